This design comes from an exercise in tuning for small area, a short achievable clock period and few clock cycles on the open sky130 flow, not from production work.
At most, simulation tests tie the RTL to the original design; equivalence was not proved.
The runs stand in the order in which they began. Some may have run side by side, so a run need not build on the results above it, and the first need not be the original design.
The series may have gaps, and a smaller design here may also do less where the tests do not look.
Only the layout flow was run in runs 2 and 7; the RTL was not checked for function there.
No activity file was given, so power comes from the tool's default toggle rates.

File: config.mk
export PLATFORM = sky130hd
export DESIGN_NAME = plx_top
export DESIGN_NICKNAME = plx_top
export VERILOG_FILES = /design/flow/design.v
export SDC_FILE = /design/flow/constraint.sdc
export NUM_CORES = 4
export LEC_CHECK = 0
export CAP_MARGIN = 20
export CORE_MARGIN = 2
export CORE_UTILIZATION = 40
export PLACE_DENSITY = 0.6
export SETUP_SLACK_MARGIN = 0.3
export SLEW_MARGIN = 20
File: constraint.sdc
create_clock -name core_clock -period 13.0 [get_ports {clk}]
set_input_delay 2.6000 -clock core_clock [delete_from_list [all_inputs] [get_ports {clk}]]
set_output_delay 2.6000 -clock core_clock [all_outputs]
set_load 0.01 [all_outputs]
File: design.v
module plx_top (
    input             clk,
    input             rst,
    input             host_valid,
    input             host_write,
    input      [4:0]  host_addr,      
    input      [31:0] host_wdata,
    output            host_ready,
    output reg        host_rvalid,
    output reg [31:0] host_rdata,
    output            mem_rreq,
    output     [31:0] mem_raddr,
    input             mem_rgnt,
    input             mem_rvalid,
    input      [7:0]  mem_rdata,
    output            mem_wreq,
    output     [31:0] mem_waddr,
    output     [7:0]  mem_wdata,
    input             mem_wgnt
);
    localparam [1:0] ST_UNCONF = 2'd0, ST_CONF = 2'd1, ST_HALT = 2'd3;
    localparam [1:0] C_IDLE = 2'd0, C_CHECK = 2'd1, C_COPY = 2'd2;
    localparam [2:0] K_STRIDE = 3'd0, K_RINIT = 3'd1, K_RITER = 3'd2, K_ABINIT = 3'd3,
                     K_ABITER = 3'd4, K_CAP = 3'd5, K_DST = 3'd6;
    reg [1:0]  state;
    reg [7:0]  sg_format;
    reg [31:0] sg_width, sg_height;
    reg        sg_crop_en;
    reg [31:0] sg_crop_w, sg_crop_h;
    reg [31:0] spd_addr, spd_stride;
    reg [31:0] dst_addr, dst_cap;
    reg [7:0]  g_format;
    reg [31:0] g_width, g_height;
    reg        g_crop_en;
    reg [31:0] g_crop_w, g_crop_h;
    reg [2:0]  pd_valid;
    reg [31:0] pd_addr0, pd_addr1, pd_addr2;
    reg [31:0] pd_stride0, pd_stride1, pd_stride2;
    reg        badplane;
    reg [1:0]  err_e;             
    reg [1:0]  err_s;
    reg        out_valid;
    reg [31:0] out_addr;
    reg [29:0] ab;                
    reg        cmderr;
    reg        ready_q;
    reg        t_v, t_w;
    reg [4:0]  t_a;
    reg [31:0] t_d;
    assign host_ready = ready_q;
    wire host_fire = host_valid && ready_q;
    wire host_ext = host_fire && host_write && (host_addr == 5'd0) && (host_wdata == 32'd3);
    wire [31:0] eff_w = g_crop_en ? g_crop_w : g_width;
    wire [31:0] eff_h = g_crop_en ? g_crop_h : g_height;
    wire [30:0] half_w = eff_w[31:1];
    wire [30:0] half_h = eff_h[31:1];
    wire fmt_ok  = (g_format == 8'd1) || (g_format == 8'd2);
    wire odd_dim = g_width[0] || g_height[0] || (g_crop_en && (g_crop_w[0] || g_crop_h[0]));
    wire [7:0] opc = t_d[7:0];
    wire [7:0] arg = t_d[15:8];
    wire rsv_zero = (t_d[31:16] == 16'd0);
    wire is_cfg  = rsv_zero && (opc == 8'h01) && (arg == 8'd0);
    wire is_set  = rsv_zero && (opc == 8'h02);
    wire is_ext  = rsv_zero && (opc == 8'h03) && (arg == 8'd0);
    wire is_srst = rsv_zero && (opc == 8'h04) && (arg == 8'd0);
    wire legal   = is_cfg || is_set || is_ext || is_srst;
    wire t_cmd   = t_v && t_w && (t_a == 5'd0);
    wire rejected = !legal || ((state == ST_HALT) && !is_srst);
    wire [31:0] ab4 = {ab, 2'b00};
    wire [31:0] ab5 = ab4 + {2'b00, ab};
    wire [31:0] ab6 = ab4 + {1'b0, ab, 1'b0};
    wire [31:0] status = {8'd0, 2'b00, err_e, 2'b00, err_s, 2'd0, pd_valid, cmderr, badplane,
                          out_valid, 2'b00, err_e, 2'd0, state};
    wire [1:0] sem1 = out_valid ? g_format[1:0] : 2'd0;
    wire [1:0] sem2 = out_valid ? {g_format[0], g_format[1]} : 2'd0;
    reg [31:0] rd_mux;
    always @(*) begin
        case (t_a)
            5'd1:  rd_mux = status;
            5'd2:  rd_mux = {24'd0, sg_format};
            5'd3:  rd_mux = sg_width;
            5'd4:  rd_mux = sg_height;
            5'd5:  rd_mux = {31'd0, sg_crop_en};
            5'd6:  rd_mux = sg_crop_w;
            5'd7:  rd_mux = sg_crop_h;
            5'd8:  rd_mux = spd_addr;
            5'd9:  rd_mux = spd_stride;
            5'd10: rd_mux = dst_addr;
            5'd11: rd_mux = dst_cap;
            5'd12: rd_mux = {24'd0, g_format};
            5'd13: rd_mux = g_width;
            5'd14: rd_mux = g_height;
            5'd15: rd_mux = {31'd0, g_crop_en};
            5'd16: rd_mux = g_crop_w;
            5'd17: rd_mux = g_crop_h;
            5'd18: rd_mux = ab6;
            5'd19: rd_mux = out_addr;
            5'd21: rd_mux = ab4;
            5'd24: rd_mux = ab4;
            5'd25: rd_mux = {2'b00, ab};
            5'd26: rd_mux = {30'd0, sem1};
            5'd28: rd_mux = ab5;
            5'd29: rd_mux = {2'b00, ab};
            5'd30: rd_mux = {30'd0, sem2};
            default: rd_mux = 32'd0;
        endcase
    end
    reg [1:0]  ctl;
    reg [2:0]  step;
    reg [1:0]  pl;                
    reg [32:0] acc;               
    reg [32:0] mc;                
    reg [31:0] mr;                
    reg [31:0] raddr, waddr;
    reg        rreq_q, wreq_q, rdone;
    reg [2:0]  cnt;               
    reg [2:0]  fc;                
    reg [1:0]  fwp, frp;
    reg [7:0]  fifo0, fifo1, fifo2, fifo3;
    wire [31:0] p_w = (pl == 2'd0) ? eff_w : {1'b0, half_w};
    wire [31:0] p_h = (pl == 2'd0) ? eff_h : {1'b0, half_h};
    wire [31:0] p_addr = (pl == 2'd0) ? pd_addr0 : (pl == 2'd1) ? pd_addr1 : pd_addr2;
    wire [31:0] p_stride = (pl == 2'd0) ? pd_stride0 : (pl == 2'd1) ? pd_stride1 : pd_stride2;
    wire [31:0] n_addr = (pl == 2'd0) ? pd_addr1 : pd_addr2;
    wire        mr_zero = (mr == 32'd0);
    wire [32:0] acc_add = acc + mc;
    wire        range_over = acc[32] && (acc[31:0] != 32'd0);
    wire        ab_big = (acc[32:30] != 3'd0) || (!mr_zero && (mc[32:30] != 3'd0));
    wire [32:0] len = {acc[30:0], 2'b00} + {1'b0, acc[30:0], 1'b0};
    wire        cap_bad = len > {1'b0, dst_cap};
    wire [33:0] dst_end = {2'b00, dst_addr} + {1'b0, len};
    wire        dst_bad = dst_end > 34'h1_0000_0000;
    wire last_col = (mc[31:0] == 32'd1);
    wire last_row = (mr == 32'd1);
    wire [31:0] row_next = acc[31:0] + p_stride;
    wire racc = rreq_q && mem_rgnt;
    wire wacc = wreq_q && mem_wgnt;
    wire last_rd = last_col && last_row && (pl == 2'd2);
    wire rdone_n = rdone || (racc && last_rd);
    wire [2:0] cnt_n = cnt + {2'b00, racc} - {2'b00, wacc};
    wire [2:0] fc_n = fc + {2'b00, mem_rvalid} - {2'b00, wacc};
    assign mem_rreq  = rreq_q;
    assign mem_raddr = raddr;
    assign mem_wreq  = wreq_q;
    assign mem_waddr = waddr;
    assign mem_wdata = (frp == 2'd0) ? fifo0 : (frp == 2'd1) ? fifo1 : (frp == 2'd2) ? fifo2 : fifo3;
    task automatic clear_frame;
        begin
            pd_valid <= 3'd0;
            pd_addr0 <= 32'd0; pd_addr1 <= 32'd0; pd_addr2 <= 32'd0;
            pd_stride0 <= 32'd0; pd_stride1 <= 32'd0; pd_stride2 <= 32'd0;
            badplane <= 1'b0;
        end
    endtask
    task automatic clear_results;
        begin
            err_e <= 2'd0; err_s <= 2'd0;
            out_valid <= 1'b0; out_addr <= 32'd0; ab <= 30'd0;
        end
    endtask
    task automatic clear_all;
        begin
            state <= ST_UNCONF;
            sg_format <= 8'd0; sg_width <= 32'd0; sg_height <= 32'd0;
            sg_crop_en <= 1'b0; sg_crop_w <= 32'd0; sg_crop_h <= 32'd0;
            spd_addr <= 32'd0; spd_stride <= 32'd0;
            dst_addr <= 32'd0; dst_cap <= 32'd0;
            g_format <= 8'd0; g_width <= 32'd0; g_height <= 32'd0;
            g_crop_en <= 1'b0; g_crop_w <= 32'd0; g_crop_h <= 32'd0;
            cmderr <= 1'b0;
            clear_frame;
            clear_results;
        end
    endtask
    task automatic fail(input [1:0] e, input [1:0] s);
        begin
            clear_results;
            err_e <= e;
            err_s <= s;
            clear_frame;
            if (e == 2'd2)
                state <= ST_HALT;
            ctl <= C_IDLE;
            ready_q <= 1'b1;
        end
    endtask
    always @(posedge clk) begin
        if (rst) begin
            clear_all;
            ready_q <= 1'b1;
            t_v <= 1'b0;
            host_rvalid <= 1'b0;
            ctl <= C_IDLE;
            rreq_q <= 1'b0;
            wreq_q <= 1'b0;
        end else begin
            t_v <= host_fire;
            t_w <= host_write;
            t_a <= host_addr;
            t_d <= host_wdata;
            host_rvalid <= t_v && !t_w;
            host_rdata <= rd_mux;
            if (ctl == C_IDLE)
                ready_q <= !host_ext && !(t_cmd && is_ext && !rejected);
            if (t_v && t_w) begin
                case (t_a)
                    5'd2:  sg_format  <= t_d[7:0];
                    5'd3:  sg_width   <= t_d;
                    5'd4:  sg_height  <= t_d;
                    5'd5:  sg_crop_en <= t_d[0];
                    5'd6:  sg_crop_w  <= t_d;
                    5'd7:  sg_crop_h  <= t_d;
                    5'd8:  spd_addr   <= t_d;
                    5'd9:  spd_stride <= t_d;
                    5'd10: dst_addr   <= t_d;
                    5'd11: dst_cap    <= t_d;
                    default: ;
                endcase
            end
            if (t_cmd) begin
                if (rejected) begin
                    cmderr <= 1'b1;
                end else begin
                    cmderr <= 1'b0;
                    if (is_srst) begin
                        clear_all;
                    end else if (is_cfg) begin
                        g_format  <= sg_format;
                        g_width   <= sg_width;
                        g_height  <= sg_height;
                        g_crop_en <= sg_crop_en;
                        g_crop_w  <= sg_crop_w;
                        g_crop_h  <= sg_crop_h;
                        clear_frame;
                        clear_results;
                        state <= ST_CONF;
                    end else if (is_set) begin
                        if (arg >= 8'd3) begin
                            badplane <= 1'b1;
                        end else if (arg == 8'd0) begin
                            pd_valid[0] <= 1'b1; pd_addr0 <= spd_addr; pd_stride0 <= spd_stride;
                        end else if (arg == 8'd1) begin
                            pd_valid[1] <= 1'b1; pd_addr1 <= spd_addr; pd_stride1 <= spd_stride;
                        end else begin
                            pd_valid[2] <= 1'b1; pd_addr2 <= spd_addr; pd_stride2 <= spd_stride;
                        end
                    end else begin
                        if (state == ST_UNCONF)
                            fail(2'd1, 2'd3);
                        else if (!fmt_ok)
                            fail(2'd1, 2'd0);
                        else if (badplane)
                            fail(2'd1, 2'd1);
                        else if (odd_dim)
                            fail(2'd1, 2'd2);
                        else if (pd_valid != 3'b111)
                            fail(2'd2, 2'd0);
                        else begin
                            ctl <= C_CHECK;
                            step <= K_STRIDE;
                            pl <= 2'd0;
                        end
                    end
                end
            end
            case (ctl)
            C_CHECK: begin
                case (step)
                K_STRIDE: begin
                    if (p_stride < p_w)
                        fail(2'd2, 2'd1);
                    else if (pl == 2'd2) begin
                        pl <= 2'd0;
                        step <= K_RINIT;
                    end else
                        pl <= pl + 2'd1;
                end
                K_RINIT: begin
                    acc <= {1'b0, p_addr} + {1'b0, p_w};
                    mc <= {1'b0, p_stride};
                    mr <= p_h - 32'd1;
                    if (p_w == 32'd0 || p_h == 32'd0)
                        step <= K_ABINIT;    
                    else
                        step <= K_RITER;
                end
                K_RITER: begin
                    if (range_over || (!mr_zero && mc[32]))
                        fail(2'd2, 2'd2);
                    else if (mr_zero) begin
                        if (pl == 2'd2) begin
                            step <= K_ABINIT;
                        end else begin
                            pl <= pl + 2'd1;
                            step <= K_RINIT;
                        end
                    end else begin
                        if (mr[0])
                            acc <= acc_add;
                        mc <= {mc[32] | mc[31], mc[30:0], 1'b0};
                        mr <= {1'b0, mr[31:1]};
                    end
                end
                K_ABINIT: begin
                    acc <= 33'd0;
                    mc <= {2'b00, half_w};
                    mr <= {1'b0, half_h};
                    step <= K_ABITER;
                end
                K_ABITER: begin
                    if (ab_big)
                        fail(2'd3, 2'd0);
                    else if (mr_zero)
                        step <= K_CAP;
                    else begin
                        if (mr[0])
                            acc <= acc_add;
                        mc <= {mc[32] | mc[31], mc[30:0], 1'b0};
                        mr <= {1'b0, mr[31:1]};
                    end
                end
                K_CAP: begin
                    if (cap_bad)
                        fail(2'd3, 2'd0);
                    else
                        step <= K_DST;
                end
                default: begin  
                    if (dst_bad) begin
                        fail(2'd3, 2'd1);
                    end else begin
                        err_e <= 2'd0; err_s <= 2'd0;
                        out_valid <= 1'b1;
                        out_addr <= dst_addr;
                        ab <= acc[29:0];
                        if (acc[29:0] == 30'd0) begin
                            clear_frame;
                            state <= ST_CONF;
                            ctl <= C_IDLE;
                            ready_q <= 1'b1;
                        end else begin
                            ctl <= C_COPY;
                            pl <= 2'd0;
                            acc <= {1'b0, pd_addr0};
                            raddr <= pd_addr0;
                            mc <= {1'b0, eff_w};
                            mr <= eff_h;
                            waddr <= dst_addr;
                            rreq_q <= 1'b1;
                            wreq_q <= 1'b0;
                            rdone <= 1'b0;
                            cnt <= 3'd0;
                            fc <= 3'd0;
                            fwp <= 2'd0;
                            frp <= 2'd0;
                        end
                    end
                end
                endcase
            end
            C_COPY: begin
                if (racc) begin
                    if (!last_col) begin
                        mc[31:0] <= mc[31:0] - 32'd1;
                        raddr <= raddr + 32'd1;
                    end else if (!last_row) begin
                        mc[31:0] <= p_w;
                        mr <= mr - 32'd1;
                        acc[31:0] <= row_next;
                        raddr <= row_next;
                    end else if (pl != 2'd2) begin
                        pl <= pl + 2'd1;
                        mc[31:0] <= {1'b0, half_w};
                        mr <= {1'b0, half_h};
                        acc[31:0] <= n_addr;
                        raddr <= n_addr;
                    end
                end
                rdone <= rdone_n;
                cnt <= cnt_n;
                rreq_q <= !rdone_n && (cnt_n != 3'd4);
                if (mem_rvalid) begin
                    case (fwp)
                        2'd0: fifo0 <= mem_rdata;
                        2'd1: fifo1 <= mem_rdata;
                        2'd2: fifo2 <= mem_rdata;
                        default: fifo3 <= mem_rdata;
                    endcase
                    fwp <= fwp + 2'd1;
                end
                if (wacc) begin
                    waddr <= waddr + 32'd1;
                    frp <= frp + 2'd1;
                end
                fc <= fc_n;
                wreq_q <= (fc_n != 3'd0);
                if (rdone && cnt == 3'd0) begin
                    clear_frame;
                    state <= ST_CONF;
                    ctl <= C_IDLE;
                    ready_q <= 1'b1;
                    rreq_q <= 1'b0;
                    wreq_q <= 1'b0;
                end
            end
            default: ;
            endcase
        end
    end
endmodule
File: run.sh
#!/bin/bash
# synth_recipe.tcl (not shown) runs the flow's synth.tcl, then flattens the netlist and writes it again
# the make line also repeats each setting of config.mk as NAME=value (left out here)
make -C /OpenROAD-flow-scripts/flow DESIGN_CONFIG=/design/flow/config.mk WORK_HOME=/design/flow/orfs CLKGATE_MAP_FILE= SYNTH_SCRIPT=/design/flow/synth_recipe.tcl finish
==> notes.md, run 1 <==
TritonCTS built the clock tree. The total power of the final layout is 6.835 mW. The count of instances resized after the clock tree is built is 0. In this run the standard cell core region covers 152300 sq um. The clock insertion delay at the later pin of the skew report is 820 ps. The worst reg2reg path startpoint is acc[0]$_DFFE_PP_. In the synthesized netlist the dominant register cell turns out to be dfxtp_1. The maximum buffer depth of the clock tree is 3. The share of the yosys chip area belonging to registers is 35.67%. In the layout the commonest cells are nand2_1 (1227), a21oi_1 (840), dfxtp_1 (674). The fraction of final layout cells with drive strength greater than 1 came out at 9.501%. The cell depth of the worst min-delay path is 2. The required time reported for the critical path endpoint is 13390 ps.

The number of clock sinks seen by CTS is 955. The achievable frequency is 112.4 MHz. By startpoint and endpoint, the worst setup path is classified as flop to flop. Synthesis produced 7551 cells. The area added between synthesis and finish is 12.76%. After synthesis the netlist holds a flip-flop and latch count of 955. After clock tree synthesis, the clock-pin slew on the worst setup and hold paths is 70 ps. Clock tree synthesis selected as its root buffer the cell clkbuf_16.

The initial antenna violation count was 15. In the post-route analysis, the smallest setup slack over all paths is 4102 ps. The area fraction in compound gates after synthesis is 27.21%. Summing over every cut layer, the via total after detailed routing is 63260. After detailed routing, the average wire length per cell comes to 31.38 um.

The number of enable flip-flop cells after synthesis came out at 280. Once layout is done, the placed cells without fillers occupy 69300 sq um. Along the worst path, the maximum fanout reaches 32.

Including well taps, the total number of placed cells is 9403. After Yosys synthesis, and, or, nand and nor cells account for 17.44% of the synthesized area. The number of failing setup endpoints in the final timing report is 0.

The floorplan row count came out at 143. The power density normalized to cell area came out at 98.63 nW/um^2. In this design, the critical path's most frequently occurring cell is a21o_1. The most common library cell in the layout ignoring fill and taps is nand2_1. The sum of negative setup slack came out at 0 ps. The run finished with no timing, DRC or antenna violations. The largest stage delay on the critical path came out at 640 ps. The number of hold buffers added after cts came out at 0. The worst-case vdd ir drop came out at 0.0001420 V.

The synthesized area per cell came out at 8.139 sq um. Summed over all cells, the static leakage comes to 24.74 nW. The share of synthesized area spent on multiplexers is 4.677%. For this run, design rule violations remaining after detail routing come to 0. The net count reported at finish is 7831. The worst path uses 68.45% of the clock period. The area share of xor/xnor cells in the synthesized design came out at 4.033%.

The largest registers in the layout are acc x33, mc x33. The worst path needs 8898 ps of the cycle, external delays included. The final non-filler cell total is 9614. The worst hold slack came out at 438.3 ps.

The global-route total usage across every layer came out at 36.85%. The HPWL after detailed placement came out at 216500 um. The maximum level of the CTS H-tree came out at 3. The worst setup path is launched from a flop. After synthesis, the largest family of logic cells by area is compound AO/OA/AOI/OAI gates. During placement, the flow inserted port buffers numbering 159.

The die area is 156800 sq um. At the placement stage, the worst setup path has a slack of 4271 ps. The cell area that synthesis handed to floorplanning was 61460 sq um. The starting density of the core came out at 40.36%.

The warning count from the yosys run came out at 1. The startpoint identified for the worst hold timing path is sg_height[27]$_SDFF_PP0_. The slew at the pin with the worst max-slew slack is 1306 ps.

For hold timing, the worst endpoint is g_height[27]$_SDFFE_PP0P_. The weighted congestion reported at the end of routability-driven placement is 1.067. The post-placement cell area came out at 65380 sq um.

The type of element capturing the critical path is a flop. Measured against its own limit, the worst slew margin works out to 12.95%. The detailed-router iteration count before antenna repair is 8.

The worst register-to-register path ends at raddr[22]$_DFFE_PP_. The first routing iteration left 9531 violations. For this block, the routed nets add up to 301700 um of wire.

The y dimension of the die came out at 396.0 um. The first global-routing pass estimated 422000 um of wire. Once detail routing completed, the nets flagged for antenna violations numbered 0. The register-to-register setup slack is 4100 ps.

The type of the tightest min-delay check is flop to flop. Buffers added to address setup during post-CTS repair amount to 0. The via count of the first global-routing pass came out at 57240. The share of flip-flops with an asynchronous set or reset after synthesis is 0%. The number of clock buffers inserted by TritonCTS is 110. The number of nets handed over by synthesis was 7896. Summing the areas of all fa, ha and maj instances in the mapped netlist gives 6.079% of the synthesized area. Among all stages on the critical path, the largest delay is contributed by edfxtp_1. The maximum number of pins on one net before global-route repair came out at 135. The I/O pin count is 160. The number of failing hold endpoints at the final stage came to 0. The overall die width is 396.0 um. The via density per instance is 6.579. The data arrival at the endpoint of the critical path came out at 9280 ps. The global-route congestion overflow total is 0. The max capacitance violation total is 0. The count of pins over their slew limit is 0. The number of distinct library cells after synthesis came out at 98. Measured in cells, the most critical reg-to-reg path has a length of 27. At the end of the flow the core is filled with cells to 45.51%.

Setup repair after global routing left no endpoint under its margin. The post-route clock skew came out at 104.6 ps.
## worst max-delay path by stage
stage / startpoint / endpoint / slack [ps] / depth (start not counted)
finish: acc[0]$_DFFE_PP_ / raddr[22]$_DFFE_PP_ / 4100 / 27
global route: acc[0]$_DFFE_PP_ / raddr[18]$_DFFE_PP_ / 3750 / 26
CTS: acc[0]$_DFFE_PP_ / pd_addr0[22]$_SDFF_PP0_ / 4220 / 27
detailed placement: acc[0]$_DFFE_PP_ / pd_stride2[9]$_SDFF_PP0_ / 4270 / 27
global placement: acc[0]$_DFFE_PP_ / pd_stride2[9]$_SDFF_PP0_ / 4300 / 27
floorplan: acc[1]$_DFFE_PP_ / frp[0]$_SDFFCE_PN0P_ / 3990 / 27
## metal layers
metal | routed length [um] | track usage, %
met4 | 20140 | 21.06
met2 | 117900 | 50.62
met5 | 149 | 0.3387
met1 | 118600 | 48.80
met3 | 44880 | 14.13
## final cells by class
type / count / area (sq um)
repair buffers: 380 / 3321
flip-flops and latches: 955 / 21920
diodes: 6 / 15.01
well taps: 2030 / 2540
clock buffers: 152 / 3209
multi-input cells: 5845 / 36940
inverters: 194 / 730.7
fillers: 14960 / 82960
clock inverters: 52 / 620.6
## cell usage after synthesis (all sizes together) (34+ instances only)
| cell type | count | area (sq um) |
|---|---|---|
| clkbuf | 479 | 1798 |
| nand2 | 1236 | 4642 |
| a21o | 104 | 780.8 |
| edfxtp | 280 | 8408 |
| nand2b | 37 | 231.5 |
| a21oi | 981 | 5435 |
| xnor2 | 155 | 1358 |
| nor4 | 59 | 369.1 |
| a22oi | 304 | 2282 |
| nor2 | 432 | 1622 |
| inv | 191 | 716.9 |
| a221oi | 48 | 420.4 |
| o211ai | 80 | 605.6 |
| nand4 | 87 | 544.3 |
| o21ai | 408 | 2042 |
| a211oi | 166 | 1264 |
| nand3 | 282 | 1411 |
| a222oi | 39 | 390.4 |
| xor2 | 128 | 1121 |
| ha | 285 | 3566 |
| mux2 | 71 | 799.5 |
| a22o | 98 | 858.3 |
| o22ai | 34 | 212.7 |
| buf | 78 | 480.5 |
| o21a | 35 | 262.8 |
| nor3 | 101 | 510.5 |
| dfxtp | 675 | 13510 |
| mux2i | 205 | 2052 |
| and3 | 47 | 294.0 |
## worst max-delay path, delay by kind of cell, from the launching register on
family / cells / cell delay, ps
compound gates: 11 / 3330
simple gates: 9 / 2300
fa+ha+maj: 3 / 1130
flops: 1 / 640
buf+inv: 2 / 500
mux: 1 / 410
xor+xnor: 1 / 170
## where the power goes
part | total, mW | internal (mW) | leakage (nW) | switching, mW
registers | 3.13 | 3.08 | 8.06 | 0.0497
clock network | 3.34 | 1.90 | 1.88 | 1.44
logic | 0.373 | 0.104 | 14.8 | 0.269
total | 6.83 | 5.08 | 24.7 | 1.76
## cells by family (layout without fill, tap and decap cells)
family / after synthesis / count (layout)
xor gates and xnor gates: 283 / 283
buffers and inverters: 751 / 778
DFF: 955 / 955
adders and majority gates: 294 / 294
muxes: 277 / 277
and+or+nand+nor: 2436 / 2436
other: 0 / 6
AOI/OAI and AO/OA: 2555 / 2555
Testbench counts, summed over its fixed seeds: cycles 53,465.
==> inputs of run 2 (changes only) <==
==> design.v (replaced) <==
module plx_top (
    input             clk,
    input             rst,
    input             host_valid,
    input             host_write,
    input      [4:0]  host_addr,      
    input      [31:0] host_wdata,
    output            host_ready,
    output reg        host_rvalid,
    output reg [31:0] host_rdata,
    output            mem_rreq,
    output     [31:0] mem_raddr,
    input             mem_rgnt,
    input             mem_rvalid,
    input      [7:0]  mem_rdata,
    output            mem_wreq,
    output     [31:0] mem_waddr,
    output     [7:0]  mem_wdata,
    input             mem_wgnt
);
    localparam [1:0] ST_UNCONF = 2'd0, ST_CONF = 2'd1, ST_HALT = 2'd3;
    localparam [1:0] C_IDLE = 2'd0, C_CHECK = 2'd1, C_COPY = 2'd2;
    localparam [3:0] K_STR = 4'd0, K_RINIT = 4'd1, K_RADD = 4'd2, K_RITER = 4'd3,
                     K_ABINIT = 4'd4, K_ABITER = 4'd5, K_LEN1 = 4'd6, K_LEN2 = 4'd7,
                     K_CAP = 4'd8, K_DST = 4'd9, K_GO = 4'd10;
    reg [1:0]  state;
    reg [7:0]  sg_format;
    reg [31:0] sg_width, sg_height;
    reg        sg_crop_en;
    reg [31:0] sg_crop_w, sg_crop_h;
    reg [31:0] spd_addr, spd_stride;
    reg [31:0] dst_addr, dst_cap;
    reg [7:0]  g_format;
    reg [31:0] g_width, g_height;
    reg        g_crop_en;
    reg [31:0] g_crop_w, g_crop_h;
    reg [2:0]  pd_valid;
    reg [31:0] pd_addr0, pd_addr1, pd_addr2;
    reg [31:0] pd_stride0, pd_stride1, pd_stride2;
    reg        badplane;
    reg [1:0]  err_e;             
    reg [1:0]  err_s;
    reg        out_valid;
    reg [31:0] out_addr;
    reg [29:0] ab;                
    reg        cmderr;
    reg        ready_q;
    reg        t_v, t_w;
    reg [4:0]  t_a;
    reg [31:0] t_d;
    reg        tc_cfg, tc_set, tc_ext, tc_srst, tc_bad;
    assign host_ready = ready_q;
    wire host_fire = host_valid && ready_q;
    wire h_cmd   = host_fire && host_write && (host_addr == 5'd0);
    wire h_rsv0  = (host_wdata[31:16] == 16'd0);
    wire h_arg0  = (host_wdata[15:8] == 8'd0);
    wire h_cfg   = h_rsv0 && h_arg0 && (host_wdata[7:0] == 8'h01);
    wire h_set   = h_rsv0 && (host_wdata[7:0] == 8'h02);
    wire h_ext   = h_rsv0 && h_arg0 && (host_wdata[7:0] == 8'h03);
    wire h_srst  = h_rsv0 && h_arg0 && (host_wdata[7:0] == 8'h04);
    wire [31:0] eff_w = g_crop_en ? g_crop_w : g_width;
    wire [31:0] eff_h = g_crop_en ? g_crop_h : g_height;
    wire [30:0] half_w = eff_w[31:1];
    wire [30:0] half_h = eff_h[31:1];
    wire        hw_one = (half_w == 31'd1);
    wire        hh_one = (half_h == 31'd1);
    wire fmt_ok  = (g_format == 8'd1) || (g_format == 8'd2);
    wire odd_dim = g_width[0] || g_height[0] || (g_crop_en && (g_crop_w[0] || g_crop_h[0]));
    wire t_cmd    = tc_cfg || tc_set || tc_ext || tc_srst || tc_bad;
    wire rejected = tc_bad || ((state == ST_HALT) && !tc_srst);
    wire [7:0] arg = t_d[15:8];
    wire early_fail = (state == ST_UNCONF) || !fmt_ok || badplane || odd_dim ||
                      (pd_valid != 3'b111);
    reg  [1:0]  ctl;
    wire [32:0] ab4 = {1'b0, ab, 2'b00};
    wire        ab_sel1 = (ctl == C_IDLE) && t_a[3];    
    wire [32:0] ab_sum = ab4 + (ab_sel1 ? {3'b000, ab} : {2'b00, ab, 1'b0});
    wire [31:0] status = {8'd0, 2'b00, err_e, 2'b00, err_s, 2'd0, pd_valid, cmderr, badplane,
                          out_valid, 2'b00, err_e, 2'd0, state};
    wire [1:0] sem1 = out_valid ? g_format[1:0] : 2'd0;
    wire [1:0] sem2 = out_valid ? {g_format[0], g_format[1]} : 2'd0;
    reg [31:0] rd_mux;
    always @(*) begin
        case (t_a)
            5'd1:  rd_mux = status;
            5'd2:  rd_mux = {24'd0, sg_format};
            5'd3:  rd_mux = sg_width;
            5'd4:  rd_mux = sg_height;
            5'd5:  rd_mux = {31'd0, sg_crop_en};
            5'd6:  rd_mux = sg_crop_w;
            5'd7:  rd_mux = sg_crop_h;
            5'd8:  rd_mux = spd_addr;
            5'd9:  rd_mux = spd_stride;
            5'd10: rd_mux = dst_addr;
            5'd11: rd_mux = dst_cap;
            5'd12: rd_mux = {24'd0, g_format};
            5'd13: rd_mux = g_width;
            5'd14: rd_mux = g_height;
            5'd15: rd_mux = {31'd0, g_crop_en};
            5'd16: rd_mux = g_crop_w;
            5'd17: rd_mux = g_crop_h;
            5'd18: rd_mux = ab_sum[31:0];
            5'd19: rd_mux = out_addr;
            5'd21: rd_mux = ab4[31:0];
            5'd24: rd_mux = ab4[31:0];
            5'd25: rd_mux = {2'b00, ab};
            5'd26: rd_mux = {30'd0, sem1};
            5'd28: rd_mux = ab_sum[31:0];
            5'd29: rd_mux = {2'b00, ab};
            5'd30: rd_mux = {30'd0, sem2};
            default: rd_mux = 32'd0;
        endcase
    end
    reg [3:0]  step;
    reg [1:0]  pl;                
    reg        fl_v;              
    reg [1:0]  fl_e, fl_s;
    reg [32:0] acc;               
    reg [32:0] mc;                
    reg [31:0] mr;                
    reg [31:0] raddr, waddr;
    reg        lc_q, lr_q;        
    reg        rreq_q, wreq_q, rdone;
    reg [2:0]  cnt;               
    reg [2:0]  fc;                
    reg [7:0]  q0, q1, q2, q3;    
    wire [31:0] p_w = (pl == 2'd0) ? eff_w : {1'b0, half_w};
    wire [31:0] p_h = (pl == 2'd0) ? eff_h : {1'b0, half_h};
    wire [31:0] p_addr = (pl == 2'd0) ? pd_addr0 : (pl == 2'd1) ? pd_addr1 : pd_addr2;
    wire [31:0] p_stride = (pl == 2'd0) ? pd_stride0 : (pl == 2'd1) ? pd_stride1 : pd_stride2;
    wire [31:0] n_addr = (pl == 2'd0) ? pd_addr1 : pd_addr2;
    wire        empty = (eff_w == 32'd0) || (eff_h == 32'd0);
    wire        mr_zero = (mr == 32'd0);
    wire [32:0] add_b = (ctl == C_COPY) ? {1'b0, p_stride} : mc;
    wire [32:0] acc_add = acc + add_b;
    wire        range_over = acc[32] && (acc[31:0] != 32'd0);
    wire        ab_big = (acc[32:30] != 3'd0) || (!mr_zero && (mc[32:30] != 3'd0));
    wire        cap_bad = acc[32] || (acc[31:0] > dst_cap);
    wire        dst_bad = acc_add[32] && (acc_add[31:0] != 32'd0);
    wire racc = rreq_q && mem_rgnt;
    wire wacc = wreq_q && mem_wgnt;
    wire rdone_n = rdone || (racc && lc_q && lr_q && (pl == 2'd2));
    wire [2:0] cnt_n = cnt + {2'b00, racc} - {2'b00, wacc};
    wire [2:0] fc_w  = fc - {2'b00, wacc};           
    wire [2:0] fc_n  = fc_w + {2'b00, mem_rvalid};
    assign mem_rreq  = rreq_q;
    assign mem_raddr = raddr;
    assign mem_wreq  = wreq_q;
    assign mem_waddr = waddr;
    assign mem_wdata = q0;
    task automatic clear_frame;
        begin
            pd_valid <= 3'd0;
            badplane <= 1'b0;
        end
    endtask
    task automatic clear_results;
        begin
            err_e <= 2'd0; err_s <= 2'd0;
            out_valid <= 1'b0; out_addr <= 32'd0; ab <= 30'd0;
        end
    endtask
    task automatic clear_all;
        begin
            state <= ST_UNCONF;
            sg_format <= 8'd0; sg_width <= 32'd0; sg_height <= 32'd0;
            sg_crop_en <= 1'b0; sg_crop_w <= 32'd0; sg_crop_h <= 32'd0;
            spd_addr <= 32'd0; spd_stride <= 32'd0;
            dst_addr <= 32'd0; dst_cap <= 32'd0;
            g_format <= 8'd0; g_width <= 32'd0; g_height <= 32'd0;
            g_crop_en <= 1'b0; g_crop_w <= 32'd0; g_crop_h <= 32'd0;
            cmderr <= 1'b0;
            clear_frame;
            clear_results;
        end
    endtask
    task automatic fail(input [1:0] e, input [1:0] s);
        begin
            clear_results;
            err_e <= e;
            err_s <= s;
            clear_frame;
            if (e == 2'd2)
                state <= ST_HALT;
            ctl <= C_IDLE;
            ready_q <= 1'b1;
        end
    endtask
    always @(posedge clk) begin
        if (rst) begin
            clear_all;
            ready_q <= 1'b1;
            t_v <= 1'b0;
            tc_cfg <= 1'b0; tc_set <= 1'b0; tc_ext <= 1'b0; tc_srst <= 1'b0; tc_bad <= 1'b0;
            host_rvalid <= 1'b0;
            ctl <= C_IDLE;
            rreq_q <= 1'b0;
            wreq_q <= 1'b0;
            fl_v <= 1'b0;
        end else begin
            t_v <= host_fire;
            t_w <= host_write;
            t_a <= host_addr;
            t_d <= host_wdata;
            tc_cfg  <= h_cmd && h_cfg;
            tc_set  <= h_cmd && h_set;
            tc_ext  <= h_cmd && h_ext;
            tc_srst <= h_cmd && h_srst;
            tc_bad  <= h_cmd && !(h_cfg || h_set || h_ext || h_srst);
            host_rvalid <= t_v && !t_w;
            host_rdata <= rd_mux;
            if (ctl == C_IDLE && !tc_ext)
                ready_q <= !(h_cmd && h_ext);
            if (t_v && t_w) begin
                case (t_a)
                    5'd2:  sg_format  <= t_d[7:0];
                    5'd3:  sg_width   <= t_d;
                    5'd4:  sg_height  <= t_d;
                    5'd5:  sg_crop_en <= t_d[0];
                    5'd6:  sg_crop_w  <= t_d;
                    5'd7:  sg_crop_h  <= t_d;
                    5'd8:  spd_addr   <= t_d;
                    5'd9:  spd_stride <= t_d;
                    5'd10: dst_addr   <= t_d;
                    5'd11: dst_cap    <= t_d;
                    default: ;
                endcase
            end
            if (t_cmd) begin
                if (rejected) begin
                    cmderr <= 1'b1;
                    if (tc_ext)
                        ready_q <= 1'b1;
                end else begin
                    cmderr <= 1'b0;
                    if (tc_srst) begin
                        clear_all;
                    end else if (tc_cfg) begin
                        g_format  <= sg_format;
                        g_width   <= sg_width;
                        g_height  <= sg_height;
                        g_crop_en <= sg_crop_en;
                        g_crop_w  <= sg_crop_w;
                        g_crop_h  <= sg_crop_h;
                        clear_frame;
                        clear_results;
                        state <= ST_CONF;
                    end else if (tc_set) begin
                        if (arg >= 8'd3) begin
                            badplane <= 1'b1;
                        end else if (arg == 8'd0) begin
                            pd_valid[0] <= 1'b1; pd_addr0 <= spd_addr; pd_stride0 <= spd_stride;
                        end else if (arg == 8'd1) begin
                            pd_valid[1] <= 1'b1; pd_addr1 <= spd_addr; pd_stride1 <= spd_stride;
                        end else begin
                            pd_valid[2] <= 1'b1; pd_addr2 <= spd_addr; pd_stride2 <= spd_stride;
                        end
                    end else begin
                        if (state == ST_UNCONF)
                            fail(2'd1, 2'd3);
                        else if (!fmt_ok)
                            fail(2'd1, 2'd0);
                        else if (badplane)
                            fail(2'd1, 2'd1);
                        else if (odd_dim)
                            fail(2'd1, 2'd2);
                        else if (pd_valid != 3'b111)
                            fail(2'd2, 2'd0);
                        else begin
                            ctl <= C_CHECK;
                            step <= K_STR;
                            pl <= 2'd0;
                            fl_v <= 1'b0;
                        end
                    end
                end
            end
            case (ctl)
            C_CHECK: begin
                if (fl_v) begin
                    fail(fl_e, fl_s);
                end else begin
                    case (step)
                    K_STR: begin
                        fl_v <= (p_stride < p_w);
                        fl_e <= 2'd2; fl_s <= 2'd1;
                        if (pl == 2'd2) begin
                            pl <= 2'd0;
                            step <= empty ? K_ABINIT : K_RINIT;
                        end else
                            pl <= pl + 2'd1;
                    end
                    K_RINIT: begin
                        acc <= {1'b0, p_addr};
                        mc <= {1'b0, p_w};
                        step <= K_RADD;
                    end
                    K_RADD: begin
                        acc <= acc_add;
                        mc <= {1'b0, p_stride};
                        mr <= p_h - 32'd1;
                        step <= K_RITER;
                    end
                    K_RITER: begin
                        fl_v <= range_over || (!mr_zero && mc[32]);
                        fl_e <= 2'd2; fl_s <= 2'd2;
                        if (mr_zero) begin
                            if (pl == 2'd2) begin
                                step <= K_ABINIT;
                            end else begin
                                pl <= pl + 2'd1;
                                step <= K_RINIT;
                            end
                        end else begin
                            if (mr[0])
                                acc <= acc_add;
                            mc <= {mc[32] | mc[31], mc[30:0], 1'b0};
                            mr <= {1'b0, mr[31:1]};
                        end
                    end
                    K_ABINIT: begin
                        acc <= 33'd0;
                        mc <= {2'b00, half_w};
                        mr <= {1'b0, half_h};
                        step <= K_ABITER;
                    end
                    K_ABITER: begin
                        fl_v <= ab_big;
                        fl_e <= 2'd3; fl_s <= 2'd0;
                        if (mr_zero)
                            step <= K_LEN1;
                        else begin
                            if (mr[0])
                                acc <= acc_add;
                            mc <= {mc[32] | mc[31], mc[30:0], 1'b0};
                            mr <= {1'b0, mr[31:1]};
                        end
                    end
                    K_LEN1: begin
                        ab <= acc[29:0];
                        step <= K_LEN2;
                    end
                    K_LEN2: begin
                        acc <= ab_sum;
                        mc <= {1'b0, dst_addr};
                        step <= K_CAP;
                    end
                    K_CAP: begin
                        fl_v <= cap_bad;
                        fl_e <= 2'd3; fl_s <= 2'd0;
                        step <= K_DST;
                    end
                    K_DST: begin
                        fl_v <= dst_bad;
                        fl_e <= 2'd3; fl_s <= 2'd1;
                        step <= K_GO;
                    end
                    default: begin  
                        err_e <= 2'd0; err_s <= 2'd0;
                        out_valid <= 1'b1;
                        out_addr <= dst_addr;
                        clear_frame;
                        state <= ST_CONF;
                        if (ab == 30'd0) begin
                            ctl <= C_IDLE;
                            ready_q <= 1'b1;
                        end else begin
                            ctl <= C_COPY;
                            pl <= 2'd0;
                            acc <= {1'b0, pd_addr0};
                            raddr <= pd_addr0;
                            mc <= {1'b0, eff_w};
                            mr <= eff_h;
                            lc_q <= 1'b0;       
                            lr_q <= 1'b0;       
                            waddr <= dst_addr;
                            rreq_q <= 1'b1;
                            wreq_q <= 1'b0;
                            rdone <= 1'b0;
                            cnt <= 3'd0;
                            fc <= 3'd0;
                        end
                    end
                    endcase
                end
            end
            C_COPY: begin
                if (racc) begin
                    if (!lc_q) begin
                        mc[31:0] <= mc[31:0] - 32'd1;
                        raddr <= raddr + 32'd1;
                        lc_q <= (mc[31:0] == 32'd2);
                    end else if (!lr_q) begin
                        mc[31:0] <= p_w;
                        mr <= mr - 32'd1;
                        acc <= acc_add;
                        raddr <= acc_add[31:0];
                        lc_q <= (pl != 2'd0) && hw_one;
                        lr_q <= (mr == 32'd2);
                    end else if (pl != 2'd2) begin
                        pl <= pl + 2'd1;
                        mc[31:0] <= {1'b0, half_w};
                        mr <= {1'b0, half_h};
                        acc <= {1'b0, n_addr};
                        raddr <= n_addr;
                        lc_q <= hw_one;
                        lr_q <= hh_one;
                    end
                end
                rdone <= rdone_n;
                cnt <= cnt_n;
                rreq_q <= !rdone_n && (cnt_n != 3'd4);
                if (wacc) begin
                    waddr <= waddr + 32'd1;
                    q0 <= q1; q1 <= q2; q2 <= q3;
                end
                if (mem_rvalid) begin
                    case (fc_w)
                        3'd0: q0 <= mem_rdata;
                        3'd1: q1 <= mem_rdata;
                        3'd2: q2 <= mem_rdata;
                        default: q3 <= mem_rdata;
                    endcase
                end
                fc <= fc_n;
                wreq_q <= (fc_n != 3'd0);
                if (rdone && cnt == 3'd0) begin
                    ctl <= C_IDLE;
                    ready_q <= 1'b1;
                    rreq_q <= 1'b0;
                    wreq_q <= 1'b0;
                end
            end
            default: ;
            endcase
        end
    end
endmodule
==> run 2 against run 1 <==
  * Sequential power up 4%
  * Count of clock-buffer cells in the layout down 10
  * Fmax grew 57%
  * Power rose by 0.98%
  * Worst hold slack improved by 9.3 ps
  * Die area fell by 12%
  * Register-to-register slack improved by 3200 ps
  * First-iteration DRC count fell by 5.2%
  * Synthesized cell count down 19%
  * Routed wire length fell by 15%
  * Via count shrank 17%
  * Sequential cell count grew 8
  * Critical endpoint is now mr[30]$_DFFE_PP_
==> notes.md, run 2 <==
Result of the run: finished clean (unchanged). The most frequent cell after synthesis was nand2_1 (unchanged). The area used by sequential logic in the layout is 24030 sq um (was 21920 sq um). The cell count after synthesis is 6117 (was 7551). The clock insertion delay at the later pin of the skew report is 760 ps (was 820 ps). RSZ-0062 raised after global routing: false (unchanged). The post-route fraction of the period consumed by the critical path was 43.64% (was 68.45%). The cell type with the highest aggregate area in the netlist is edfxtp_1 (was dfxtp_1). The fraction of final layout cells with drive strength greater than 1 is 8.623% (was 9.501%). The overall die width came out at 371.1 um (was 396.0 um). The share of flip-flops with an asynchronous set or reset after synthesis was 0% (unchanged). The via density per instance came out at 6.625 (was 6.579). The warning count from the yosys run came out at 1 (unchanged).

The number of clock sinks seen by CTS was 963 (was 955). The maximum number of pins on one net before global-route repair came out at 170 (was 135). The via count of the first global-routing pass came out at 47460 (was 57240). The number of hold buffers added after cts is 0 (unchanged). The worst-case vdd ir drop was 0.0001151 V (was 0.0001420 V). The weighted congestion reported at the end of routability-driven placement is 1.031 (was 1.067). The via count of the routed design was 52450 (was 63260).

The number of failing hold endpoints at the final stage is 0 (unchanged). The post-layout minimum cycle time is 5673 ps (was 8898 ps). The area share of the largest cell type after synthesis was 26.40% (was 21.99%).

The maximum buffer depth of the clock tree came out at 3 (unchanged). The fraction of the core area covered by cells at the end of the flow is 45.73% (was 45.51%). The number of nets in the synthesized netlist came out at 6315 (was 7896). The post-route clock skew came out at 43.86 ps (was 104.6 ps).

The required time reported for the critical path endpoint came out at 13450 ps (was 13390 ps). The routed length per instance came out at 32.52 um (was 31.38 um). The net count reported at finish was 6240 (was 7831). The global-route total usage across every layer came out at 36.33% (was 36.85%). Top cells by area, synth: edfxtp_1 (26%), dfxtp_1 (18%), nand2_1 (7.5%) (was dfxtp_1 (22%), edfxtp_1 (14%), nand2_1 (7.5%)). The y dimension of the die was 371.1 um (was 396.0 um). The startpoint class of the critical path is a flop (unchanged). The maximum level of the CTS H-tree came to 3 (unchanged). The type of element capturing the critical path was a flop (unchanged). The detailed-router iteration count before antenna repair is 8 (unchanged). The number of distinct library cells after synthesis came out at 95 (was 98). The setup fix buffers added after clock tree synthesis came to 0 (unchanged). The worst-case headroom to the max-slew limit came out at 18.71% (was 12.95%). The total wire length is 257500 um (was 301700 um). The number of fillers in the final layout came out at 12770 (was 14960). The worst slack at placement came to 7388 ps (was 4271 ps). The wire length of the first global-routing pass is 359500 um (was 422000 um). The remaining antenna violation count after routing came out at 0 (unchanged). The power density normalized to cell area came out at 113.0 nW/um^2 (was 98.63 nW/um^2). The number of clock buffers inserted by TritonCTS came to 108 (was 110).

The synthesized area per cell is 8.813 sq um (was 8.139 sq um). The sum of negative setup slack came to 0 ps (unchanged). The I/O pin count is 160 (unchanged). The number of failing setup endpoints in the final timing report is 0 (unchanged). The cell at the root of the clock tree is clkbuf_16 (unchanged). Most instantiated cells after synthesis: nand2_1 (1082), a21oi_1 (726), dfxtp_1 (489) (was nand2_1 (1235), a21oi_1 (841), dfxtp_1 (675)).

The initial antenna violation count was 21 (was 15). The data arrival at the endpoint of the critical path came to 6120 ps (was 9280 ps). The achievable frequency is 176.3 MHz (was 112.4 MHz). The number of enable flip-flop cells after synthesis is 474 (was 280). The residual DRC count is 0 (unchanged). The number of synthesized register bits is 963 (was 955). The max capacitance violation total came to 0 (unchanged). The highest fanout seen on the critical path is 76 (was 32).

The multi-input logic area came out at 28080 sq um (was 36940 sq um). The floorplan core area came to 133600 sq um (was 152300 sq um). The type of the tightest min-delay check is flop to flop (unchanged). The leakage power figure came out at 21.23 nW (was 24.74 nW). The type of the worst setup path was flop to flop (unchanged). The count of buffers inserted at the top-level ports came to 159 (unchanged). The die area came to 137700 sq um (was 156800 sq um). The clock transition at the register clock pins on the worst setup and hold paths after CTS is 60 ps (was 70 ps).

The violation count after the first detailed-routing iteration came to 9032 (was 9531). Most used cells in the layout excluding fill and tap cells: nand2_1 (1073), a21oi_1 (724), dfxtp_1 (488) (was nand2_1 (1227), a21oi_1 (840), dfxtp_1 (674)). Registers with the highest flip-flop counts: acc x33, mc x33 (unchanged).

The starting density of the core came out at 40.34% (was 40.36%). The count of instances resized after the clock tree is built came out at 0 (unchanged). The clock tree from TritonCTS is built (unchanged). The post-synthesis instance area was 53910 sq um (was 61460 sq um). The global-route congestion overflow total is 0 (unchanged). The worst-case setup margin in the final layout came to 7327 ps (was 4102 ps). The area added between synthesis and finish is 13.35% (was 12.76%). The count of pins over their slew limit came to 0 (unchanged). The slew at the pin with the worst max-slew slack is 1218 ps (was 1306 ps). The dominant synthesized flop cell is dfxtp_1 (unchanged). The most common library cell in the layout ignoring fill and taps is nand2_1 (unchanged). The floorplan row count is 134 (was 143). The HPWL after detailed placement is 178200 um (was 216500 um). The share of the yosys chip area belonging to registers is 44.56% (was 35.67%).
[run 2: power by group]
group	leakage (nW)	internal, mW	switching (mW)
combinational	10.6	0.0980	0.227
clock	1.86	1.94	1.40
sequential	8.81	3.18	0.0559
[run 2: routing by layer]
layer / vias to the layer above / share of wire (%) / global-route usage, %
met5: - / 0.045 / 0
met4: 18 / 7.0 / 21.83
met3: 713 / 15 / 12.42
met2: 3882 / 40 / 49.81
met1: 25370 / 39 / 48.95
li1: 22470 / - / -
[run 2: through the flow]
stage               cell area, sq um  hold slack (ps)  power, mW  std cells
finish                         61110            447.6      6.902       7918
global route                   61070            459.4      7.029       7903
CTS                            60960            445.6      6.891       7898
detailed placement             57160            436.3      3.614       7695
global placement               57150            425.1      3.612       7695
floorplan                      53910            407.7      3.464       6117
[run 2: cell type report]
cell class / count / share of cell area, %
diodes: 15 / 0.06143
clock buffers: 142 / 4.861
clock inverters: 61 / 1.358
inverters: 96 / 0.5979
multi-input cells: 4595 / 45.96
flip-flops and latches: 963 / 39.32
well taps: 1768 / 3.620
repair buffers: 278 / 4.224
[run 2: cell families after synthesis]
logic type / count (synthesis) / synth area share, %
AO/OA/AOI/OAI: 1852 / 22.14
XOR/XNOR: 184 / 2.989
adder cells (fa/ha/maj): 146 / 3.430
buffers and inverters: 559 / 3.994
flip-flops: 963 / 44.56
multiplexers: 279 / 5.512
AND/OR/NAND/NOR: 2134 / 17.37
[run 2: final timing paths]
| path | startpoint | end | slack (ps) | depth (start not counted) |
|---|---|---|---|---|
| setup / recovery | pl[1]$_DFFE_PN_ | mr[30]$_DFFE_PP_ | 7330 | 16 |
| hold / removal | t_w$_DFFE_PN_ | host_rvalid$_SDFF_PP0_ | 450 | 1 |
| hold reg to reg | t_w$_DFFE_PN_ | host_rvalid$_SDFF_PP0_ | 450 | 1 |
| setup reg to reg | pl[1]$_DFFE_PN_ | mr[30]$_DFFE_PP_ | 7330 | 16 |
[run 2: worst max-delay path, cell delays in order, from the launching register on]
cell and delay, ps:
edfxtp_1 560, buf_4 510, buf_12 360, or2_4 570, buf_12 360, nand2_1 90
o21ai_0 90, ha_1 280, nand2_1 140, a2111oi_4 550, nand4_1 390, nor4_2 580
nand2_1 200, nor3_1 170, a211oi_1 70, a31oi_1 180, o31ai_1 80
==> inputs of run 3 (changes only) <==
--- a/design.v
+++ b/design.v
@@ -44,6 +44,22 @@
     reg [31:0] out_addr;
     reg [29:0] ab;                
     reg        cmderr;
+    reg        v_sf, v_sw, v_sh, v_scw, v_sch, v_pda, v_pds, v_dsta, v_dstc;
+    reg        v_gf, v_gw, v_gh, v_gcw, v_gch;
+    wire [7:0]  sg_format_v  = v_sf  ? sg_format  : 8'd0;
+    wire [31:0] sg_width_v   = v_sw  ? sg_width   : 32'd0;
+    wire [31:0] sg_height_v  = v_sh  ? sg_height  : 32'd0;
+    wire [31:0] sg_crop_w_v  = v_scw ? sg_crop_w  : 32'd0;
+    wire [31:0] sg_crop_h_v  = v_sch ? sg_crop_h  : 32'd0;
+    wire [31:0] spd_addr_v   = v_pda ? spd_addr   : 32'd0;
+    wire [31:0] spd_stride_v = v_pds ? spd_stride : 32'd0;
+    wire [31:0] dst_addr_v   = v_dsta ? dst_addr  : 32'd0;
+    wire [31:0] dst_cap_v    = v_dstc ? dst_cap   : 32'd0;
+    wire [7:0]  g_format_v   = v_gf  ? g_format   : 8'd0;
+    wire [31:0] g_width_v    = v_gw  ? g_width    : 32'd0;
+    wire [31:0] g_height_v   = v_gh  ? g_height   : 32'd0;
+    wire [31:0] g_crop_w_v   = v_gcw ? g_crop_w   : 32'd0;
+    wire [31:0] g_crop_h_v   = v_gch ? g_crop_h   : 32'd0;
     reg        ready_q;
     reg        t_v, t_w;
     reg [4:0]  t_a;
@@ -58,14 +74,14 @@
     wire h_set   = h_rsv0 && (host_wdata[7:0] == 8'h02);
     wire h_ext   = h_rsv0 && h_arg0 && (host_wdata[7:0] == 8'h03);
     wire h_srst  = h_rsv0 && h_arg0 && (host_wdata[7:0] == 8'h04);
-    wire [31:0] eff_w = g_crop_en ? g_crop_w : g_width;
-    wire [31:0] eff_h = g_crop_en ? g_crop_h : g_height;
+    wire [31:0] eff_w = g_crop_en ? g_crop_w_v : g_width_v;
+    wire [31:0] eff_h = g_crop_en ? g_crop_h_v : g_height_v;
     wire [30:0] half_w = eff_w[31:1];
     wire [30:0] half_h = eff_h[31:1];
     wire        hw_one = (half_w == 31'd1);
     wire        hh_one = (half_h == 31'd1);
-    wire fmt_ok  = (g_format == 8'd1) || (g_format == 8'd2);
-    wire odd_dim = g_width[0] || g_height[0] || (g_crop_en && (g_crop_w[0] || g_crop_h[0]));
+    wire fmt_ok  = (g_format_v == 8'd1) || (g_format_v == 8'd2);
+    wire odd_dim = g_width_v[0] || g_height_v[0] || (g_crop_en && (g_crop_w_v[0] || g_crop_h_v[0]));
     wire t_cmd    = tc_cfg || tc_set || tc_ext || tc_srst || tc_bad;
     wire rejected = tc_bad || ((state == ST_HALT) && !tc_srst);
     wire [7:0] arg = t_d[15:8];
@@ -79,38 +95,33 @@
                           out_valid, 2'b00, err_e, 2'd0, state};
     wire [1:0] sem1 = out_valid ? g_format[1:0] : 2'd0;
     wire [1:0] sem2 = out_valid ? {g_format[0], g_format[1]} : 2'd0;
-    reg [31:0] rd_mux;
-    always @(*) begin
-        case (t_a)
-            5'd1:  rd_mux = status;
-            5'd2:  rd_mux = {24'd0, sg_format};
-            5'd3:  rd_mux = sg_width;
-            5'd4:  rd_mux = sg_height;
-            5'd5:  rd_mux = {31'd0, sg_crop_en};
-            5'd6:  rd_mux = sg_crop_w;
-            5'd7:  rd_mux = sg_crop_h;
-            5'd8:  rd_mux = spd_addr;
-            5'd9:  rd_mux = spd_stride;
-            5'd10: rd_mux = dst_addr;
-            5'd11: rd_mux = dst_cap;
-            5'd12: rd_mux = {24'd0, g_format};
-            5'd13: rd_mux = g_width;
-            5'd14: rd_mux = g_height;
-            5'd15: rd_mux = {31'd0, g_crop_en};
-            5'd16: rd_mux = g_crop_w;
-            5'd17: rd_mux = g_crop_h;
-            5'd18: rd_mux = ab_sum[31:0];
-            5'd19: rd_mux = out_addr;
-            5'd21: rd_mux = ab4[31:0];
-            5'd24: rd_mux = ab4[31:0];
-            5'd25: rd_mux = {2'b00, ab};
-            5'd26: rd_mux = {30'd0, sem1};
-            5'd28: rd_mux = ab_sum[31:0];
-            5'd29: rd_mux = {2'b00, ab};
-            5'd30: rd_mux = {30'd0, sem2};
-            default: rd_mux = 32'd0;
-        endcase
-    end
+    wire [31:0] rd_mux =
+        ({32{(t_a == 5'd1)}} & status) |
+        ({32{(t_a == 5'd2 && v_sf)}} & {24'd0, sg_format}) |
+        ({32{(t_a == 5'd3 && v_sw)}} & sg_width) |
+        ({32{(t_a == 5'd4 && v_sh)}} & sg_height) |
+        ({32{(t_a == 5'd5)}} & {31'd0, sg_crop_en}) |
+        ({32{(t_a == 5'd6 && v_scw)}} & sg_crop_w) |
+        ({32{(t_a == 5'd7 && v_sch)}} & sg_crop_h) |
+        ({32{(t_a == 5'd8 && v_pda)}} & spd_addr) |
+        ({32{(t_a == 5'd9 && v_pds)}} & spd_stride) |
+        ({32{(t_a == 5'd10 && v_dsta)}} & dst_addr) |
+        ({32{(t_a == 5'd11 && v_dstc)}} & dst_cap) |
+        ({32{(t_a == 5'd12 && v_gf)}} & {24'd0, g_format}) |
+        ({32{(t_a == 5'd13 && v_gw)}} & g_width) |
+        ({32{(t_a == 5'd14 && v_gh)}} & g_height) |
+        ({32{(t_a == 5'd15)}} & {31'd0, g_crop_en}) |
+        ({32{(t_a == 5'd16 && v_gcw)}} & g_crop_w) |
+        ({32{(t_a == 5'd17 && v_gch)}} & g_crop_h) |
+        ({32{(t_a == 5'd18 && out_valid)}} & ab_sum[31:0]) |
+        ({32{(t_a == 5'd19 && out_valid)}} & out_addr) |
+        ({32{(t_a == 5'd21 && out_valid)}} & ab4[31:0]) |
+        ({32{(t_a == 5'd24 && out_valid)}} & ab4[31:0]) |
+        ({32{(t_a == 5'd25 && out_valid)}} & {2'b00, ab}) |
+        ({32{(t_a == 5'd26)}} & {30'd0, sem1}) |
+        ({32{(t_a == 5'd28 && out_valid)}} & ab_sum[31:0]) |
+        ({32{(t_a == 5'd29 && out_valid)}} & {2'b00, ab}) |
+        ({32{(t_a == 5'd30)}} & {30'd0, sem2});
     reg [3:0]  step;
     reg [1:0]  pl;                
     reg        fl_v;              
@@ -120,6 +131,9 @@
     reg [31:0] mr;                
     reg [31:0] raddr, waddr;
     reg        lc_q, lr_q;        
+    reg [2:0]  fr_ok;             
+    reg [2:0]  pd_sbad;           
+    reg [2:0]  pd_small;          
     reg        rreq_q, wreq_q, rdone;
     reg [2:0]  cnt;               
     reg [2:0]  fc;                
@@ -130,12 +144,16 @@
     wire [31:0] p_stride = (pl == 2'd0) ? pd_stride0 : (pl == 2'd1) ? pd_stride1 : pd_stride2;
     wire [31:0] n_addr = (pl == 2'd0) ? pd_addr1 : pd_addr2;
     wire        empty = (eff_w == 32'd0) || (eff_h == 32'd0);
+    wire        geo_small = (eff_w[31:30] == 2'd0) && (eff_h[31:16] == 16'd0);
+    wire [2:0]  fast_ok = {3{geo_small}} & pd_small;
+    wire        set_sbad = spd_stride_v < ((arg == 8'd0) ? eff_w : {1'b0, half_w});
+    wire        set_small = (spd_addr_v[31:30] == 2'd0) && (spd_stride_v[31:15] == 17'd0);
     wire        mr_zero = (mr == 32'd0);
     wire [32:0] add_b = (ctl == C_COPY) ? {1'b0, p_stride} : mc;
     wire [32:0] acc_add = acc + add_b;
     wire        range_over = acc[32] && (acc[31:0] != 32'd0);
     wire        ab_big = (acc[32:30] != 3'd0) || (!mr_zero && (mc[32:30] != 3'd0));
-    wire        cap_bad = acc[32] || (acc[31:0] > dst_cap);
+    wire        cap_bad = acc[32] || (acc[31:0] > dst_cap_v);
     wire        dst_bad = acc_add[32] && (acc_add[31:0] != 32'd0);
     wire racc = rreq_q && mem_rgnt;
     wire wacc = wreq_q && mem_wgnt;
@@ -157,18 +175,16 @@
     task automatic clear_results;
         begin
             err_e <= 2'd0; err_s <= 2'd0;
-            out_valid <= 1'b0; out_addr <= 32'd0; ab <= 30'd0;
+            out_valid <= 1'b0;
         end
     endtask
     task automatic clear_all;
         begin
             state <= ST_UNCONF;
-            sg_format <= 8'd0; sg_width <= 32'd0; sg_height <= 32'd0;
-            sg_crop_en <= 1'b0; sg_crop_w <= 32'd0; sg_crop_h <= 32'd0;
-            spd_addr <= 32'd0; spd_stride <= 32'd0;
-            dst_addr <= 32'd0; dst_cap <= 32'd0;
-            g_format <= 8'd0; g_width <= 32'd0; g_height <= 32'd0;
-            g_crop_en <= 1'b0; g_crop_w <= 32'd0; g_crop_h <= 32'd0;
+            v_sf <= 1'b0; v_sw <= 1'b0; v_sh <= 1'b0; v_scw <= 1'b0; v_sch <= 1'b0;
+            v_pda <= 1'b0; v_pds <= 1'b0; v_dsta <= 1'b0; v_dstc <= 1'b0;
+            v_gf <= 1'b0; v_gw <= 1'b0; v_gh <= 1'b0; v_gcw <= 1'b0; v_gch <= 1'b0;
+            sg_crop_en <= 1'b0; g_crop_en <= 1'b0;
             cmderr <= 1'b0;
             clear_frame;
             clear_results;
@@ -187,6 +203,12 @@
         end
     endtask
     always @(posedge clk) begin
+        t_w <= host_write;
+        t_a <= host_addr;
+        t_d <= host_wdata;
+        host_rdata <= rd_mux;
+    end
+    always @(posedge clk) begin
         if (rst) begin
             clear_all;
             ready_q <= 1'b1;
@@ -199,30 +221,26 @@
             fl_v <= 1'b0;
         end else begin
             t_v <= host_fire;
-            t_w <= host_write;
-            t_a <= host_addr;
-            t_d <= host_wdata;
             tc_cfg  <= h_cmd && h_cfg;
             tc_set  <= h_cmd && h_set;
             tc_ext  <= h_cmd && h_ext;
             tc_srst <= h_cmd && h_srst;
             tc_bad  <= h_cmd && !(h_cfg || h_set || h_ext || h_srst);
             host_rvalid <= t_v && !t_w;
-            host_rdata <= rd_mux;
             if (ctl == C_IDLE && !tc_ext)
                 ready_q <= !(h_cmd && h_ext);
             if (t_v && t_w) begin
                 case (t_a)
-                    5'd2:  sg_format  <= t_d[7:0];
-                    5'd3:  sg_width   <= t_d;
-                    5'd4:  sg_height  <= t_d;
+                    5'd2:  begin sg_format  <= t_d[7:0]; v_sf <= 1'b1; end
+                    5'd3:  begin sg_width   <= t_d; v_sw <= 1'b1; end
+                    5'd4:  begin sg_height  <= t_d; v_sh <= 1'b1; end
                     5'd5:  sg_crop_en <= t_d[0];
-                    5'd6:  sg_crop_w  <= t_d;
-                    5'd7:  sg_crop_h  <= t_d;
-                    5'd8:  spd_addr   <= t_d;
-                    5'd9:  spd_stride <= t_d;
-                    5'd10: dst_addr   <= t_d;
-                    5'd11: dst_cap    <= t_d;
+                    5'd6:  begin sg_crop_w  <= t_d; v_scw <= 1'b1; end
+                    5'd7:  begin sg_crop_h  <= t_d; v_sch <= 1'b1; end
+                    5'd8:  begin spd_addr   <= t_d; v_pda <= 1'b1; end
+                    5'd9:  begin spd_stride <= t_d; v_pds <= 1'b1; end
+                    5'd10: begin dst_addr   <= t_d; v_dsta <= 1'b1; end
+                    5'd11: begin dst_cap    <= t_d; v_dstc <= 1'b1; end
                     default: ;
                 endcase
             end
@@ -242,6 +260,7 @@
                         g_crop_en <= sg_crop_en;
                         g_crop_w  <= sg_crop_w;
                         g_crop_h  <= sg_crop_h;
+                        v_gf <= v_sf; v_gw <= v_sw; v_gh <= v_sh; v_gcw <= v_scw; v_gch <= v_sch;
                         clear_frame;
                         clear_results;
                         state <= ST_CONF;
@@ -249,11 +268,14 @@
                         if (arg >= 8'd3) begin
                             badplane <= 1'b1;
                         end else if (arg == 8'd0) begin
-                            pd_valid[0] <= 1'b1; pd_addr0 <= spd_addr; pd_stride0 <= spd_stride;
+                            pd_valid[0] <= 1'b1; pd_addr0 <= spd_addr_v; pd_stride0 <= spd_stride_v;
+                            pd_sbad[0] <= set_sbad; pd_small[0] <= set_small;
                         end else if (arg == 8'd1) begin
-                            pd_valid[1] <= 1'b1; pd_addr1 <= spd_addr; pd_stride1 <= spd_stride;
+                            pd_valid[1] <= 1'b1; pd_addr1 <= spd_addr_v; pd_stride1 <= spd_stride_v;
+                            pd_sbad[1] <= set_sbad; pd_small[1] <= set_small;
                         end else begin
-                            pd_valid[2] <= 1'b1; pd_addr2 <= spd_addr; pd_stride2 <= spd_stride;
+                            pd_valid[2] <= 1'b1; pd_addr2 <= spd_addr_v; pd_stride2 <= spd_stride_v;
+                            pd_sbad[2] <= set_sbad; pd_small[2] <= set_small;
                         end
                     end else begin
                         if (state == ST_UNCONF)
@@ -266,9 +288,12 @@
                             fail(2'd1, 2'd2);
                         else if (pd_valid != 3'b111)
                             fail(2'd2, 2'd0);
+                        else if (pd_sbad != 3'd0)
+                            fail(2'd2, 2'd1);
                         else begin
                             ctl <= C_CHECK;
-                            step <= K_STR;
+                            step <= (empty || fast_ok == 3'b111) ? K_ABINIT : K_RINIT;
+                            fr_ok <= fast_ok;
                             pl <= 2'd0;
                             fl_v <= 1'b0;
                         end
@@ -281,19 +306,16 @@
                     fail(fl_e, fl_s);
                 end else begin
                     case (step)
-                    K_STR: begin
-                        fl_v <= (p_stride < p_w);
-                        fl_e <= 2'd2; fl_s <= 2'd1;
-                        if (pl == 2'd2) begin
-                            pl <= 2'd0;
-                            step <= empty ? K_ABINIT : K_RINIT;
-                        end else
-                            pl <= pl + 2'd1;
-                    end
                     K_RINIT: begin
                         acc <= {1'b0, p_addr};
                         mc <= {1'b0, p_w};
-                        step <= K_RADD;
+                        if (fr_ok[pl]) begin
+                            if (pl == 2'd2)
+                                step <= K_ABINIT;
+                            else
+                                pl <= pl + 2'd1;
+                        end else
+                            step <= K_RADD;
                     end
                     K_RADD: begin
                         acc <= acc_add;
@@ -342,23 +364,18 @@
                     end
                     K_LEN2: begin
                         acc <= ab_sum;
-                        mc <= {1'b0, dst_addr};
+                        mc <= {1'b0, dst_addr_v};
                         step <= K_CAP;
                     end
                     K_CAP: begin
-                        fl_v <= cap_bad;
-                        fl_e <= 2'd3; fl_s <= 2'd0;
-                        step <= K_DST;
-                    end
-                    K_DST: begin
-                        fl_v <= dst_bad;
-                        fl_e <= 2'd3; fl_s <= 2'd1;
+                        fl_v <= cap_bad || dst_bad;
+                        fl_e <= 2'd3; fl_s <= {1'b0, !cap_bad};
                         step <= K_GO;
                     end
                     default: begin  
                         err_e <= 2'd0; err_s <= 2'd0;
                         out_valid <= 1'b1;
-                        out_addr <= dst_addr;
+                        out_addr <= dst_addr_v;
                         clear_frame;
                         state <= ST_CONF;
                         if (ab == 30'd0) begin
@@ -373,7 +390,7 @@
                             mr <= eff_h;
                             lc_q <= 1'b0;       
                             lr_q <= 1'b0;       
-                            waddr <= dst_addr;
+                            waddr <= dst_addr_v;
                             rreq_q <= 1'b1;
                             wreq_q <= 1'b0;
                             rdone <= 1'b0;
@@ -424,7 +441,7 @@
                 end
                 fc <= fc_n;
                 wreq_q <= (fc_n != 3'd0);
-                if (rdone && cnt == 3'd0) begin
+                if (rdone && cnt_n == 3'd0) begin
                     ctl <= C_IDLE;
                     ready_q <= 1'b1;
                     rreq_q <= 1'b0;
==> run 3 against run 2 <==
  * Clock skew rose by 19 ps
  * Synthesized cell count decreased by 23%
  * Count of clock-buffer cells in the layout down 3
  * Critical path depth unchanged
  * Register-to-register slack got worse by 420 ps
  * First-iteration DRC count is 10% lower
==> notes.md, run 3 <==
The required time reported for the critical path endpoint is 13620 ps (was 13450 ps). The type of element capturing the critical path is a flop (unchanged). The detailed-router iteration count before antenna repair was 8 (unchanged).

The maximum level of the CTS H-tree is 3 (unchanged). The met2 track demand over resource in global routing came to 46.24% (was 49.81%). The number of hold buffers added after cts is 0 (unchanged). Most instantiated cells after synthesis: edfxtp_1 (875), nand2_1 (418), nor2_1 (356) (was nand2_1 (1082), a21oi_1 (726), dfxtp_1 (489)). The maximum buffer depth of the clock tree is 3 (unchanged). The via count of the first global-routing pass came out at 40550 (was 47460).

The dominant synthesized flop cell is edfxtp_1 (was dfxtp_1). Most used cells in the layout excluding fill and tap cells: edfxtp_1 (875), nand2_1 (418), nor2_1 (342) (was nand2_1 (1073), a21oi_1 (724), dfxtp_1 (488)). The post-route fraction of the period consumed by the critical path is 46.87% (was 43.64%).

The area used by sequential logic in the layout is 28500 sq um (was 24030 sq um). The setup fix buffers added after clock tree synthesis is 0 (unchanged). The via density per instance is 6.607 (was 6.625). The launching element of the worst setup path is ctl[0]$_SDFF_PP0_ (was pl[1]$_DFFE_PN_). The number of enable flip-flop cells after synthesis is 875 (was 474). The most frequent cell after synthesis is edfxtp_1 (was nand2_1). The number of synthesized register bits came to 986 (was 963). The clock insertion delay at the later pin of the skew report came out at 770 ps (was 760 ps).

The floorplan core area came out at 129300 sq um (was 133600 sq um). The worst-case headroom to the max-slew limit came out at 16.69% (was 18.71%). The worst-case vdd ir drop came out at 0.0001085 V (was 0.0001151 V). The die area was 133000 sq um (was 137700 sq um). The cell type with the highest aggregate area in the netlist was edfxtp_1 (unchanged). The slew at the pin with the worst max-slew slack came out at 1241 ps (was 1218 ps). The count of pins over their slew limit is 0 (unchanged). RSZ-0062 raised after global routing: false (unchanged). The number of failing setup endpoints in the final timing report was 0 (unchanged). The number of distinct library cells after synthesis came out at 96 (was 95). The area added between synthesis and finish is 14.58% (was 13.35%). The count of instances resized after the clock tree is built came out at 0 (unchanged).

The global-route total usage across every layer is 33.01% (was 36.33%). The post-synthesis instance area is 52060 sq um (was 53910 sq um). The data arrival at the endpoint of the critical path was 6720 ps (was 6120 ps).

The floorplan row count is 132 (was 134). The number of failing hold endpoints at the final stage is 0 (unchanged). The routed length per instance came to 33.85 um (was 32.52 um). The multi-input logic area is 22520 sq um (was 28080 sq um). The share of flip-flops with an asynchronous set or reset after synthesis came to 0% (unchanged). The met1 usage is 44.12% (was 48.95%). The I/O pin count came out at 160 (unchanged). The weighted congestion reported at the end of routability-driven placement is 1.024 (was 1.031).

The leakage power figure came to 20.49 nW (was 21.23 nW). The starting density of the core came out at 40.26% (was 40.34%). The fraction of final layout cells with drive strength greater than 1 is 9.178% (was 8.623%). The via count of the routed design was 43870 (was 52450). The sum of negative setup slack is 0 ps (unchanged).

The number of clock sinks seen by CTS was 986 (was 963). The number of fillers in the final layout came out at 11690 (was 12770). The global-route congestion overflow total was 0 (unchanged). The worst reg2reg path startpoint is ctl[0]$_SDFF_PP0_ (was pl[1]$_DFFE_PN_).

The maximum number of pins on one net before global-route repair came out at 67 (was 170). The type of the worst setup path is flop to flop (unchanged). The y dimension of the die was 364.8 um (was 371.1 um). The register-to-register setup slack is 6910 ps (was 7330 ps). The cell at the root of the clock tree is clkbuf_16 (unchanged). The worst slack at placement came to 7044 ps (was 7388 ps). Top cells by area, synth: edfxtp_1 (50%), dfxtp_1 (4.3%), ha_1 (3.4%) (was edfxtp_1 (26%), dfxtp_1 (18%), nand2_1 (7.5%)). The type of the tightest min-delay check is flop to flop (unchanged).

The max capacitance violation total was 0 (unchanged). The count of buffers inserted at the top-level ports came out at 159 (unchanged). The residual DRC count came to 0 (unchanged). The worst hold path startpoint is sg_crop_w[3]$_DFFE_PP_ (was t_w$_DFFE_PN_).

The cell count after synthesis came out at 4706 (was 6117). The violation count after the first detailed-routing iteration came out at 8095 (was 9032). The remaining antenna violation count after routing came out at 0 (unchanged). The clock transition at the register clock pins on the worst setup and hold paths after CTS came out at 70 ps (was 60 ps). The post-route clock skew came to 62.43 ps (was 43.86 ps).

The net count reported at finish came to 4992 (was 6240). The share of the yosys chip area belonging to registers came out at 54.74% (was 44.56%). The global routing met3 resource utilization is 12.05% (was 12.42%). The synthesized area per cell was 11.06 sq um (was 8.813 sq um).

The warning count from the yosys run is 1 (unchanged). The clock tree from TritonCTS is built (unchanged). The number of nets in the synthesized netlist is 4901 (was 6315).

The startpoint class of the critical path is a flop (unchanged). The HPWL after detailed placement came to 162400 um (was 178200 um). The most utilized layer in the global route result was met2 (unchanged). The highest fanout seen on the critical path came to 66 (was 76). The final standard cell area without fillers is 59650 sq um (was 61110 sq um). The area share of the largest cell type after synthesis is 50.47% (was 26.40%). The number of clock buffers inserted by TritonCTS is 108 (unchanged). The post-layout minimum cycle time came to 6093 ps (was 5673 ps). The total wire length is 224700 um (was 257500 um).

The power density normalized to cell area came out at 117.1 nW/um^2 (was 113.0 nW/um^2). The worst-case setup margin in the final layout was 6907 ps (was 7327 ps). Registers with the highest flip-flop counts: acc x33, mc x33 (unchanged). The achievable frequency came to 164.1 MHz (was 176.3 MHz). The initial antenna violation count was 19 (was 21). The wire length of the first global-routing pass is 310100 um (was 359500 um). The overall die width came out at 364.8 um (was 371.1 um). The total power of the final layout is 6.983 mW (was 6.902 mW). The most common library cell in the layout ignoring fill and taps is edfxtp_1 (was nand2_1). Result of the run: finished clean (unchanged). The post-placement cell area came out at 55810 sq um (was 57160 sq um).
==> run 3: cell types whose count changed in the layout (fill, tap and decap cells not counted), moves of 55 or more <==
cell      before  now
nand3_1      240  161
and2_1        16  129
dfxtp_1      488  110
nand2_1     1073  418
nor2_1       397  342
a21oi_1      724  297
edfxtp_1     474  875
==> run 3: cell type report <==
type | instances | share of cell area (%)
Clock inverter | 66 | 1.309
Antenna cell | 5 | 0.02098
Multi-Input combinational cell | 3381 | 37.76
Tap cell | 1742 | 3.654
Sequential cell | 986 | 47.78
Timing Repair Buffer | 272 | 4.157
Clock buffer | 139 | 5.022
Inverter | 48 | 0.3021
==> run 3: path summary, 6_finish.rpt <==
check	to	cells after the start
setup / recovery	fl_v$_SDFF_PP0_	16
hold / removal	g_crop_w[3]$_DFFE_PP_	0
setup reg to reg	fl_v$_SDFF_PP0_	16
hold reg to reg	g_crop_w[3]$_DFFE_PP_	0
==> run 3: power breakdown <==
group          total [mW]  internal, mW  switching [mW]  leakage, nW
Combinational       0.247        0.0831           0.164         9.26
Sequential           3.45          3.43          0.0246         9.39
Clock                3.28          1.91            1.37         1.83
Total                6.98          5.42            1.56         20.5
==> run 3: logic make-up (layout without fill, tap and decap cells) <==
logic type / count (synthesis) / in the layout / share of synthesized area (%)
AOI/OAI and AO/OA: 1390 / 1390 / 18.42
adders and majority gates: 144 / 144 / 3.500
xor gates and xnor gates: 198 / 198 / 3.331
muxes: 187 / 187 / 3.790
buffers and inverters: 339 / 525 / 2.526
and+or+nand+nor: 1462 / 1462 / 13.69
DFF: 986 / 986 / 54.74
other: 0 / 5 / 0
==> run 3: worst max-delay path: stages (launching register included) <==
cell and delay [ps]:
dfxtp_1 330, inv_1 120, ha_4 610, buf_4 540, buf_4 730, mux2_2 420, ha_1 380, a21oi_1 220
o21ai_1 180, a2111oi_0 540, a21oi_1 220, a31oi_1 420, a21oi_1 140, nor2_1 130, xnor2_1 130, or4_1 550
o31a_1 280
==> run 3: metal layers <==
| layer | vias up | share of wire [%] |
|---|---|---|
| li1 | 18570 | - |
| met1 | 21550 | 38 |
| met2 | 3194 | 41 |
| met3 | 545 | 15 |
| met4 | 10 | 6.1 |
| met5 | - | 0.041 |
==> run 3: metrics by stage <==
step                      util, %  cells  hold WS [ps]
after CTS                   46.07   6631         411.1
final                       46.13   6639         397.7
after floorplan                 -   4706         387.9
after global placement      43.12   6424         400.5
after global routing        46.12   6634         426.3
after detailed placement    43.15   6426         405.8
Testbench counts for the RTL of run 3, summed over its fixed seeds: cycles 52,013.
==> inputs of run 4 (changes only) <==
--- a/design.v
+++ b/design.v
@@ -123,13 +123,13 @@
         ({32{(t_a == 5'd29 && out_valid)}} & {2'b00, ab}) |
         ({32{(t_a == 5'd30)}} & {30'd0, sem2});
     reg [3:0]  step;
-    reg [1:0]  pl;                
+    reg [2:0]  ph;                
     reg        fl_v;              
     reg [1:0]  fl_e, fl_s;
     reg [32:0] acc;               
     reg [32:0] mc;                
     reg [31:0] mr;                
-    reg [31:0] raddr, waddr;
+    reg [31:0] raddr;
     reg        lc_q, lr_q;        
     reg [2:0]  fr_ok;             
     reg [2:0]  pd_sbad;           
@@ -138,11 +138,13 @@
     reg [2:0]  cnt;               
     reg [2:0]  fc;                
     reg [7:0]  q0, q1, q2, q3;    
-    wire [31:0] p_w = (pl == 2'd0) ? eff_w : {1'b0, half_w};
-    wire [31:0] p_h = (pl == 2'd0) ? eff_h : {1'b0, half_h};
-    wire [31:0] p_addr = (pl == 2'd0) ? pd_addr0 : (pl == 2'd1) ? pd_addr1 : pd_addr2;
-    wire [31:0] p_stride = (pl == 2'd0) ? pd_stride0 : (pl == 2'd1) ? pd_stride1 : pd_stride2;
-    wire [31:0] n_addr = (pl == 2'd0) ? pd_addr1 : pd_addr2;
+    wire [31:0] p_w = ph[0] ? eff_w : {1'b0, half_w};
+    wire [30:0] hh_m1 = half_h - 31'd1;
+    wire [31:0] p_hm1 = ph[0] ? {hh_m1, 1'b1} : {1'b0, hh_m1};
+    wire [31:0] p_addr = ({32{ph[0]}} & pd_addr0) | ({32{ph[1]}} & pd_addr1) | ({32{ph[2]}} & pd_addr2);
+    wire [31:0] p_stride = ({32{ph[0]}} & pd_stride0) | ({32{ph[1]}} & pd_stride1) |
+                           ({32{ph[2]}} & pd_stride2);
+    wire [31:0] n_addr = ph[0] ? pd_addr1 : pd_addr2;
     wire        empty = (eff_w == 32'd0) || (eff_h == 32'd0);
     wire        geo_small = (eff_w[31:30] == 2'd0) && (eff_h[31:16] == 16'd0);
     wire [2:0]  fast_ok = {3{geo_small}} & pd_small;
@@ -157,14 +159,14 @@
     wire        dst_bad = acc_add[32] && (acc_add[31:0] != 32'd0);
     wire racc = rreq_q && mem_rgnt;
     wire wacc = wreq_q && mem_wgnt;
-    wire rdone_n = rdone || (racc && lc_q && lr_q && (pl == 2'd2));
+    wire rdone_n = rdone || (racc && lc_q && lr_q && ph[2]);
     wire [2:0] cnt_n = cnt + {2'b00, racc} - {2'b00, wacc};
     wire [2:0] fc_w  = fc - {2'b00, wacc};           
     wire [2:0] fc_n  = fc_w + {2'b00, mem_rvalid};
     assign mem_rreq  = rreq_q;
     assign mem_raddr = raddr;
     assign mem_wreq  = wreq_q;
-    assign mem_waddr = waddr;
+    assign mem_waddr = out_addr;    
     assign mem_wdata = q0;
     task automatic clear_frame;
         begin
@@ -294,7 +296,7 @@
                             ctl <= C_CHECK;
                             step <= (empty || fast_ok == 3'b111) ? K_ABINIT : K_RINIT;
                             fr_ok <= fast_ok;
-                            pl <= 2'd0;
+                            ph <= 3'b001;
                             fl_v <= 1'b0;
                         end
                     end
@@ -309,28 +311,28 @@
                     K_RINIT: begin
                         acc <= {1'b0, p_addr};
                         mc <= {1'b0, p_w};
-                        if (fr_ok[pl]) begin
-                            if (pl == 2'd2)
+                        if ((fr_ok & ph) != 3'd0) begin
+                            if (ph[2])
                                 step <= K_ABINIT;
                             else
-                                pl <= pl + 2'd1;
+                                ph <= {ph[1:0], 1'b0};
                         end else
                             step <= K_RADD;
                     end
                     K_RADD: begin
                         acc <= acc_add;
                         mc <= {1'b0, p_stride};
-                        mr <= p_h - 32'd1;
+                        mr <= p_hm1;
                         step <= K_RITER;
                     end
                     K_RITER: begin
                         fl_v <= range_over || (!mr_zero && mc[32]);
                         fl_e <= 2'd2; fl_s <= 2'd2;
                         if (mr_zero) begin
-                            if (pl == 2'd2) begin
+                            if (ph[2]) begin
                                 step <= K_ABINIT;
                             end else begin
-                                pl <= pl + 2'd1;
+                                ph <= {ph[1:0], 1'b0};
                                 step <= K_RINIT;
                             end
                         end else begin
@@ -383,14 +385,13 @@
                             ready_q <= 1'b1;
                         end else begin
                             ctl <= C_COPY;
-                            pl <= 2'd0;
+                            ph <= 3'b001;
                             acc <= {1'b0, pd_addr0};
                             raddr <= pd_addr0;
                             mc <= {1'b0, eff_w};
                             mr <= eff_h;
                             lc_q <= 1'b0;       
                             lr_q <= 1'b0;       
-                            waddr <= dst_addr_v;
                             rreq_q <= 1'b1;
                             wreq_q <= 1'b0;
                             rdone <= 1'b0;
@@ -412,10 +413,10 @@
                         mr <= mr - 32'd1;
                         acc <= acc_add;
                         raddr <= acc_add[31:0];
-                        lc_q <= (pl != 2'd0) && hw_one;
+                        lc_q <= !ph[0] && hw_one;
                         lr_q <= (mr == 32'd2);
-                    end else if (pl != 2'd2) begin
-                        pl <= pl + 2'd1;
+                    end else if (!ph[2]) begin
+                        ph <= {ph[1:0], 1'b0};
                         mc[31:0] <= {1'b0, half_w};
                         mr <= {1'b0, half_h};
                         acc <= {1'b0, n_addr};
@@ -428,7 +429,7 @@
                 cnt <= cnt_n;
                 rreq_q <= !rdone_n && (cnt_n != 3'd4);
                 if (wacc) begin
-                    waddr <= waddr + 32'd1;
+                    out_addr <= out_addr + 32'd1;
                     q0 <= q1; q1 <= q2; q2 <= q3;
                 end
                 if (mem_rvalid) begin
@@ -442,6 +443,7 @@
                 fc <= fc_n;
                 wreq_q <= (fc_n != 3'd0);
                 if (rdone && cnt_n == 3'd0) begin
+                    out_addr <= dst_addr_v;
                     ctl <= C_IDLE;
                     ready_q <= 1'b1;
                     rreq_q <= 1'b0;
==> flow/run.sh (new file) <==
#!/bin/bash
# Standard ORFS layout (standard synthesis unchanged); the only difference is a larger setup
# margin for the flow's timing repair, so that it keeps improving paths well inside the period.
set -euo pipefail
bash standard.sh SETUP_SLACK_MARGIN=8.5 finish > layout.log 2>&1
==> standard.sh (new file) <==
#!/bin/bash
# synth_recipe.tcl (not shown) runs the flow's synth.tcl, then flattens the netlist and writes it again
# the make line also repeats each setting of config.mk as NAME=value (left out here)
make -C /OpenROAD-flow-scripts/flow DESIGN_CONFIG=/design/flow/config.mk WORK_HOME=/design/flow/orfs CLKGATE_MAP_FILE= SYNTH_SCRIPT=/design/flow/synth_recipe.tcl "${@:-finish}"
--- a/config.mk
+++ b/config.mk
@@ -9,5 +9,4 @@
 export CORE_MARGIN = 2
 export CORE_UTILIZATION = 40
 export PLACE_DENSITY = 0.6
-export SETUP_SLACK_MARGIN = 0.3
 export SLEW_MARGIN = 20
removed: run.sh
==> run 4 against run 3 <==
  * Setup slack improved by 1600 ps
  * Highest routed layer unchanged
  * Critical path type unchanged
  * Critical path depth did not move
  * Utilization rose by 0.79 points
  * Non-clock buffer count rose by 34
  * Critical endpoint is now pd_sbad[1]$_DFFE_PP_
  * Sequential share of layout area fell by 0.44 points
  * Worst hold slack improved by 22 ps
==> notes.md, run 4 <==
Top cells by area, synth: edfxtp_1 (51%), dfxtp_1 (4.4%), ha_1 (3.5%) (was edfxtp_1 (50%), dfxtp_1 (4.3%), ha_1 (3.4%)). The area share of the largest cell type after synthesis is 50.54% (was 50.47%). The worst slack at placement is 6527 ps (was 7044 ps). The net count reported at finish came out at 4842 (was 4992). The clock tree from TritonCTS is built (unchanged).

The achievable frequency came to 222.0 MHz (was 164.1 MHz). The number of enable flip-flop cells after synthesis is 844 (was 875). The share of the yosys chip area belonging to registers is 54.97% (was 54.74%). The fraction of final layout cells with drive strength greater than 1 was 10.67% (was 9.178%).

The starting density of the core is 40.41% (was 40.26%). The floorplan row count came out at 129 (was 132). The number of clock buffers inserted by TritonCTS is 104 (was 108). The number of failing hold endpoints at the final stage came to 0 (unchanged). The capture point of the worst reg-to-reg path is pd_sbad[1]$_DFFE_PP_ (was fl_v$_SDFF_PP0_). The clock insertion delay at the later pin of the skew report is 730 ps (was 770 ps). The most frequent cell after synthesis is edfxtp_1 (unchanged). The worst hold path startpoint is t_w$_DFF_P_ (was sg_crop_w[3]$_DFFE_PP_). The worst reg2reg path startpoint is g_crop_en$_SDFFE_PP0P_ (was ctl[0]$_SDFF_PP0_). The residual DRC count was 0 (unchanged).

The final standard cell area without fillers was 58230 sq um (was 59650 sq um). The slew at the pin with the worst max-slew slack is 1289 ps (was 1241 ps). The number of clock sinks seen by CTS is 955 (was 986). The via density per instance is 6.739 (was 6.607).

The cell at the root of the clock tree is clkbuf_16 (unchanged). The number of synthesized register bits was 955 (was 986). The global-route total usage across every layer came out at 32.33% (was 33.01%).

The I/O pin count came out at 160 (unchanged). The data arrival at the endpoint of the critical path came out at 5050 ps (was 6720 ps). The detailed-router iteration count before antenna repair is 9 (was 8). The HPWL after detailed placement is 151800 um (was 162400 um).

The post-placement cell area is 53790 sq um (was 55810 sq um). The wire length of the first global-routing pass came out at 295500 um (was 310100 um). The violation count after the first detailed-routing iteration came out at 7700 (was 8095). The warning count from the yosys run is 1 (unchanged). RSZ-0062 raised after global routing: true (was false). The type of the worst setup path was flop to flop (unchanged). The cell type with the highest aggregate area in the netlist is edfxtp_1 (unchanged). The count of pins over their slew limit is 0 (unchanged). The count of buffers inserted at the top-level ports is 159 (unchanged). The die area came to 128200 sq um (was 133000 sq um). The number of nets in the synthesized netlist was 4720 (was 4901). The weighted congestion reported at the end of routability-driven placement is 0.9781 (was 1.024). The overall die width came out at 358.1 um (was 364.8 um). The area added between synthesis and finish came to 16.12% (was 14.58%).

The synthesized area per cell is 11.09 sq um (was 11.06 sq um). The post-synthesis instance area came out at 50150 sq um (was 52060 sq um). The remaining antenna violation count after routing is 0 (unchanged). The cell count after synthesis came out at 4524 (was 4706).

Result of the run: finished clean (unchanged). The maximum number of pins on one net before global-route repair came out at 77 (was 67). The maximum level of the CTS H-tree is 3 (unchanged). The required time reported for the critical path endpoint came out at 13550 ps (was 13620 ps). The post-layout minimum cycle time came out at 4504 ps (was 6093 ps). The clock transition at the register clock pins on the worst setup and hold paths after CTS came out at 60 ps (was 70 ps). The type of the tightest min-delay check is flop to flop (unchanged). Registers with the highest flip-flop counts: acc x33, mc x33 (unchanged). The maximum buffer depth of the clock tree is 3 (unchanged). The global-route congestion overflow total came out at 0 (unchanged). The cell depth of the worst flop-to-flop path came out at 16 (unchanged).

The routed length per instance came out at 33.61 um (was 33.85 um). The via count of the routed design is 42940 (was 43870). The share of flip-flops with an asynchronous set or reset after synthesis is 0% (unchanged). The max capacitance violation total is 0 (unchanged). The type of element capturing the critical path was a flop (unchanged). The worst-case headroom to the max-slew limit came out at 14.06% (was 16.69%). The dominant synthesized flop cell is edfxtp_1 (unchanged). The power density normalized to cell area came to 111.3 nW/um^2 (was 117.1 nW/um^2). The sum of negative setup slack is 0 ps (unchanged). The initial antenna violation count is 10 (was 19).

The post-route fraction of the period consumed by the critical path was 34.64% (was 46.87%). Most instantiated cells after synthesis: edfxtp_1 (844), nor2_1 (356), nand2_1 (340) (was edfxtp_1 (875), nand2_1 (418), nor2_1 (356)). The worst min-delay path endpoint is host_rvalid$_SDFF_PP0_ (was g_crop_w[3]$_DFFE_PP_). The total wire length is 214100 um (was 224700 um). The highest fanout seen on the critical path came out at 42 (was 66). The floorplan core area is 124100 sq um (was 129300 sq um). The register-to-register setup slack is 8500 ps (was 6910 ps). The number of failing setup endpoints in the final timing report came to 0 (unchanged). The y dimension of the die came to 358.1 um (was 364.8 um). The worst-case setup margin in the final layout came to 8496 ps (was 6907 ps). The via count of the first global-routing pass came out at 39690 (was 40550). Most used cells in the layout excluding fill and tap cells: edfxtp_1 (844), nor2_1 (344), nand2_1 (335) (was edfxtp_1 (875), nand2_1 (418), nor2_1 (342)).

The post-route clock skew is 37.98 ps (was 62.43 ps). The number of distinct library cells after synthesis is 93 (was 96). The cell depth of the worst min-delay path is 1 (was 0).

The worst-case vdd ir drop came to 0.00009100 V (was 0.0001085 V). The leakage power figure was 19.86 nW (was 20.49 nW). The most common library cell in the layout ignoring fill and taps is edfxtp_1 (unchanged). The startpoint class of the critical path is a flop (unchanged).
run 4: cell types whose count changed after synthesis, sizes merged, moves of 26 or more:
cell    previous run  this run
edfxtp           875       844
and2             131        89
nand2            418       340
a222oi            74       123
mux2              81        39
o21ai            281       318
o211ai            46        72
mux2i            106        76
a22oi            178       149
run 4: what timing repair did:
action	in CTS	in global routing
endpoints found under the setup margin	200	165
setup buffers	22	18
hold buffers	0	0
resized for setup	75	60
pin swaps	17	23
gates cloned	9	2
run 4: layout make-up:
type	instances	area (sq um)
Clock inverter	52	409.1
Timing Repair Buffer	306	2939
Inverter	56	235.2
Antenna cell	1	2.502
Multi-Input combinational cell	3223	22140
Sequential cell	955	27570
Tap cell	1637	2048
Clock buffer	141	2897
Fill cell	11280	65890
run 4: cells by family after synthesis:
logic type	synth area share [%]
compound gates	19.91
xor+xnor	3.440
fa+ha+maj	3.657
buf+inv	2.784
flops	54.97
mux	2.393
simple gates	12.85
run 4: where the power goes:
| group | switching (mW) | leakage [nW] | total, mW | internal [mW] |
|---|---|---|---|---|
| Combinational | 0.157 | 9.19 | 0.233 | 0.0765 |
| Sequential | 0.0236 | 9.07 | 3.34 | 3.32 |
| Clock | 1.30 | 1.60 | 2.90 | 1.61 |
run 4: per-layer routing:
| metal | vias up | share of wire, % | global-route usage, % |
|---|---|---|---|
| met5 | - | 0.11 | 0 |
| met3 | 464 | 16 | 12.12 |
| li1 | 18060 | - | - |
| met2 | 3225 | 41 | 45.88 |
| met4 | 14 | 4.5 | 13.05 |
| met1 | 21170 | 39 | 44.33 |
run 4: worst max-delay path by stage:
stage,startpoint,end
2_1_floorplan,mem_wgnt,out_addr[0]$_DFFE_PP_
3_3_place_gp,mem_wgnt,out_addr[26]$_DFFE_PP_
3_5_place_dp,mem_wgnt,out_addr[26]$_DFFE_PP_
4_1_cts,wreq_q$_SDFFE_PP0P_,mem_wreq
5_1_grt,ph[1]$_DFFE_PN_,fl_v$_SDFF_PP0_
6_report,g_crop_en$_SDFFE_PP0P_,pd_sbad[1]$_DFFE_PP_
run 4: critical path, stage by stage, from the launching register on:
cell	delay (ps)
dfxtp_1	620
and2_1	200
buf_4	520
a22oi_1	470
nand2_1	170
o21ai_0	100
ha_1	320
a21o_1	170
a21o_1	180
a21o_1	170
a21o_1	170
a21oi_1	140
nor2b_1	50
o21ai_0	180
o211ai_1	210
a21oi_1	340
o31a_1	240
run 4: through the flow:
step / power, mW / std cells / utilization, % / hold WS, ps
after floorplan: 3.522 / 4524 / - / 387.9
after global placement: 3.619 / 6126 / 43.34 / 401.4
after detailed placement: 3.621 / 6126 / 43.34 / 408.5
after CTS: 6.485 / 6350 / 46.52 / 412.4
after global routing: 6.625 / 6370 / 46.92 / 446.4
final: 6.481 / 6371 / 46.92 / 419.4
Testbench counts for the RTL of run 4, summed over its fixed seeds: cycles 52,013.
==> inputs of run 5 (changes only) <==
==> flow/run.sh (replaced) <==
#!/bin/bash
# Standard ORFS layout (standard synthesis unchanged); the only difference is a larger setup
# margin for the flow's timing repair, so that it keeps improving paths well inside the period.
set -euo pipefail
bash standard.sh SETUP_SLACK_MARGIN=9.2 finish > layout.log 2>&1
==> run 5 against run 4 <==
  * Still clean on timing, DRC and antenna
  * Sequential share of layout area decreased by 3.9 points
  * Fmax increased by 0.54%
  * Cell count increased by 5.5%
  * Die area unchanged
  * Cell area increased by 9.1%
  * Clock skew increased by 66 ps
  * First-iteration DRC count increased by 14%
  * Critical path depth increased by 3
  * Highest routed layer unchanged
  * Setup slack improved by 24 ps
  * Register-to-register slack improved by 20 ps
==> notes.md, run 5 <==
Result of the run: finished clean (unchanged). The clock transition at the register clock pins on the worst setup and hold paths after CTS came out at 60 ps (about the same). The violation count after the first detailed-routing iteration is 8772 (was 7700). Most instantiated cells after synthesis: edfxtp_1 (844), nor2_1 (356), nand2_1 (340) (unchanged). The slew at the pin with the worst max-slew slack is 1341 ps (was 1289 ps). The largest family of logic cells by synthesized area is compound AO/OA/AOI/OAI gates (unchanged).

The number of failing setup endpoints in the final timing report is 0 (unchanged). The floorplan core area is 124100 sq um (unchanged). The startpoint class of the critical path is a flop (unchanged).

The number of synthesized register bits came out at 955 (unchanged). The most common library cell in the layout ignoring fill and taps is edfxtp_1 (unchanged). The maximum level of the CTS H-tree is 3 (unchanged). The number of failing hold endpoints at the final stage came out at 0 (unchanged). The post-layout minimum cycle time was 4479 ps (was 4504 ps). The clock tree from TritonCTS is built (unchanged). The share of the yosys chip area belonging to registers came to 54.97% (unchanged). The net count reported at finish is 5168 (was 4842). The cell type with the highest aggregate area in the netlist is edfxtp_1 (unchanged). The dominant synthesized flop cell is edfxtp_1 (unchanged). The area fraction in and, or, nand and nor cells after synthesis came out at 12.85% (unchanged). The via count of the routed design came out at 45530 (was 42940).

The number of clock sinks seen by CTS came to 955 (unchanged). The routed length per instance came to 35.14 um (was 33.61 um). The initial antenna violation count came out at 14 (was 10). The global-route total usage across every layer is 35.57% (was 32.33%). The data arrival at the endpoint of the critical path is 5010 ps (was 5050 ps). The worst hold slack is 420.8 ps (was 419.4 ps).

The wire length of the first global-routing pass is 320000 um (was 295500 um). The area share of xor/xnor cells in the synthesized design is 3.440% (unchanged). The worst reg2reg path startpoint is ph[1]$_DFFE_PN_ (was g_crop_en$_SDFFE_PP0P_). The global-route congestion overflow total is 0 (unchanged). The adder and majority gate portion of the synthesized area came out at 3.657% (unchanged).

The most frequent cell after synthesis is edfxtp_1 (unchanged). Registers with the highest flip-flop counts: acc x33, mc x33 (unchanged). RSZ-0062 raised after global routing: true (unchanged).

The end of the critical path is acc[27]$_DFFE_PP_ (was pd_sbad[1]$_DFFE_PP_). The HPWL after detailed placement came out at 154600 um (was 151800 um). The total wire length came out at 236100 um (was 214100 um).

The achievable frequency is 223.2 MHz (was 222.0 MHz). The die area came out at 128200 sq um (unchanged). The sum of negative setup slack came out at 0 ps (unchanged).

The warning count from the yosys run came to 1 (unchanged). The highest fanout seen on the critical path came to 7 (was 42). The residual DRC count came out at 0 (unchanged). The I/O pin count came out at 160 (unchanged). The cell at the root of the clock tree is clkbuf_16 (unchanged). The post-synthesis instance area came out at 50150 sq um (unchanged). The launching element of the worst setup path is ph[1]$_DFFE_PN_ (was g_crop_en$_SDFFE_PP0P_).

The capture point of the worst reg-to-reg path is acc[27]$_DFFE_PP_ (was pd_sbad[1]$_DFFE_PP_). The number of nets in the synthesized netlist is 4720 (unchanged). The type of the worst setup path is flop to flop (unchanged). The number of distinct library cells after synthesis is 93 (unchanged). The power density normalized to cell area came out at 107.0 nW/um^2 (was 111.3 nW/um^2).

The register-to-register setup slack is 8520 ps (was 8500 ps). The number of clock buffers inserted by TritonCTS came to 105 (was 104). The post-route clock skew came out at 103.6 ps (was 37.98 ps). The number of enable flip-flop cells after synthesis was 844 (unchanged). The area fraction in compound gates after synthesis is 19.91% (unchanged). The via count of the first global-routing pass came to 41440 (was 39690). The floorplan row count came out at 129 (unchanged). The starting density of the core came to 40.41% (unchanged). The required time reported for the critical path endpoint came out at 13540 ps (was 13550 ps).

The synthesized area per cell came out at 11.09 sq um (unchanged). The cell depth of the worst flop-to-flop path is 19 (was 16). The number of hold buffers added after cts is 0 (unchanged). The maximum number of pins on one net before global-route repair is 67 (was 77). The worst-case vdd ir drop came out at 0.0001139 V (was 0.00009100 V).

The worst-case headroom to the max-slew limit came out at 9.634% (was 14.06%). The overall die width came to 358.1 um (unchanged). The area added between synthesis and finish is 26.74% (was 16.12%). The fraction of final layout cells with drive strength greater than 1 came out at 25.26% (was 10.67%). The weighted congestion reported at the end of routability-driven placement is 1.037 (was 0.9781).

The y dimension of the die came out at 358.1 um (unchanged). The detailed-router iteration count before antenna repair is 13 (was 9). Most used cells in the layout excluding fill and tap cells: edfxtp_1 (844), buf_4 (369), nor2_1 (332) (was edfxtp_1 (844), nor2_1 (344), nand2_1 (335)).

The max capacitance violation total is 0 (unchanged). The clock insertion delay at the later pin of the skew report is 800 ps (was 730 ps). The leakage power figure came to 22.47 nW (was 19.86 nW). The via density per instance is 6.776 (was 6.739). Top cells by area, synth: edfxtp_1 (51%), dfxtp_1 (4.4%), ha_1 (3.5%) (unchanged). The count of pins over their slew limit came to 0 (unchanged). The cell count after synthesis is 4524 (unchanged). The type of the tightest min-delay check is flop to flop (unchanged). The share of synthesized area spent on multiplexers came out at 2.393% (unchanged). The count of buffers inserted at the top-level ports came to 159 (unchanged).

The maximum buffer depth of the clock tree is 3 (unchanged). The share of flip-flops with an asynchronous set or reset after synthesis came out at 0% (unchanged). The type of element capturing the critical path is a flop (unchanged).

The area share of the largest cell type after synthesis came out at 50.54% (unchanged). The post-route fraction of the period consumed by the critical path came out at 34.46% (was 34.64%). The remaining antenna violation count after routing is 0 (unchanged).
[run 5: final cells by class]
cell class	instances	area [sq um]
sequential	955	27630
fill	10770	60560
clock buffer	123	2781
timing repair buffer	620	5687
multi-input combinational	3234	24290
clock inverter	75	842.1
antenna	19	47.55
tap	1637	2048
inverter	56	240.2
[run 5: kinds of logic (layout without fill, tap and decap cells)]
logic type,Yosys count,count (layout)
fa+ha+maj,145,145
simple gates,1324,1340
buf+inv,353,874
flops,955,955
compound gates,1435,1437
mux,115,115
other cells,0,19
xor+xnor,197,197
[run 5: metal layers]
| metal | vias up | track usage (%) | routed length (um) |
|---|---|---|---|
| li1 | 18790 | - | - |
| met1 | 22120 | 45.11 | 83560 |
| met2 | 3892 | 49.32 | 95280 |
| met3 | 719 | 15.79 | 39230 |
| met4 | 8 | 22.18 | 17970 |
| met5 | - | 0 | 54 |
[run 5: timing repair]
action                     4_1_cts  5_1_grt
setup endpoints to repair      726      662
setup buffers                  256       87
cloned                          32        3
pin swaps                      189      142
resized for setup              921      241
[run 5: metrics by stage]
step                      power (mW)  setup WS (ps)  area (sq um)  cells  util, %
after floorplan                3.525           7942         50820   4524        -
after global placement         3.629           6608         53920   6123    43.44
after detailed placement       3.631           6567         53920   6123    43.44
after CTS                      6.762           8679         61620   6609    49.64
after global routing           6.913           8427         63520   6701    51.17
final                          6.800           8521         63560   6719    51.21
[run 5: worst min path at each step]
stage,start,slack [ps],end,cells after the start
after global placement,t_w$_DFF_P_,410,host_rvalid$_SDFF_PP0_,1
after global routing,t_w$_DFF_P_,430,host_rvalid$_SDFF_PP0_,1
after detailed placement,t_w$_DFF_P_,410,host_rvalid$_SDFF_PP0_,1
after floorplan,t_w$_DFF_P_,390,host_rvalid$_SDFF_PP0_,1
after CTS,sg_crop_h[21]$_DFFE_PP_,420,g_crop_h[21]$_DFFE_PP_,0
final,t_w$_DFF_P_,420,host_rvalid$_SDFF_PP0_,1
[run 5: critical path: stages (launching register included)]
cell and delay, ps:
edfxtp_1 420, buf_6 150, buf_12 140, buf_4 130, buf_6 110, a222oi_1 400, a21oi_1 210, ha_2 400
o211ai_1 90, buf_4 160, a2111oi_4 340, a21oi_2 160, a21boi_2 230, a41oi_2 230, o21ai_2 290, a311oi_2 150
xor2_1 180, buf_4 150, o21ai_2 50, a22o_1 230
[run 5: power by group]
part | leakage (nW) | internal [mW] | switching, mW
registers | 9.09 | 3.32 | 0.0269
logic | 11.6 | 0.108 | 0.187
clock network | 1.76 | 1.77 | 1.39
total | 22.5 | 5.20 | 1.60
==> inputs of run 6 (changes only) <==
==> flow/run.sh (replaced) <==
#!/bin/bash
# The standard layout (standard synthesis unchanged) with two changes to how it is made:
# - the timing repair aims at a larger setup margin, so it keeps improving paths that are
#   already well inside the clock period;
# - the port buffers are buf_4 cells instead of the resizer's default pick.
# The make output goes to layout.log; each ORFS step's own log is under orfs/logs/.
set -euo pipefail
bash standard.sh SETUP_SLACK_MARGIN=8.5 "BUFFER_PORTS_ARGS=-buffer_cell sky130_fd_sc_hd__buf_4" finish > layout.log 2>&1
==> run 6 against run 5 <==
  * Utilization is 4.3 points lower
  * Fmax is 1.6% lower
  * Sequential cell count stayed put
  * Highest routed layer unchanged
  * Clock power hardly changed
  * Critical endpoint is now out_addr[8]$_DFFE_PP_
==> notes.md, run 6 <==
Result of the run: finished clean (unchanged). The wire length of the first global-routing pass came out at 297900 um (was 320000 um). The share of flip-flops with an asynchronous set or reset after synthesis came out at 0% (unchanged).

The starting density of the core is 40.41% (unchanged). The weighted congestion reported at the end of routability-driven placement came to 0.9901 (was 1.037). The routed length per instance is 33.97 um (was 35.14 um). The worst-case setup margin in the final layout is 8446 ps (was 8521 ps). The via count of the first global-routing pass came out at 39760 (was 41440). The achievable frequency came out at 219.6 MHz (was 223.2 MHz). The area share of the largest cell type after synthesis came to 50.54% (unchanged). The count of buffers inserted at the top-level ports is 159 (unchanged). The area added between synthesis and finish is 16.19% (was 26.74%). Most instantiated cells after synthesis: edfxtp_1 (844), nor2_1 (356), nand2_1 (340) (unchanged). The type of the worst setup path is input pin to flop (was flop to flop).

Most used cells in the layout excluding fill and tap cells: edfxtp_1 (844), nor2_1 (343), nand2_1 (335) (was edfxtp_1 (844), buf_4 (369), nor2_1 (332)). RSZ-0062 raised after global routing: true (unchanged). The dominant synthesized flop cell was edfxtp_1 (unchanged). The leakage power figure was 20.26 nW (was 22.47 nW). The most frequent cell after synthesis is edfxtp_1 (unchanged). The number of failing setup endpoints in the final timing report is 0 (unchanged). Top cells by area, synth: edfxtp_1 (51%), dfxtp_1 (4.4%), ha_1 (3.5%) (unchanged).

The detailed-router iteration count before antenna repair was 13 (unchanged). The slew at the pin with the worst max-slew slack is 1248 ps (was 1341 ps). The area fraction in and, or, nand and nor cells after synthesis came out at 12.85% (unchanged). Registers with the highest flip-flop counts: acc x33, mc x33 (unchanged). The worst-case vdd ir drop is 0.00009957 V (was 0.0001139 V). The global-route total usage across every layer is 32.62% (was 35.57%). The cell type with the highest aggregate area in the netlist is edfxtp_1 (unchanged).

The clock insertion delay at the later pin of the skew report came out at 730 ps (was 800 ps). The overall die width came out at 358.1 um (unchanged). The net count reported at finish came out at 4845 (was 5168).

The synthesized area per cell came out at 11.09 sq um (unchanged). The maximum buffer depth of the clock tree is 3 (unchanged). The share of synthesized area spent on multiplexers came out at 2.393% (unchanged).

The cell count after synthesis was 4524 (unchanged). The post-route fraction of the period consumed by the critical path came out at 35.03% (was 34.46%). The global-route congestion overflow total is 0 (unchanged). The cell at the root of the clock tree is clkbuf_16 (unchanged). The residual DRC count is 0 (unchanged). The worst slack at placement was 7076 ps (was 6567 ps). The number of nets in the synthesized netlist is 4720 (unchanged). The die area is 128200 sq um (unchanged). The data arrival at the endpoint of the critical path was 5020 ps (was 5010 ps). The count of pins over their slew limit came out at 0 (unchanged). The via count of the routed design came out at 43000 (was 45530).

The maximum level of the CTS H-tree is 3 (unchanged). The number of synthesized register bits came to 955 (unchanged). The HPWL after detailed placement is 153300 um (was 154600 um). The violation count after the first detailed-routing iteration came out at 7626 (was 8772). The maximum number of pins on one net before global-route repair is 95 (was 67).

The largest family of logic cells by synthesized area is compound AO/OA/AOI/OAI gates (unchanged). The most common library cell in the layout ignoring fill and taps was edfxtp_1 (unchanged). The post-synthesis instance area came out at 50150 sq um (unchanged). The floorplan row count was 129 (unchanged).

The startpoint class of the critical path is an input pin (was flop). The highest fanout seen on the critical path came out at 7 (unchanged). The number of clock buffers inserted by TritonCTS came to 102 (was 105). The adder and majority gate portion of the synthesized area is 3.657% (unchanged). The remaining antenna violation count after routing came to 0 (unchanged).

The via density per instance came out at 6.738 (was 6.776). The number of clock sinks seen by CTS is 955 (unchanged). The worst-case headroom to the max-slew limit came out at 16.82% (was 9.634%).

The number of failing hold endpoints at the final stage came out at 0 (unchanged). The total power of the final layout came to 6.703 mW (was 6.800 mW). The area share of xor/xnor cells in the synthesized design came out at 3.440% (unchanged). The area fraction in compound gates after synthesis is 19.91% (unchanged). The type of the tightest min-delay check is flop to flop (unchanged). The required time reported for the critical path endpoint came out at 13470 ps (was 13540 ps).

The clock transition at the register clock pins on the worst setup and hold paths after CTS was 70 ps (was 60 ps). The number of hold buffers added after cts is 0 (unchanged). The type of element capturing the critical path is a flop (unchanged).

The number of distinct library cells after synthesis came to 93 (unchanged). The post-layout minimum cycle time was 4554 ps (was 4479 ps). The power density normalized to cell area is 115.0 nW/um^2 (was 107.0 nW/um^2). The I/O pin count is 160 (unchanged). The max capacitance violation total was 0 (unchanged). The y dimension of the die is 358.1 um (unchanged).

The warning count from the yosys run is 1 (unchanged). The post-route clock skew came out at 52.10 ps (was 103.6 ps). The sum of negative setup slack is 0 ps (unchanged). The clock tree from TritonCTS is built (unchanged). The number of enable flip-flop cells after synthesis is 844 (unchanged). The share of the yosys chip area belonging to registers came out at 54.97% (unchanged). The fraction of final layout cells with drive strength greater than 1 came to 14.52% (was 25.26%).

The initial antenna violation count is 9 (was 14). The floorplan core area came out at 124100 sq um (unchanged). The total wire length is 216800 um (was 236100 um).
## run 6: cell count changes in the layout (fill, tap and decap cells not counted), sizes merged, moves of 2 or more
cell	before	now
buf	558	307
clkdlybuf4s50	29	0
clkdlybuf4s15	2	0
dlygate4sd2	7	0
dlymetal6s2s	7	0
inv	58	56
clkbuf	130	147
diode	19	6
clkinv	56	38
nand2b	32	26
nor2	362	359
bufbuf	10	0
clkinvlp	6	2
## run 6: per-layer routing
metal  wire length [um]  up-vias  global-route usage [%]
met4               9766        8                   12.98
met1              85150    21270                   45.86
met2              89490     3186                   46.47
met5                 50        -                       0
met3              32330      442                   10.37
li1                   -    18090                       -
## run 6: kinds of logic (layout without fill, tap and decap cells)
logic type	count (synthesis)	count (layout)
simple gates	1324	1329
compound gates	1435	1436
buf+inv	353	561
xor+xnor	197	197
other cells	0	6
mux	115	115
flops	955	955
fa+ha+maj	145	145
## run 6: power by group
group	total [mW]	internal, mW	switching [mW]
clock network	3.13	1.83	1.30
logic	0.231	0.0732	0.158
registers	3.34	3.32	0.0238
total	6.70	5.22	1.49
## run 6: worst paths after layout
kind                   startpoint                     end  slack [ps]  cells after the start
setup / recovery         mem_wgnt   out_addr[8]$_DFFE_PP_        8450                     18
hold / removal        t_w$_DFF_P_  host_rvalid$_SDFF_PP0_         420                      1
setup reg to reg  ph[2]$_DFFE_PN_         fl_v$_SDFF_PP0_        8540                     16
hold reg to reg       t_w$_DFF_P_  host_rvalid$_SDFF_PP0_         420                      1
## run 6: critical path, cell delays in order
cell and delay [ps]:
buf_12 110, nand2_8 80, inv_12 40, ha_4 210
inv_4 50, ha_4 110, inv_2 30, fa_2 340
xor2_2 160, xnor2_1 150, and3_4 210, buf_12 150
buf_6 110, buf_6 100, nand2b_4 190, buf_12 190
nand3_1 80, o21ai_0 90
## run 6: repair_timing
action / CTS / global route
endpoints found under the setup margin: 192 / 177
setup buffers: 22 / 25
pin swaps: 19 / 24
resized for setup: 41 / 84
endpoints found under the hold margin: 0 / 0
gates cloned: 4 / 7
## run 6: cell type report
cell class	count	area [sq um]
Fill cell	11270	65850
Sequential cell	955	27570
Multi-Input combinational cell	3222	22090
Clock buffer	142	2970
Timing Repair Buffer	312	2691
Tap cell	1637	2048
Clock inverter	51	645.6
Inverter	56	237.7
Antenna cell	6	15.01
## run 6: stage by stage
stage                     cells  instance area, sq um  hold WS [ps]  utilization, %
final                      6381                 58270         419.8           46.95
after floorplan            4524                 50470         387.9               -
after global routing       6375                 58250         452.6           46.93
after detailed placement   6122                 53360         405.3           42.99
after global placement     6122                 53360         401.9           42.99
after CTS                  6341                 57410         413.9           46.25
==> inputs of run 7 (changes only) <==
--- a/design.v
+++ b/design.v
@@ -63,7 +63,7 @@
     reg        ready_q;
     reg        t_v, t_w;
     reg [4:0]  t_a;
-    reg [31:0] t_d;
+    reg [31:0] t_d;               
     reg        tc_cfg, tc_set, tc_ext, tc_srst, tc_bad;
     assign host_ready = ready_q;
     wire host_fire = host_valid && ready_q;
@@ -145,19 +145,20 @@
     wire [31:0] p_stride = ({32{ph[0]}} & pd_stride0) | ({32{ph[1]}} & pd_stride1) |
                            ({32{ph[2]}} & pd_stride2);
     wire [31:0] n_addr = ph[0] ? pd_addr1 : pd_addr2;
+    wire [31:0] n_stride = ph[0] ? pd_stride1 : pd_stride2;
     wire        empty = (eff_w == 32'd0) || (eff_h == 32'd0);
     wire        geo_small = (eff_w[31:30] == 2'd0) && (eff_h[31:16] == 16'd0);
     wire [2:0]  fast_ok = {3{geo_small}} & pd_small;
     wire        set_sbad = spd_stride_v < ((arg == 8'd0) ? eff_w : {1'b0, half_w});
     wire        set_small = (spd_addr_v[31:30] == 2'd0) && (spd_stride_v[31:15] == 17'd0);
     wire        mr_zero = (mr == 32'd0);
-    wire [32:0] add_b = (ctl == C_COPY) ? {1'b0, p_stride} : mc;
-    wire [32:0] acc_add = acc + add_b;
+    wire [32:0] acc_add = acc + mc;
     wire        range_over = acc[32] && (acc[31:0] != 32'd0);
     wire        ab_big = (acc[32:30] != 3'd0) || (!mr_zero && (mc[32:30] != 3'd0));
     wire        cap_bad = acc[32] || (acc[31:0] > dst_cap_v);
-    wire        dst_bad = acc_add[32] && (acc_add[31:0] != 32'd0);
+    wire        dst_bad = acc[32] && (acc[31:0] != 32'd0);
     wire racc = rreq_q && mem_rgnt;
+    wire go_copy = (ctl == C_CHECK) && !fl_v && (step == K_GO) && (ab != 30'd0);
     wire wacc = wreq_q && mem_wgnt;
     wire rdone_n = rdone || (racc && lc_q && lr_q && ph[2]);
     wire [2:0] cnt_n = cnt + {2'b00, racc} - {2'b00, wacc};
@@ -207,7 +208,20 @@
     always @(posedge clk) begin
         t_w <= host_write;
         t_a <= host_addr;
-        t_d <= host_wdata;
+        if (ctl == C_COPY) begin
+            if (racc) begin
+                if (!lc_q)
+                    t_d <= t_d - 32'd1;
+                else if (!lr_q)
+                    t_d <= p_w;
+                else if (!ph[2])
+                    t_d <= {1'b0, half_w};
+            end
+        end else if (go_copy) begin
+            t_d <= eff_w;
+        end else begin
+            t_d <= host_wdata;
+        end
         host_rdata <= rd_mux;
     end
     always @(posedge clk) begin
@@ -370,11 +384,17 @@
                         step <= K_CAP;
                     end
                     K_CAP: begin
-                        fl_v <= cap_bad || dst_bad;
-                        fl_e <= 2'd3; fl_s <= {1'b0, !cap_bad};
+                        fl_v <= cap_bad;
+                        fl_e <= 2'd3; fl_s <= 2'd0;
+                        acc <= acc_add;         
+                        step <= K_DST;
+                    end
+                    K_DST: begin
+                        fl_v <= dst_bad;
+                        fl_e <= 2'd3; fl_s <= 2'd1;
                         step <= K_GO;
                     end
-                    default: begin  
+                    K_GO: begin  
                         err_e <= 2'd0; err_s <= 2'd0;
                         out_valid <= 1'b1;
                         out_addr <= dst_addr_v;
@@ -388,7 +408,7 @@
                             ph <= 3'b001;
                             acc <= {1'b0, pd_addr0};
                             raddr <= pd_addr0;
-                            mc <= {1'b0, eff_w};
+                            mc <= {1'b0, pd_stride0};
                             mr <= eff_h;
                             lc_q <= 1'b0;       
                             lr_q <= 1'b0;       
@@ -399,17 +419,16 @@
                             fc <= 3'd0;
                         end
                     end
+                    default: ;
                     endcase
                 end
             end
             C_COPY: begin
                 if (racc) begin
                     if (!lc_q) begin
-                        mc[31:0] <= mc[31:0] - 32'd1;
                         raddr <= raddr + 32'd1;
-                        lc_q <= (mc[31:0] == 32'd2);
+                        lc_q <= (t_d == 32'd2);
                     end else if (!lr_q) begin
-                        mc[31:0] <= p_w;
                         mr <= mr - 32'd1;
                         acc <= acc_add;
                         raddr <= acc_add[31:0];
@@ -417,7 +436,7 @@
                         lr_q <= (mr == 32'd2);
                     end else if (!ph[2]) begin
                         ph <= {ph[1:0], 1'b0};
-                        mc[31:0] <= {1'b0, half_w};
+                        mc <= {1'b0, n_stride};
                         mr <= {1'b0, half_h};
                         acc <= {1'b0, n_addr};
                         raddr <= n_addr;
==> run 7 against run 6 <==
  * Critical endpoint is now out_addr[23]$_DFFE_PP_
  * Synthesized cell count is 3.6% higher
  * Sequential share of layout area decreased by 0.19 points
  * Power is 4.0% higher
  * Register-to-register slack lost 40 ps
  * Cell area is 1.6% higher
  * Worst hold slack improved by 6.3 ps
  * Critical path type unchanged
  * Routed wire length grew 6.6%
  * Critical path depth shrank 2
  * Still clean
==> notes.md, run 7 <==
The type of the worst setup path was input pin to flop (unchanged). The cell at the root of the clock tree is clkbuf_16 (unchanged). The residual DRC count came out at 0 (unchanged). The number of failing setup endpoints in the final timing report came out at 0 (unchanged). The post-route fraction of the period consumed by the critical path is 34.72% (was 35.03%). The most frequent cell after synthesis is edfxtp_1 (unchanged). The violation count after the first detailed-routing iteration came out at 7747 (was 7626). The achievable frequency is 221.5 MHz (was 219.6 MHz). The clock transition at the register clock pins on the worst setup and hold paths after CTS is 70 ps (about the same). The met1 layer wirelength in the final routing is 84890 um (was 85150 um). The global-route total usage across every layer came to 34.12% (was 32.62%).

The number of nets in the synthesized netlist came out at 4882 (was 4720). The number of distinct library cells after synthesis is 88 (was 93). The sum of negative setup slack was 0 ps (unchanged).

The via count of the first global-routing pass came out at 41580 (was 39760). The cell depth of the worst flop-to-flop path came out at 14 (was 16). The max capacitance violation total is 0 (unchanged). The startpoint class of the critical path is an input pin (unchanged). The worst-case headroom to the max-slew limit is 23.65% (was 16.82%). The number of enable flip-flop cells after synthesis came out at 876 (was 844). The post-layout minimum cycle time is 4514 ps (was 4554 ps).

The slew at the pin with the worst max-slew slack is 1145 ps (was 1248 ps). Result of the run: finished clean (unchanged). The total wire length is 231100 um (was 216800 um). The total met3 wirelength after detailed routing came out at 30070 um (was 32330 um). The clock tree from TritonCTS is built (unchanged). The weighted congestion reported at the end of routability-driven placement came out at 1.014 (was 0.9901). The top routing layer in use was met5 (unchanged).

The dominant synthesized flop cell is edfxtp_1 (unchanged). The number of synthesized register bits came to 955 (unchanged). The via count of the routed design is 45090 (was 43000).

The I/O pin count was 160 (unchanged). The via density per instance is 6.884 (was 6.738). The number of clock sinks seen by CTS came out at 955 (unchanged). The power density normalized to cell area came out at 117.8 nW/um^2 (was 115.0 nW/um^2). The maximum buffer depth of the clock tree is 3 (unchanged).

The share of flip-flops with an asynchronous set or reset after synthesis came out at 0% (unchanged). The type of the tightest min-delay check is flop to flop (unchanged). The number of fillers in the final layout was 11670 (was 11270). The clock insertion delay at the later pin of the skew report is 760 ps (was 730 ps). The highest fanout seen on the critical path is 8 (was 7).

The post-route clock skew is 36.24 ps (was 52.10 ps). The starting density of the core came out at 40.28% (was 40.41%). The type of element capturing the critical path was a flop (unchanged).

The maximum level of the CTS H-tree is 3 (unchanged). Most used cells in the layout excluding fill and tap cells: edfxtp_1 (876), nand2_1 (408), nor2_1 (315) (was edfxtp_1 (844), nor2_1 (343), nand2_1 (335)). The share of the yosys chip area belonging to registers was 54.30% (was 54.97%). Most instantiated cells after synthesis: edfxtp_1 (876), nand2_1 (413), nor2_1 (330) (was edfxtp_1 (844), nor2_1 (356), nand2_1 (340)). The overall die width came out at 362.3 um (was 358.1 um). The die area came to 131300 sq um (was 128200 sq um). The count of pins over their slew limit came out at 0 (unchanged). The area share of the largest cell type after synthesis came out at 51.22% (was 50.54%).

The worst-case vdd ir drop was 0.0001215 V (was 0.00009957 V). The fraction of final layout cells with drive strength greater than 1 came out at 13.75% (was 14.52%). The number of clock buffers inserted by TritonCTS is 103 (was 102). The required time reported for the critical path endpoint is 13450 ps (was 13470 ps).

The most common library cell in the layout ignoring fill and taps is edfxtp_1 (unchanged). The cell type with the highest aggregate area in the netlist is edfxtp_1 (unchanged). The routed length per instance is 35.28 um (was 33.97 um). The data arrival at the endpoint of the critical path was 4970 ps (was 5020 ps). Registers with the highest flip-flop counts: acc x33, mc x33 (unchanged). The cell count after synthesis is 4686 (was 4524). RSZ-0062 raised after global routing: true (unchanged). The leakage power figure was 20.14 nW (was 20.26 nW). The warning count from the yosys run is 1 (unchanged). The detailed-router iteration count before antenna repair came out at 10 (was 13). The initial antenna violation count came out at 9 (unchanged).

The maximum number of pins on one net before global-route repair came to 70 (was 95). The routed length on met2 is 97120 um (was 89490 um). The HPWL after detailed placement is 159600 um (was 153300 um). The net count reported at finish was 4987 (was 4845). The global-route congestion overflow total came out at 0 (unchanged). The area added between synthesis and finish came to 15.24% (was 16.19%).

The post-synthesis instance area was 51360 sq um (was 50150 sq um). The cell depth of the worst min-delay path came out at 0 (was 1). The worst hold slack is 426.0 ps (was 419.8 ps). The remaining antenna violation count after routing is 0 (unchanged). The number of failing hold endpoints at the final stage was 0 (unchanged).

Top cells by area, synth: edfxtp_1 (51%), ha_1 (3.4%), o21ai_0 (3.2%) (was edfxtp_1 (51%), dfxtp_1 (4.4%), ha_1 (3.5%)). The synthesized area per cell is 10.96 sq um (was 11.09 sq um). The wire length of the first global-routing pass was 318900 um (was 297900 um).

The y dimension of the die is 362.3 um (was 358.1 um). The floorplan core area is 127500 sq um (was 124100 sq um). The floorplan row count came out at 131 (was 129). The count of buffers inserted at the top-level ports was 159 (unchanged).
-- run 7: cell types whose count changed after synthesis, sizes merged, moves of 25 or more --
cell / change
a222oi: -48
mux2i: +33
clkbuf: +25
edfxtp: +32
a22oi: +49
nor2: -27
a21oi: +39
nand2: +73
dfxtp: -32
-- run 7: cell families after synthesis --
family / synth area share [%]
compound gates: 20.20
xor+xnor: 3.376
fa+ha+maj: 3.552
buf+inv: 2.841
flops: 54.30
mux: 3.089
simple gates: 12.64
-- run 7: per-stage QoR --
step           setup slack [ps]  total power, mW  utilization (%)  cells  area (sq um)
5_1_grt                    8424            7.107            46.40   6541         59160
3_5_place_dp               7196            3.709            43.08   6324         54930
6_report                   8486            6.973            46.41   6550         59190
3_3_place_gp               7262            3.706            43.06   6321         54910
2_1_floorplan              7380            3.590                -   4686         51880
4_1_cts                    8440            6.956            46.24   6533         58970
-- run 7: layer usage --
metal  vias to the layer above  global-route usage (%)
met5                         -                       0
met4                         4                   23.61
met3                       823                   10.63
met2                      3535                   49.43
met1                     22140                   43.41
li1                      18590                       -
-- run 7: worst paths after layout --
path              slack [ps]                endpoint              startpoint
setup / recovery        8490  out_addr[23]$_DFFE_PP_                mem_wgnt
setup reg to reg        8500  host_rdata[25]$_DFF_P_       ctl[0]$_SDFF_PP0_
hold reg to reg          430   g_width[12]$_DFFE_PP_  sg_width[12]$_DFFE_PP_
hold / removal           430   g_width[12]$_DFFE_PP_  sg_width[12]$_DFFE_PP_
-- run 7: area by class of cell --
type | count | area (sq um) | share of cell area, %
flip-flops and latches | 955 | 27890 | 47.12
multi-input cells | 3356 | 22690 | 38.33
clock buffers | 126 | 2734 | 4.619
repair buffers | 310 | 2539 | 4.289
well taps | 1662 | 2079 | 3.513
clock inverters | 67 | 984.7 | 1.664
inverters | 65 | 250.2 | 0.4228
diodes | 9 | 22.52 | 0.03805
-- run 7: what timing repair did --
| action | in CTS | in global routing |
|---|---|---|
| gates resized for setup | 25 | 28 |
| setup buffers | 12 | 7 |
| hold endpoints to repair | 0 | 0 |
| cloned | 4 | 1 |
| pin swaps | 3 | 6 |
| hold buffers | 0 | 0 |
| setup endpoints to repair | 151 | 114 |
-- run 7: critical path, stage by stage --
cell and delay (ps):
buf_12 110, nand2_8 70, inv_6 40, ha_4 200
inv_2 60, ha_4 110, inv_2 30, fa_2 350
xor2_2 160, xnor2_1 210, and3_4 210, nand2b_4 130
o2111a_2 240, buf_12 130, buf_12 130, buf_16 160
-- run 7: report_power, final --
group / switching (mW) / total, mW / internal [mW]
Sequential: 0.0345 / 3.37 / 3.34
Clock: 1.36 / 3.31 / 1.96
Combinational: 0.186 / 0.284 / 0.0983
==> inputs of run 8 (changes only) <==
--- a/design.v
+++ b/design.v
@@ -63,7 +63,7 @@
     reg        ready_q;
     reg        t_v, t_w;
     reg [4:0]  t_a;
-    reg [31:0] t_d;               
+    reg [31:0] t_d;
     reg        tc_cfg, tc_set, tc_ext, tc_srst, tc_bad;
     assign host_ready = ready_q;
     wire host_fire = host_valid && ready_q;
@@ -145,25 +145,29 @@
     wire [31:0] p_stride = ({32{ph[0]}} & pd_stride0) | ({32{ph[1]}} & pd_stride1) |
                            ({32{ph[2]}} & pd_stride2);
     wire [31:0] n_addr = ph[0] ? pd_addr1 : pd_addr2;
-    wire [31:0] n_stride = ph[0] ? pd_stride1 : pd_stride2;
     wire        empty = (eff_w == 32'd0) || (eff_h == 32'd0);
     wire        geo_small = (eff_w[31:30] == 2'd0) && (eff_h[31:16] == 16'd0);
     wire [2:0]  fast_ok = {3{geo_small}} & pd_small;
     wire        set_sbad = spd_stride_v < ((arg == 8'd0) ? eff_w : {1'b0, half_w});
     wire        set_small = (spd_addr_v[31:30] == 2'd0) && (spd_stride_v[31:15] == 17'd0);
     wire        mr_zero = (mr == 32'd0);
-    wire [32:0] acc_add = acc + mc;
+    wire [32:0] add_b = (ctl == C_COPY) ? {1'b0, p_stride} : mc;
+    wire [32:0] acc_add = acc + add_b;
     wire        range_over = acc[32] && (acc[31:0] != 32'd0);
     wire        ab_big = (acc[32:30] != 3'd0) || (!mr_zero && (mc[32:30] != 3'd0));
     wire        cap_bad = acc[32] || (acc[31:0] > dst_cap_v);
-    wire        dst_bad = acc[32] && (acc[31:0] != 32'd0);
+    wire        dst_bad = acc_add[32] && (acc_add[31:0] != 32'd0);
     wire racc = rreq_q && mem_rgnt;
-    wire go_copy = (ctl == C_CHECK) && !fl_v && (step == K_GO) && (ab != 30'd0);
     wire wacc = wreq_q && mem_wgnt;
     wire rdone_n = rdone || (racc && lc_q && lr_q && ph[2]);
     wire [2:0] cnt_n = cnt + {2'b00, racc} - {2'b00, wacc};
-    wire [2:0] fc_w  = fc - {2'b00, wacc};           
-    wire [2:0] fc_n  = fc_w + {2'b00, mem_rvalid};
+    wire [2:0] fc_n  = fc + {2'b00, mem_rvalid} - {2'b00, wacc};
+    wire full_n  = ((cnt == 3'd4) && !wacc) || ((cnt == 3'd3) && racc && !wacc);
+    wire empty_n = ((fc == 3'd0) && !mem_rvalid) || ((fc == 3'd1) && wacc && !mem_rvalid);
+    wire fin     = rdone && ((cnt == 3'd0) || ((cnt == 3'd1) && wacc));
+    wire [3:0] push = {4{mem_rvalid}} &
+                      (wacc ? {fc == 3'd4, fc == 3'd3, fc == 3'd2, fc == 3'd1}
+                            : {fc == 3'd3, fc == 3'd2, fc == 3'd1, fc == 3'd0});
     assign mem_rreq  = rreq_q;
     assign mem_raddr = raddr;
     assign mem_wreq  = wreq_q;
@@ -208,20 +212,7 @@
     always @(posedge clk) begin
         t_w <= host_write;
         t_a <= host_addr;
-        if (ctl == C_COPY) begin
-            if (racc) begin
-                if (!lc_q)
-                    t_d <= t_d - 32'd1;
-                else if (!lr_q)
-                    t_d <= p_w;
-                else if (!ph[2])
-                    t_d <= {1'b0, half_w};
-            end
-        end else if (go_copy) begin
-            t_d <= eff_w;
-        end else begin
-            t_d <= host_wdata;
-        end
+        t_d <= host_wdata;
         host_rdata <= rd_mux;
     end
     always @(posedge clk) begin
@@ -384,17 +375,11 @@
                         step <= K_CAP;
                     end
                     K_CAP: begin
-                        fl_v <= cap_bad;
-                        fl_e <= 2'd3; fl_s <= 2'd0;
-                        acc <= acc_add;         
-                        step <= K_DST;
-                    end
-                    K_DST: begin
-                        fl_v <= dst_bad;
-                        fl_e <= 2'd3; fl_s <= 2'd1;
+                        fl_v <= cap_bad || dst_bad;
+                        fl_e <= 2'd3; fl_s <= {1'b0, !cap_bad};
                         step <= K_GO;
                     end
-                    K_GO: begin  
+                    default: begin  
                         err_e <= 2'd0; err_s <= 2'd0;
                         out_valid <= 1'b1;
                         out_addr <= dst_addr_v;
@@ -408,7 +393,7 @@
                             ph <= 3'b001;
                             acc <= {1'b0, pd_addr0};
                             raddr <= pd_addr0;
-                            mc <= {1'b0, pd_stride0};
+                            mc <= {1'b0, eff_w};
                             mr <= eff_h;
                             lc_q <= 1'b0;       
                             lr_q <= 1'b0;       
@@ -419,16 +404,17 @@
                             fc <= 3'd0;
                         end
                     end
-                    default: ;
                     endcase
                 end
             end
             C_COPY: begin
                 if (racc) begin
                     if (!lc_q) begin
+                        mc[31:0] <= mc[31:0] - 32'd1;
                         raddr <= raddr + 32'd1;
-                        lc_q <= (t_d == 32'd2);
+                        lc_q <= (mc[31:0] == 32'd2);
                     end else if (!lr_q) begin
+                        mc[31:0] <= p_w;
                         mr <= mr - 32'd1;
                         acc <= acc_add;
                         raddr <= acc_add[31:0];
@@ -436,7 +422,7 @@
                         lr_q <= (mr == 32'd2);
                     end else if (!ph[2]) begin
                         ph <= {ph[1:0], 1'b0};
-                        mc <= {1'b0, n_stride};
+                        mc[31:0] <= {1'b0, half_w};
                         mr <= {1'b0, half_h};
                         acc <= {1'b0, n_addr};
                         raddr <= n_addr;
@@ -446,22 +432,20 @@
                 end
                 rdone <= rdone_n;
                 cnt <= cnt_n;
-                rreq_q <= !rdone_n && (cnt_n != 3'd4);
+                rreq_q <= !rdone_n && !full_n;
                 if (wacc) begin
                     out_addr <= out_addr + 32'd1;
                     q0 <= q1; q1 <= q2; q2 <= q3;
                 end
                 if (mem_rvalid) begin
-                    case (fc_w)
-                        3'd0: q0 <= mem_rdata;
-                        3'd1: q1 <= mem_rdata;
-                        3'd2: q2 <= mem_rdata;
-                        default: q3 <= mem_rdata;
-                    endcase
+                    if (push[0]) q0 <= mem_rdata;
+                    if (push[1]) q1 <= mem_rdata;
+                    if (push[2]) q2 <= mem_rdata;
+                    if (push[3]) q3 <= mem_rdata;
                 end
                 fc <= fc_n;
-                wreq_q <= (fc_n != 3'd0);
-                if (rdone && cnt_n == 3'd0) begin
+                wreq_q <= !empty_n;
+                if (fin) begin
                     out_addr <= dst_addr_v;
                     ctl <= C_IDLE;
                     ready_q <= 1'b1;
==> run 8 against run 7 <==
  * Still clean
  * Synthesized area decreased by 1.4%
  * Sequential cell count unchanged
  * Cell area decreased by 1.4%
  * Clock power decreased by 8.5%
  * Critical path type is now flop to flop
  * Highest routed layer unchanged
==> notes.md, run 8 <==
The HPWL after detailed placement is 152700 um (was 159600 um). The share of flip-flops with an asynchronous set or reset after synthesis is 0% (unchanged). The I/O pin count is 160 (unchanged). The post-route clock skew was 59.47 ps (was 36.24 ps). The largest stage delay on the critical path is 500 ps (was 350 ps).

The detailed-router iteration count before antenna repair is 7 (was 10). The share of the yosys chip area belonging to registers is 54.43% (was 54.30%). The number of clock buffers inserted by TritonCTS is 100 (was 103). The die area is 129500 sq um (was 131300 sq um).

The count of pins over their slew limit came to 0 (unchanged). The number of failing setup endpoints in the final timing report was 0 (unchanged). The area share of the largest cell type after synthesis came to 50.04% (was 51.22%).

The type of element capturing the critical path was a flop (unchanged). The residual DRC count is 0 (unchanged). The most frequent cell after synthesis is edfxtp_1 (unchanged). The most numerous cell on the critical path is nor4b_4 (was buf_12). The number of clock sinks seen by CTS came out at 955 (unchanged). The count of buffers inserted at the top-level ports came out at 159 (unchanged). The routed length per instance came to 32.93 um (was 35.28 um). The dominant synthesized flop cell is edfxtp_1 (unchanged). The floorplan row count came out at 130 (was 131). The required time reported for the critical path endpoint is 13610 ps (was 13450 ps). The fraction of final layout cells with drive strength greater than 1 is 13.48% (was 13.75%). The worst reg2reg path startpoint is ph[1]$_DFFE_PN_ (was ctl[0]$_SDFF_PP0_). The worst-case vdd ir drop is 0.0001170 V (was 0.0001215 V). The met1 layer wirelength in the final routing was 82820 um (was 84890 um). The capture point of the worst reg-to-reg path is fl_v$_SDFF_PP0_ (was host_rdata[25]$_DFF_P_). The worst hold slack is 408.8 ps (was 426.0 ps).

The data arrival at the endpoint of the critical path is 5280 ps (was 4970 ps). The type of the worst setup path is flop to flop (was input pin to flop). The clock insertion delay at the later pin of the skew report is 760 ps (about the same). The highest-delay cell along the critical path is or4b_4 (was fa_2). The maximum level of the CTS H-tree came to 3 (unchanged).

The number of nets in the synthesized netlist came out at 4853 (was 4882). The top routing layer in use is met5 (unchanged). The global-route congestion overflow total was 0 (unchanged). The clock transition at the register clock pins on the worst setup and hold paths after CTS is 70 ps (about the same). The power density normalized to cell area was 113.5 nW/um^2 (was 117.8 nW/um^2).

The register-to-register setup slack came out at 8340 ps (was 8500 ps). The remaining antenna violation count after routing came out at 0 (unchanged). The number of synthesized register bits came out at 955 (unchanged).

The worst hold path startpoint is t_w$_DFF_P_ (was sg_width[12]$_DFFE_PP_). The number of enable flip-flop cells after synthesis came to 844 (was 876). The global-route total usage across every layer is 32.01% (was 34.12%).

The number of fillers in the final layout is 11630 (was 11670). The number of failing hold endpoints at the final stage is 0 (unchanged). The cell depth of the worst flop-to-flop path is 16 (was 14). The multi-input logic area came to 22390 sq um (was 22690 sq um).

Most used cells in the layout excluding fill and tap cells: edfxtp_1 (844), nand2_1 (419), nor2_1 (342) (was edfxtp_1 (876), nand2_1 (408), nor2_1 (315)). The slew at the pin with the worst max-slew slack is 1287 ps (was 1145 ps). The clock tree from TritonCTS was built (unchanged). The cell type with the highest aggregate area in the netlist is edfxtp_1 (unchanged). The starting density of the core is 40.33% (was 40.28%). The via count of the first global-routing pass is 40050 (was 41580).

The post-layout minimum cycle time was 4663 ps (was 4514 ps). The post-route fraction of the period consumed by the critical path is 35.87% (was 34.72%). The warning count from the yosys run is 1 (unchanged).

The type of the tightest min-delay check is flop to flop (unchanged). The max capacitance violation total came out at 0 (unchanged). The initial antenna violation count came out at 11 (was 9). The area added between synthesis and finish came out at 15.23% (was 15.24%). Worst-path cell chain: buf_12 -> a222oi_1 -> a21oi_1 -> ha_2 -> fa_2 -> a21o_1 -> and4_4 -> nor4b_4 -> o211ai_1 -> buf_4 -> nand2_1 -> xor2_2 -> or4b_4 -> nor4b_4 -> nand4bb_1 -> o32a_1 (was buf_12 -> nand2_8 -> inv_6 -> ha_4 -> inv_2 -> ha_4 -> inv_2 -> fa_2 -> xor2_2 -> xnor2_1 -> and3_4 -> nand2b_4 -> o2111a_2 -> buf_12 -> buf_12 -> buf_16). The cell count after synthesis came out at 4658 (was 4686).

The maximum buffer depth of the clock tree is 3 (unchanged). The y dimension of the die came out at 359.8 um (was 362.3 um). The highest fanout seen on the critical path is 17 (was 8).

The startpoint class of the critical path is a flop (was input pin). The worst-case headroom to the max-slew limit came out at 13.49% (was 23.65%). The number of distinct library cells after synthesis came out at 100 (was 88). Result of the run: finished clean (unchanged). The via count of the routed design came out at 43490 (was 45090).

RSZ-0062 raised after global routing: true (unchanged). The maximum number of pins on one net before global-route repair came out at 88 (was 70). The launching element of the worst setup path is ph[1]$_DFFE_PN_ (was mem_wgnt). The overall die width came to 359.8 um (was 362.3 um). The post-synthesis instance area is 50640 sq um (was 51360 sq um). The weighted congestion reported at the end of routability-driven placement came out at 1.020 (was 1.014).

The most common library cell in the layout ignoring fill and taps is edfxtp_1 (unchanged). Top cells by area, synth: edfxtp_1 (50%), dfxtp_1 (4.4%), ha_1 (3.4%) (was edfxtp_1 (51%), ha_1 (3.4%), o21ai_0 (3.2%)). The synthesized area per cell is 10.87 sq um (was 10.96 sq um). The routed length on met2 came out at 87850 um (was 97120 um). The achievable frequency came out at 214.4 MHz (was 221.5 MHz).

The violation count after the first detailed-routing iteration was 7193 (was 7747). Most instantiated cells after synthesis: edfxtp_1 (844), nand2_1 (422), nor2_1 (353) (was edfxtp_1 (876), nand2_1 (413), nor2_1 (330)). The total wire length came to 214800 um (was 231100 um).

The worst min-delay path endpoint is host_rvalid$_SDFF_PP0_ (was g_width[12]$_DFFE_PP_). The via density per instance is 6.666 (was 6.884). The sum of negative setup slack was 0 ps (unchanged). The net count reported at finish is 4977 (was 4987).

The total met3 wirelength after detailed routing came out at 32500 um (was 30070 um). The cell at the root of the clock tree is clkbuf_16 (unchanged). The wire length of the first global-routing pass is 299600 um (was 318900 um). Registers with the highest flip-flop counts: acc x33, mc x33 (unchanged). The cell depth of the worst min-delay path came out at 1 (was 0). The floorplan core area came to 125600 sq um (was 127500 sq um). The leakage power figure is 19.54 nW (was 20.14 nW). The area used by sequential logic in the layout is 27570 sq um (was 27890 sq um).
[run 8: cell families (layout without fill, tap and decap cells)]
group                    count (synthesis)  after routing  synth area share, %
AO/OA/AOI/OAI                         1474           1474                19.87
XOR/XNOR                               195            195                3.372
adder cells (fa/ha/maj)                144            144                3.612
buffers and inverters                  355            564                2.678
flip-flops                             955            955                54.43
multiplexers                           110            110                2.266
other                                    0              6                    0
AND/OR/NAND/NOR                       1425           1425                13.77
[run 8: final cells by class]
| type | count | area share (%) |
|---|---|---|
| multi-input cells | 3348 | 38.36 |
| repair buffers | 323 | 4.554 |
| diodes | 6 | 0.02573 |
| clock buffers | 127 | 4.627 |
| well taps | 1650 | 3.538 |
| flip-flops and latches | 955 | 47.24 |
| inverters | 54 | 0.3516 |
| clock inverters | 60 | 1.299 |
[run 8: repair_timing]
item	in CTS	in global routing
cloned	2	2
endpoints found under the setup margin	252	150
setup buffers	18	22
pin swaps	19	28
resized for setup	42	49
hold buffers	0	0
[run 8: how the worst max path moves through the flow]
stage	end	slack (ps)	cells past startpoint
global placement	spd_addr[25]$_DFFE_PP_	7580	5
floorplan	g_crop_h[0]$_DFFE_PP_	7690	3
global route	fl_v$_SDFF_PP0_	8200	17
detailed placement	spd_addr[25]$_DFFE_PP_	7520	5
CTS	fl_v$_SDFF_PP0_	8320	15
finish	fl_v$_SDFF_PP0_	8340	16
[run 8: per-layer routing]
metal	global-route usage [%]	vias up
met5	0	-
met4	14.71	10
met3	11.12	458
met2	45.44	3258
met1	43.70	21270
li1	-	18490
[run 8: critical path, delay by kind of cell, from the launching register on]
family / cells / cell delay [ps]
AND/OR/NAND/NOR: 6 / 1570
buffers and inverters: 2 / 370
AO/OA/AOI/OAI: 5 / 1310
flip-flops: 1 / 460
XOR/XNOR: 1 / 180
adder cells (fa/ha/maj): 2 / 620
[run 8: report_power, final]
| part | total (mW) | internal, mW | switching (mW) |
|---|---|---|---|
| registers | 3.35 | 3.32 | 0.0289 |
| clock network | 3.03 | 1.71 | 1.32 |
| logic | 0.246 | 0.0871 | 0.159 |
[run 8: through the flow]
step           worst slack (ps)  power, mW  instances  area [sq um]  utilization (%)
2_1_floorplan              7694      3.532       4658         50830                -
3_3_place_gp               7578      3.631       6281         53910            42.93
3_5_place_dp               7520      3.634       6284         53960            42.97
4_1_cts                    8315      6.623       6491         57870            46.09
5_1_grt                    8201      6.770       6517         58340            46.46
6_report                   8337      6.626       6523         58360            46.47
Testbench counts for the RTL of run 8, summed over its fixed seeds: cycles 52,013.
==> inputs of run 9 (changes only) <==
--- a/config.mk
+++ b/config.mk
@@ -7,6 +7,6 @@
 export LEC_CHECK = 0
 export CAP_MARGIN = 20
 export CORE_MARGIN = 2
-export CORE_UTILIZATION = 40
-export PLACE_DENSITY = 0.6
+export CORE_UTILIZATION = 55
+export PLACE_DENSITY = 0.7
 export SLEW_MARGIN = 20
==> run 9 against run 8 <==
  * Still clean
  * Sequential power about the same
  * Combinational power increased by 2%
  * Sequential cell count unchanged
  * Cell count decreased by 7.1%
  * Fmax increased by 2.2%
  * Synthesized area unchanged
  * Die area decreased by 27%
  * Global-route usage increased by 11 points
  * Clock power decreased by 4%
  * Via count increased by 2.5%
  * Non-clock buffer count increased by 1
  * Critical path type is now input pin to flop
  * Critical endpoint is now pd_stride0[6]$_DFFE_PP_
  * Highest routed layer unchanged
==> notes.md, run 9 <==
Result of the run: finished clean (unchanged). The achievable frequency came out at 219.1 MHz (was 214.4 MHz). The maximum level of the CTS H-tree came to 3 (unchanged). The final standard cell area without fillers is 57710 sq um (was 58360 sq um). The worst-case headroom to the max-slew limit is 20.04% (was 13.49%). The dominant synthesized flop cell is edfxtp_1 (unchanged). The type of the worst setup path is input pin to flop (was flop to flop). The violation count after the first detailed-routing iteration is 8808 (was 7193). The weighted congestion reported at the end of routability-driven placement is 1.040 (was 1.020). The floorplan core area is 91520 sq um (was 125600 sq um).

The number of distinct library cells after synthesis is 100 (unchanged). The startpoint class of the critical path is an input pin (was flop). The wire length of the first global-routing pass is 291800 um (was 299600 um). The residual DRC count is 0 (unchanged). The share of flip-flops with an asynchronous set or reset after synthesis is 0% (unchanged). The global-route total usage across every layer came out at 43.51% (was 32.01%).

The slew at the pin with the worst max-slew slack came out at 1191 ps (was 1287 ps). The max capacitance violation total came to 0 (unchanged). The most common library cell in the layout ignoring fill and taps is edfxtp_1 (unchanged).

The cell at the root of the clock tree is clkbuf_16 (unchanged). The global-route congestion overflow total is 0 (unchanged). The data arrival at the endpoint of the critical path came to 4920 ps (was 5280 ps).

The highest fanout seen on the critical path is 34 (was 17). The number of failing hold endpoints at the final stage was 0 (unchanged). The clock tree from TritonCTS is built (unchanged). The number of synthesized register bits came out at 955 (unchanged).

The number of enable flip-flop cells after synthesis is 844 (unchanged). The remaining antenna violation count after routing came out at 0 (unchanged). The sum of negative setup slack came out at 0 ps (unchanged). The fraction of final layout cells with drive strength greater than 1 is 13.22% (was 13.48%). The area added between synthesis and finish came out at 13.95% (was 15.23%).

RSZ-0062 raised after global routing: true (unchanged). The clock insertion delay at the later pin of the skew report came out at 740 ps (was 760 ps). Registers with the highest flip-flop counts: acc x33, mc x33 (unchanged). Most used cells in the layout excluding fill and tap cells: edfxtp_1 (844), nand2_1 (420), nor2_1 (341) (was edfxtp_1 (844), nand2_1 (419), nor2_1 (342)). The share of the yosys chip area belonging to registers came out at 54.43% (unchanged). The number of clock sinks seen by CTS is 955 (unchanged). Top cells by area, synth: edfxtp_1 (50%), dfxtp_1 (4.4%), ha_1 (3.4%) (unchanged). The number of fillers in the final layout is 7367 (was 11630).

The type of element capturing the critical path is a flop (unchanged). The overall die width is 307.4 um (was 359.8 um). The fraction of the core area covered by cells at the end of the flow came out at 63.05% (was 46.47%). The worst slack at placement is 7552 ps (was 7520 ps). The maximum buffer depth of the clock tree is 3 (unchanged). The HPWL after detailed placement came to 147200 um (was 152700 um). The type of the tightest min-delay check is flop to flop (unchanged). The area used by sequential logic in the layout is 27580 sq um (was 27570 sq um). The total power of the final layout is 6.517 mW (was 6.626 mW).

The floorplan row count came to 111 (was 130). The required time reported for the critical path endpoint is 13360 ps (was 13610 ps). The count of pins over their slew limit is 0 (unchanged). The total wire length came out at 211100 um (was 214800 um). The count of buffers inserted at the top-level ports came out at 159 (unchanged). The number of hold buffers added after cts was 0 (unchanged). The post-synthesis instance area is 50640 sq um (unchanged).

The detailed-router iteration count before antenna repair was 9 (was 7). The most frequent cell after synthesis was edfxtp_1 (unchanged). Most instantiated cells after synthesis: edfxtp_1 (844), nand2_1 (422), nor2_1 (353) (unchanged).

The area share of the largest cell type after synthesis is 50.04% (unchanged). The worst-case vdd ir drop came out at 0.0001518 V (was 0.0001170 V). The net count reported at finish came out at 4977 (unchanged). The die area came out at 94520 sq um (was 129500 sq um).

The leakage power figure is 19.46 nW (was 19.54 nW). The via count of the routed design came out at 44580 (was 43490). The y dimension of the die came out at 307.4 um (was 359.8 um). The via count of the first global-routing pass came out at 40320 (was 40050). The via density per instance came out at 7.357 (was 6.666). The starting density of the core is 55.33% (was 40.33%). The routed length per instance came out at 34.84 um (was 32.93 um). The post-layout minimum cycle time came out at 4565 ps (was 4663 ps). The initial antenna violation count came out at 20 (was 11). The number of clock buffers inserted by TritonCTS is 99 (was 100). The clock transition at the register clock pins on the worst setup and hold paths after CTS was 60 ps (was 70 ps).

The warning count from the yosys run came to 1 (unchanged). The number of nets in the synthesized netlist is 4853 (unchanged). The worst-case setup margin in the final layout came out at 8435 ps (was 8337 ps). The number of failing setup endpoints in the final timing report is 0 (unchanged).

The cell count after synthesis came to 4658 (unchanged). The cell type with the highest aggregate area in the netlist is edfxtp_1 (unchanged). The post-route fraction of the period consumed by the critical path came to 35.12% (was 35.87%).

The maximum number of pins on one net before global-route repair came out at 92 (was 88). The synthesized area per cell is 10.87 sq um (unchanged). The power density normalized to cell area came out at 112.9 nW/um^2 (was 113.5 nW/um^2). The I/O pin count is 160 (unchanged). The multi-input logic area is 22380 sq um (was 22390 sq um). The post-route clock skew is 56.09 ps (was 59.47 ps).

The post-placement cell area is 53330 sq um (was 53960 sq um).
## run 9: cell types whose count changed in the layout (fill, tap and decap cells not counted), moves of 4 or more
cell,change
dfxtp_2,+5
a21oi_2,+6
xnor2_1,+4
clkbuf_1,+12
dfxtp_1,-6
clkinv_2,-6
clkinvlp_4,-5
a21oi_1,-6
clkinv_1,+7
## run 9: cells by family (layout without fill, tap and decap cells)
group	Yosys count	after routing	share of synthesized area, %
AOI/OAI and AO/OA	1474	1474	19.87
adders and majority gates	144	144	3.612
buffers and inverters	355	561	2.678
muxes	110	110	2.266
and+or+nand+nor	1425	1425	13.77
DFF	955	955	54.43
xor gates and xnor gates	195	195	3.372
other	0	9	0
## run 9: what timing repair did
item                                    in CTS  in global routing
gates cloned                                 4                  1
resized for setup                           55                 52
endpoints found under the setup margin     132                167
setup buffers                               27                 19
pin swaps                                   15                 28
## run 9: power by group
part / internal [mW] / switching (mW)
logic: 0.0896 / 0.160
registers: 3.32 / 0.0306
clock network: 1.63 / 1.29
total: 5.04 / 1.48
## run 9: worst paths after layout
check	cells after the start	slack, ps	end	from
worst min-delay path	1	410	host_rvalid$_SDFF_PP0_	t_w$_DFF_P_
worst max register to register	13	8430	fl_v$_SDFF_PP0_	v_dstc$_SDFF_PP0_
worst min register to register	1	410	host_rvalid$_SDFF_PP0_	t_w$_DFF_P_
worst max-delay path	6	8430	pd_stride0[6]$_DFFE_PP_	rst
## run 9: area by class of cell
class,instances,share of cell area (%)
Timing Repair Buffer,324,4.774
Clock buffer,135,4.668
Multi-Input combinational cell,3348,38.79
Clock inverter,48,1.015
Antenna cell,9,0.03903
Tap cell,1186,2.571
Inverter,54,0.3556
Sequential cell,955,47.79
## run 9: metrics by stage
stage	instances	hold WS, ps
2_1_floorplan	4658	387.9
4_1_cts	6029	407.7
3_3_place_gp	5813	395.8
6_report	6059	405.8
3_5_place_dp	5815	397.1
5_1_grt	6050	415.6
## run 9: critical path: stages
cell	delay, ps
buf_4	230
inv_2	480
nand4_1	430
nor2_4	180
buf_4	460
buf_6	450
## run 9: per-layer routing
layer | up-vias | wire length, um | global-route usage (%)
met3 | 744 | 38330 | 18.79
met4 | 14 | 13500 | 23.63
met2 | 4098 | 85440 | 60.59
met5 | - | 86 | 0
met1 | 21250 | 73740 | 57.02
li1 | 18470 | - | -
==> inputs of run 10 (changes only) <==
--- a/design.v
+++ b/design.v
@@ -87,9 +87,12 @@
     wire [7:0] arg = t_d[15:8];
     wire early_fail = (state == ST_UNCONF) || !fmt_ok || badplane || odd_dim ||
                       (pd_valid != 3'b111);
-    reg  [1:0]  ctl;
+    reg  [1:0]  ctl;              
+    wire        c_idle = !ctl[0] && !ctl[1];
+    wire        c_chk  = ctl[0];
+    wire        c_copy = ctl[1];
     wire [32:0] ab4 = {1'b0, ab, 2'b00};
-    wire        ab_sel1 = (ctl == C_IDLE) && t_a[3];    
+    wire        ab_sel1 = c_idle && t_a[3];    
     wire [32:0] ab_sum = ab4 + (ab_sel1 ? {3'b000, ab} : {2'b00, ab, 1'b0});
     wire [31:0] status = {8'd0, 2'b00, err_e, 2'b00, err_s, 2'd0, pd_valid, cmderr, badplane,
                           out_valid, 2'b00, err_e, 2'd0, state};
@@ -151,12 +154,12 @@
     wire        set_sbad = spd_stride_v < ((arg == 8'd0) ? eff_w : {1'b0, half_w});
     wire        set_small = (spd_addr_v[31:30] == 2'd0) && (spd_stride_v[31:15] == 17'd0);
     wire        mr_zero = (mr == 32'd0);
-    wire [32:0] add_b = (ctl == C_COPY) ? {1'b0, p_stride} : mc;
+    wire [32:0] add_b = c_copy ? {1'b0, p_stride} : mc;
     wire [32:0] acc_add = acc + add_b;
     wire        range_over = acc[32] && (acc[31:0] != 32'd0);
     wire        ab_big = (acc[32:30] != 3'd0) || (!mr_zero && (mc[32:30] != 3'd0));
     wire        cap_bad = acc[32] || (acc[31:0] > dst_cap_v);
-    wire        dst_bad = acc_add[32] && (acc_add[31:0] != 32'd0);
+    wire        dst_bad = acc[32] && (acc[31:0] != 32'd0);
     wire racc = rreq_q && mem_rgnt;
     wire wacc = wreq_q && mem_wgnt;
     wire rdone_n = rdone || (racc && lc_q && lr_q && ph[2]);
@@ -234,7 +237,7 @@
             tc_srst <= h_cmd && h_srst;
             tc_bad  <= h_cmd && !(h_cfg || h_set || h_ext || h_srst);
             host_rvalid <= t_v && !t_w;
-            if (ctl == C_IDLE && !tc_ext)
+            if (c_idle && !tc_ext)
                 ready_q <= !(h_cmd && h_ext);
             if (t_v && t_w) begin
                 case (t_a)
@@ -307,8 +310,8 @@
                     end
                 end
             end
-            case (ctl)
-            C_CHECK: begin
+            case (1'b1)
+            c_chk: begin
                 if (fl_v) begin
                     fail(fl_e, fl_s);
                 end else begin
@@ -375,8 +378,14 @@
                         step <= K_CAP;
                     end
                     K_CAP: begin
-                        fl_v <= cap_bad || dst_bad;
-                        fl_e <= 2'd3; fl_s <= {1'b0, !cap_bad};
+                        fl_v <= cap_bad;
+                        fl_e <= 2'd3; fl_s <= 2'd0;
+                        acc <= acc_add;         
+                        step <= K_DST;
+                    end
+                    K_DST: begin
+                        fl_v <= dst_bad;
+                        fl_e <= 2'd3; fl_s <= 2'd1;
                         step <= K_GO;
                     end
                     default: begin  
@@ -407,7 +416,7 @@
                     endcase
                 end
             end
-            C_COPY: begin
+            c_copy: begin
                 if (racc) begin
                     if (!lc_q) begin
                         mc[31:0] <= mc[31:0] - 32'd1;
--- a/config.mk
+++ b/config.mk
@@ -7,6 +7,6 @@
 export LEC_CHECK = 0
 export CAP_MARGIN = 20
 export CORE_MARGIN = 2
-export CORE_UTILIZATION = 55
-export PLACE_DENSITY = 0.7
+export CORE_UTILIZATION = 40
+export PLACE_DENSITY = 0.6
 export SLEW_MARGIN = 20
==> run 10 against run 9 <==
  * Sequential power is essentially flat
  * Combinational power shrank 18%
  * Power grew 1.3%
  * Setup slack gained 60 ps
  * Worst hold slack gained 0.97 ps
  * Sequential cell count is the same
  * Still clean on timing, DRC and antenna
  * Die area grew 36%
==> notes.md, run 10 <==
The fraction of the core area covered by cells at the end of the flow came out at 45.91% (was 63.05%). The number of failing hold endpoints at the final stage is 0 (unchanged). The via density per instance came out at 6.657 (was 7.357). The number of clock sinks seen by CTS was 955 (unchanged). The via count of the routed design is 42890 (was 44580).

The routed length per instance came out at 32.81 um (was 34.84 um). The end of the critical path was step[0]$_DFFE_PN_ (was pd_stride0[6]$_DFFE_PP_). RSZ-0062 raised after global routing: true (unchanged). The most frequent cell after synthesis is edfxtp_1 (unchanged).

The capture point of the worst reg-to-reg path is step[0]$_DFFE_PN_ (was fl_v$_SDFF_PP0_). The remaining antenna violation count after routing is 0 (unchanged). The detailed-router iteration count before antenna repair is 9 (unchanged). The register-to-register setup slack came out at 8490 ps (was 8430 ps). The clock tree from TritonCTS is built (unchanged). The number of failing setup endpoints in the final timing report was 0 (unchanged). The global-route total usage across every layer is 32.08% (was 43.51%). The achievable frequency is 222.0 MHz (was 219.1 MHz).

The area added between synthesis and finish came to 14.33% (was 13.95%). The dominant synthesized flop cell is edfxtp_1 (unchanged). The max capacitance violation total is 0 (unchanged). The cell depth of the worst min-delay path came out at 1 (unchanged). The share of the yosys chip area belonging to registers is 54.88% (was 54.43%). The floorplan row count came out at 130 (was 111). The floorplan core area is 125100 sq um (was 91520 sq um). The number of hold buffers added after cts came out at 0 (unchanged). The sum of negative setup slack came out at 0 ps (unchanged).

The residual DRC count is 0 (unchanged). The starting density of the core is 40.16% (was 55.33%). The final standard cell area without fillers is 57430 sq um (was 57710 sq um). The clock insertion delay at the later pin of the skew report is 750 ps (was 740 ps). The post-placement cell area is 53420 sq um (was 53330 sq um). The post-route fraction of the period consumed by the critical path came to 34.66% (was 35.12%). The most common library cell in the layout ignoring fill and taps was edfxtp_1 (unchanged). Most instantiated cells after synthesis: edfxtp_1 (844), nand2_1 (420), nor2_1 (362) (was edfxtp_1 (844), nand2_1 (422), nor2_1 (353)). Most used cells in the layout excluding fill and tap cells: edfxtp_1 (844), nand2_1 (419), nor2_1 (348) (was edfxtp_1 (844), nand2_1 (420), nor2_1 (341)). The number of enable flip-flop cells after synthesis came to 844 (unchanged). The number of fillers in the final layout is 11430 (was 7367).

The share of flip-flops with an asynchronous set or reset after synthesis is 0% (unchanged). The number of nets in the synthesized netlist came out at 4796 (was 4853). The type of the worst setup path was flop to flop (was input pin to flop). The cell depth of the worst flop-to-flop path is 10 (was 13). The HPWL after detailed placement is 151900 um (was 147200 um). The count of buffers inserted at the top-level ports came out at 159 (unchanged). The number of synthesized register bits is 955 (unchanged). The leakage power figure came to 18.95 nW (was 19.46 nW). The die area came to 128400 sq um (was 94520 sq um).

The launching element of the worst setup path was g_crop_en$_SDFFE_PP0P_ (was rst). The post-layout minimum cycle time is 4505 ps (was 4565 ps). The cell count after synthesis came out at 4604 (was 4658). The weighted congestion reported at the end of routability-driven placement was 1.019 (was 1.040). The via count of the first global-routing pass is 39710 (was 40320). The type of the tightest min-delay check is flop to flop (unchanged).

The warning count from the yosys run came out at 1 (unchanged). The count of pins over their slew limit is 0 (unchanged). The post-route clock skew is 48.12 ps (was 56.09 ps). The overall die width came out at 358.4 um (was 307.4 um). Top cells by area, synth: edfxtp_1 (50%), dfxtp_1 (4.4%), ha_1 (3.4%) (unchanged).

The data arrival at the endpoint of the critical path is 4950 ps (was 4920 ps). The post-synthesis instance area is 50230 sq um (was 50640 sq um). The highest fanout seen on the critical path is 40 (was 34).

The global-route congestion overflow total is 0 (unchanged). The slew at the pin with the worst max-slew slack came out at 1114 ps (was 1191 ps). The fraction of final layout cells with drive strength greater than 1 came out at 12.66% (was 13.22%).

The cell type with the highest aggregate area in the netlist is edfxtp_1 (unchanged). The power density normalized to cell area came out at 115.0 nW/um^2 (was 112.9 nW/um^2). The net count reported at finish is 4895 (was 4977). The worst reg2reg path startpoint is g_crop_en$_SDFFE_PP0P_ (was v_dstc$_SDFF_PP0_).

The cell at the root of the clock tree is clkbuf_16 (unchanged). The initial antenna violation count came to 17 (was 20). The maximum buffer depth of the clock tree came out at 3 (unchanged). Registers with the highest flip-flop counts: acc x33, mc x33 (unchanged). The number of clock buffers inserted by TritonCTS came out at 101 (was 99). The area share of the largest cell type after synthesis is 50.46% (was 50.04%). The y dimension of the die came out at 358.4 um (was 307.4 um). The type of element capturing the critical path is a flop (unchanged). The I/O pin count came out at 160 (unchanged). The violation count after the first detailed-routing iteration is 7261 (was 8808). The total wire length came to 211400 um (was 211100 um). The clock transition at the register clock pins on the worst setup and hold paths after CTS is 60 ps (about the same). The synthesized area per cell came out at 10.91 sq um (was 10.87 sq um). The startpoint class of the critical path is a flop (was input pin). The worst-case headroom to the max-slew limit is 25.76% (was 20.04%).

Result of the run: finished clean (unchanged). The maximum number of pins on one net before global-route repair came to 75 (was 92). The wire length of the first global-routing pass is 294800 um (was 291800 um). The total power of the final layout is 6.603 mW (was 6.517 mW). The worst-case vdd ir drop came out at 0.00009386 V (was 0.0001518 V). The maximum level of the CTS H-tree was 3 (unchanged). The number of distinct library cells after synthesis is 90 (was 100).

The required time reported for the critical path endpoint came out at 13450 ps (was 13360 ps).
-- run 10: changes by cell type in the layout (fill, tap and decap cells not counted), sizes merged, moves of 18 or more --
cell and change:
a221oi -18, o22ai +36, xnor2 +19, o211ai -29, buf -27
-- run 10: worst min path at each step --
stage	start	endpoint	slack, ps
floorplan	t_w$_DFF_P_	host_rvalid$_SDFF_PP0_	390
global placement	t_w$_DFF_P_	host_rvalid$_SDFF_PP0_	400
detailed placement	t_w$_DFF_P_	host_rvalid$_SDFF_PP0_	400
CTS	t_w$_DFF_P_	host_rvalid$_SDFF_PP0_	410
global route	t_w$_DFF_P_	host_rvalid$_SDFF_PP0_	440
finish	t_w$_DFF_P_	host_rvalid$_SDFF_PP0_	410
-- run 10: what timing repair did --
action                     CTS  global route
gates resized for setup     21            32
setup buffers                7            20
pin swaps                    6            18
cloned                       2             0
setup endpoints to repair  237            36
-- run 10: per-stage QoR --
step | hold slack, ps | worst slack, ps | cells
6_report | 406.8 | 8495 | 6442
5_1_grt | 443.4 | 8419 | 6437
4_1_cts | 408.6 | 8396 | 6415
3_5_place_dp | 401.7 | 7421 | 6219
3_3_place_gp | 398.7 | 7483 | 6219
2_1_floorplan | 387.9 | 7625 | 4604
-- run 10: kinds of logic after synthesis --
family	after synthesis	synth area share, %
compound gates	1430	19.46
xor+xnor	206	3.592
fa+ha+maj	140	3.547
buf+inv	345	2.645
flops	955	54.88
mux	108	2.252
simple gates	1420	13.63
-- run 10: cell type report --
type | count | area, sq um | share of cell area, %
sequential | 955 | 27570 | 48.02
multi-input combinational | 3306 | 21830 | 38.01
clock buffer | 134 | 2745 | 4.780
timing repair buffer | 291 | 2335 | 4.066
tap | 1650 | 2064 | 3.595
clock inverter | 53 | 680.7 | 1.185
inverter | 48 | 185.2 | 0.3225
antenna | 5 | 12.51 | 0.02179
-- run 10: power breakdown --
group	switching (mW)	total [mW]	internal [mW]
clock	1.29	3.06	1.77
combinational	0.142	0.206	0.0642
sequential	0.0239	3.34	3.31
-- run 10: routing by layer --
metal  GRT usage [%]  vias up  share of wire, %
li1                -    18230                 -
met4           13.68        6               4.9
met2           46.87     3164                42
met1           43.38    20980                38
met3           10.75      509                15
met5               0        -             0.022
-- run 10: worst max-delay path, cell delays in order, from the launching register on --
cell,delay (ps)
dfxtp_1,600
nor2b_4,60
buf_4,330
a22oi_2,890
nand3_2,250
nor4_2,840
nand2_1,350
nor3_2,450
nor4_1,160
a21oi_1,160
o22ai_1,80
Testbench counts for the RTL of run 10, summed over its fixed seeds: cycles 52,093.
==> inputs of run 11 (changes only) <==
--- a/config.mk
+++ b/config.mk
@@ -8,5 +8,6 @@
 export CAP_MARGIN = 20
 export CORE_MARGIN = 2
 export CORE_UTILIZATION = 40
+export CTS_BUF_LIST = sky130_fd_sc_hd__clkbuf_4 sky130_fd_sc_hd__clkbuf_8
 export PLACE_DENSITY = 0.6
 export SLEW_MARGIN = 20
==> run 11 against run 10 <==
  * Still clean
  * Sequential share of layout area rose by 0.052 points
  * Power fell by 2.1%
  * Routed wire length rose by 0.41%
  * Clock skew rose by 17 ps
  * Highest routed layer unchanged
==> notes.md, run 11 <==
The weighted congestion reported at the end of routability-driven placement came to 1.019 (unchanged). The share of the yosys chip area belonging to registers came out at 54.88% (unchanged). The count of buffers inserted at the top-level ports came to 159 (unchanged). The type of element capturing the critical path is a flop (unchanged). The capture point of the worst reg-to-reg path is step[0]$_DFFE_PN_ (unchanged). The post-layout minimum cycle time is 4499 ps (was 4505 ps). The worst-case headroom to the max-slew limit is 22.25% (was 25.76%). The area fraction in compound gates after synthesis came out at 19.46% (unchanged). The residual DRC count came out at 0 (unchanged). The floorplan core area came out at 125100 sq um (unchanged). The worst reg2reg path startpoint is g_crop_en$_SDFFE_PP0P_ (unchanged). The maximum level of the CTS H-tree was 4 (was 3). The number of distinct library cells after synthesis is 90 (unchanged). The fraction of the core area covered by cells at the end of the flow is 45.86% (was 45.91%). The y dimension of the die is 358.4 um (unchanged). The number of nets in the synthesized netlist is 4796 (unchanged).

Most instantiated cells after synthesis: edfxtp_1 (844), nand2_1 (420), nor2_1 (362) (unchanged). The remaining antenna violation count after routing is 0 (unchanged). The post-route fraction of the period consumed by the critical path came out at 34.61% (was 34.66%).

The number of failing setup endpoints in the final timing report came out at 0 (unchanged). The type of the worst setup path is flop to flop (unchanged). The clock tree from TritonCTS was built (unchanged). The via count of the first global-routing pass came out at 40190 (was 39710).

The number of synthesized register bits came out at 955 (unchanged). The floorplan row count is 130 (unchanged). The number of fillers in the final layout was 11500 (was 11430). The synthesized area per cell came out at 10.91 sq um (unchanged). Registers with the highest flip-flop counts: acc x33, mc x33 (unchanged). The area share of xor/xnor cells in the synthesized design is 3.592% (unchanged). The type of the tightest min-delay check is flop to flop (unchanged). The violation count after the first detailed-routing iteration came to 7196 (was 7261). The initial antenna violation count came out at 14 (was 17).

The cell count after placement came to 6219 (unchanged). The global-route congestion overflow total was 0 (unchanged). The global-route total usage across every layer came out at 32.24% (was 32.08%). The number of clock buffers inserted by TritonCTS is 160 (was 101). The number of failing hold endpoints at the final stage came out at 0 (unchanged).

The total wire length came out at 212200 um (was 211400 um). Result of the run: finished clean (unchanged). The number of hold buffers added after cts is 0 (unchanged). The most frequent cell after synthesis is edfxtp_1 (unchanged).

The area share of the largest cell type after synthesis is 50.46% (unchanged). The clock transition at the register clock pins on the worst setup and hold paths after CTS is 60 ps (about the same). The post-synthesis instance area is 50230 sq um (unchanged). The dominant synthesized flop cell is edfxtp_1 (unchanged). The required time reported for the critical path endpoint was 13630 ps (was 13450 ps). The leakage power figure came to 19.07 nW (was 18.95 nW). The cell count after synthesis is 4604 (unchanged). The area added between synthesis and finish is 14.21% (was 14.33%).

The fraction of final layout cells with drive strength greater than 1 came out at 14.59% (was 12.66%). The wire length of the first global-routing pass came out at 295300 um (was 294800 um). The max capacitance violation total is 0 (unchanged). The share of flip-flops with an asynchronous set or reset after synthesis came to 0% (unchanged). The most common library cell in the layout ignoring fill and taps is edfxtp_1 (unchanged). The largest family of logic cells by synthesized area is compound AO/OA/AOI/OAI gates (unchanged). The startpoint class of the critical path is a flop (unchanged).

The via density per instance was 6.603 (was 6.657). The sum of negative setup slack came out at 0 ps (unchanged). The maximum buffer depth of the clock tree is 3 (unchanged). The cell depth of the worst min-delay path came out at 1 (unchanged). The net count reported at finish came out at 4947 (was 4895). The cell type with the highest aggregate area in the netlist is edfxtp_1 (unchanged).

The adder and majority gate portion of the synthesized area came out at 3.547% (unchanged). The share of synthesized area spent on multiplexers is 2.252% (unchanged). The HPWL after detailed placement is 151900 um (unchanged). The starting density of the core came to 40.16% (unchanged). The highest fanout seen on the critical path is 40 (unchanged). The worst min-delay path endpoint was host_rvalid$_SDFF_PP0_ (unchanged). The area fraction in and, or, nand and nor cells after synthesis is 13.63% (unchanged). The warning count from the yosys run came out at 1 (unchanged). The worst-case vdd ir drop came out at 0.0001117 V (was 0.00009386 V).

The register-to-register setup slack is 8500 ps (was 8490 ps). The I/O pin count came out at 160 (unchanged). The final non-filler cell total came out at 6547 (was 6442). The overall die width is 358.4 um (unchanged). The routed length per instance came to 32.42 um (was 32.81 um). The via count of the routed design is 43230 (was 42890). The worst hold path startpoint is t_w$_DFF_P_ (unchanged). The number of clock sinks seen by CTS is 955 (unchanged).

The number of enable flip-flop cells after synthesis came out at 844 (unchanged). The achievable frequency came out at 222.2 MHz (was 222.0 MHz). The post-route clock skew came out at 64.67 ps (was 48.12 ps). Most used cells in the layout excluding fill and tap cells: edfxtp_1 (844), nand2_1 (419), nor2_1 (348) (unchanged).

The maximum number of pins on one net before global-route repair is 75 (unchanged). The cell at the root of the clock tree is clkbuf_8 (was clkbuf_16). The total power of the final layout came to 6.461 mW (was 6.603 mW). The clock insertion delay at the later pin of the skew report is 940 ps (was 750 ps).

The detailed-router iteration count before antenna repair is 8 (was 9). The cell depth of the worst flop-to-flop path is 10 (unchanged). RSZ-0062 raised after global routing: true (unchanged).

The count of pins over their slew limit came to 0 (unchanged). Top cells by area, synth: edfxtp_1 (50%), dfxtp_1 (4.4%), ha_1 (3.4%) (unchanged). The slew at the pin with the worst max-slew slack is 1154 ps (was 1114 ps).

The die area came out at 128400 sq um (unchanged). The data arrival at the endpoint of the critical path is 5130 ps (was 4950 ps). The power density normalized to cell area is 112.6 nW/um^2 (was 115.0 nW/um^2).
==> run 11: changes by cell type in the layout (fill, tap and decap cells not counted), sizes merged <==
cell and delta:
inv +5, clkinv +25, clkinvlp -6, bufinv -5, buf -6, clkbuf +89
nor2 -1, diode +4
==> run 11: how the worst max path moves through the flow <==
stage | slack [ps] | cells past startpoint | from | endpoint
finish | 8500 | 10 | g_crop_en$_SDFFE_PP0P_ | step[0]$_DFFE_PN_
global route | 8440 | 17 | ph[2]$_DFFE_PN_ | acc[30]$_DFFE_PP_
CTS | 8440 | 14 | ph[0]$_DFFE_PN_ | acc[30]$_DFFE_PP_
detailed placement | 7420 | 5 | rst | pd_addr1[0]$_DFFE_PP_
global placement | 7480 | 5 | rst | pd_small[1]$_DFFE_PP_
floorplan | 7620 | 5 | rst | pd_addr2[0]$_DFFE_PP_
==> run 11: logic make-up after synthesis <==
group	after synthesis
adder cells (fa/ha/maj)	140
flip-flops	955
XOR/XNOR	206
buffers and inverters	345
AO/OA/AOI/OAI	1430
AND/OR/NAND/NOR	1420
multiplexers	108
==> run 11: critical path, stage by stage, from the launching register on <==
cell and delay (ps):
dfxtp_1 600, nor2b_4 60, buf_4 330, a22oi_1 900, nand3_1 300, or4_1 870
nor3_4 400, and4_1 310, nor4_1 110, a21oi_1 160, o22ai_1 80
==> run 11: stage by stage <==
step           area (sq um)  setup slack [ps]  hold slack [ps]
3_5_place_dp          53420              7421            401.7
4_1_cts               57000              8436            406.5
2_1_floorplan         50440              7625            387.9
6_report              57370              8501            401.6
3_3_place_gp          53420              7483            398.7
5_1_grt               57350              8435            423.3
==> run 11: repair_timing <==
item | 4_1_cts | 5_1_grt
gates resized for setup | 21 | 28
setup buffers | 5 | 16
pin swaps | 5 | 12
gates cloned | 1 | 0
endpoints found under the setup margin | 178 | 44
==> run 11: per-layer routing <==
metal / global-route usage [%] / vias up / part of all wire, % / wire [um]
met1: 43.21 / 21070 / 38 / 80340
met3: 11.54 / 493 / 15 / 32050
met5: 0 / - / 0.019 / 40
li1: - / 18380 / - / -
met4: 13.89 / 6 / 4.6 / 9852
met2: 46.93 / 3287 / 42 / 89950
==> run 11: layout make-up <==
type | instances | area, sq um | area share (%)
well taps | 1650 | 2064 | 3.599
clock buffers | 223 | 2788 | 4.860
multi-input cells | 3305 | 21830 | 38.06
inverters | 48 | 182.7 | 0.3184
repair buffers | 285 | 2262 | 3.943
diodes | 9 | 22.52 | 0.03926
clock inverters | 72 | 639.4 | 1.115
flip-flops and latches | 955 | 27570 | 48.07
==> run 11: report_power, final <==
group          switching, mW  internal [mW]  leakage, nW  total, mW
Clock                   1.34           1.58         1.82       2.92
Sequential            0.0236           3.31         8.10       3.34
Combinational          0.142         0.0639         9.15      0.206
==> inputs of run 12 (changes only) <==
--- a/design.v
+++ b/design.v
@@ -302,7 +302,7 @@
                             fail(2'd2, 2'd1);
                         else begin
                             ctl <= C_CHECK;
-                            step <= (empty || fast_ok == 3'b111) ? K_ABINIT : K_RINIT;
+                            step <= (empty || fast_ok == 3'b111) ? K_ABITER : K_RINIT;
                             fr_ok <= fast_ok;
                             ph <= 3'b001;
                             fl_v <= 1'b0;
@@ -360,12 +360,16 @@
                         fl_v <= ab_big;
                         fl_e <= 2'd3; fl_s <= 2'd0;
                         if (mr_zero)
-                            step <= K_LEN1;
+                            step <= K_LEN1;         
                         else begin
                             if (mr[0])
                                 acc <= acc_add;
                             mc <= {mc[32] | mc[31], mc[30:0], 1'b0};
                             mr <= {1'b0, mr[31:1]};
+                            if (mr[31:1] == 31'd0) begin
+                                ab <= mr[0] ? acc_add[29:0] : acc[29:0];
+                                step <= K_LEN2;
+                            end
                         end
                     end
                     K_LEN1: begin
@@ -373,6 +377,8 @@
                         step <= K_LEN2;
                     end
                     K_LEN2: begin
+                        fl_v <= (acc[32:30] != 3'd0);   
+                        fl_e <= 2'd3; fl_s <= 2'd0;
                         acc <= ab_sum;
                         mc <= {1'b0, dst_addr_v};
                         step <= K_CAP;
@@ -384,11 +390,9 @@
                         step <= K_DST;
                     end
                     K_DST: begin
-                        fl_v <= dst_bad;
-                        fl_e <= 2'd3; fl_s <= 2'd1;
-                        step <= K_GO;
-                    end
-                    default: begin  
+                      if (dst_bad) begin
+                        fail(2'd3, 2'd1);
+                      end else begin  
                         err_e <= 2'd0; err_s <= 2'd0;
                         out_valid <= 1'b1;
                         out_addr <= dst_addr_v;
@@ -412,7 +416,9 @@
                             cnt <= 3'd0;
                             fc <= 3'd0;
                         end
+                      end
                     end
+                    default: ;
                     endcase
                 end
             end
@@ -462,7 +468,11 @@
                     wreq_q <= 1'b0;
                 end
             end
-            default: ;
+            default: begin
+                acc <= 33'd0;
+                mc <= {2'b00, half_w};
+                mr <= {1'b0, half_h};
+            end
             endcase
         end
     end
--- a/config.mk
+++ b/config.mk
@@ -8,6 +8,5 @@
 export CAP_MARGIN = 20
 export CORE_MARGIN = 2
 export CORE_UTILIZATION = 40
-export CTS_BUF_LIST = sky130_fd_sc_hd__clkbuf_4 sky130_fd_sc_hd__clkbuf_8
 export PLACE_DENSITY = 0.6
 export SLEW_MARGIN = 20
==> run 12 against run 11 <==
  * Still clean on timing, DRC and antenna
  * Critical path depth shrank 1
  * Die area rose by 1.9%
  * Sequential share of layout area shrank 1.3 points
  * Utilization increased by 0.44 points
  * Global-route usage up 0.33 points
  * Register-to-register slack got worse by 50 ps
  * Cell area up 2.7%
  * Cell count up 0.35%
  * First-iteration DRC count is 13% higher
  * Combinational power rose by 75%
  * Largest power group unchanged
  * Highest routed layer unchanged
==> notes.md, run 12 <==
The maximum level of the CTS H-tree is 3 (was 4). The type of the worst setup path was flop to flop (unchanged). The floorplan core area is 127200 sq um (was 125100 sq um).

The area share of xor/xnor cells in the synthesized design came out at 3.371% (was 3.592%). The number of nets in the synthesized netlist came to 4911 (was 4796). The maximum number of pins on one net before global-route repair came out at 101 (was 75). The violation count after the first detailed-routing iteration came out at 8165 (was 7196). The type of the tightest min-delay check is flop to flop (unchanged).

RSZ-0062 raised after global routing: true (unchanged). The most common library cell in the layout ignoring fill and taps was edfxtp_1 (unchanged). The count of buffers inserted at the top-level ports came out at 159 (unchanged). The type of element capturing the critical path was a flop (unchanged). The number of fillers in the final layout came out at 11870 (was 11500).

The highest fanout seen on the critical path was 35 (was 40). The share of the yosys chip area belonging to registers is 53.80% (was 54.88%). The number of failing hold endpoints at the final stage is 0 (unchanged). The area added between synthesis and finish came out at 15.07% (was 14.21%). The remaining antenna violation count after routing came out at 0 (unchanged). The most frequent cell after synthesis was edfxtp_1 (unchanged). The slew at the pin with the worst max-slew slack is 1247 ps (was 1154 ps). The overall die width came out at 361.7 um (was 358.4 um).

The via density per instance is 6.793 (was 6.603). The global-route total usage across every layer came out at 32.57% (was 32.24%). The share of synthesized area spent on multiplexers is 2.775% (was 2.252%). The routed length per instance came out at 33.60 um (was 32.42 um). Registers with the highest flip-flop counts: acc x33, mc x33 (unchanged). The met1 usage came to 43.23% (was 43.21%).

The via count of the first global-routing pass came out at 40950 (was 40190). The startpoint class of the critical path was a flop (unchanged). The dominant synthesized flop cell was edfxtp_1 (unchanged). The share of flip-flops with an asynchronous set or reset after synthesis came out at 0% (unchanged). The post-route fraction of the period consumed by the critical path came out at 34.96% (was 34.61%). The post-synthesis instance area came out at 51180 sq um (was 50230 sq um). The most utilized layer in the global route result is met2 (unchanged). Most instantiated cells after synthesis: edfxtp_1 (843), nand2_1 (451), nor2_1 (324) (was edfxtp_1 (844), nand2_1 (420), nor2_1 (362)). The starting density of the core was 40.24% (was 40.16%).

The net count reported at finish is 5002 (was 4947). The maximum buffer depth of the clock tree came out at 3 (unchanged). The clock insertion delay at the later pin of the skew report came out at 790 ps (was 940 ps). The synthesized area per cell came out at 10.85 sq um (was 10.91 sq um). The adder and majority gate portion of the synthesized area is 3.481% (was 3.547%). The global routing met3 resource utilization is 14.18% (was 11.54%). The cell count after placement came out at 6335 (was 6219). The number of synthesized register bits is 954 (was 955). The cell at the root of the clock tree was clkbuf_16 (was clkbuf_8). The initial antenna violation count is 14 (unchanged). The weighted congestion reported at the end of routability-driven placement came to 1.014 (was 1.019). The number of clock sinks seen by CTS is 954 (was 955). The fraction of the core area covered by cells at the end of the flow came out at 46.31% (was 45.86%).

The number of hold buffers added after cts is 0 (unchanged). Result of the run: finished clean (unchanged). The max capacitance violation total is 0 (unchanged). The achievable frequency is 220.0 MHz (was 222.2 MHz). The area fraction in compound gates after synthesis is 20.07% (was 19.46%).

The post-layout minimum cycle time came out at 4545 ps (was 4499 ps). The clock transition at the register clock pins on the worst setup and hold paths after CTS came to 60 ps (about the same). The area share of the largest cell type after synthesis came out at 49.46% (was 50.46%).

The clock tree from TritonCTS is built (unchanged). The count of pins over their slew limit was 0 (unchanged). The cell type with the highest aggregate area in the netlist is edfxtp_1 (unchanged). The floorplan row count is 131 (was 130).

The power density normalized to cell area was 119.6 nW/um^2 (was 112.6 nW/um^2). Most used cells in the layout excluding fill and tap cells: edfxtp_1 (843), nand2_1 (448), nor2_1 (310) (was edfxtp_1 (844), nand2_1 (419), nor2_1 (348)). The worst-case vdd ir drop is 0.0001145 V (was 0.0001117 V). The HPWL after detailed placement came out at 155000 um (was 151900 um). Top cells by area, synth: edfxtp_1 (49%), dfxtp_1 (4.3%), ha_1 (3.3%) (was edfxtp_1 (50%), dfxtp_1 (4.4%), ha_1 (3.4%)). The number of clock buffers inserted by TritonCTS came out at 105 (was 160). The required time reported for the critical path endpoint is 13580 ps (was 13630 ps). The die area is 130800 sq um (was 128400 sq um). The warning count from the yosys run was 1 (unchanged). The data arrival at the endpoint of the critical path came out at 5130 ps (about the same). The sum of negative setup slack is 0 ps (unchanged). The met2 track demand over resource in global routing came out at 45.79% (was 46.93%). The y dimension of the die is 361.7 um (was 358.4 um). The post-route clock skew came out at 74.69 ps (was 64.67 ps). The leakage power figure is 20.65 nW (was 19.07 nW). The residual DRC count came out at 0 (unchanged). The global-route congestion overflow total came out at 0 (unchanged). The worst-case headroom to the max-slew limit was 16.80% (was 22.25%). The total wire length is 220800 um (was 212200 um). The I/O pin count is 160 (unchanged).

The fraction of final layout cells with drive strength greater than 1 is 13.44% (was 14.59%). The detailed-router iteration count before antenna repair is 9 (was 8). The area fraction in and, or, nand and nor cells after synthesis came out at 13.55% (was 13.63%).

The via count of the routed design was 44630 (was 43230). The multi-input logic area is 22700 sq um (was 21830 sq um). The wire length of the first global-routing pass was 307500 um (was 295300 um). The cell count after synthesis came out at 4719 (was 4604).

The number of enable flip-flop cells after synthesis is 843 (was 844). The number of distinct library cells after synthesis came out at 90 (unchanged). The number of failing setup endpoints in the final timing report came out at 0 (unchanged). The largest family of logic cells by synthesized area was compound AO/OA/AOI/OAI gates (unchanged).

The area used by sequential logic in the layout was 27550 sq um (was 27570 sq um). The final non-filler cell total was 6570 (was 6547).
[run 12: cell types whose count changed in the layout (fill, tap and decap cells not counted), sizes merged, moves of 18 or more]
cell | before | now
nand2 | 420 | 451
or3 | 18 | 37
nor2 | 363 | 325
a21oi | 330 | 292
o221ai | 45 | 27
o211ai | 33 | 56
buf | 285 | 304
clkbuf | 223 | 135
o22ai | 62 | 94
[run 12: layout make-up]
cell class,instances,share of cell area [%]
multi-input cells,3390,38.54
diodes,5,0.02124
flip-flops and latches,954,46.77
well taps,1662,3.531
inverters,51,0.3463
clock buffers,133,5.060
clock inverters,67,1.455
repair buffers,308,4.274
[run 12: cells by family (layout without fill, tap and decap cells)]
kind of cell | after synthesis | in the layout
buffers and inverters | 375 | 559
DFF | 954 | 954
and+or+nand+nor | 1431 | 1431
AOI/OAI and AO/OA | 1487 | 1487
adders and majority gates | 140 | 140
muxes | 135 | 135
other | 0 | 5
xor gates and xnor gates | 197 | 197
[run 12: final timing paths]
path	start	end	slack, ps	depth (start not counted)
setup / recovery	v_dstc$_SDFF_PP0_	fl_v$_SDFF_PP0_	8460	9
hold / removal	t_w$_DFF_P_	host_rvalid$_SDFF_PP0_	400	1
setup reg to reg	v_dstc$_SDFF_PP0_	fl_v$_SDFF_PP0_	8460	9
hold reg to reg	t_w$_DFF_P_	host_rvalid$_SDFF_PP0_	400	1
[run 12: per-stage QoR]
| step | setup WS, ps | hold WS (ps) | area, sq um | total power [mW] |
|---|---|---|---|---|
| global route | 8304 | 427.4 | 58890 | 7.186 |
| floorplan | 8414 | 387.9 | 51390 | 3.625 |
| detailed placement | 7799 | 397.3 | 54420 | 3.771 |
| finish | 8455 | 401.5 | 58900 | 7.042 |
| global placement | 7850 | 394.0 | 54410 | 3.769 |
| CTS | 8389 | 405.3 | 58490 | 7.030 |
[run 12: repair_timing]
item	CTS	global route
endpoints found under the setup margin	51	55
gates cloned	2	1
resized for setup	22	40
pin swaps	5	17
setup buffers	7	17
[run 12: per-layer routing]
layer	vias up	share of wire [%]
met5	-	0.064
met2	3521	41
met1	21780	38
li1	18750	-
met4	16	5.4
met3	563	16
[run 12: power by group]
group	internal, mW	switching [mW]	leakage (nW)
clock network	1.93	1.37	1.86
registers	3.33	0.0523	9.12
logic	0.120	0.240	9.67
[run 12: worst max-delay path, stage by stage, from the launching register on]
cell and delay [ps]:
dfxtp_2 750, buf_4 560, nand2_1 370, ha_1 410, nand4_1 220, nor4_2 640, nand3_1 390, o31a_1 300
a311oi_1 560, nor3_1 140
Testbench counts for the RTL of run 12, summed over its fixed seeds: cycles 51,773.
==> inputs of run 13 (changes only) <==
--- a/flow/run.sh
+++ b/flow/run.sh
@@ -5,4 +5,4 @@
 # - the port buffers are buf_4 cells instead of the resizer's default pick.
 # The make output goes to layout.log; each ORFS step's own log is under orfs/logs/.
 set -euo pipefail
-bash standard.sh SETUP_SLACK_MARGIN=8.5 "BUFFER_PORTS_ARGS=-buffer_cell sky130_fd_sc_hd__buf_4" finish > layout.log 2>&1
+bash standard.sh SETUP_SLACK_MARGIN=8.8 "BUFFER_PORTS_ARGS=-buffer_cell sky130_fd_sc_hd__buf_4" finish > layout.log 2>&1
==> run 13 against run 12 <==
  * Still clean on timing, DRC and antenna
  * Combinational power rose by 6.9%
  * Clock power fell by 4%
  * Sequential power barely moved
  * Utilization rose by 0.61 points
  * Sequential share of layout area fell by 0.60 points
  * Critical path type unchanged
==> notes.md, run 13 <==
Result of the run: finished clean (unchanged). The type of element capturing the critical path is a flop (unchanged). The global-route congestion overflow total came out at 0 (unchanged). The count of buffers inserted at the top-level ports is 159 (unchanged). The count of pins over their slew limit came out at 0 (unchanged). Top cells by area, synth: edfxtp_1 (49%), dfxtp_1 (4.3%), ha_1 (3.3%) (unchanged). The post-synthesis instance area was 51180 sq um (unchanged).

The worst hold slack is 410.2 ps (was 401.5 ps). The highest-delay cell along the critical path is nor4_2 (was dfxtp_2). The routed length per instance came to 33.28 um (was 33.60 um). The startpoint class of the critical path was a flop (unchanged).

The remaining antenna violation count after routing is 0 (unchanged). The floorplan row count came to 131 (unchanged). The total met3 wirelength after detailed routing came to 36770 um (was 35950 um). The cell type with the highest aggregate area in the netlist is edfxtp_1 (unchanged). The via count of the routed design is 44970 (was 44630). The number of synthesized register bits was 954 (unchanged). The maximum buffer depth of the clock tree came to 3 (unchanged). The data arrival at the endpoint of the critical path came out at 4890 ps (was 5130 ps).

The area added between synthesis and finish came out at 16.60% (was 15.07%). The violation count after the first detailed-routing iteration came out at 8524 (was 8165). The type of the worst setup path was flop to flop (unchanged).

The final standard cell area without fillers is 59680 sq um (was 58900 sq um). The area share of the largest cell type after synthesis came out at 49.46% (unchanged). The clock insertion delay at the later pin of the skew report is 760 ps (was 790 ps).

The via count of the first global-routing pass came out at 40450 (was 40950). The maximum level of the CTS H-tree is 3 (unchanged). The number of clock sinks seen by CTS came out at 954 (unchanged).

The most frequent cell after synthesis is edfxtp_1 (unchanged). The number of failing hold endpoints at the final stage was 0 (unchanged). The dominant synthesized flop cell was edfxtp_1 (unchanged).

The number of failing setup endpoints in the final timing report is 0 (unchanged). The post-route fraction of the period consumed by the critical path came to 33.23% (was 34.96%). Registers with the highest flip-flop counts: acc x33, mc x33 (unchanged). Worst-path cell chain: and2_4 -> a22oi_1 -> and4_1 -> nand4_1 -> nor4_2 -> and3_1 -> and2_1 -> a31oi_1 -> o22ai_1 (was buf_4 -> nand2_1 -> ha_1 -> nand4_1 -> nor4_2 -> nand3_1 -> o31a_1 -> a311oi_1 -> nor3_1).

RSZ-0062 raised after global routing: true (unchanged). The worst-case headroom to the max-slew limit came out at 10.68% (was 16.80%). The floorplan core area is 127200 sq um (unchanged). The required time reported for the critical path endpoint came out at 13570 ps (was 13580 ps). The overall die width came out at 361.7 um (unchanged). The net count reported at finish was 5060 (was 5002). The post-placement cell area was 54410 sq um (was 54420 sq um). The maximum number of pins on one net before global-route repair is 91 (was 101).

The met1 layer wirelength in the final routing is 81740 um (was 83230 um). The wire length of the first global-routing pass was 302900 um (was 307500 um). The largest stage delay on the critical path came out at 930 ps (was 750 ps). The slew at the pin with the worst max-slew slack came out at 1329 ps (was 1247 ps). The synthesized area per cell is 10.85 sq um (unchanged). The worst-case vdd ir drop is 0.0001175 V (was 0.0001145 V). The sum of negative setup slack was 0 ps (unchanged).

The I/O pin count came to 160 (unchanged). The number of distinct library cells after synthesis came out at 90 (unchanged). The global-route total usage across every layer came out at 32.09% (was 32.57%). The type of the tightest min-delay check was flop to flop (unchanged).

Most used cells in the layout excluding fill and tap cells: edfxtp_1 (843), nand2_1 (448), buf_4 (333) (was edfxtp_1 (843), nand2_1 (448), nor2_1 (310)). The power density normalized to cell area is 116.4 nW/um^2 (was 119.6 nW/um^2). The share of the yosys chip area belonging to registers came to 53.80% (unchanged). The starting density of the core came to 40.24% (unchanged).

The total wire length came out at 220400 um (was 220800 um). The post-layout minimum cycle time came to 4320 ps (was 4545 ps). The initial antenna violation count is 16 (was 14).

The routed length on met2 came out at 88240 um (was 89440 um). The max capacitance violation total came out at 0 (unchanged). The number of nets in the synthesized netlist came out at 4911 (unchanged). Most instantiated cells after synthesis: edfxtp_1 (843), nand2_1 (451), nor2_1 (324) (unchanged). The critical path's top delay family is simple AND/OR/NAND/NOR gates (unchanged).

The number of fillers in the final layout is 11720 (was 11870). The via density per instance came out at 6.790 (was 6.793). The clock transition at the register clock pins on the worst setup and hold paths after CTS is 60 ps (about the same). The detailed-router iteration count before antenna repair is 10 (was 9). The die area is 130800 sq um (unchanged). The most common library cell in the layout ignoring fill and taps is edfxtp_1 (unchanged). The cell at the root of the clock tree is clkbuf_16 (unchanged). The number of clock buffers inserted by TritonCTS came out at 105 (unchanged). The warning count from the yosys run came out at 1 (unchanged). The weighted congestion reported at the end of routability-driven placement is 0.9892 (was 1.014). The cell count after synthesis came out at 4719 (unchanged). The number of buffers and inverters on the critical path is 0 (was 1).

The HPWL after detailed placement is 153300 um (was 155000 um). The achievable frequency came out at 231.5 MHz (was 220.0 MHz). The number of enable flip-flop cells after synthesis came out at 843 (unchanged). The post-route clock skew is 68.62 ps (was 74.69 ps).

The y dimension of the die was 361.7 um (unchanged). The clock tree from TritonCTS is built (unchanged). The number of hold buffers added after cts is 0 (unchanged). The share of flip-flops with an asynchronous set or reset after synthesis is 0% (unchanged). The highest fanout seen on the critical path came to 39 (was 35). The leakage power figure is 20.93 nW (was 20.65 nW). The fraction of final layout cells with drive strength greater than 1 came to 15.45% (was 13.44%). The residual DRC count is 0 (unchanged). The top routing layer in use is met5 (unchanged).
## run 13: cell families after synthesis
kind of cell               after synthesis  synth area share [%]
DFF                                    954                 53.80
adders and majority gates              140                 3.481
and+or+nand+nor                       1431                 13.55
xor gates and xnor gates               197                 3.371
muxes                                  135                 2.775
buffers and inverters                  375                 2.948
AOI/OAI and AO/OA                     1487                 20.07
## run 13: final cells by class
| type | instances | area, sq um | share of cell area [%] |
|---|---|---|---|
| diodes | 3 | 7.507 | 0.01258 |
| clock buffers | 133 | 2825 | 4.734 |
| clock inverters | 64 | 815.8 | 1.367 |
| inverters | 51 | 211.5 | 0.3543 |
| multi-input cells | 3392 | 23120 | 38.74 |
| flip-flops and latches | 954 | 27550 | 46.17 |
| well taps | 1662 | 2079 | 3.484 |
| repair buffers | 364 | 3068 | 5.141 |
## run 13: path summary, 6_finish.rpt
kind	start	to	slack (ps)	cells after the start
worst min register to register	t_w$_DFF_P_	host_rvalid$_SDFF_PP0_	410	1
worst min-delay path	t_w$_DFF_P_	host_rvalid$_SDFF_PP0_	410	1
worst max register to register	g_crop_en$_SDFFE_PP0P_	step[2]$_DFFE_PN_	8680	9
worst max-delay path	g_crop_en$_SDFFE_PP0P_	step[2]$_DFFE_PN_	8680	9
## run 13: timing repair
item | CTS | global route
setup buffers | 33 | 48
cloned | 3 | 6
endpoints found under the setup margin | 339 | 141
pin swaps | 29 | 49
resized for setup | 60 | 91
endpoints found under the hold margin | 0 | 0
## run 13: stage by stage
stage                     cells  power, mW  setup WS [ps]  utilization (%)
final                      6623      6.948           8680            46.92
after global routing       6620      7.088           8569            46.91
after CTS                  6563      6.912           8641            46.15
after detailed placement   6330      3.769           7666            42.78
after global placement     6329      3.766           7696            42.77
after floorplan            4719      3.626           8390                -
## run 13: per-layer routing
| metal | up-vias | GRT usage (%) |
|---|---|---|
| li1 | 18890 | - |
| met1 | 21790 | 42.92 |
| met2 | 3674 | 44.29 |
| met3 | 605 | 13.50 |
| met4 | 10 | 15.87 |
| met5 | - | 0 |
## run 13: power breakdown
part / total [mW] / leakage (nW) / switching (mW) / internal [mW]
logic: 0.385 / 10.1 / 0.249 / 0.136
registers: 3.38 / 9.12 / 0.0522 / 3.33
clock network: 3.18 / 1.76 / 1.33 / 1.85
## run 13: worst reg2reg max path, delay by kind of cell (launching register included)
kind,cells,cell delay (ps)
and+or+nand+nor,6,2540
AOI/OAI and AO/OA,3,1220
DFF,1,390
==> inputs of run 14 (changes only) <==
==> design.v: back to that of run 10 <==
==> run 14 against run 13 <==
  * Critical endpoint is now pd_sbad[0]$_DFFE_PP_
  * Sequential power is 1% lower
  * Highest routed layer unchanged
  * Cell count down 2.1%
  * Non-clock buffer count decreased by 36
  * Cell area decreased by 1.8%
  * Fmax up 0.56%
==> notes.md, run 14 <==
The dominant synthesized flop cell is edfxtp_1 (unchanged). The maximum number of pins on one net before global-route repair came out at 77 (was 91). The wire length of the first global-routing pass is 292600 um (was 302900 um). The required time reported for the critical path endpoint is 13470 ps (was 13570 ps). The starting density of the core came to 40.16% (was 40.24%). The die area came to 128400 sq um (was 130800 sq um).

The share of the yosys chip area belonging to registers is 54.88% (was 53.80%). The clock insertion delay at the later pin of the skew report is 760 ps (about the same). The highest fanout seen on the critical path came out at 40 (was 39). The clock power share is 46.8% (was 45.8%). RSZ-0062 raised after global routing: true (unchanged).

The maximum level of the CTS H-tree came to 3 (unchanged). The power share of the sequential group was 49.8% (was 48.7%). The worst min-delay path endpoint is host_rvalid$_SDFF_PP0_ (unchanged). The power density normalized to cell area is 114.4 nW/um^2 (was 116.4 nW/um^2). The cell at the root of the clock tree is clkbuf_16 (unchanged).

The post-synthesis instance area came out at 50230 sq um (was 51180 sq um). The internal power came out at 5.206 mW (was 5.313 mW). The type of element capturing the critical path is a flop (unchanged). The fraction of final layout cells with drive strength greater than 1 was 14.99% (was 15.45%). The I/O pin count is 160 (unchanged).

The final non-filler cell total is 6483 (was 6623). The data arrival at the endpoint of the critical path was 4770 ps (was 4890 ps). The net switching share of the total power came out at 22.34% (was 23.54%). The slew at the pin with the worst max-slew slack is 1266 ps (was 1329 ps).

The register-to-register setup slack came out at 8700 ps (was 8680 ps). The net count reported at finish came out at 4934 (was 5060). Top cells by area, synth: edfxtp_1 (50%), dfxtp_1 (4.4%), ha_1 (3.4%) (was edfxtp_1 (49%), dfxtp_1 (4.3%), ha_1 (3.3%)). The residual DRC count was 0 (unchanged).

The count of buffers inserted at the top-level ports is 159 (unchanged). Most used cells in the layout excluding fill and tap cells: edfxtp_1 (844), nand2_1 (414), nor2_1 (348) (was edfxtp_1 (843), nand2_1 (448), buf_4 (333)). The routed length per instance is 32.83 um (was 33.28 um). The share of flip-flops with an asynchronous set or reset after synthesis is 0% (unchanged).

The net load switching power came out at 1.497 mW (was 1.636 mW). The cell count after synthesis is 4604 (was 4719). The cell count after placement was 6217 (was 6330). The via density per instance came out at 6.695 (was 6.790). The type of the worst setup path is flop to flop (unchanged). The floorplan core area was 125100 sq um (was 127200 sq um). The weighted congestion reported at the end of routability-driven placement was 1.008 (was 0.9892). The achievable frequency is 232.8 MHz (was 231.5 MHz).

The capture point of the worst reg-to-reg path is pd_sbad[0]$_DFFE_PP_ (was step[2]$_DFFE_PN_). The remaining antenna violation count after routing is 0 (unchanged). The leakage power figure came out at 19.43 nW (was 20.93 nW). Most instantiated cells after synthesis: edfxtp_1 (844), nand2_1 (420), nor2_1 (362) (was edfxtp_1 (843), nand2_1 (451), nor2_1 (324)).

The via count of the routed design is 43410 (was 44970). The worst-case vdd ir drop was 0.0001234 V (was 0.0001175 V). The number of synthesized register bits came out at 955 (was 954). The synthesized area per cell is 10.91 sq um (was 10.85 sq um).

The number of failing hold endpoints at the final stage came to 0 (unchanged). The detailed-router iteration count before antenna repair came out at 10 (unchanged). The via count of the first global-routing pass is 39500 (was 40450). The total wire length is 212900 um (was 220400 um).

The fraction of the core area covered by cells at the end of the flow is 46.86% (was 46.92%). The number of hold buffers added after cts came out at 0 (unchanged). The number of clock sinks seen by CTS came out at 955 (was 954). The worst-case headroom to the max-slew limit came out at 15.63% (was 10.68%).

The violation count after the first detailed-routing iteration came out at 7693 (was 8524). The number of clock buffers inserted by TritonCTS came to 102 (was 105). The startpoint class of the critical path was a flop (unchanged). The initial antenna violation count came out at 15 (was 16). The most common library cell in the layout ignoring fill and taps is edfxtp_1 (unchanged). The count of pins over their slew limit came out at 0 (unchanged). The number of failing setup endpoints in the final timing report was 0 (unchanged). The overall die width is 358.4 um (was 361.7 um). The global-route total usage across every layer is 31.78% (was 32.09%).

The floorplan row count is 130 (was 131). The HPWL after detailed placement came out at 147900 um (was 153300 um). The maximum buffer depth of the clock tree came to 3 (unchanged). The max capacitance violation total is 0 (unchanged). The post-layout minimum cycle time came out at 4296 ps (was 4320 ps).

The area share of the largest cell type after synthesis is 50.46% (was 49.46%). The post-route clock skew is 44.19 ps (was 68.62 ps). The cell type with the highest aggregate area in the netlist is edfxtp_1 (unchanged). The y dimension of the die is 358.4 um (was 361.7 um). The logic gate share of total power came to 3.5% (was 5.5%). The worst hold path startpoint is t_w$_DFF_P_ (unchanged). Result of the run: finished clean (unchanged). The type of the tightest min-delay check was flop to flop (unchanged). The cell depth of the worst flop-to-flop path is 10 (was 9). The clock tree from TritonCTS was built (unchanged). The most frequent cell after synthesis is edfxtp_1 (unchanged). The post-route fraction of the period consumed by the critical path is 33.04% (was 33.23%).

The cell depth of the worst min-delay path came to 1 (unchanged). The warning count from the yosys run came out at 1 (unchanged). The number of distinct library cells after synthesis came out at 90 (unchanged).

Registers with the highest flip-flop counts: acc x33, mc x33 (unchanged). The sum of negative setup slack is 0 ps (unchanged). The global-route congestion overflow total is 0 (unchanged). The clock transition at the register clock pins on the worst setup and hold paths after CTS is 60 ps (about the same). The worst hold slack is 403.0 ps (was 410.2 ps). The area added between synthesis and finish is 16.70% (was 16.60%). The number of fillers in the final layout was 11320 (was 11720). The number of nets in the synthesized netlist is 4796 (was 4911).

The worst reg2reg path startpoint is g_crop_en$_SDFFE_PP0P_ (unchanged). The total power of the final layout came to 6.703 mW (was 6.948 mW). The number of enable flip-flop cells after synthesis came out at 844 (was 843).
## run 14: kinds of logic after synthesis
kind of cell               count (synthesis)  synth area share [%]
buffers and inverters                    345                 2.645
DFF                                      955                 54.88
and+or+nand+nor                         1420                 13.63
xor gates and xnor gates                 206                 3.592
AOI/OAI and AO/OA                       1430                 19.46
muxes                                    108                 2.252
adders and majority gates                140                 3.547
## run 14: how the worst max path moves through the flow
stage | from | end | slack (ps) | depth (start not counted)
after CTS | ph[2]$_DFFE_PN_ | acc[30]$_DFFE_PP_ | 8680 | 18
after global routing | ph[0]$_DFFE_PN_ | acc[30]$_DFFE_PP_ | 8570 | 16
after floorplan | rst | pd_addr2[0]$_DFFE_PP_ | 7620 | 5
after global placement | ph[2]$_DFFE_PN_ | acc[30]$_DFFE_PP_ | 7280 | 17
after detailed placement | ph[2]$_DFFE_PN_ | acc[30]$_DFFE_PP_ | 7310 | 17
final | g_crop_en$_SDFFE_PP0P_ | pd_sbad[0]$_DFFE_PP_ | 8700 | 10
## run 14: power groups by stage
| stage | registers (mW) | logic [mW] | clock network, mW |
|---|---|---|---|
| floorplan | 3.39 | 0.118 | 0 |
| global placement | 3.40 | 0.192 | 0 |
| detailed placement | 3.40 | 0.193 | 0 |
| CTS | 3.34 | 0.208 | 3.14 |
| global route | 3.34 | 0.240 | 3.26 |
| finish | 3.34 | 0.233 | 3.13 |
## run 14: cell type report
cell class / count / area [sq um] / share of cell area (%)
Inverter: 48 / 190.2 / 0.3244
Multi-Input combinational cell: 3307 / 22320 / 38.08
Tap cell: 1650 / 2064 / 3.522
Clock inverter: 64 / 749.5 / 1.279
Sequential cell: 955 / 27580 / 47.05
Timing Repair Buffer: 328 / 2899 / 4.946
Antenna cell: 3 / 7.507 / 0.01281
Clock buffer: 128 / 2808 / 4.790
## run 14: critical path: stages (launching register included)
cell and delay (ps):
dfxtp_2 480, and2_1 170, buf_4 530, a22o_1 800
mux2i_1 190, ha_1 340, nand4_1 170, or4_1 650
a31oi_2 380, a2111oi_4 50, buf_4 200
## run 14: metrics by stage
step / cell area [sq um] / setup WS, ps
finish: 58620 / 8704
global route: 58610 / 8566
CTS: 57660 / 8675
detailed placement: 53470 / 7311
global placement: 53470 / 7280
floorplan: 50510 / 7625
## run 14: repair_timing
action,4_1_cts,5_1_grt
cloned,7,6
resized for setup,56,114
setup buffers,19,38
pin swaps,18,53
endpoints found under the setup margin,283,329
## run 14: routing by layer
metal | GRT usage, % | part of all wire [%]
met5 | 0 | 0.14
met4 | 13.84 | 5.0
met3 | 9.751 | 15
met2 | 46.38 | 42
met1 | 43.50 | 37
Testbench counts for the RTL of run 14, summed over its fixed seeds: cycles 52,093.
==> inputs of run 15 (changes only) <==
==> design.v: back to that of run 12 <==
--- a/flow/run.sh
+++ b/flow/run.sh
@@ -5,4 +5,4 @@
 # - the port buffers are buf_4 cells instead of the resizer's default pick.
 # The make output goes to layout.log; each ORFS step's own log is under orfs/logs/.
 set -euo pipefail
-bash standard.sh SETUP_SLACK_MARGIN=8.8 "BUFFER_PORTS_ARGS=-buffer_cell sky130_fd_sc_hd__buf_4" finish > layout.log 2>&1
+bash standard.sh SETUP_SLACK_MARGIN=9.1 "BUFFER_PORTS_ARGS=-buffer_cell sky130_fd_sc_hd__buf_4" finish > layout.log 2>&1
==> run 15 against run 14 <==
  * Highest routed layer unchanged
  * Via count grew 5.1%
  * Cell count grew 4.9%
  * Power grew 4.9%
  * Synthesized cell count grew 2.5%
  * Fmax grew 4.5%
  * Count of clock-buffer cells in the layout grew 20
  * Clock power grew 3%
  * Routed wire length grew 6.6%
  * Worst hold slack is essentially flat
  * Synthesized area grew 1.9%
  * Utilization grew 2.1 points
  * Register-to-register slack gained 180 ps
==> notes.md, run 15 <==
The routed length on met2 is 91700 um (was 90460 um). The maximum number of pins on one net before global-route repair came out at 93 (was 77). The residual DRC count is 0 (unchanged).

Most used cells in the layout excluding fill and tap cells: edfxtp_1 (843), nand2_1 (441), buf_4 (422) (was edfxtp_1 (844), nand2_1 (414), nor2_1 (348)). The net count reported at finish is 5233 (was 4934). The post-route clock skew came out at 68.19 ps (was 44.19 ps). The worst-case setup margin in the final layout came out at 8889 ps (was 8704 ps). The maximum buffer depth of the clock tree came out at 3 (unchanged). The detailed-router iteration count before antenna repair is 7 (was 10). The met1 layer wirelength in the final routing is 83800 um (was 79670 um). The via density per instance was 6.712 (was 6.695). The post-route fraction of the period consumed by the critical path is 31.62% (was 33.04%).

The startpoint class of the critical path was a flop (unchanged). Worst-path cell chain: buf_12 -> buf_16 -> a222oi_1 -> a21oi_1 -> ha_1 -> a211oi_2 -> o211ai_1 -> a221oi_2 -> a2111o_1 -> buf_4 -> buf_6 -> nand3_4 -> xnor2_4 -> o221ai_2 -> a22oi_1 -> o21ai_1 (was and2_1 -> buf_4 -> a22o_1 -> mux2i_1 -> ha_1 -> nand4_1 -> or4_1 -> a31oi_2 -> a2111oi_4 -> buf_4). The worst-case headroom to the max-slew limit is 13.26% (was 15.63%).

The total wire length came out at 227000 um (was 212900 um). The number of buffers and inverters on the critical path was 4 (was 2). The floorplan row count is 131 (was 130). The leakage power figure is 22.11 nW (was 19.43 nW). The internal power came to 5.369 mW (was 5.206 mW). The post-synthesis instance area is 51180 sq um (was 50230 sq um). The violation count after the first detailed-routing iteration came out at 7762 (was 7693). The dominant synthesized flop cell is edfxtp_1 (unchanged).

The largest stage delay on the critical path came out at 460 ps (was 800 ps). The most common library cell in the layout ignoring fill and taps is edfxtp_1 (unchanged). The via count of the routed design is 45640 (was 43410). The number of hold buffers added after cts is 0 (unchanged). The worst slack at placement was 7601 ps (was 7311 ps). The HPWL after detailed placement came out at 152700 um (was 147900 um). The net switching share of the total power came out at 23.67% (was 22.34%). The total power of the final layout was 7.034 mW (was 6.703 mW).

The floorplan core area is 127200 sq um (was 125100 sq um). Most instantiated cells after synthesis: edfxtp_1 (843), nand2_1 (451), nor2_1 (324) (was edfxtp_1 (844), nand2_1 (420), nor2_1 (362)). The area added between synthesis and finish is 21.68% (was 16.70%). The number of failing setup endpoints in the final timing report came out at 0 (unchanged). The initial antenna violation count is 15 (unchanged). The number of clock buffers inserted by TritonCTS was 105 (was 102). The weighted congestion reported at the end of routability-driven placement came out at 0.9824 (was 1.008). The net load switching power is 1.665 mW (was 1.497 mW). The cell at the root of the clock tree was clkbuf_16 (unchanged). The remaining antenna violation count after routing was 0 (unchanged). The cell type with the highest aggregate area in the netlist is edfxtp_1 (unchanged). The data arrival at the endpoint of the critical path is 4630 ps (was 4770 ps). The logic gate share of total power was 6.1% (was 3.5%). The clock power share is 45.8% (was 46.8%). The clock insertion delay at the later pin of the skew report came out at 770 ps (was 760 ps). The power density normalized to cell area came out at 112.9 nW/um^2 (was 114.4 nW/um^2). The share of the yosys chip area belonging to registers was 53.80% (was 54.88%). The I/O pin count came out at 160 (unchanged). The multi-input logic area was 23890 sq um (was 22320 sq um).

The top routing layer in use is met5 (unchanged). The area used by sequential logic in the layout was 27570 sq um (was 27580 sq um). The count of pins over their slew limit is 0 (unchanged). The most frequent cell after synthesis is edfxtp_1 (unchanged).

The number of synthesized register bits came out at 954 (was 955). The y dimension of the die came out at 361.7 um (was 358.4 um). The warning count from the yosys run is 1 (unchanged). The highest-delay cell along the critical path was edfxtp_1 (was a22o_1).

The required time reported for the critical path endpoint is 13520 ps (was 13470 ps). The wire length of the first global-routing pass is 313200 um (was 292600 um). The area share of the largest cell type after synthesis is 49.46% (was 50.46%). The cell count after synthesis is 4719 (was 4604). The number of fillers in the final layout is 11440 (was 11320). RSZ-0062 raised after global routing: true (unchanged).

The share of flip-flops with an asynchronous set or reset after synthesis is 0% (unchanged). Top cells by area, synth: edfxtp_1 (49%), dfxtp_1 (4.3%), ha_1 (3.3%) (was edfxtp_1 (50%), dfxtp_1 (4.4%), ha_1 (3.4%)). The critical path's top delay family is compound AO/OA/AOI/OAI gates (unchanged).

The number of clock sinks seen by CTS came to 954 (was 955). The fraction of final layout cells with drive strength greater than 1 came out at 20.30% (was 14.99%). Result of the run: finished clean (unchanged). The post-layout minimum cycle time is 4111 ps (was 4296 ps). The sum of negative setup slack came out at 0 ps (unchanged). The max capacitance violation total came to 0 (unchanged). The synthesized area per cell was 10.85 sq um (was 10.91 sq um). The via count of the first global-routing pass is 41670 (was 39500).

The starting density of the core is 40.24% (was 40.16%). The routed length per instance is 33.38 um (was 32.83 um). The global-route total usage across every layer was 33.36% (was 31.78%). The number of failing hold endpoints at the final stage is 0 (unchanged). The clock transition at the register clock pins on the worst setup and hold paths after CTS came out at 60 ps (about the same). The post-placement cell area came to 54530 sq um (was 53470 sq um).

The type of element capturing the critical path is a flop (unchanged). The register-to-register setup slack was 8890 ps (was 8700 ps). The power share of the sequential group came out at 48.1% (was 49.8%). Registers with the highest flip-flop counts: acc x33, mc x33 (unchanged). The highest fanout seen on the critical path is 8 (was 40).

The achievable frequency came out at 243.2 MHz (was 232.8 MHz). The type of the worst setup path is flop to flop (unchanged). The maximum level of the CTS H-tree is 3 (unchanged). The number of enable flip-flop cells after synthesis is 843 (was 844). The global-route congestion overflow total came out at 0 (unchanged). The overall die width came out at 361.7 um (was 358.4 um). The type of the tightest min-delay check is flop to flop (unchanged). The count of buffers inserted at the top-level ports came to 159 (unchanged). The total met3 wirelength after detailed routing was 37530 um (was 31730 um).

The number of distinct library cells after synthesis is 90 (unchanged). The final standard cell area without fillers came out at 62280 sq um (was 58620 sq um). The worst-case vdd ir drop is 0.0001041 V (was 0.0001234 V). The number of nets in the synthesized netlist came out at 4911 (was 4796).

The slew at the pin with the worst max-slew slack is 1300 ps (was 1266 ps). The clock tree from TritonCTS is built (unchanged). The die area came out at 130800 sq um (was 128400 sq um).
[run 15: cell count changes in the layout (fill, tap and decap cells not counted), moves of 17 or more]
| cell | previous run | this run |
|---|---|---|
| buf_4 | 295 | 422 |
| buf_6 | 7 | 83 |
| a21oi_1 | 310 | 258 |
| nor2_1 | 348 | 305 |
| o21ai_0 | 235 | 271 |
| o22ai_1 | 61 | 94 |
| o21ai_1 | 50 | 18 |
| nand2_1 | 414 | 441 |
| o211ai_1 | 33 | 56 |
| o221ai_1 | 44 | 24 |
| xor2_1 | 82 | 65 |
[run 15: cell families (layout without fill, tap and decap cells)]
logic type,count (synthesis),in the layout,synth area share [%]
compound gates,1487,1489,20.07
xor+xnor,197,197,3.371
fa+ha+maj,140,140,3.481
buf+inv,375,785,2.948
flops,954,954,53.80
mux,135,135,2.775
other cells,0,5,0
simple gates,1431,1432,13.55
[run 15: metrics by stage]
step                cells  utilization, %  hold WS [ps]
floorplan            4719               -         387.9
detailed placement   6335           42.87         399.7
CTS                  6699           47.85         407.7
global route         6794           48.95         447.2
global placement     6332           42.84         398.8
finish               6799           48.96         403.1
[run 15: cell type report]
| class | count | share of cell area [%] |
|---|---|---|
| sequential | 954 | 44.27 |
| multi-input combinational | 3393 | 38.36 |
| timing repair buffer | 536 | 7.699 |
| clock buffer | 148 | 4.812 |
| tap | 1662 | 3.339 |
| clock inverter | 50 | 1.155 |
| inverter | 51 | 0.3395 |
| antenna | 5 | 0.02009 |
[run 15: worst paths after layout]
path	from	to	cells past startpoint
min reg2reg	t_w$_DFF_P_	host_rvalid$_SDFF_PP0_	1
max reg2reg	ph[0]$_DFFE_PN_	acc[24]$_DFFE_PP_	16
min	t_w$_DFF_P_	host_rvalid$_SDFF_PP0_	1
max	ph[0]$_DFFE_PN_	acc[24]$_DFFE_PP_	16
[run 15: power by group through the flow]
stage / Clock, mW / Sequential, mW / Combinational, mW
finish: 3.22 / 3.38 / 0.429
global route: 3.35 / 3.38 / 0.448
CTS: 3.24 / 3.38 / 0.380
detailed placement: 0 / 3.44 / 0.329
global placement: 0 / 3.44 / 0.325
floorplan: 0 / 3.41 / 0.214
[run 15: worst reg2reg max path, cell delays in order (launching register included)]
cell and delay [ps]:
edfxtp_1 460, buf_12 200, buf_16 150, a222oi_1 430
a21oi_1 200, ha_1 410, a211oi_2 200, o211ai_1 150
a221oi_2 380, a2111o_1 330, buf_4 160, buf_6 90
nand3_4 80, xnor2_4 240, o221ai_2 120, a22oi_1 210
o21ai_1 90
[run 15: what timing repair did]
item,CTS,global route
pin swaps,94,106
setup endpoints to repair,552,555
setup buffers,155,93
endpoints found under the hold margin,0,0
cloned,11,1
resized for setup,265,138
[run 15: per-layer routing]
metal  global-route usage (%)  vias up
li1                         -    19200
met1                    43.78    22230
met2                    46.74     3590
met3                    14.36      590
met4                    16.45       24
met5                   0.7029        -
Testbench counts for the RTL of run 15, summed over its fixed seeds: cycles 51,773.
==> inputs of run 16 (changes only) <==
==> design.v: back to that of run 10 <==
==> run 16 against run 15 <==
  * Cell count hardly changed
  * Sequential power fell by 1%
  * Sequential share of layout area shrank 0.19 points
  * Count of clock-buffer cells in the layout shrank 17
  * Routed wire length is 1.7% higher
  * Largest power group unchanged
  * Fmax fell by 4.3%
  * Still clean on timing, DRC and antenna
  * Setup slack worse by 190 ps
  * Utilization increased by 1.1 points
  * Die area down 1.8%
==> notes.md, run 16 <==
Result of the run: finished clean (unchanged). The launching element of the worst setup path is ph[0]$_DFFE_PN_ (unchanged). The number of enable flip-flop cells after synthesis came out at 844 (was 843). The area share of the largest cell type after synthesis is 50.46% (was 49.46%). The worst-case setup margin in the final layout came out at 8702 ps (was 8889 ps). The worst hold path startpoint is t_w$_DFF_P_ (unchanged). The final non-filler cell total came out at 6802 (was 6799). The worst hold slack is 407.3 ps (was 403.1 ps). The type of the tightest min-delay check was flop to flop (unchanged). The remaining antenna violation count after routing is 0 (unchanged). The number of clock buffers inserted by TritonCTS came to 103 (was 105). The cell at the root of the clock tree is clkbuf_16 (unchanged). The worst-case headroom to the max-slew limit came out at 20.05% (was 13.26%). The global-route congestion overflow total is 0 (unchanged).

The maximum level of the CTS H-tree came out at 3 (unchanged). The floorplan core area was 125100 sq um (was 127200 sq um). The cell type with the highest aggregate area in the netlist is edfxtp_1 (unchanged). The type of element capturing the critical path was a flop (unchanged). The highest fanout seen on the critical path came out at 8 (unchanged).

The critical path's top delay family was compound AO/OA/AOI/OAI gates (unchanged). The worst slack at placement is 7333 ps (was 7601 ps). The data arrival at the endpoint of the critical path was 4870 ps (was 4630 ps). The cell count after synthesis is 4604 (was 4719). The post-layout minimum cycle time is 4298 ps (was 4111 ps).

The y dimension of the die is 358.4 um (was 361.7 um). The via count of the first global-routing pass is 41950 (was 41670). The cell count after placement came out at 6216 (was 6335). The die area came to 128400 sq um (was 130800 sq um). The leakage power figure was 21.37 nW (was 22.11 nW). The clock tree from TritonCTS is built (unchanged). The floorplan row count came out at 130 (was 131). RSZ-0062 raised after global routing: true (unchanged).

The end of the critical path is raddr[25]$_DFFE_PP_ (was acc[24]$_DFFE_PP_). The count of buffers inserted at the top-level ports is 159 (unchanged). The warning count from the yosys run is 1 (unchanged). The weighted congestion reported at the end of routability-driven placement came out at 0.9828 (was 0.9824). Most instantiated cells after synthesis: edfxtp_1 (844), nand2_1 (420), nor2_1 (362) (was edfxtp_1 (843), nand2_1 (451), nor2_1 (324)).

The cell depth of the worst flop-to-flop path came out at 18 (was 16). The number of stages on the worst setup path is 18 (was 16). The type of the worst setup path is flop to flop (unchanged). The starting density of the core came to 40.16% (was 40.24%). The number of nets in the synthesized netlist is 4796 (was 4911). The post-route clock skew is 52.91 ps (was 68.19 ps). The maximum buffer depth of the clock tree came out at 3 (unchanged). The achievable frequency came to 232.7 MHz (was 243.2 MHz).

The capture point of the worst reg-to-reg path is raddr[25]$_DFFE_PP_ (was acc[24]$_DFFE_PP_). The slew at the pin with the worst max-slew slack came to 1187 ps (was 1300 ps). The most frequent cell after synthesis was edfxtp_1 (unchanged). The maximum number of pins on one net before global-route repair came out at 76 (was 93). The area added between synthesis and finish was 24.65% (was 21.68%). The routed length per instance came out at 33.95 um (was 33.38 um). Registers with the highest flip-flop counts: acc x33, mc x33 (unchanged). The total wire length came out at 230900 um (was 227000 um). The clock insertion delay at the later pin of the skew report came out at 760 ps (was 770 ps). The via density per instance came out at 6.731 (was 6.712). The post-route fraction of the period consumed by the critical path is 33.06% (was 31.62%). The share of flip-flops with an asynchronous set or reset after synthesis came to 0% (unchanged). The number of buffers and inverters on the critical path is 6 (was 4). The most common library cell in the layout ignoring fill and taps was edfxtp_1 (unchanged). The count of pins over their slew limit came to 0 (unchanged). The highest-delay cell along the critical path is a222oi_1 (was edfxtp_1).

The via count of the routed design came out at 45790 (was 45640). The residual DRC count is 0 (unchanged). The worst reg2reg path startpoint was ph[0]$_DFFE_PN_ (unchanged). The post-synthesis instance area is 50230 sq um (was 51180 sq um).

The number of distinct library cells after synthesis was 90 (unchanged). The startpoint class of the critical path is a flop (unchanged). The max capacitance violation total was 0 (unchanged). The worst-case vdd ir drop is 0.0001064 V (was 0.0001041 V).

The wire length of the first global-routing pass came to 316200 um (was 313200 um). The initial antenna violation count is 20 (was 15). The share of the yosys chip area belonging to registers is 54.88% (was 53.80%). The net count reported at finish came out at 5254 (was 5233). The required time reported for the critical path endpoint came out at 13570 ps (was 13520 ps). Worst-path cell chain: buf_6 -> buf_12 -> buf_16 -> a222oi_1 -> a21oi_1 -> ha_2 -> and4_1 -> a221oi_4 -> o31a_1 -> buf_6 -> buf_6 -> o31ai_4 -> a21oi_2 -> xor2_1 -> buf_4 -> mux2_4 -> mux2_2 -> o21ai_1 (was buf_12 -> buf_16 -> a222oi_1 -> a21oi_1 -> ha_1 -> a211oi_2 -> o211ai_1 -> a221oi_2 -> a2111o_1 -> buf_4 -> buf_6 -> nand3_4 -> xnor2_4 -> o221ai_2 -> a22oi_1 -> o21ai_1).

The number of synthesized register bits came out at 955 (was 954). The global-route total usage across every layer came to 34.60% (was 33.36%). The detailed-router iteration count before antenna repair is 10 (was 7). The fraction of final layout cells with drive strength greater than 1 came out at 22.98% (was 20.30%). The synthesized area per cell is 10.91 sq um (was 10.85 sq um). The number of failing hold endpoints at the final stage came out at 0 (unchanged). The register-to-register setup slack is 8700 ps (was 8890 ps). Most used cells in the layout excluding fill and tap cells: edfxtp_1 (844), buf_4 (481), nand2_1 (410) (was edfxtp_1 (843), nand2_1 (441), buf_4 (422)). The I/O pin count is 160 (unchanged). The HPWL after detailed placement is 152700 um (about the same). The clock transition at the register clock pins on the worst setup and hold paths after CTS is 60 ps (about the same). The number of hold buffers added after cts is 0 (unchanged). The number of fillers in the final layout came out at 10870 (was 11440). The most numerous cell on the critical path is buf_6. The dominant synthesized flop cell is edfxtp_1 (unchanged). The largest stage delay on the critical path is 460 ps (about the same). Top cells by area, synth: edfxtp_1 (50%), dfxtp_1 (4.4%), ha_1 (3.4%) (was edfxtp_1 (49%), dfxtp_1 (4.3%), ha_1 (3.3%)). The number of failing setup endpoints in the final timing report is 0 (unchanged).

The violation count after the first detailed-routing iteration came to 8137 (was 7762). The number of clock sinks seen by CTS came out at 955 (was 954). The sum of negative setup slack is 0 ps (unchanged). The power density normalized to cell area came to 106.4 nW/um^2 (was 112.9 nW/um^2).

The overall die width is 358.4 um (was 361.7 um).
run 16: cell count changes after synthesis, sizes merged, moves of 15 or more:
| cell | delta |
|---|---|
| a221oi | -17 |
| o22ai | -32 |
| a2111oi | -16 |
| nand2 | -31 |
| or3 | -19 |
| mux2 | -15 |
| nor2 | +37 |
| o221ai | +18 |
| a21oi | +38 |
| clkbuf | -20 |
| o211ai | -23 |
run 16: worst min-delay path by stage:
stage	slack [ps]	end	cells past startpoint
3_5_place_dp	400	host_rvalid$_SDFF_PP0_	1
3_3_place_gp	400	host_rvalid$_SDFF_PP0_	1
4_1_cts	410	host_rvalid$_SDFF_PP0_	1
5_1_grt	430	host_rvalid$_SDFF_PP0_	1
6_report	410	host_rvalid$_SDFF_PP0_	1
2_1_floorplan	390	host_rvalid$_SDFF_PP0_	1
run 16: cell families (layout without fill, tap and decap cells):
logic type               after synthesis  in the layout  synth area share (%)
AO/OA/AOI/OAI                       1430           1431                 19.46
XOR/XNOR                             206            206                 3.592
adder cells (fa/ha/maj)              140            140                 3.547
buffers and inverters                345            881                 2.645
flip-flops                           955            955                 54.88
multiplexers                         108            108                 2.252
other                                  0              4                     0
AND/OR/NAND/NOR                     1420           1427                 13.63
run 16: layout make-up:
cell class	instances	area, sq um	share of cell area, %
clock inverters	60	664.4	1.061
multi-input cells	3312	23410	37.38
clock buffers	131	2749	4.390
flip-flops and latches	955	27600	44.09
diodes	4	10.01	0.01599
well taps	1650	2064	3.297
repair buffers	642	5922	9.458
inverters	48	192.7	0.3077
run 16: timing repair:
item,4_1_cts,5_1_grt
gates cloned,18,3
gates resized for setup,339,157
setup buffers,288,82
pin swaps,134,102
setup endpoints to repair,735,585
run 16: stage by stage:
step / area (sq um) / power, mW / utilization (%)
floorplan: 50590 / 3.505 / -
global placement: 53530 / 3.594 / 42.79
detailed placement: 53530 / 3.595 / 42.79
CTS: 61150 / 6.631 / 48.89
global route: 62610 / 6.782 / 50.05
finish: 62610 / 6.661 / 50.06
run 16: metal layers:
layer  vias up  global-route usage, %  wire length (um)
li1      19000                      -                 -
met1     22410                  45.60             85680
met2      3657                  49.80             96330
met3       701                  12.19             34380
met4        16                  18.43             14430
met5         -                      0               100
run 16: where the power goes:
group          switching [mW]  total [mW]  internal, mW
sequential             0.0253        3.34          3.31
clock                    1.32        3.04          1.72
combinational           0.169       0.284         0.114
total                    1.51        6.66          5.15
Testbench counts for the RTL of run 16, summed over its fixed seeds: cycles 52,093.

-- re-timing with driven ports --
In the flow no input, the clock included, has a driving cell. The finished layouts below were timed again as built, in two steps.
Step 1 assumes that a clkbuf_16 drives the clock port and a buf_2 every other input.
Step 2 also shifts input and output timing later by t, the mid clock arrival at the registers, as if the neighbouring blocks saw the same clock.
Three values: ideal ports, drivers, drivers and shift; two values: the first two.
| run | shift t [ns] | setup WS [ns] | clock arrival spread, ns | worst data-port slew with drivers (ns) | pins driven straight from the clock port |
|---|---|---|---|---|---|
| run 1 | 0.852 | 4.102 / 4.102 / 4.102 | 0.104 / 0.105 | 0.10 | 1 |
| run 2 | 0.819 | 7.327 / 7.327 / 7.327 | 0.047 / 0.046 | 0.07 | 1 |
| run 3 | 0.821 | 6.907 / 6.907 / 6.907 | 0.068 / 0.067 | 0.04 | 1 |
| run 4 | 0.788 | 8.496 / 8.427 / 7.830 | 0.041 / 0.041 | 0.04 | 1 |
| run 5 | 0.826 | 8.521 / 8.521 / 7.859 | 0.104 / 0.105 | 0.10 | 1 |
| run 6 | 0.780 | 8.446 / 8.464 / 7.683 | 0.053 / 0.053 | 0.06 | 1 |
| run 7 | 0.821 | 8.486 / 8.467 / 7.664 | 0.037 / 0.037 | 0.11 | 1 |
| run 8 | 0.806 | 8.337 / 8.337 / 7.723 | 0.063 / 0.063 | 0.04 | 1 |
| run 9 | 0.780 | 8.435 / 8.439 / 7.705 | 0.058 / 0.058 | 0.04 | 1 |
| run 10 | 0.803 | 8.495 / 8.495 / 7.868 | 0.051 / 0.051 | 0.06 | 1 |
| run 11 | 0.976 | 8.501 / 8.501 / 7.831 | 0.065 / 0.065 | 0.06 | 1 |
| run 12 | 0.833 | 8.455 / 8.455 / 7.834 | 0.075 / 0.075 | 0.04 | 1 |
| run 13 | 0.807 | 8.680 / 8.680 / 8.086 | 0.069 / 0.068 | 0.06 | 1 |
| run 14 | 0.816 | 8.704 / 8.704 / 8.060 | 0.046 / 0.046 | 0.07 | 1 |
| run 15 | 0.821 | 8.889 / 8.889 / 8.369 | 0.071 / 0.071 | 0.07 | 1 |
| run 16 | 0.809 | 8.702 / 8.702 / 8.371 | 0.054 / 0.053 | 0.04 | 1 |
After both steps every run listed still meets setup and hold. The setup slack of run 7, which loses most, moves by -0.019 ns with the drivers and by -0.822 ns with both steps.
